Source: an optimization exercise on an open RTL-to-GDS flow (aim: small area, a short achievable clock period and few clock cycles). Production flows keep margins and buffers that such runs may drop. Where RTL was checked, it was by simulation tests only, not by an equivalence proof against the original. The runs stand in the order in which they began. Some may have run side by side, so a run need not build on the results above it, and the first need not be the original design. The series may have gaps, and a smaller design here may also do less where the tests do not look. For runs 3, 6 to 8, 10 to 14, 16, 18 to 21, 24 and 25, only the layout was checked, not whether the RTL still works.

<file path="run.sh">
#!/bin/bash
# synth_recipe.tcl (not shown) runs the flow's synth.tcl, then flattens the netlist and writes it again
# the make line also repeats each setting of config.mk as NAME=value (left out here)
make -C /OpenROAD-flow-scripts/flow DESIGN_CONFIG=/design/flow/config.mk WORK_HOME=/design/flow/orfs CLKGATE_MAP_FILE= SYNTH_SCRIPT=/design/flow/synth_recipe.tcl finish
</file>
<file path="config.mk">
export PLATFORM = sky130hd
export DESIGN_NAME = spa
export DESIGN_NICKNAME = spa
export VERILOG_FILES = /design/flow/design.v
export SDC_FILE = /design/flow/constraint.sdc
export NUM_CORES = 4
export LEC_CHECK = 0
export CAP_MARGIN = 20
export CORE_MARGIN = 2
export CORE_UTILIZATION = 40
export SLEW_MARGIN = 20
</file>
<file path="constraint.sdc">
create_clock -name core_clock -period 10.0 [get_ports {clk}]
set_input_delay 2.0000 -clock core_clock [delete_from_list [all_inputs] [get_ports {clk}]]
set_output_delay 2.0000 -clock core_clock [all_outputs]
set_load 0.01 [all_outputs]
</file>
<file path="design.v">
module spa (
  input  wire        clk,
  input  wire        rst,         
  output wire        ready,       
  input  wire        reg_rd,
  input  wire        reg_wr,
  input  wire [7:0]  reg_addr,
  input  wire [31:0] reg_wdata,
  output reg  [31:0] rdata,
  input  wire        cmd_valid,
  input  wire [63:0] cmd_word,
  output wire        err_o
);
  localparam [31:0] ID_VALUE     = 32'h5350_4131;
  localparam [31:0] CONFIG_VALUE = 32'h0000_0610;
  localparam [1:0] OP_NOLOOP = 2'd0;
  localparam [1:0] OP_FWD    = 2'd1;
  localparam [1:0] OP_PP     = 2'd2;
  localparam [2:0] S_IDLE   = 3'd0;
  localparam [2:0] S_MUL    = 3'd1;
  localparam [2:0] S_BND    = 3'd2;
  localparam [2:0] S_DIV    = 3'd3;
  localparam [2:0] S_COMMIT = 3'd4;
  reg [31:0] pos;
  reg [15:0] frac;
  reg [31:0] delta;
  reg [31:0] lbeg;
  reg [31:0] lend;
  reg        dir;           
  reg        stopped;
  reg        disowned;
  reg [5:0]  handle;
  reg [2:0]  status;        
  reg [63:0] chact;
  reg [2:0]  state;
  reg [5:0]  cnt;
  reg [1:0]  op;
  reg        illegal;
  reg [31:0] nsamp;
  reg [63:0] prod;
  reg [31:0] p1_r;        
  reg [15:0] f1_r;
  reg        back_r;      
  reg        bnd_r;       
  reg        lorder_r;    
  reg        lzero_r;     
  reg [31:0] len_r;       
  reg [32:0] dvd;         
  reg [32:0] dvsr;        
  reg [32:0] rem;         
  assign ready = (state == S_IDLE);
  assign err_o = |status;
  wire acc_rd  = ready & reg_rd;
  wire acc_wr  = ready & reg_wr;
  wire acc_cmd = ready & cmd_valid;
  wire [31:0] ip = prod[47:16];
  wire [15:0] fp = prod[15:0];
  wire [16:0] s_fwd  = {1'b0, frac} + {1'b0, fp};
  wire [31:0] p1_fwd = pos + ip + {31'd0, s_fwd[16]};
  wire [16:0] d_bwd  = {1'b0, frac} - {1'b0, fp};
  wire [33:0] q_bwd  = {2'b00, pos} - {2'b00, ip} - {33'd0, d_bwd[16]};
  wire        back     = (op == OP_PP) & dir;
  wire        bnd_fwd  = (p1_fwd >= lend);
  wire        bnd_bwd  = ($signed(q_bwd) <= $signed({2'b00, lbeg}));
  wire [31:0] len      = lend - lbeg;
  wire [33:0] dvd_bwd  = {2'b00, lbeg} - q_bwd;
  wire [31:0] dvd_fwd  = p1_fwd - lend;
  wire [33:0] rem_sh   = {rem, dvd[32]};
  wire [33:0] rem_sub  = rem_sh - {1'b0, dvsr};
  wire        rem_ge   = ~rem_sub[33];
  wire [32:0] r      = rem;
  wire        r_ge_l = (r >= {1'b0, len_r});
  wire [15:0] f1_neg = 16'd0 - f1_r;
  reg [31:0] new_pos;
  reg [15:0] new_frac;
  reg        new_dir;
  reg        new_stopped;
  reg        clr_chan;
  reg [2:0]  new_fault;
  reg        commit_ctx;
  always @* begin
    new_pos     = pos;
    new_frac    = frac;
    new_dir     = dir;
    new_stopped = stopped;
    clr_chan    = 1'b0;
    new_fault   = 3'b000;
    commit_ctx  = 1'b1;
    if (illegal) begin
      new_fault  = 3'b001;
      commit_ctx = 1'b0;
    end else begin
      case (op)
        OP_NOLOOP: begin
          new_frac = f1_r;
          if (bnd_r) begin
            new_stopped = 1'b1;
            if (!disowned) clr_chan = 1'b1;
            else           new_pos  = p1_r;
          end else begin
            new_pos = p1_r;
          end
        end
        OP_FWD: begin
          new_frac = f1_r;
          if (!bnd_r)       new_pos = p1_r;
          else if (lorder_r) begin
            new_fault  = 3'b010;
            commit_ctx = 1'b0;
          end
          else if (lzero_r) new_pos = 32'd0;
          else              new_pos = lbeg + r[31:0];
        end
        default: begin  
          new_frac = f1_r;
          if (!bnd_r) new_pos = p1_r;
          else if (lorder_r) begin
            new_fault  = 3'b010;
            commit_ctx = 1'b0;
          end else if (lzero_r) begin
            new_fault  = 3'b100;
            commit_ctx = 1'b0;
          end else if (!back_r) begin
            if (r_ge_l) new_pos = lbeg + (r[31:0] - len_r);
            else begin
              new_dir  = 1'b1;
              new_pos  = lend - 32'd1 - r[31:0];
              new_frac = f1_neg;
            end
          end else begin
            if (r_ge_l) new_pos = lend - 32'd1 + len_r - r[31:0];
            else begin
              new_dir  = 1'b0;
              new_pos  = lbeg + r[31:0];
              new_frac = f1_neg;
            end
          end
        end
      endcase
    end
  end
  reg [31:0] rd_val;
  always @* begin
    case (reg_addr[7:2])
      6'h00:   rd_val = pos;
      6'h01:   rd_val = {16'd0, frac};
      6'h02:   rd_val = delta;
      6'h03:   rd_val = lbeg;
      6'h04:   rd_val = lend;
      6'h05:   rd_val = {30'd0, stopped, dir};
      6'h06:   rd_val = {disowned, 25'd0, handle};
      6'h07:   rd_val = {29'd0, status};
      6'h08:   rd_val = ID_VALUE;
      6'h09:   rd_val = CONFIG_VALUE;
      6'h10:   rd_val = chact[31:0];
      6'h11:   rd_val = chact[63:32];
      default: rd_val = 32'd0;
    endcase
  end
  always @(posedge clk) begin
    if (acc_rd) rdata <= rd_val;
  end
  always @(posedge clk) begin
    if (rst) begin
      pos      <= 32'd0;
      frac     <= 16'd0;
      delta    <= 32'd0;
      lbeg     <= 32'd0;
      lend     <= 32'd0;
      dir      <= 1'b0;
      stopped  <= 1'b0;
      disowned <= 1'b0;
      handle   <= 6'd0;
      status   <= 3'd0;
      chact    <= 64'd0;
      state    <= S_IDLE;
    end else begin
      case (state)
        S_IDLE: begin
          if (acc_wr) begin
            case (reg_addr[7:2])
              6'h00: pos   <= reg_wdata;
              6'h01: frac  <= reg_wdata[15:0];
              6'h02: delta <= reg_wdata;
              6'h03: lbeg  <= reg_wdata;
              6'h04: lend  <= reg_wdata;
              6'h05: begin
                dir     <= reg_wdata[0];
                stopped <= reg_wdata[1];
              end
              6'h06: begin
                handle   <= reg_wdata[5:0];
                disowned <= reg_wdata[31];
              end
              6'h07: status <= status & ~reg_wdata[2:0];
              6'h10: chact[31:0]  <= reg_wdata;
              6'h11: chact[63:32] <= reg_wdata;
              default: ;
            endcase
          end else if (acc_cmd) begin
            op      <= cmd_word[1:0];
            illegal <= (cmd_word[1:0] == 2'b11) | (|cmd_word[31:2]);
            nsamp   <= cmd_word[63:32];
            state   <= S_MUL;
          end
        end
        S_MUL: begin
          prod  <= {32'd0, delta} * {32'd0, nsamp};
          state <= S_BND;
        end
        S_BND: begin
          back_r   <= back;
          bnd_r    <= back ? bnd_bwd : bnd_fwd;
          p1_r     <= back ? q_bwd[31:0] : p1_fwd;
          f1_r     <= back ? d_bwd[15:0] : s_fwd[15:0];
          lorder_r <= (lbeg > lend);
          lzero_r  <= (lbeg == lend);
          len_r    <= len;
          dvd      <= back ? dvd_bwd[32:0] : {1'b0, dvd_fwd};
          dvsr     <= (op == OP_PP) ? {len, 1'b0} : {1'b0, len};
          rem      <= 33'd0;
          cnt      <= 6'd0;
          state    <= S_DIV;
        end
        S_DIV: begin
          rem <= rem_ge ? rem_sub[32:0] : rem_sh[32:0];
          dvd <= {dvd[31:0], 1'b0};
          cnt <= cnt + 6'd1;
          if (cnt == 6'd32) state <= S_COMMIT;
        end
        S_COMMIT: begin
          if (commit_ctx) begin
            pos     <= new_pos;
            frac    <= new_frac;
            dir     <= new_dir;
            stopped <= new_stopped;
            if (clr_chan) chact[handle] <= 1'b0;
          end
          status <= status | new_fault;
          state  <= S_IDLE;
        end
        default: state <= S_IDLE;
      endcase
    end
  end
endmodule
</file>
==> run notes, run 1 <==
Yosys Warn Count=1; synth unique cells=roughly 110; Num CTS Buffers=72; crit-path max cell delay=~730 ps; Worst Setup Start Kind=register; number of hold violations in the final report=0; initial antenna violation count=12; slowest CP cell=edfxtp_1; GRT Resource Usage Total=a little over a quarter; xor/xnor cell area share of the yosys netlist=under 10%; DR vias=between 60000 and 70000; post-synthesis compound-gate area fraction=roughly 15%; Max Fclk=roughly 0.11 GHz; simple logic cell fraction of the synthesized area=roughly 17%; status=complete, no violations; largest net degree at the start of global routing=84; Layout area overhead=9.096%; max-slew violations=0; clock skew=approximately 42 ps; DR DRC count=0; critical path type=register to register; post-route ant nets=0; DP HPWL=205300 um; largest family of logic cells by synthesized area=adder cells; CP required=about 10000 ps; postcts setup bufs=0; Tightest Hold Check Type=register to register; most common cell after layout, fill and taps aside=inv_1; DR WL/cell=between 20 and 25 um; Tcrit/Tclk final=88.14%; multiplexer share of the synthesized area=about 1.8%; row cnt=roughly 160; first-pass GRT wire length=just under 400000 um; Worst slew margin=about a quarter; Core ar.=~180000 um^2; Yosys reg bits=between 500 and 600; first-pass detailed-route iteration total=6; DIE WIDTH=431.1 um; clock slew at reported path FFs=60 ps; vias in the first global route=about 63000; worst skew pair latency=~700 ps; H-tree Lvls=3; Post-synth top flop=edfxtp_1; Synth area leaders=fa_1 23%, edfxtp_1 13%, ha_1 10%; total gr overflow=0; post-synth top area share=23.37%; clock tree from TritonCTS=built; CP Cell Sequence=buf_4, and2_1, fa_1, inv_1, fa_1, fa_1, fa_1, inv_1, fa_1, fa_1, fa_1, fa_1, ha_1, a21o_1, a21o_1, a21o_1, a221o_1, a31oi_1, a21oi_1, a221o_1, a31oi_1, o21ai_0, xor2_1; die area=approximately 190000 um^2; CTS sink count=approximately 530; leading area contributor after synthesis=fa_1; Crit path max-delay family=adder cells; Post-CTS Resized=0; TNS Setup=0 ps; Post-synth EDFFs=a little over 300; Critical Path End Type=register; clk buf depth=3; share of layout cells above drive strength 1=under 10%; root buffer cell=clkbuf_16; syn nets=between 10000 and 15000; CP Max Fanout=20; routability cong.=just under 1; mapped cell area=approximately 73000 um^2; Hold Buf Count CTS=0; I/O pin cnt=roughly 140; wirelength, routed=254600 um; Die Y=approximately 430 um; sequential element share of the synthesized area=between 10% and 20%; Buf/Inv on CP=3; Setup violations, final=0; critical path arrival=between 9000 and 10000 ps; Max Cap Viol=0; Tmin final=8814 ps; highest-count cells in the layout ignoring fill and taps=1214 x inv_1, 1000 x nand2_1, 852 x fa_1; initial core utilization=between 40 and 50%; port buffer count=140; Slew @ Worst Pin=roughly 1100 ps; Post-Syn Instances=approximately 8500; Syn Area/Cell=between 8 and 9 um^2; nets=10032; most numerous cell on the critical path=fa_1; post-synthesis adder-cell area fraction=33.61%; RSZ-0062 raised after global routing=no; fraction of registers with async set/reset=0%; initial DRC count=roughly 4800; Avg Vias per Cell=5.618
==> tightest hold or removal path, cell delays in order, from the launching register on <==
cell and delay (ps):
dfxtp_1 300, o21ai_0 60, a21oi_1 60
==> cell type report <==
type	count	area (um^2)
fill	17707	101300
multi-input combinational	6370	53440
sequential	527	13590
inverter	1216	4566
tap	2370	2965
timing repair buffer	287	2544
clock buffer	92	2054
clock inverter	42	419.2
antenna	10	25.02
==> path summary, 6_finish.rpt <==
path | start | endpoint | slack [ps] | cells past startpoint
setup / recovery | nsamp[2] | prod[42] | 1190 | 23
hold / removal | chact[18] | chact[18] | 470 | 2
setup reg to reg | nsamp[2] | prod[42] | 1190 | 23
hold reg to reg | chact[18] | chact[18] | 470 | 2
==> per-stage QoR <==
step / utilization [%] / std cells / worst slack (ps) / instance area, um^2 / hold slack (ps)
floorplan: - / 8508 / 661.4 / 72980 / 445.1
global placement: 42.57 / 10765 / 1024 / 77030 / 458.4
detailed placement: 42.59 / 10767 / 1030 / 77060 / 464.9
CTS: 43.96 / 10901 / 1028 / 79530 / 472.9
global route: 43.99 / 10911 / 746.8 / 79600 / 502.6
finish: 44.00 / 10914 / 1186 / 79610 / 471.5
==> cell usage after synthesis (14+ instances only) <==
master / instances
nor3b_1: 14
dfxtp_1: 223
a21o_1: 206
nand3_1: 117
a221o_1: 15
nand2b_1: 62
a221oi_1: 18
fa_1: 852
a211oi_1: 45
nor4_1: 35
o21bai_1: 44
a21oi_1: 613
xor2_1: 120
or3_1: 50
and3_1: 43
o221ai_1: 18
nor2b_1: 60
edfxtp_1: 304
clkbuf_1: 367
o211ai_1: 34
inv_1: 1215
o22ai_1: 18
a31oi_1: 76
xnor2_1: 306
o21a_1: 60
o21ai_0: 350
o31ai_1: 28
mux2i_1: 85
nand2_1: 1003
and2_1: 524
nand4_1: 45
nor2_1: 482
nor3_1: 106
mux4_2: 14
a22oi_1: 64
ha_1: 597
==> state kept, by name (all words and copies together), names as in the netlist, 3 cells and up <==
name,flops
chact,64
prod,48
dvd,33
dvsr,33
rem,33
delta,32
lbeg,32
len_r,32
lend,32
nsamp,32
p1_r,32
pos,32
rdata,32
f1_r,16
frac,16
cnt,6
handle,6
state,3
status,3
==> cells by family after synthesis <==
logic type,after synthesis
xor+xnor,427
compound gates,1767
mux,112
simple gates,2615
buf+inv,1611
fa+ha+maj,1449
flops,527
==> per-layer routing <==
metal | vias up | global-route usage, % | routed length (um)
met5 | - | 0 | 0
met4 | 0 | 11.27 | 11460
met3 | 425 | 3.034 | 14290
met2 | 2080 | 45.49 | 119700
met1 | 30724 | 35.82 | 109200
li1 | 28084 | - | -
Testbench counts, summed over its fixed seeds: cycles 116,356.
Power of run 1 is not shown: the default activity estimate is doubtful for this run.
==> run 2, diff against run 1 <==
==> design.v (replaced) <==
module spa (
  input  wire        clk,
  input  wire        rst,         
  output wire        ready,       
  input  wire        reg_rd,
  input  wire        reg_wr,
  input  wire [7:0]  reg_addr,
  input  wire [31:0] reg_wdata,
  output reg  [31:0] rdata,
  input  wire        cmd_valid,
  input  wire [63:0] cmd_word,
  output wire        err_o
);
  localparam [31:0] ID_VALUE     = 32'h5350_4131;
  localparam [31:0] CONFIG_VALUE = 32'h0000_0610;
  localparam integer MK    = 2;                   
  localparam integer DK    = 1;                   
  localparam integer MC    = 32 / MK;             
  localparam integer DC    = (33 + DK - 1) / DK;  
  localparam integer QW    = (DC * DK > 32) ? DC * DK : 33;
  localparam [5:0]   C_P1  = MC;
  localparam [5:0]   C_P2  = MC + 1;
  localparam [5:0]   C_F   = MC + 2 + DC;
  reg [31:0] pos;
  reg [15:0] frac;
  reg [31:0] delta;
  reg [31:0] lbeg;
  reg [31:0] lend;
  reg        dir;           
  reg        stopped;
  reg        disowned;
  reg [5:0]  handle;
  reg [2:0]  status;        
  reg        err;
  reg [63:0] chact;
  reg          busy;
  reg [5:0]    cnt;
  reg [1:0]    op;
  reg          illegal;
  reg          lorder;      
  reg [31:0]   len;         
  reg          fin;         
  reg [32:0]   A;
  reg [QW-1:0] Q;
  assign ready = ~busy;
  assign err_o = err;
  wire acc_rd  = ~busy & reg_rd;
  wire acc_wr  = ~busy & reg_wr;
  wire acc_cmd = ~busy & cmd_valid;
  wire is_nl = (op == 2'd0);
  wire is_fw = (op == 2'd1);
  wire is_pp = (op == 2'd2);
  wire back  = is_pp & dir;
  wire ph_mul = busy & (cnt < C_P1);
  wire ph_p1  = busy & (cnt == C_P1);
  wire ph_p2  = busy & (cnt == C_P2);
  wire ph_div = busy & (cnt > C_P2) & (cnt < C_F);
  wire ph_f   = busy & (cnt == C_F);
  wire [32+MK-1:0] mul_sum = {{MK{1'b0}}, A[31:0]} + delta * Q[MK-1:0];
  reg [32:0]   d_a;
  reg [QW-1:0] d_q;
  reg [32:0]   d_sh;
  reg [33:0]   d_df;
  integer k;
  always @* begin
    d_a = A;
    d_q = Q;
    for (k = 0; k < DK; k = k + 1) begin
      d_sh = {d_a[31:0], d_q[QW-1]};
      d_df = {1'b0, d_sh} - {2'b00, len};
      d_a  = d_df[33] ? d_sh : d_df[32:0];
      d_q  = {d_q[QW-2:0], ~d_df[33]};
    end
  end
  wire [31:0] r4716 = {A[15:0], Q[31:16]};
  wire        c48   = back & ~|r4716 & (Q[15:0] < ~frac);
  wire [31:0] rem   = A[31:0];
  wire        q0    = Q[0];
  wire        sel_b = is_fw | (q0 ^ back);    
  reg  [33:0] xa, xb;
  reg         xc;
  always @* begin
    if (ph_p1) begin
      xa = {2'b00, pos};
      xb = back ? ~{1'b0, c48, r4716} : {2'b00, r4716};
      xc = back;
    end else if (ph_p2) begin
      xa = back ? {2'b00, lbeg} : {2'b00, A[31:0]};
      xb = back ? ~{A[32], A} : ~{2'b00, lend};
      xc = 1'b1;
    end else begin
      xa = sel_b ? {2'b00, lbeg} : {2'b00, lend};
      xb = sel_b ? {2'b00, rem} : ~{2'b00, rem};
      xc = 1'b0;
    end
  end
  wire [33:0] xs = xa + xb + {33'd0, xc};
  wire bnd     = ~xs[33];
  wire lzero   = ~|len;
  wire f_lord  = ~illegal & ~is_nl & bnd & lorder;
  wire f_ppz   = ~illegal & is_pp & bnd & ~lorder & lzero;
  wire f_any   = illegal | f_lord | f_ppz;
  wire [15:0] f1 = back ? ~Q[15:0] : Q[15:0];
  reg [31:0] rd_val;
  always @* begin
    case (reg_addr[7:2])
      6'h00:   rd_val = pos;
      6'h01:   rd_val = {16'd0, frac};
      6'h02:   rd_val = delta;
      6'h03:   rd_val = lbeg;
      6'h04:   rd_val = lend;
      6'h05:   rd_val = {30'd0, stopped, dir};
      6'h06:   rd_val = {disowned, 25'd0, handle};
      6'h07:   rd_val = {29'd0, status};
      6'h08:   rd_val = ID_VALUE;
      6'h09:   rd_val = CONFIG_VALUE;
      6'h10:   rd_val = chact[31:0];
      6'h11:   rd_val = chact[63:32];
      default: rd_val = 32'd0;
    endcase
  end
  always @(posedge clk) rdata <= rd_val;
  always @(posedge clk) begin
    if (acc_cmd) begin
      op      <= cmd_word[1:0];
      illegal <= (cmd_word[1:0] == 2'b11) | (|cmd_word[31:2]);
      Q[31:0] <= cmd_word[63:32];
      A       <= {17'd0, ((cmd_word[1:0] == 2'd2) & dir) ? ~frac : frac};
      {lorder, len} <= {1'b0, lend} - {1'b0, lbeg};
    end else if (ph_mul) begin
      A       <= {1'b0, mul_sum[32+MK-1:MK]};
      Q[31:0] <= {mul_sum[MK-1:0], Q[31:MK]};
    end else if (ph_p1) begin
      A <= xs[32:0];
    end else if (ph_p2) begin
      A <= 33'd0;
      Q <= xs[QW-1:0];
    end else if (ph_div) begin
      A <= d_a;
      Q <= d_q;
    end
  end
  always @(posedge clk) begin
    if (rst) begin
      pos      <= 32'd0;
      frac     <= 16'd0;
      delta    <= 32'd0;
      lbeg     <= 32'd0;
      lend     <= 32'd0;
      dir      <= 1'b0;
      stopped  <= 1'b0;
      disowned <= 1'b0;
      handle   <= 6'd0;
      status   <= 3'd0;
      err      <= 1'b0;
      chact    <= 64'd0;
      busy     <= 1'b0;
      cnt      <= 6'd0;
      fin      <= 1'b0;
    end else begin
      if (acc_wr) begin
        case (reg_addr[7:2])
          6'h00: pos   <= reg_wdata;
          6'h01: frac  <= reg_wdata[15:0];
          6'h02: delta <= reg_wdata;
          6'h03: lbeg  <= reg_wdata;
          6'h04: lend  <= reg_wdata;
          6'h05: begin
            dir     <= reg_wdata[0];
            stopped <= reg_wdata[1];
          end
          6'h06: begin
            handle   <= reg_wdata[5:0];
            disowned <= reg_wdata[31];
          end
          6'h07: begin
            status <= status & ~reg_wdata[2:0];
            err    <= |(status & ~reg_wdata[2:0]);
          end
          6'h10: chact[31:0]  <= reg_wdata;
          6'h11: chact[63:32] <= reg_wdata;
          default: ;
        endcase
      end
      if (acc_cmd) begin
        busy <= 1'b1;
        cnt  <= 6'd0;
      end else if (busy) begin
        cnt <= cnt + 6'd1;
        if (ph_f) busy <= 1'b0;
      end
      if (ph_p2) begin
        status <= status | {f_ppz, f_lord, illegal};
        err    <= err | f_any;
        fin    <= ~f_any & ~is_nl & bnd & ~lzero;
        if (~f_any) begin
          frac <= f1;
          if (is_nl) begin
            if (bnd) begin
              stopped <= 1'b1;
              if (!disowned) chact[handle] <= 1'b0;
              else           pos <= A[31:0];
            end else begin
              pos <= A[31:0];
            end
          end else if (!bnd) begin
            pos <= A[31:0];
          end else if (is_fw & lzero) begin
            pos <= 32'd0;
          end
        end
      end
      if (ph_f & fin) begin
        pos <= xs[31:0];
        if (is_pp & ~q0) begin
          dir  <= ~dir;
          frac <= 16'd0 - frac;
        end
      end
    end
  end
endmodule
==> run 2 against run 1 <==
  * Still clean on timing, DRC and antenna
  * Synthesized area down 61%
  * Clock-buffer cell count decreased by 38
  * Critical path depth is 1 lower
  * Hold slack got worse by 10 ps
  * First-iteration DRC count decreased by 24%
  * Utilization rose by 1.8 points
  * Setup slack improved by 1700 ps
  * Register-to-register slack better by 1700 ps
  * Maximum frequency grew 24%
  * Routed wire length down 53%
  * Via count down 53%
  * Global-route usage up 4.6 points
  * Critical endpoint is now pos[0]
  * Largest cell class unchanged
==> run notes, run 2 <==
status=complete, no violations; Tmin final=7101 ps (-1712 ps); clock skew=24.37 ps (-17.50 ps); Worst Setup Start Kind=register; Post-synth top flop=dfxtp_1; Post-synth top cells=566 x nand2_1, 430 x a21oi_1, 318 x nor2_1; Max Fclk=0.1408 GHz (+24%); first-pass GRT wire length=175300 um (-55%); multi-input logic area=18540 um^2 (-65%); critical path type=register to register; CTS sink count=363 (-31%); DR WL/cell=26.00 um (+11%); clk buf depth=3 (unchanged); synth unique cells=88 (-18%); DR vias=28681 (-53%); Yosys reg bits=363 (-31%); critical path arrival=7540 ps (-1690 ps); TNS Setup=0 ps (unchanged); Tightest Hold Check Type=register to register; DIE WIDTH=270.0 um (-37%); postcts setup bufs=0 (unchanged); HP Start=err; worst flop-to-flop path endpoint=pos[0]; Hold Buf Count CTS=0 (unchanged); max-slew violations=0 (unchanged); H-tree Lvls=2 (-1); Worst slew margin=21.16% (-4.5 points); clock slew at reported path FFs=60 ps (about the same); Num CTS Buffers=45 (-38%); fraction of registers with async set/reset=0% (unchanged); R2R Setup Slk=2900 ps (+1710 ps); CP Max Fanout=31 (+55%); DR DRC count=0 (unchanged); Max Cap Viol=0 (unchanged); Die Y=270.0 um (-37%); first-pass detailed-route iteration total=5 (-1); share of layout cells above drive strength 1=6.571% (+2.0 points); max FFs per register=64 (unchanged); register area=8118 um^2 (-40%); Slew @ Worst Pin=1183 ps (+74.71 ps); Post-CTS Resized=0 (unchanged); nets=3958 (-61%); wirelength, routed=120600 um (-53%); root buffer cell=clkbuf_16; I/O pin cnt=143 (unchanged); largest net degree at the start of global routing=86 (+2.4%); clock tree from TritonCTS=built; initial core utilization=40.40% (+0.072 points); number of fill cells=7054 (-60%); highest-count cells in the layout ignoring fill and taps=563 x nand2_1, 429 x a21oi_1, 317 x nor2_1; number of hold violations in the final report=0 (unchanged); RSZ-0062 raised after global routing=no; Reg2Reg Depth=22 (-4.3%); initial antenna violation count=3 (-9); CP required=10440 ps (+20 ps); DP HPWL=89220 um (-57%); total gr overflow=0 (unchanged); Critical Path End Type=register; routability cong.=0.9825 (+1.6%); post-synth top area share=19.67% (-3.7 points); leading area contributor after synthesis=dfxtp_1; Avg Vias per Cell=6.183 (+10%); vias in the first global route=26507 (-58%); Syn Area/Cell=7.756 um^2 (-9.6%); Core ar.=70030 um^2 (-61%); mapped cell area=28290 um^2 (-61%); top flop regs=chact: 64 flops, A: 33 flops, Q: 33 flops; Layout area overhead=13.31%; Yosys Warn Count=1 (unchanged); Setup violations, final=0 (unchanged); most common cell in the netlist=nand2_1; worst reg2reg path startpoint=busy; Largest Register=chact; post-route ant nets=0 (unchanged); worst skew pair latency=610 ps (-90 ps); Tcrit/Tclk final=71.01% (-17 points); sequential element share of the synthesized area=28.69% (+10 points); Hold Path End=err; port buffer count=139 (-0.71%); die area=72870 um^2 (-61%); Post-synth EDFFs=85 (-72%); syn nets=3945 (-61%); row cnt=97 (-38%); GRT Resource Usage Total=31.83% (+4.6 points); Synth area leaders=dfxtp_1 20%, edfxtp_1 9.0%, a21oi_1 7.6%; cell depth of the worst hold path=1 (-1); most common cell after layout, fill and taps aside=nand2_1; Post-Syn Instances=3648 (-57%); initial DRC count=3640 (-24%)
-- run 2: cell families after synthesis --
| logic type | share of synthesized area, % |
|---|---|
| DFF | 28.69 |
| and+or+nand+nor | 19.04 |
| adders and majority gates | 9.269 |
| AOI/OAI and AO/OA | 25.27 |
| muxes | 6.129 |
| xor gates and xnor gates | 5.603 |
| buffers and inverters | 5.992 |
-- run 2: worst max-delay path by stage --
| stage | slack [ps] | to | startpoint | cells past startpoint |
|---|---|---|---|---|
| finish | 2900 | pos[0] | busy | 22 |
| global route | 2860 | pos[0] | busy | 22 |
| CTS | 3180 | pos[0] | busy | 22 |
| detailed placement | 3190 | pos[0] | busy | 22 |
| global placement | 3250 | pos[0] | busy | 22 |
| floorplan | 5000 | chact[42] | cnt[5] | 21 |
-- run 2: area by class of cell --
cell class                      instances  area share (%)
Multi-Input combinational cell       2845           57.82
Sequential cell                       363           25.32
Timing Repair Buffer                  200           5.796
Clock buffer                           54           3.887
Tap cell                              940           3.669
Inverter                              206           2.416
Clock inverter                         30           1.077
Antenna cell                            1        0.007806
-- run 2: metrics by stage --
step / area [um^2] / hold WS, ps / setup slack (ps) / util, % / instances
after global placement: 30420 / 450.5 / 3248 / 43.44 / 4551
after global routing: 32050 / 480.8 / 2857 / 45.77 / 4638
after floorplan: 28290 / 440.6 / 4999 / - / 3648
final: 32060 / 461.3 / 2899 / 45.78 / 4639
after detailed placement: 30450 / 452.7 / 3187 / 43.48 / 4553
after CTS: 32040 / 466.4 / 3175 / 45.76 / 4637
-- run 2: worst max-delay path: stages (launching register included) --
cell	delay, ps
dfxtp_1	290
buf_4	180
nor2b_1	200
and4_1	330
nor3_4	610
buf_4	460
a21o_1	370
buf_4	350
nand2_1	90
a21oi_1	290
ha_1	380
a21oi_1	240
and3_1	180
o21ai_0	160
a211oi_1	460
a21oi_4	160
a21o_4	300
nand2_1	70
buf_4	420
o21ai_2	100
buf_4	210
nand2b_1	830
o21ai_0	210
-- run 2: per-layer routing --
metal | global-route usage [%] | vias to the layer above | share of wire (%)
met5 | 0 | - | 0.018
met4 | 13.25 | 4 | 4.8
met3 | 7.966 | 285 | 11
met2 | 47.46 | 1599 | 42
met1 | 43.61 | 13683 | 42
li1 | - | 13110 | -
Testbench counts for the RTL of run 2, summed over its fixed seeds: cycles 154,756.
Power of run 2 is not shown: the default activity estimate is doubtful for this run.
==> run 3, diff against run 2 <==
--- a/design.v
+++ b/design.v
@@ -13,14 +13,13 @@
 );
   localparam [31:0] ID_VALUE     = 32'h5350_4131;
   localparam [31:0] CONFIG_VALUE = 32'h0000_0610;
-  localparam integer MK    = 2;                   
-  localparam integer DK    = 1;                   
-  localparam integer MC    = 32 / MK;             
-  localparam integer DC    = (33 + DK - 1) / DK;  
-  localparam integer QW    = (DC * DK > 32) ? DC * DK : 33;
-  localparam [5:0]   C_P1  = MC;
-  localparam [5:0]   C_P2  = MC + 1;
-  localparam [5:0]   C_F   = MC + 2 + DC;
+  localparam integer MK = 4;                   
+  localparam integer DK = 1;                   
+  localparam integer MC = 32 / MK;             
+  localparam integer DC = (33 + DK - 1) / DK;  
+  localparam integer QW = DC * DK;             
+  localparam [5:0]   MC_LAST = MC - 1;
+  localparam [5:0]   DC_LAST = DC - 1;
   reg [31:0] pos;
   reg [15:0] frac;
   reg [31:0] delta;
@@ -31,11 +30,12 @@
   reg        disowned;
   reg [5:0]  handle;
   reg [2:0]  status;        
-  reg        err;
+  reg        err;           
   reg [63:0] chact;
   reg          busy;
+  reg          ph_m, ph_m0, ph_p1, ph_p2, ph_d, ph_f;
   reg [5:0]    cnt;
-  reg [1:0]    op;
+  reg          is_nl, is_fw, is_pp, back;
   reg          illegal;
   reg          lorder;      
   reg [31:0]   len;         
@@ -44,57 +44,55 @@
   reg [QW-1:0] Q;
   assign ready = ~busy;
   assign err_o = err;
-  wire acc_rd  = ~busy & reg_rd;
   wire acc_wr  = ~busy & reg_wr;
   wire acc_cmd = ~busy & cmd_valid;
-  wire is_nl = (op == 2'd0);
-  wire is_fw = (op == 2'd1);
-  wire is_pp = (op == 2'd2);
-  wire back  = is_pp & dir;
-  wire ph_mul = busy & (cnt < C_P1);
-  wire ph_p1  = busy & (cnt == C_P1);
-  wire ph_p2  = busy & (cnt == C_P2);
-  wire ph_div = busy & (cnt > C_P2) & (cnt < C_F);
-  wire ph_f   = busy & (cnt == C_F);
   wire [32+MK-1:0] mul_sum = {{MK{1'b0}}, A[31:0]} + delta * Q[MK-1:0];
   reg [32:0]   d_a;
   reg [QW-1:0] d_q;
-  reg [32:0]   d_sh;
+  reg [33:0]   d_sh;
   reg [33:0]   d_df;
   integer k;
   always @* begin
     d_a = A;
     d_q = Q;
     for (k = 0; k < DK; k = k + 1) begin
-      d_sh = {d_a[31:0], d_q[QW-1]};
-      d_df = {1'b0, d_sh} - {2'b00, len};
-      d_a  = d_df[33] ? d_sh : d_df[32:0];
+      d_sh = {d_a, d_q[QW-1]};
+      d_df = d_sh + ({2'b00, len} ^ {34{~d_a[32]}}) + {33'd0, ~d_a[32]};
+      d_a  = d_df[32:0];
       d_q  = {d_q[QW-2:0], ~d_df[33]};
     end
   end
   wire [31:0] r4716 = {A[15:0], Q[31:16]};
   wire        c48   = back & ~|r4716 & (Q[15:0] < ~frac);
-  wire [31:0] rem   = A[31:0];
+  wire        rneg  = A[32];                  
   wire        q0    = Q[0];
   wire        sel_b = is_fw | (q0 ^ back);    
   reg  [33:0] xa, xb;
-  reg         xc;
+  reg         xinv, xc;
   always @* begin
-    if (ph_p1) begin
+    if (ph_m0) begin
+      xa = {2'b00, lend};
+      xb = {2'b00, lbeg};
+      xinv = 1'b1;
+      xc   = 1'b1;
+    end else if (ph_p1) begin
       xa = {2'b00, pos};
-      xb = back ? ~{1'b0, c48, r4716} : {2'b00, r4716};
-      xc = back;
+      xb = {1'b0, c48, r4716};
+      xinv = back;
+      xc   = back;
     end else if (ph_p2) begin
       xa = back ? {2'b00, lbeg} : {2'b00, A[31:0]};
-      xb = back ? ~{A[32], A} : ~{2'b00, lend};
-      xc = 1'b1;
+      xb = back ? {A[32], A} : {2'b00, lend};
+      xinv = 1'b1;
+      xc   = 1'b1;
     end else begin
-      xa = sel_b ? {2'b00, lbeg} : {2'b00, lend};
-      xb = sel_b ? {2'b00, rem} : ~{2'b00, rem};
-      xc = 1'b0;
-    end
-  end
-  wire [33:0] xs = xa + xb + {33'd0, xc};
+      xa = (sel_b ^ rneg) ? {2'b00, lbeg} : {2'b00, lend};
+      xb = {A[32], A};
+      xinv = ~sel_b;
+      xc   = 1'b0;
+    end
+  end
+  wire [33:0] xs = xa + (xb ^ {34{xinv}}) + {33'd0, xc};
   wire bnd     = ~xs[33];
   wire lzero   = ~|len;
   wire f_lord  = ~illegal & ~is_nl & bnd & lorder;
@@ -122,12 +120,14 @@
   always @(posedge clk) rdata <= rd_val;
   always @(posedge clk) begin
     if (acc_cmd) begin
-      op      <= cmd_word[1:0];
+      is_nl   <= (cmd_word[1:0] == 2'd0);
+      is_fw   <= (cmd_word[1:0] == 2'd1);
+      is_pp   <= (cmd_word[1:0] == 2'd2);
+      back    <= (cmd_word[1:0] == 2'd2) & dir;
       illegal <= (cmd_word[1:0] == 2'b11) | (|cmd_word[31:2]);
       Q[31:0] <= cmd_word[63:32];
       A       <= {17'd0, ((cmd_word[1:0] == 2'd2) & dir) ? ~frac : frac};
-      {lorder, len} <= {1'b0, lend} - {1'b0, lbeg};
-    end else if (ph_mul) begin
+    end else if (ph_m) begin
       A       <= {1'b0, mul_sum[32+MK-1:MK]};
       Q[31:0] <= {mul_sum[MK-1:0], Q[31:MK]};
     end else if (ph_p1) begin
@@ -135,9 +135,13 @@
     end else if (ph_p2) begin
       A <= 33'd0;
       Q <= xs[QW-1:0];
-    end else if (ph_div) begin
+    end else if (ph_d) begin
       A <= d_a;
       Q <= d_q;
+    end
+    if (ph_m0) begin
+      len    <= xs[31:0];
+      lorder <= xs[33];
     end
   end
   always @(posedge clk) begin
@@ -155,6 +159,12 @@
       err      <= 1'b0;
       chact    <= 64'd0;
       busy     <= 1'b0;
+      ph_m     <= 1'b0;
+      ph_m0    <= 1'b0;
+      ph_p1    <= 1'b0;
+      ph_p2    <= 1'b0;
+      ph_d     <= 1'b0;
+      ph_f     <= 1'b0;
       cnt      <= 6'd0;
       fin      <= 1'b0;
     end else begin
@@ -182,13 +192,26 @@
           default: ;
         endcase
       end
+      ph_m0 <= acc_cmd;
+      ph_p2 <= ph_p1;
+      ph_f  <= ph_d & (cnt == DC_LAST);
       if (acc_cmd) begin
         busy <= 1'b1;
+        ph_m <= 1'b1;
         cnt  <= 6'd0;
-      end else if (busy) begin
+      end else if (ph_m) begin
+        cnt <= (cnt == MC_LAST) ? 6'd0 : cnt + 6'd1;
+        if (cnt == MC_LAST) begin
+          ph_m  <= 1'b0;
+          ph_p1 <= 1'b1;
+        end
+      end else if (ph_d) begin
         cnt <= cnt + 6'd1;
-        if (ph_f) busy <= 1'b0;
-      end
+        if (cnt == DC_LAST) ph_d <= 1'b0;
+      end
+      if (ph_p1) ph_p1 <= 1'b0;
+      if (ph_p2) ph_d  <= 1'b1;
+      if (ph_f)  busy  <= 1'b0;
       if (ph_p2) begin
         status <= status | {f_ppz, f_lord, illegal};
         err    <= err | f_any;
@@ -214,7 +237,7 @@
         pos <= xs[31:0];
         if (is_pp & ~q0) begin
           dir  <= ~dir;
-          frac <= 16'd0 - frac;
+          frac <= ~frac + 16'd1;
         end
       end
     end
--- a/config.mk
+++ b/config.mk
@@ -8,4 +8,5 @@
 export CAP_MARGIN = 20
 export CORE_MARGIN = 2
 export CORE_UTILIZATION = 40
+export SETUP_SLACK_MARGIN = 5
 export SLEW_MARGIN = 20
==> run 3 against run 2 <==
  * Still clean
  * Non-clock buffer count rose by 57
  * Routed wire length rose by 0.79%
  * Register-to-register slack improved by 2000 ps
  * Via count rose by 1.7%
  * First-iteration DRC count rose by 1.9%
  * Synthesized cell count rose by 0.19%
  * Critical path type unchanged
==> run notes, run 3 <==
clock skew=24.17 ps (-0.2020 ps); synth unique cells=91 (+3.4%); sequential element share of the synthesized area=28.67% (about the same); mapped cell area=28940 um^2 (+2.3%); Largest Register=chact; highest-count cells in the layout ignoring fill and taps=675 x nand2_1, 369 x a21oi_1, 279 x dfxtp_1; initial antenna violation count=1 (-2); post-synth top area share=19.64% (-0.027 points); Setup violations, final=0 (unchanged); DR vias=29161 (+1.7%); initial DRC count=3708 (+1.9%); RSZ-0062 raised after global routing=yes; Post-synth top flop=dfxtp_1; Synth area leaders=dfxtp_1 20%, edfxtp_1 9.0%, nand2_1 8.8%; multiplexer share of the synthesized area=4.379% (-1.8 points); fin cells=4693 (+1.2%); total gr overflow=0 (unchanged); port buffer count=139 (unchanged); post-route ant nets=0 (unchanged); routability cong.=0.9563 (-2.7%); Tcrit/Tclk final=50.53% (-20 points); number of fill cells=6990 (-0.91%); Post-synth EDFFs=87 (+2.4%); Avg Vias per Cell=6.214 (+0.50%); syn nets=3987 (+1.1%); DIE WIDTH=273.0 um (+1.1%); clock slew at reported path FFs=70 ps (about the same); GRT Resource Usage Total=31.13% (-0.70 points); largest net degree at the start of global routing=161 (+87%); TNS Setup=0 ps (unchanged); CP required=10500 ps (+60 ps); Die Y=273.0 um (+1.1%); Post-synth top cells=681 x nand2_1, 379 x a21oi_1, 284 x dfxtp_1; Max Fclk=0.1979 GHz (+41%); DR WL/cell=25.90 um (-0.37%); number of hold violations in the final report=0 (unchanged); Core ar.=71610 um^2 (+2.3%); Post-Syn Instances=3655 (+0.19%); first-pass GRT wire length=174800 um (-0.28%); wirelength, routed=121500 um (+0.79%); DP HPWL=85820 um (-3.8%); Layout area overhead=18.24%; first-pass detailed-route iteration total=7 (+2); Worst slew margin=18.61% (-2.6 points); Syn Area/Cell=7.919 um^2 (+2.1%); CP Max Fanout=7 (-77%); vias in the first global route=26469 (-0.14%); largest family of logic cells by synthesized area=compound AO/OA/AOI/OAI gates; placed insts=4542 (-0.24%); Yosys reg bits=371 (+2.2%); Max Cap Viol=0 (unchanged); clock tree from TritonCTS=built; I/O pin cnt=143 (unchanged); post-synthesis compound-gate area fraction=24.05% (-1.2 points); max FFs per register=64 (unchanged); nets=4034 (+1.9%); Slew @ Worst Pin=1204 ps (+21.31 ps); Yosys Warn Count=1 (unchanged); die area=74520 um^2 (+2.3%); Tightest Hold Check Type=register to register; CTS sink count=371 (+2.2%); worst skew pair latency=620 ps (about the same); most common cell in the netlist=nand2_1; simple logic cell fraction of the synthesized area=20.03% (+0.99 points); WHS=471.6 ps (+10.27 ps); Util after Layout=47.79% (+2.0 points); H-tree Lvls=2 (unchanged); Worst Setup Start Kind=register; DR DRC count=0 (unchanged); post-synthesis adder-cell area fraction=12.08% (+2.8 points); max-slew violations=0 (unchanged); Tmin final=5053 ps (-2048 ps); root buffer cell=clkbuf_16; fraction of registers with async set/reset=0% (unchanged); row cnt=98 (+1.0%); top flop regs=chact: 64 flops, A: 33 flops, Q: 33 flops; clk buf depth=3 (unchanged); initial core utilization=40.42% (about the same); status=complete, no violations; Hold Buf Count CTS=0 (unchanged); most common cell after layout, fill and taps aside=nand2_1; critical path type=register to register; leading area contributor after synthesis=dfxtp_1; share of layout cells above drive strength 1=9.601% (+3.0 points); Critical Path End Type=register; Num CTS Buffers=46 (+2.2%); critical path arrival=5550 ps (-1990 ps); xor/xnor cell area share of the yosys netlist=5.840% (+0.24 points)
-- run 3: cell types whose count changed in the layout (fill, tap and decap cells not counted), sizes merged, moves of 42 or more --
cell,delta
nand2,+115
inv,-96
fa,+58
a21oi,-49
buf,+49
o22ai,-49
and2,+42
o221ai,-42
-- run 3: cells by family after synthesis --
group | Yosys count
flops | 371
buf+inv | 371
compound gates | 1054
simple gates | 1321
xor+xnor | 193
mux | 122
fa+ha+maj | 223
-- run 3: stage by stage --
stage	worst slack, ps	cell area, um^2
floorplan	5012	28940
finish	4947	34220
detailed placement	3670	31020
global placement	3679	31020
CTS	5003	33340
global route	4728	34210
-- run 3: critical path: stages (launching register included) --
cell and delay [ps]:
dfxtp_1 590, nand2_1 180, fa_1 560, inv_1 50, fa_1 450, fa_1 520, ha_2 330, a21o_1 190
a21oi_1 120, or3b_4 450, o311ai_4 420, nand2_2 160, a221o_1 340, a211o_1 300, a21boi_0 210, o31ai_1 90
-- run 3: path summary, 6_finish.rpt --
check,start,end,slack [ps],cells past startpoint
max,delta[6],A[22],4950,15
min,chact[3],chact[3],470,2
max reg2reg,delta[6],A[22],4950,15
min reg2reg,chact[3],chact[3],470,2
-- run 3: routing by layer --
layer / track usage (%) / vias to the layer above / wire length, um
li1: - / 13174 / -
met1: 41.81 / 14085 / 49040
met2: 48.41 / 1584 / 54130
met3: 5.131 / 318 / 11560
met4: 15.49 / 0 / 6824
met5: 0 / - / 0
-- run 3: layout make-up --
| cell class | instances | area, um^2 | share of cell area (%) |
|---|---|---|---|
| Antenna cell | 4 | 10.01 | 0.02925 |
| Multi-Input combinational cell | 2914 | 19950 | 58.28 |
| Sequential cell | 371 | 8314 | 24.30 |
| Clock buffer | 66 | 1336 | 3.905 |
| Inverter | 112 | 424.2 | 1.239 |
| Tap cell | 950 | 1189 | 3.473 |
| Clock inverter | 19 | 296.5 | 0.8665 |
| Timing Repair Buffer | 257 | 2706 | 7.908 |
-- run 3: timing repair --
item | 4_1_cts | 5_1_grt
pin swaps | 16 | 43
endpoints found under the setup margin | 198 | 169
cloned | 3 | 5
setup buffers | 25 | 29
resized for setup | 71 | 99
endpoints found under the hold margin | 0 | 0
Power of run 3 is not shown: the default activity estimate is doubtful for this run.
==> run 4, diff against run 3 <==
--- a/design.v
+++ b/design.v
@@ -14,7 +14,7 @@
   localparam [31:0] ID_VALUE     = 32'h5350_4131;
   localparam [31:0] CONFIG_VALUE = 32'h0000_0610;
   localparam integer MK = 4;                   
-  localparam integer DK = 1;                   
+  localparam integer DK = 2;                   
   localparam integer MC = 32 / MK;             
   localparam integer DC = (33 + DK - 1) / DK;  
   localparam integer QW = DC * DK;             
@@ -33,6 +33,7 @@
   reg        err;           
   reg [63:0] chact;
   reg          busy;
+  reg          rdy;         
   reg          ph_m, ph_m0, ph_p1, ph_p2, ph_d, ph_f;
   reg [5:0]    cnt;
   reg          is_nl, is_fw, is_pp, back;
@@ -42,7 +43,7 @@
   reg          fin;         
   reg [32:0]   A;
   reg [QW-1:0] Q;
-  assign ready = ~busy;
+  assign ready = rdy;
   assign err_o = err;
   wire acc_wr  = ~busy & reg_wr;
   wire acc_cmd = ~busy & cmd_valid;
@@ -159,6 +160,7 @@
       err      <= 1'b0;
       chact    <= 64'd0;
       busy     <= 1'b0;
+      rdy      <= 1'b1;
       ph_m     <= 1'b0;
       ph_m0    <= 1'b0;
       ph_p1    <= 1'b0;
@@ -197,6 +199,7 @@
       ph_f  <= ph_d & (cnt == DC_LAST);
       if (acc_cmd) begin
         busy <= 1'b1;
+        rdy  <= 1'b0;
         ph_m <= 1'b1;
         cnt  <= 6'd0;
       end else if (ph_m) begin
@@ -211,7 +214,10 @@
       end
       if (ph_p1) ph_p1 <= 1'b0;
       if (ph_p2) ph_d  <= 1'b1;
-      if (ph_f)  busy  <= 1'b0;
+      if (ph_f) begin
+        busy <= 1'b0;
+        rdy  <= 1'b1;
+      end
       if (ph_p2) begin
         status <= status | {f_ppz, f_lord, illegal};
         err    <= err | f_any;
==> run 4 against run 3 <==
  * Sequential share of layout area decreased by 3.0 points
  * Utilization increased by 4.1 points
  * First-iteration DRC count increased by 23%
  * Design area increased by 15%
  * Clock-buffer cell count decreased by 4
  * Routed wire length increased by 13%
  * Highest routed layer is now met5
  * Synthesized cell count increased by 7.0%
  * Hold slack improved by 6.1 ps
  * Maximum frequency decreased by 9.7%
  * Synthesized area increased by 5.9%
  * Via count increased by 11%
  * Clock skew decreased by 2.6 ps
==> run notes, run 4 <==
status=complete, no violations; port buffer count=139 (unchanged); Post-synth top flop=dfxtp_1; DR DRC count=0 (unchanged); Core ar.=75950 um^2 (+6.1%); most common cell in the netlist=nand2_1; H-tree Lvls=2 (unchanged); Synth area leaders=dfxtp_1 19%, edfxtp_1 8.6%, nand2_1 8.3%; routability cong.=0.9615 (+0.54%); Slew @ Worst Pin=1217 ps (+12.67 ps); TNS Setup=0 ps (unchanged); clock tree from TritonCTS=built; most common cell after layout, fill and taps aside=nand2_1; Avg Vias per Cell=6.256 (+0.68%); total gr overflow=0 (unchanged); CP required=10470 ps (-30 ps); DIE WIDTH=280.9 um (+2.9%); Syn Area/Cell=7.842 um^2 (-0.97%); xor/xnor cell area share of the yosys netlist=7.369% (+1.5 points); mapped cell area=30660 um^2 (+5.9%); initial antenna violation count=6 (+5); cell depth of the worst hold path=2 (unchanged); initial DRC count=4546 (+23%); nets=4484 (+11%); uppermost routed layer=met5; first-pass GRT wire length=197200 um (+13%); largest family of logic cells by synthesized area=compound AO/OA/AOI/OAI gates; DP HPWL=90110 um (+5.0%); worst reg2reg path startpoint=A[32]; Reg2Reg Depth=26 (+11); max-slew violations=0 (unchanged); share of layout cells above drive strength 1=17.83% (+8.2 points); post-synthesis compound-gate area fraction=24.40% (+0.35 points); sequential element share of the synthesized area=27.22% (-1.4 points); Hold Path End=chact[24]; wirelength, routed=137000 um (+13%); Max Fclk=0.1787 GHz (-9.7%); simple logic cell fraction of the synthesized area=20.18% (+0.15 points); post-synthesis adder-cell area fraction=12.77% (+0.69 points); I/O pin cnt=143 (unchanged); Post-Syn Instances=3910 (+7.0%); worst skew pair latency=620 ps (about the same); Tightest Hold Check Type=register to register; largest net degree at the start of global routing=92 (-43%); DR WL/cell=26.41 um (+2.0%); dpl ws=3103 ps (-567.3 ps); register area=8367 um^2 (+0.63%); Post-synth top cells=679 x nand2_1, 411 x a21oi_1, 311 x nor2_1; RSZ-0062 raised after global routing=yes; Setup violations, final=0 (unchanged); die area=78890 um^2 (+5.9%); routed wl met2=59000 um (+9.0%); Yosys reg bits=373 (+0.54%); CTS sink count=373 (+0.54%); Largest Register=chact; critical path type=register to register; Tcrit/Tclk final=55.96% (+5.4 points); Num CTS Buffers=46 (unchanged); top flop regs=chact: 64 flops, Q: 34 flops, A: 33 flops; multiplexer share of the synthesized area=3.117% (-1.3 points); critical path arrival=6070 ps (+520 ps); syn nets=4275 (+7.2%); clk buf depth=3 (unchanged); vias in the first global route=29876 (+13%); CP Max Fanout=8 (+1); Final Worst Setup Slack=4404 ps (-543.0 ps); Max Cap Viol=0 (unchanged); Tmin final=5596 ps (+543.0 ps); Yosys Warn Count=1 (unchanged); GRT Resource Usage Total=33.29% (+2.2 points); HP Start=chact[24]; max FFs per register=64 (unchanged); multi-input logic area=22860 um^2 (+15%); post-synth top area share=18.61% (-1.0 points); routed wl met3=15310 um (+33%); R2R Setup Slk=4400 ps (-540 ps); Critical Path End Type=register; highest-count cells in the layout ignoring fill and taps=672 x nand2_1, 379 x a21oi_1, 297 x nor2_1; Worst Setup Start Kind=register; initial core utilization=40.37% (-0.045 points); Post-synth EDFFs=88 (+1.1%); clock slew at reported path FFs=60 ps (about the same); worst flop-to-flop path endpoint=A[32]; placed insts=4875 (+7.3%); WL met1=53380 um (+8.8%); first-pass detailed-route iteration total=9 (+2); root buffer cell=clkbuf_16; number of fill cells=7096 (+1.5%); clock skew=21.57 ps (-2.604 ps); row cnt=101 (+3.1%); number of hold violations in the final report=0 (unchanged); Worst slew margin=18.89% (+0.29 points); Die Y=280.9 um (+2.9%); post-route ant nets=0 (unchanged); leading area contributor after synthesis=dfxtp_1; DR vias=32455 (+11%); synth unique cells=82 (-9.9%); fraction of registers with async set/reset=0% (unchanged); fin cells=5188 (+11%); Layout area overhead=28.41%
run 4: worst max path at each step:
stage | startpoint | endpoint | slack, ps | cells past startpoint
after floorplan | A[32] | A[24] | 4960 | 25
after global placement | ph_p2 | chact[59] | 3140 | 21
after detailed placement | ph_p2 | chact[57] | 3100 | 21
after CTS | A[32] | A[24] | 4570 | 23
after global routing | A[32] | A[32] | 4270 | 25
final | A[32] | A[32] | 4400 | 26
run 4: logic make-up after synthesis:
family / Yosys count
buffers and inverters: 397
and+or+nand+nor: 1405
AOI/OAI and AO/OA: 1135
xor gates and xnor gates: 258
adders and majority gates: 256
muxes: 86
DFF: 373
run 4: metrics by stage:
stage | hold slack (ps) | util, % | instance area [um^2]
global route | 489.2 | 51.84 | 39370
finish | 477.7 | 51.84 | 39370
detailed placement | 465.8 | 43.47 | 33020
CTS | 476.3 | 49.92 | 37910
floorplan | 448.0 | - | 30870
global placement | 462.2 | 43.47 | 33020
run 4: routing by layer:
metal / GRT usage [%] / vias to the layer above
met1: 43.86 / 15511
met3: 6.734 / 467
met5: 0 / -
met2: 50.84 / 2005
met4: 18.55 / 6
li1: - / 14466
run 4: timing repair:
item	in CTS	in global routing
setup buffers	148	53
setup endpoints to repair	185	164
pin swaps	154	203
hold buffers	0	0
cloned	23	2
resized for setup	289	177
run 4: worst max-delay path, stage by stage, from the launching register on:
cell and delay (ps):
dfxtp_4 360, buf_12 150, buf_16 160, xnor2_1 130
ha_1 320, nand4_1 220, nor3_2 330, nor4_4 80
buf_4 160, a31oi_4 180, o211a_4 220, inv_6 60
mux2_4 280, fa_2 370, a21o_1 190, a21o_1 210
a2111oi_4 280, buf_4 190, o31ai_4 90, a31o_4 290
a221oi_2 220, or3_4 200, buf_6 110, o21ai_4 50
and4b_1 180, o311ai_2 290, o21ai_1 120
run 4: area by class of cell:
cell class	instances	share of cell area (%)
inverter	124	1.211
tap	1030	3.273
timing repair buffer	433	12.03
sequential	373	21.25
antenna	1	0.006355
multi-input combinational	3141	58.07
clock buffer	62	3.283
clock inverter	24	0.8802
Testbench counts for the RTL of run 4, summed over its fixed seeds: cycles 97,156.
Power of run 4 is not shown: the default activity estimate is doubtful for this run.
==> run 5, diff against run 4 <==
--- a/config.mk
+++ b/config.mk
@@ -8,5 +8,4 @@
 export CAP_MARGIN = 20
 export CORE_MARGIN = 2
 export CORE_UTILIZATION = 40
-export SETUP_SLACK_MARGIN = 5
 export SLEW_MARGIN = 20
==> run 5 against run 4 <==
  * Still clean
  * Synthesized area unchanged
  * Routed wire length shrank 8.9%
  * Clock skew up 1.6 ps
  * Design area is 12% lower
  * Global-route usage down 2.3 points
  * Setup slack lost 2300 ps
  * Non-clock buffer count fell by 220
  * Via count down 5.7%
  * Critical path type unchanged
  * Largest cell class unchanged
==> run notes, run 5 <==
status=complete, no violations; Max Fclk=0.1261 GHz (-29%); Layout area overhead=12.69%; max-slew violations=0 (unchanged); total gr overflow=0 (unchanged); DR DRC count=0 (unchanged); post-synth top area share=18.61% (unchanged); largest net degree at the start of global routing=103 (+12%); DR vias=30618 (-5.7%); syn nets=4275 (unchanged); RSZ-0062 raised after global routing=no; post-route ant nets=0 (unchanged); Slew @ Worst Pin=1256 ps (+39.46 ps); CP required=10470 ps (about the same); port buffer count=139 (unchanged); post-synthesis adder-cell area fraction=12.77% (unchanged); register area=8362 um^2 (about the same); Num CTS Buffers=47 (+2.2%); Design Area, Final=34560 um^2 (-12%); initial antenna violation count=4 (-2); Yosys reg bits=373 (unchanged); Largest Register=chact; clock slew at reported path FFs=60 ps (about the same); WHS=477.1 ps (-0.6020 ps); first-pass detailed-route iteration total=8 (-1); Post-synth EDFFs=88 (unchanged); HP Start=chact[36]; postcts setup bufs=0 (-100%); die area=78890 um^2 (unchanged); worst flop-to-flop path endpoint=A[24]; multiplexer share of the synthesized area=3.117% (unchanged); Hold Buf Count CTS=0 (unchanged); CP Max Fanout=19 (+11); post-synthesis compound-gate area fraction=24.40% (unchanged); Tightest Hold Check Type=register to register; Avg Vias per Cell=6.162 (-1.5%); simple logic cell fraction of the synthesized area=20.18% (unchanged); most common cell in the netlist=nand2_1; mapped cell area=30660 um^2 (unchanged); TNS Setup=0 ps (unchanged); Tmin final=7929 ps (+2333 ps); DIE WIDTH=280.9 um (unchanged); synth unique cells=82 (unchanged); Post-Syn Instances=3910 (unchanged); wirelength, routed=124900 um (-8.9%); number of fill cells=7648 (+7.8%); cell depth of the worst hold path=2 (unchanged); Post-synth top flop=dfxtp_1; Post-DP Area=32960 um^2 (-0.18%); Post-synth top cells=679 x nand2_1, 411 x a21oi_1, 311 x nor2_1; fraction of registers with async set/reset=0% (unchanged); R2R Setup Slk=2070 ps (-2330 ps); initial core utilization=40.37% (unchanged); highest-count cells in the layout ignoring fill and taps=676 x nand2_1, 410 x a21oi_1, 308 x nor2_1; Setup violations, final=0 (unchanged); first-pass GRT wire length=184500 um (-6.4%); Core ar.=75950 um^2 (unchanged); share of layout cells above drive strength 1=6.606% (-11 points); Reg2Reg Depth=22 (-15%); Yosys Warn Count=1 (unchanged); leading area contributor after synthesis=dfxtp_1; number of hold violations in the final report=0 (unchanged); DP HPWL=91330 um (+1.4%); Hold Path End=chact[36]; most common cell after layout, fill and taps aside=nand2_1; Syn Area/Cell=7.842 um^2 (unchanged); worst skew pair latency=630 ps (about the same); top flop regs=chact: 64 flops, Q: 34 flops, A: 33 flops; Worst Setup Start Kind=register; largest family of logic cells by synthesized area=compound AO/OA/AOI/OAI gates; Die Y=280.9 um (unchanged); clock tree from TritonCTS=built; xor/xnor cell area share of the yosys netlist=7.369% (unchanged); clock skew=23.21 ps (+1.646 ps); Worst slew margin=15.66% (-3.2 points); root buffer cell=clkbuf_16; nets=4264 (-4.9%); placed insts=4879 (+0.082%); GRT Resource Usage Total=30.96% (-2.3 points); critical path arrival=8400 ps (+2330 ps); multi-input logic area=20910 um^2 (-8.6%); initial DRC count=3550 (-22%); critical path type=register to register; max FFs per register=64 (unchanged); I/O pin cnt=143 (unchanged); row cnt=101 (unchanged); sequential element share of the synthesized area=27.22% (unchanged); DR WL/cell=25.14 um (-4.8%); CTS sink count=373 (unchanged); H-tree Lvls=2 (unchanged); vias in the first global route=28219 (-5.5%); Critical Path End Type=register; Tcrit/Tclk final=79.29% (+23 points); Synth area leaders=dfxtp_1 19%, edfxtp_1 8.6%, nand2_1 8.3%; Max Cap Viol=0 (unchanged); Post-CTS Resized=0 (-100%); worst reg2reg path startpoint=A[32]; clk buf depth=3 (unchanged); routability cong.=0.9656 (+0.43%); fin cells=4969 (-4.2%)
[run 5: cell counts after synthesis]
Identical to the previous run, type by type.
[run 5: cell families (layout without fill, tap and decap cells)]
kind of cell    Yosys count  after routing
other cells               0              3
fa+ha+maj               256            256
compound gates         1135           1135
flops                   373            373
buf+inv                 397            423
mux                      86             86
xor+xnor                258            258
simple gates           1405           1405
[run 5: area by class of cell]
| type | instances | share of cell area (%) |
|---|---|---|
| multi-input cells | 3140 | 60.50 |
| diodes | 3 | 0.02172 |
| inverters | 124 | 1.347 |
| well taps | 1030 | 3.729 |
| clock inverters | 22 | 0.6807 |
| clock buffers | 64 | 3.882 |
| flip-flops and latches | 373 | 24.20 |
| repair buffers | 213 | 5.638 |
[run 5: worst max path at each step]
stage	startpoint	to	depth (start not counted)
6_report	A[32]	A[24]	22
3_5_place_dp	A[32]	A[32]	22
5_1_grt	A[32]	A[32]	22
3_3_place_gp	A[32]	A[32]	22
4_1_cts	A[32]	A[32]	22
2_1_floorplan	A[32]	A[32]	25
[run 5: worst max-delay path: stages (launching register included)]
cell       delay, ps
dfxtp_2          800
buf_4            450
xnor2_1          120
ha_1             350
nand4_1          130
a2111oi_1        760
nand2_1          110
a31oi_1          230
o211a_1          530
inv_1            280
mux2_2           340
fa_1             460
a21o_1           210
a21o_1           210
a2111oi_0        760
o31ai_1          310
a31oi_1          430
o211ai_1         220
a31oi_1          280
a21oi_1          120
xor2_1           150
a2111oi_0        420
nor3_1            80
[run 5: routing by layer]
layer | GRT usage (%) | part of all wire (%)
met1 | 41.21 | 41
met2 | 47.89 | 44
met3 | 5.271 | 9.0
met4 | 16.50 | 6.3
met5 | 0 | 0.022
[run 5: per-stage QoR]
stage,setup WS [ps],utilization (%)
after global routing,1618,45.49
final,2071,45.50
after detailed placement,2246,43.39
after CTS,2195,45.47
after floorplan,3350,-
after global placement,2149,43.39
Power of run 5 is not shown: the default activity estimate is doubtful for this run.
==> run 6, diff against run 5 <==
--- a/design.v
+++ b/design.v
@@ -14,7 +14,7 @@
   localparam [31:0] ID_VALUE     = 32'h5350_4131;
   localparam [31:0] CONFIG_VALUE = 32'h0000_0610;
   localparam integer MK = 4;                   
-  localparam integer DK = 2;                   
+  localparam integer DK = 1;                   
   localparam integer MC = 32 / MK;             
   localparam integer DC = (33 + DK - 1) / DK;  
   localparam integer QW = DC * DK;             
@@ -33,7 +33,6 @@
   reg        err;           
   reg [63:0] chact;
   reg          busy;
-  reg          rdy;         
   reg          ph_m, ph_m0, ph_p1, ph_p2, ph_d, ph_f;
   reg [5:0]    cnt;
   reg          is_nl, is_fw, is_pp, back;
@@ -43,7 +42,7 @@
   reg          fin;         
   reg [32:0]   A;
   reg [QW-1:0] Q;
-  assign ready = rdy;
+  assign ready = ~busy;
   assign err_o = err;
   wire acc_wr  = ~busy & reg_wr;
   wire acc_cmd = ~busy & cmd_valid;
@@ -160,7 +159,6 @@
       err      <= 1'b0;
       chact    <= 64'd0;
       busy     <= 1'b0;
-      rdy      <= 1'b1;
       ph_m     <= 1'b0;
       ph_m0    <= 1'b0;
       ph_p1    <= 1'b0;
@@ -199,7 +197,6 @@
       ph_f  <= ph_d & (cnt == DC_LAST);
       if (acc_cmd) begin
         busy <= 1'b1;
-        rdy  <= 1'b0;
         ph_m <= 1'b1;
         cnt  <= 6'd0;
       end else if (ph_m) begin
@@ -214,10 +211,7 @@
       end
       if (ph_p1) ph_p1 <= 1'b0;
       if (ph_p2) ph_d  <= 1'b1;
-      if (ph_f) begin
-        busy <= 1'b0;
-        rdy  <= 1'b1;
-      end
+      if (ph_f)  busy  <= 1'b0;
       if (ph_p2) begin
         status <= status | {f_ppz, f_lord, illegal};
         err    <= err | f_any;
==> flow/run.sh (new file) <==
#!/bin/bash
set -euo pipefail
bash standard.sh SETUP_SLACK_MARGIN=6.5 finish > standard_flow.log 2>&1
==> standard.sh (new file) <==
#!/bin/bash
# synth_recipe.tcl (not shown) runs the flow's synth.tcl, then flattens the netlist and writes it again
# the make line also repeats each setting of config.mk as NAME=value (left out here)
make -C /OpenROAD-flow-scripts/flow DESIGN_CONFIG=/design/flow/config.mk WORK_HOME=/design/flow/orfs CLKGATE_MAP_FILE= SYNTH_SCRIPT=/design/flow/synth_recipe.tcl "${@:-finish}"
removed: run.sh
==> run 6 against run 5 <==
  * Sequential share of layout area is 2.9 points lower
  * Die area decreased by 5.5%
  * Setup slack gained 3000 ps
  * Routed wire length rose by 9.6%
  * Clock-buffer cell count fell by 1
  * Final cell count is 1.5% lower
  * Highest routed layer unchanged
==> run notes, run 6 <==
status=complete, no violations; Max Fclk=0.2013 GHz (+60%); CP Max Fanout=6 (-13); Synth area leaders=dfxtp_1 20%, edfxtp_1 9.0%, nand2_1 8.8%; critical path arrival=5310 ps (-3090 ps); most common cell after layout, fill and taps aside=nand2_1; row cnt=98 (-3.0%); TNS Setup=0 ps (unchanged); Num CTS Buffers=45 (-4.3%); Post-Syn Instances=3655 (-6.5%); Post-synth top cells=681 x nand2_1, 379 x a21oi_1, 284 x dfxtp_1; die area=74520 um^2 (-5.5%); Tcrit/Tclk final=49.67% (-30 points); Worst Setup SP=back; DP HPWL=87060 um (-4.7%); multi-input logic area=22390 um^2 (+7.1%); root buffer cell=clkbuf_16; H-tree Lvls=2 (unchanged); Yosys reg bits=371 (-0.54%); dpl ws=3935 ps (+1690 ps); Largest Register=chact; Setup violations, final=0 (unchanged); first-pass GRT wire length=194000 um (+5.1%); RSZ-0062 raised after global routing=yes; Yosys Warn Count=1 (unchanged); Max Cap Viol=0 (unchanged); max-slew violations=0 (unchanged); port buffer count=139 (unchanged); Post-synth EDFFs=87 (-1.1%); WHS=474.5 ps (-2.591 ps); Worst slew margin=10.79% (-4.9 points); Final Worst Setup Slack=5033 ps (+2962 ps); Slew @ Worst Pin=1335 ps (+79.23 ps); worst reg2reg path startpoint=back; Avg Vias per Cell=6.378 (+3.5%); fraction of registers with async set/reset=0% (unchanged); DR DRC count=0 (unchanged); initial core utilization=40.42% (+0.045 points); Worst Setup Start Kind=register; first-pass detailed-route iteration total=6 (-2); GRT Resource Usage Total=34.93% (+4.0 points); number of hold violations in the final report=0 (unchanged); clock tree from TritonCTS=built; total gr overflow=0 (unchanged); synth unique cells=91 (+11%); Syn Area/Cell=7.919 um^2 (+0.97%); Tightest Hold Check Type=register to register; sequential element share of the synthesized area=28.67% (+1.4 points); routability cong.=0.9835 (+1.9%); number of fill cells=6459 (-16%); critical path type=register to register; nets=4238 (-0.61%); mapped cell area=28940 um^2 (-5.6%); I/O pin cnt=143 (unchanged); DIE WIDTH=273.0 um (-2.8%); top flop regs=chact: 64 flops, A: 33 flops, Q: 33 flops; Post-synth top flop=dfxtp_1; DR vias=31228 (+2.0%); initial antenna violation count=3 (-1); post-route ant nets=0 (unchanged); register area=8323 um^2 (-0.46%); clk buf depth=3 (unchanged); slowest CP cell=edfxtp_1; CTS sink count=371 (-0.54%); HP Start=chact[3]; CP Cell Sequence=buf_12, buf_12, xor2_4, nor2_2, xnor2_1, a21oi_2, buf_12, buf_6, buf_4, o22a_1, ha_4, o21a_1, a211o_1, a21oi_4, buf_6, buf_4, buf_6, a21oi_4, a221o_1, a21oi_4, xnor2_4, a211oi_1, o21ai_1; share of layout cells above drive strength 1=21.96% (+15 points); Die Y=273.0 um (-2.8%); fin cells=4896 (-1.5%); syn nets=3987 (-6.7%); clock slew at reported path FFs=60 ps (about the same); Tmin final=4967 ps (-2962 ps); crit-path max cell delay=420 ps (-380 ps); most common cell in the netlist=nand2_1; post-synth top area share=19.64% (+1.0 points); DR WL/cell=27.97 um (+11%); wirelength, routed=137000 um (+9.6%); initial DRC count=4273 (+20%); CP required=10350 ps (-120 ps); highest-count cells in the layout ignoring fill and taps=654 x nand2_1, 332 x a21oi_1, 272 x dfxtp_1; vias in the first global route=29028 (+2.9%); leading area contributor after synthesis=dfxtp_1; placed insts=4542 (-6.9%); worst skew pair latency=620 ps (about the same); Critical Path End Type=register; Layout area overhead=35.25%; clock skew=46.44 ps (+23.22 ps); largest net degree at the start of global routing=95 (-7.8%); max FFs per register=64 (unchanged); Core ar.=71610 um^2 (-5.7%)
-- run 6: cell types whose count changed after synthesis, sizes merged, moves of 26 or more --
cell and change:
xnor2 -74, mux2i +57, a222oi -42, a22o -38, nor3 -34, a21o -32
ha -32, nand3 -31, a21oi -30, nor2 -30, a2bb2oi +26, clkbuf -26
-- run 6: what timing repair did --
item / CTS / global route
gates cloned: 25 / 3
setup endpoints to repair: 395 / 278
pin swaps: 189 / 134
hold endpoints to repair: 0 / 0
setup buffers: 163 / 76
gates resized for setup: 416 / 176
hold buffers: 0 / 0
-- run 6: final timing paths --
kind                                  to  slack (ps)  cells past startpoint
worst max-delay path               Q[21]        5030                     23
worst min-delay path            chact[3]         470                      2
worst max register to register     Q[21]        5030                     23
worst min register to register  chact[3]         470                      2
-- run 6: critical path: cells and delay by family (launching register included) --
family / cells / cell delay, ps
buffers and inverters: 8 / 1080
XOR/XNOR: 3 / 590
AND/OR/NAND/NOR: 1 / 80
adder cells (fa/ha/maj): 1 / 270
flip-flops: 1 / 420
AO/OA/AOI/OAI: 10 / 2230
-- run 6: kinds of logic (layout without fill, tap and decap cells) --
family / Yosys count / after routing / share of synthesized area [%]
AND/OR/NAND/NOR: 1321 / 1323 / 20.03
other: 0 / 3 / 0
AO/OA/AOI/OAI: 1054 / 1054 / 24.05
flip-flops: 371 / 371 / 28.67
adder cells (fa/ha/maj): 223 / 223 / 12.08
multiplexers: 122 / 122 / 4.379
buffers and inverters: 371 / 657 / 4.950
XOR/XNOR: 193 / 193 / 5.840
-- run 6: area by class of cell --
class | count | share of cell area, %
Tap cell | 950 | 3.036
Timing Repair Buffer | 461 | 13.53
Antenna cell | 3 | 0.01918
Clock inverter | 21 | 0.6776
Multi-Input combinational cell | 2915 | 57.19
Clock buffer | 63 | 3.206
Inverter | 112 | 1.084
Sequential cell | 371 | 21.26
-- run 6: stage by stage --
step,instance area (um^2),utilization (%)
2_1_floorplan,30020,-
3_3_place_gp,31900,44.54
3_5_place_dp,31900,44.54
4_1_cts,37600,52.51
5_1_grt,39140,54.66
6_report,39150,54.67
-- run 6: routing by layer --
| layer | part of all wire, % | GRT usage, % | wire, um |
|---|---|---|---|
| met1 | 38 | 45.69 | 51370 |
| met5 | 0.0066 | 0 | 9 |
| met2 | 42 | 52.01 | 57800 |
| met3 | 12 | 7.521 | 16450 |
| met4 | 8.3 | 22.71 | 11320 |
Power of run 6 is not shown: the default activity estimate is doubtful for this run.
==> run 7, diff against run 6 <==
--- a/design.v
+++ b/design.v
@@ -14,7 +14,7 @@
   localparam [31:0] ID_VALUE     = 32'h5350_4131;
   localparam [31:0] CONFIG_VALUE = 32'h0000_0610;
   localparam integer MK = 4;                   
-  localparam integer DK = 1;                   
+  localparam integer DK = 2;                   
   localparam integer MC = 32 / MK;             
   localparam integer DC = (33 + DK - 1) / DK;  
   localparam integer QW = DC * DK;             
@@ -33,35 +33,34 @@
   reg        err;           
   reg [63:0] chact;
   reg          busy;
+  reg          rdy;         
   reg          ph_m, ph_m0, ph_p1, ph_p2, ph_d, ph_f;
   reg [5:0]    cnt;
   reg          is_nl, is_fw, is_pp, back;
   reg          illegal;
   reg          lorder;      
   reg [31:0]   len;         
+  reg [33:0]   len3;        
+  reg          ph_m1;
   reg          fin;         
   reg [32:0]   A;
   reg [QW-1:0] Q;
-  assign ready = ~busy;
+  assign ready = rdy;
   assign err_o = err;
   wire acc_wr  = ~busy & reg_wr;
   wire acc_cmd = ~busy & cmd_valid;
   wire [32+MK-1:0] mul_sum = {{MK{1'b0}}, A[31:0]} + delta * Q[MK-1:0];
-  reg [32:0]   d_a;
-  reg [QW-1:0] d_q;
-  reg [33:0]   d_sh;
-  reg [33:0]   d_df;
-  integer k;
-  always @* begin
-    d_a = A;
-    d_q = Q;
-    for (k = 0; k < DK; k = k + 1) begin
-      d_sh = {d_a, d_q[QW-1]};
-      d_df = d_sh + ({2'b00, len} ^ {34{~d_a[32]}}) + {33'd0, ~d_a[32]};
-      d_a  = d_df[32:0];
-      d_q  = {d_q[QW-2:0], ~d_df[33]};
-    end
-  end
+  wire        d_s0  = A[32];
+  wire [33:0] d_r1  = {A, Q[QW-1]} + ({2'b00, len} ^ {34{~d_s0}}) + {33'd0, ~d_s0};
+  wire [34:0] d_4r  = {A, Q[QW-1], Q[QW-2]};
+  wire [34:0] d_kp  = d_s0 ? {3'b000, len} : ~{1'b0, len3};
+  wire [34:0] d_kn  = d_s0 ? {1'b0, len3} : ~{3'b000, len};
+  wire [34:0] d_cp  = d_4r + d_kp + {34'd0, ~d_s0};
+  wire [34:0] d_cn  = d_4r + d_kn + {34'd0, ~d_s0};
+  wire        d_n1  = d_r1[33];
+  wire [34:0] d_r2  = d_n1 ? d_cn : d_cp;
+  wire [32:0]   d_a = d_r2[32:0];
+  wire [QW-1:0] d_q = {Q[QW-3:0], ~d_n1, ~d_r2[34]};
   wire [31:0] r4716 = {A[15:0], Q[31:16]};
   wire        c48   = back & ~|r4716 & (Q[15:0] < ~frac);
   wire        rneg  = A[32];                  
@@ -75,6 +74,11 @@
       xb = {2'b00, lbeg};
       xinv = 1'b1;
       xc   = 1'b1;
+    end else if (ph_m1) begin
+      xa = {2'b00, len};
+      xb = {1'b0, len, 1'b0};
+      xinv = 1'b0;
+      xc   = 1'b0;
     end else if (ph_p1) begin
       xa = {2'b00, pos};
       xb = {1'b0, c48, r4716};
@@ -143,6 +147,7 @@
       len    <= xs[31:0];
       lorder <= xs[33];
     end
+    if (ph_m1) len3 <= xs;
   end
   always @(posedge clk) begin
     if (rst) begin
@@ -159,8 +164,10 @@
       err      <= 1'b0;
       chact    <= 64'd0;
       busy     <= 1'b0;
+      rdy      <= 1'b1;
       ph_m     <= 1'b0;
       ph_m0    <= 1'b0;
+      ph_m1    <= 1'b0;
       ph_p1    <= 1'b0;
       ph_p2    <= 1'b0;
       ph_d     <= 1'b0;
@@ -193,10 +200,12 @@
         endcase
       end
       ph_m0 <= acc_cmd;
+      ph_m1 <= ph_m0;
       ph_p2 <= ph_p1;
       ph_f  <= ph_d & (cnt == DC_LAST);
       if (acc_cmd) begin
         busy <= 1'b1;
+        rdy  <= 1'b0;
         ph_m <= 1'b1;
         cnt  <= 6'd0;
       end else if (ph_m) begin
@@ -211,7 +220,10 @@
       end
       if (ph_p1) ph_p1 <= 1'b0;
       if (ph_p2) ph_d  <= 1'b1;
-      if (ph_f)  busy  <= 1'b0;
+      if (ph_f) begin
+        busy <= 1'b0;
+        rdy  <= 1'b1;
+      end
       if (ph_p2) begin
         status <= status | {f_ppz, f_lord, illegal};
         err    <= err | f_any;
==> run.sh (new file) <==
#!/bin/bash
# synth_recipe.tcl (not shown) runs the flow's synth.tcl, then flattens the netlist and writes it again
# the make line also repeats each setting of config.mk as NAME=value (left out here)
make -C /OpenROAD-flow-scripts/flow DESIGN_CONFIG=/design/flow/config.mk WORK_HOME=/design/flow/orfs CLKGATE_MAP_FILE= SYNTH_SCRIPT=/design/flow/synth_recipe.tcl finish
--- a/config.mk
+++ b/config.mk
@@ -8,4 +8,5 @@
 export CAP_MARGIN = 20
 export CORE_MARGIN = 2
 export CORE_UTILIZATION = 40
+export SETUP_SLACK_MARGIN = 5
 export SLEW_MARGIN = 20
removed: flow/run.sh
removed: standard.sh
==> run 7 against run 6 <==
  * Critical endpoint is now pos[24]
  * Register-to-register slack got worse by 580 ps
  * Critical path depth increased by 6
  * Still clean on timing, DRC and antenna
  * Sequential cell count up 37
  * Largest cell class unchanged
  * Final cell count is 12% higher
  * Non-clock buffer count fell by 77
==> run notes, run 7 <==
most common cell in the netlist=nand2_1; initial core utilization=40.40% (about the same); Design Area, Final=40900 um^2 (+4.5%); initial DRC count=4237 (-0.84%); worst skew pair latency=640 ps (+20 ps); Post-Syn Instances=4229 (+16%); first-pass detailed-route iteration total=7 (+1); crit-path max cell delay=430 ps (about the same); leading area contributor after synthesis=dfxtp_1; HP Start=rdy; critical path arrival=6070 ps (+760 ps); post-route ant nets=0 (unchanged); max FFs per register=64 (unchanged); GRT Resource Usage Total=33.15% (-1.8 points); post-synth top area share=17.26% (-2.4 points); clock skew=60.71 ps (+14.27 ps); Critical Path End Type=register; Antenna Cells=0 (-3); syn nets=4630 (+16%); DR WL/cell=27.05 um (-3.3%); R2R Setup Slk=4450 ps (-580 ps); mapped cell area=33170 um^2 (+15%); total gr overflow=0 (unchanged); Yosys reg bits=408 (+10%); Hold Buf Count CTS=0 (unchanged); slowest CP cell=edfxtp_1; Die Y=292.0 um (+7.0%); CP required=10520 ps (+170 ps); Reg2Reg Depth=29 (+26%); highest-count cells in the layout ignoring fill and taps=702 x nand2_1, 489 x a21oi_1, 318 x nor2_1; Layout area overhead=23.31%; sequential element share of the synthesized area=28.30% (-0.37 points); worst reg2reg path startpoint=Q[0]; I/O pin cnt=143 (unchanged); root buffer cell=clkbuf_16; share of layout cells above drive strength 1=14.35% (-7.6 points); Post-synth top flop=dfxtp_1; vias in the first global route=32093 (+11%); Core ar.=82110 um^2 (+15%); Synth area leaders=dfxtp_1 17%, edfxtp_1 11%, nand2_1 8.2%; TNS Setup=0 ps (unchanged); worst flop-to-flop path endpoint=pos[24]; critical path type=register to register; CTS sink count=408 (+10%); Post-synth top cells=726 x nand2_1, 517 x a21oi_1, 335 x nor2_1; Worst Setup SP=Q[0]; Max Cap Viol=0 (unchanged); Post-synth EDFFs=122 (+40%); Post-DP Area=35570 um^2 (+12%); routability cong.=0.9864 (+0.29%); most common cell after layout, fill and taps aside=nand2_1; Slew @ Worst Pin=1200 ps (-135.0 ps); most numerous cell on the critical path=buf_12; fraction of registers with async set/reset=0% (unchanged); Largest Register=chact; synth unique cells=80 (-12%); initial antenna violation count=7 (+4); Hold Path End=rdy; first-pass GRT wire length=212700 um (+9.6%); DP HPWL=105800 um (+22%); die area=85250 um^2 (+14%); H-tree Lvls=2 (unchanged); Tightest Hold Check Type=register to register; cell depth of the worst hold path=1 (-1); Yosys Warn Count=1 (unchanged); largest net degree at the start of global routing=103 (+8.4%); number of hold violations in the final report=0 (unchanged); Num CTS Buffers=49 (+8.9%); clock slew at reported path FFs=60 ps (about the same); status=complete, no violations; Tmin final=5549 ps (+582.2 ps); Max Fclk=0.1802 GHz (-10%); Setup violations, final=0 (unchanged); max-slew violations=0 (unchanged); wirelength, routed=148400 um (+8.4%); row cnt=105 (+7.1%); top flop regs=chact: 64 flops, Q: 34 flops, len3: 34 flops; DR DRC count=0 (unchanged); CP Max Fanout=8 (+2); Tcrit/Tclk final=55.49% (+5.8 points); Avg Vias per Cell=6.308 (-1.1%); DR vias=34613 (+11%); Worst Setup Start Kind=register; port buffer count=139 (unchanged); clk buf depth=3 (unchanged); Syn Area/Cell=7.844 um^2 (-0.94%); clock tree from TritonCTS=built; RSZ-0062 raised after global routing=yes; Worst slew margin=19.55% (+8.8 points); DIE WIDTH=292.0 um (+7.0%); nets=4780 (+13%)
==> run 7: cell types whose count changed after synthesis, moves of 39 or more <==
cell | previous run | this run
a21oi_1 | 379 | 517
ha_1 | 129 | 195
nor2_1 | 280 | 335
a21o_1 | 42 | 96
o22ai_1 | 11 | 59
nand2_1 | 681 | 726
a221oi_1 | 94 | 50
o21ai_0 | 165 | 209
xnor2_1 | 108 | 147
==> run 7: kinds of logic after synthesis <==
kind of cell / after synthesis / share of synthesized area (%)
AO/OA/AOI/OAI: 1317 / 24.95
XOR/XNOR: 223 / 5.944
adder cells (fa/ha/maj): 292 / 13.21
buffers and inverters: 413 / 4.726
flip-flops: 408 / 28.30
multiplexers: 128 / 3.942
AND/OR/NAND/NOR: 1448 / 18.93
==> run 7: cell type report <==
class / count / area [um^2]
Multi-Input combinational cell: 3410 / 24050
Timing Repair Buffer: 384 / 4013
Sequential cell: 408 / 9409
Tap cell: 1070 / 1339
Clock buffer: 73 / 1426
Fill cell: 7795 / 41210
Clock inverter: 16 / 181.4
Inverter: 126 / 489.2
==> run 7: what timing repair did <==
action                                  CTS  global route
setup buffers                            84            65
cloned                                    8             3
endpoints found under the setup margin  235           208
gates resized for setup                 235           221
pin swaps                                99           131
==> run 7: through the flow <==
stage / hold slack (ps) / setup WS, ps / std cells / utilization [%]
after floorplan: 439.4 / 5002 / 4229 / -
after global placement: 458.9 / 2902 / 5238 / 43.31
after detailed placement: 451.0 / 2827 / 5238 / 43.32
final: 457.9 / 4451 / 5487 / 49.82
after global routing: 487.0 / 4326 / 5487 / 49.82
after CTS: 463.2 / 4550 / 5419 / 47.83
==> run 7: worst max-delay path by stage <==
stage	depth (start not counted)	to
3_5_place_dp	20	chact[26]
4_1_cts	26	Q[24]
2_1_floorplan	24	A[30]
5_1_grt	30	pos[24]
3_3_place_gp	20	chact[28]
6_report	29	pos[24]
==> run 7: layer usage <==
| metal | vias up | track usage (%) | wire length, um |
|---|---|---|---|
| met4 | 8 | 21.47 | 11200 |
| met3 | 572 | 6.226 | 13600 |
| met2 | 1900 | 52.15 | 66510 |
| li1 | 15503 | - | - |
| met1 | 16630 | 41.62 | 57080 |
| met5 | - | 0 | 50 |
==> run 7: critical path: cells and delay by family (launching register included) <==
kind / cells / cell delay [ps]
AOI/OAI and AO/OA: 10 / 1730
DFF: 1 / 430
and+or+nand+nor: 7 / 1330
buffers and inverters: 9 / 1320
adders and majority gates: 1 / 370
xor gates and xnor gates: 2 / 230
Power of run 7 is not shown: the default activity estimate is doubtful for this run.
==> run 8, diff against run 7 <==
--- a/design.v
+++ b/design.v
@@ -13,7 +13,7 @@
 );
   localparam [31:0] ID_VALUE     = 32'h5350_4131;
   localparam [31:0] CONFIG_VALUE = 32'h0000_0610;
-  localparam integer MK = 4;                   
+  localparam integer MK = 8;                   
   localparam integer DK = 2;                   
   localparam integer MC = 32 / MK;             
   localparam integer DC = (33 + DK - 1) / DK;  
==> run 8 against run 7 <==
  * Still clean on timing, DRC and antenna
  * Maximum frequency decreased by 1.6%
  * Synthesized area is 12% higher
  * Die area increased by 12%
  * Design area grew 12%
  * Sequential cell count unchanged
  * Utilization increased by 0.30 points
  * Routed wire length rose by 19%
  * Global-route usage grew 2.4 points
  * Critical path depth rose by 2
  * Setup slack worse by 91 ps
  * Hold slack gained 19 ps
  * Largest cell class unchanged
==> run notes, run 8 <==
DP HPWL=123000 um (+16%); Tcrit/Tclk final=56.40% (+0.91 points); Slew @ Worst Pin=1179 ps (-21.61 ps); initial antenna violation count=1 (-6); dpl ws=3132 ps (+305.3 ps); Post-synth EDFFs=122 (unchanged); Yosys Warn Count=1 (unchanged); Worst Setup Start Kind=register; DIE WIDTH=308.7 um (+5.7%); largest net degree at the start of global routing=147 (+43%); synth unique cells=88 (+10%); clock tree from TritonCTS=built; most common cell after layout, fill and taps aside=nand2_1; worst flop-to-flop path endpoint=frac[4]; Num CTS Buffers=50 (+2.0%); crit-path max cell delay=500 ps (+70 ps); fraction of registers with async set/reset=0% (unchanged); leading area contributor after synthesis=dfxtp_1; status=complete, no violations; Die Y=308.7 um (+5.7%); number of hold violations in the final report=0 (unchanged); R2R Setup Slk=4360 ps (-90 ps); Core ar.=91800 um^2 (+12%); clk buf depth=3 (unchanged); most common cell in the netlist=nand2_1; Buf/Inv on CP=11 (+2); slowest CP cell=a221o_2; initial core utilization=40.44% (+0.043 points); row cnt=111 (+5.7%); Post-synth top cells=813 x nand2_1, 504 x a21oi_1, 286 x dfxtp_1, 286 x inv_1, 273 x clkbuf_1; max FFs per register=64 (unchanged); DR vias=39075 (+13%); Tmin final=5640 ps (+90.82 ps); Yosys reg bits=408 (unchanged); Post-Syn Instances=4649 (+9.9%); cell depth of the worst hold path=2 (+1); Setup violations, final=0 (unchanged); DR DRC count=0 (unchanged); routability cong.=1.055 (+6.9%); first-pass detailed-route iteration total=7 (unchanged); most numerous cell on the critical path=buf_4; Syn Area/Cell=7.986 um^2 (+1.8%); Hold Path End=chact[29]; highest-count cells in the layout ignoring fill and taps=797 x nand2_1, 455 x a21oi_1, 271 x dfxtp_1; sequential element share of the synthesized area=25.29% (-3.0 points); critical path type=register to register; port buffer count=139 (unchanged); Critical Path End Type=register; CP required=10530 ps (about the same); post-synth top area share=15.42% (-1.8 points); worst skew pair latency=650 ps (about the same); Post-synth top flop=dfxtp_1; Reg2Reg Depth=31 (+6.9%); nets=5362 (+12%); die area=95270 um^2 (+12%); wirelength, routed=176200 um (+19%); Layout area overhead=23.93%; DR WL/cell=28.83 um (+6.6%); TNS Setup=0 ps (unchanged); total gr overflow=0 (unchanged); Final Worst Setup Slack=4360 ps (-90.82 ps); Synth area leaders=dfxtp_1 15%, fa_1 12%, edfxtp_1 9.9%; Hold Buf Count CTS=0 (unchanged); syn nets=5187 (+12%); critical path arrival=6170 ps (+100 ps); first-pass GRT wire length=248800 um (+17%); clock skew=54.79 ps (-5.921 ps); RSZ-0062 raised after global routing=yes; max-slew violations=0 (unchanged); root buffer cell=clkbuf_16; vias in the first global route=36205 (+13%); Worst Setup SP=Q[0]; Worst slew margin=21.00% (+1.4 points); HP Start=chact[29]; post-route ant nets=0 (unchanged); initial DRC count=5299 (+25%); Tightest Hold Check Type=register to register; Avg Vias per Cell=6.393 (+1.3%); share of layout cells above drive strength 1=15.95% (+1.6 points); CP Max Fanout=11 (+3); Max Fclk=0.1773 GHz (-1.6%); H-tree Lvls=2 (unchanged); GRT Resource Usage Total=35.58% (+2.4 points); Largest Register=chact; Crit path max-delay family=compound AO/OA/AOI/OAI gates; CTS sink count=408 (unchanged); Max Cap Viol=0 (unchanged); top flop regs=chact: 64 flops, Q: 34 flops, len3: 34 flops; clock slew at reported path FFs=60 ps (about the same); worst reg2reg path startpoint=Q[0]; I/O pin cnt=143 (unchanged); mapped cell area=37130 um^2 (+12%)
run 8: cell types whose count changed in the layout (fill, tap and decap cells not counted), sizes merged, moves of 43 or more:
cell	previous run	this run
inv	129	291
fa	97	218
nor2	335	245
nand2	726	813
and2	59	122
buf	240	296
a21o	96	51
xor2	75	118
run 8: repair_timing:
action	CTS	global route
setup buffers	129	80
endpoints found under the setup margin	223	190
pin swaps	117	124
gates cloned	12	7
gates resized for setup	325	209
run 8: worst min-delay path, stage by stage, from the launching register on:
cell and delay, ps:
dfxtp_1 310, nand2_1 50, a221oi_1 60
run 8: worst max path at each step:
stage | depth (start not counted) | endpoint | slack, ps
CTS | 24 | A[29] | 4530
global route | 32 | frac[2] | 4200
detailed placement | 22 | chact[36] | 3130
global placement | 19 | A[22] | 3190
floorplan | 21 | A[28] | 5010
finish | 31 | frac[4] | 4360
run 8: cell type report:
cell class | count | area [um^2]
Antenna cell | 4 | 10.01
Clock buffer | 69 | 1445
Clock inverter | 24 | 406.6
Fill cell | 8667 | 45790
Inverter | 288 | 1084
Multi-Input combinational cell | 3635 | 27620
Sequential cell | 408 | 9420
Tap cell | 1243 | 1555
Timing Repair Buffer | 441 | 4474
run 8: per-layer routing:
layer / wire length, um / GRT usage, % / part of all wire (%)
met1: 65450 / 45.69 / 37
met2: 73840 / 52.74 / 42
met3: 21420 / 8.804 / 12
met4: 15420 / 24.12 / 8.8
met5: 71 / 0 / 0.040
run 8: metrics by stage:
step	hold slack, ps	cells	instance area [um^2]	utilization (%)
6_report	476.8	6112	46010	50.12
3_5_place_dp	466.3	5786	39590	43.13
4_1_cts	477.7	6020	44270	48.22
3_3_place_gp	461.8	5786	39580	43.11
2_1_floorplan	448.0	4649	37180	-
5_1_grt	495.1	6108	46000	50.11
run 8: logic make-up after synthesis:
kind of cell / share of synthesized area, %
simple gates: 18.58
compound gates: 23.22
buf+inv: 6.295
fa+ha+maj: 18.87
flops: 25.29
xor+xnor: 5.429
mux: 2.329
Power of run 8 is not shown: the default activity estimate is doubtful for this run.
==> run 9, diff against run 8 <==
==> design.v (replaced) <==
module spa (
  input  wire        clk,
  input  wire        rst,         
  output wire        ready,       
  input  wire        reg_rd,
  input  wire        reg_wr,
  input  wire [7:0]  reg_addr,
  input  wire [31:0] reg_wdata,
  output reg  [31:0] rdata,
  input  wire        cmd_valid,
  input  wire [63:0] cmd_word,
  output wire        err_o
);
  localparam [31:0] ID_VALUE     = 32'h5350_4131;
  localparam [31:0] CONFIG_VALUE = 32'h0000_0610;
  localparam [3:0] MC_LAST = 4'd7;      
  localparam [3:0] DC_LAST = 4'd15;     
  reg [31:0] pos;
  reg [15:0] frac;
  reg [31:0] delta;
  reg [31:0] lbeg;
  reg [31:0] lend;
  reg        dir;           
  reg        stopped;
  reg        disowned;
  reg [5:0]  handle;
  reg [2:0]  status;        
  reg        err;           
  reg [63:0] chact;
  reg        busy;
  reg        rdy;           
  reg        ph_m, ph_m0, ph_m1, ph_p1, ph_p2, ph_d, ph_d0, ph_f;
  reg [3:0]  cnt;
  reg        is_nl, is_fw, is_pp, back;
  reg        illegal;
  reg        lorder;        
  reg [31:0] len;           
  reg [33:0] len3;          
  reg        bnd_r;         
  reg [15:0] f1r;           
  reg        rinit;         
  reg        fin;           
  reg [32:0] A;
  reg [31:0] Q;
  assign ready = rdy;
  assign err_o = err;
  wire acc_wr  = ~busy & reg_wr;
  wire acc_cmd = ~busy & cmd_valid;
  wire [35:0] mul_sum = {4'd0, A[31:0]} + delta * Q[3:0];
  wire [32:0] d_a0  = ph_d0 ? {32'd0, rinit} : A;
  wire        d_s0  = d_a0[32];
  wire [33:0] d_r1  = {d_a0, Q[31]} + ({2'b00, len} ^ {34{~d_s0}}) + {33'd0, ~d_s0};
  wire [34:0] d_4r  = {d_a0, Q[31], Q[30]};
  wire [34:0] d_kp  = d_s0 ? {3'b000, len} : ~{1'b0, len3};
  wire [34:0] d_kn  = d_s0 ? {1'b0, len3} : ~{3'b000, len};
  wire [34:0] d_cp  = d_4r + d_kp + {34'd0, ~d_s0};
  wire [34:0] d_cn  = d_4r + d_kn + {34'd0, ~d_s0};
  wire        d_n1  = d_r1[33];
  wire [34:0] d_r2  = d_n1 ? d_cn : d_cp;
  wire [31:0] r4716 = {A[15:0], Q[31:16]};
  wire        c48   = back & ~|r4716 & (Q[15:0] < ~frac);
  wire        rneg  = A[32];    
  wire sa_lend = ph_m0 | (ph_f & (is_fw ? rneg : back));
  wire sa_len  = ph_m1;
  wire sa_pos  = ph_p1;
  wire sa_A    = ph_p2 & ~back;
  wire sa_lbeg = (ph_p2 & back) | (ph_f & (is_fw ? ~rneg : ~back));
  wire sb_lbeg = ph_m0;
  wire sb_len2 = ph_m1;
  wire sb_r    = ph_p1;
  wire sb_lend = ph_p2 & ~back;
  wire sb_A    = (ph_p2 & back) | ph_f;
  wire x_inv   = ph_m0 | (ph_p1 & back) | ph_p2 | (ph_f & is_pp & (rneg ^ back));
  wire x_c     = ph_m0 | (ph_p1 & back) | ph_p2;
  wire [33:0] xa = ({34{sa_lend}} & {2'b00, lend})
                 | ({34{sa_len}}  & {2'b00, len})
                 | ({34{sa_pos}}  & {2'b00, pos})
                 | ({34{sa_A}}    & {2'b00, A[31:0]})
                 | ({34{sa_lbeg}} & {2'b00, lbeg});
  wire [33:0] xb = ({34{sb_lbeg}} & {2'b00, lbeg})
                 | ({34{sb_len2}} & {1'b0, len, 1'b0})
                 | ({34{sb_r}}    & {1'b0, c48, r4716})
                 | ({34{sb_lend}} & {2'b00, lend})
                 | ({34{sb_A}}    & {A[32], A});
  wire [33:0] xs = xa + (xb ^ {34{x_inv}}) + {33'd0, x_c};
  wire lzero   = ~|len;
  wire f_lord  = ~illegal & ~is_nl & bnd_r & lorder;
  wire f_ppz   = ~illegal & is_pp & bnd_r & ~lorder & lzero;
  wire f_any   = illegal | f_lord | f_ppz;
  reg [31:0] rd_val;
  always @* begin
    case (reg_addr[7:2])
      6'h00:   rd_val = pos;
      6'h01:   rd_val = {16'd0, frac};
      6'h02:   rd_val = delta;
      6'h03:   rd_val = lbeg;
      6'h04:   rd_val = lend;
      6'h05:   rd_val = {30'd0, stopped, dir};
      6'h06:   rd_val = {disowned, 25'd0, handle};
      6'h07:   rd_val = {29'd0, status};
      6'h08:   rd_val = ID_VALUE;
      6'h09:   rd_val = CONFIG_VALUE;
      6'h10:   rd_val = chact[31:0];
      6'h11:   rd_val = chact[63:32];
      default: rd_val = 32'd0;
    endcase
  end
  always @(posedge clk) rdata <= rd_val;
  always @(posedge clk) begin
    if (acc_cmd) begin
      is_nl   <= (cmd_word[1:0] == 2'd0);
      is_fw   <= (cmd_word[1:0] == 2'd1);
      is_pp   <= (cmd_word[1:0] == 2'd2);
      back    <= (cmd_word[1:0] == 2'd2) & dir;
      illegal <= (cmd_word[1:0] == 2'b11) | (|cmd_word[31:2]);
      Q       <= cmd_word[63:32];
      A       <= {17'd0, ((cmd_word[1:0] == 2'd2) & dir) ? ~frac : frac};
    end else if (ph_m) begin
      A <= {1'b0, mul_sum[35:4]};
      Q <= {mul_sum[3:0], Q[31:4]};
    end else if (ph_p1) begin
      A <= xs[32:0];
    end else if (ph_p2) begin
      Q <= xs[31:0];
    end else if (ph_d) begin
      A <= d_r2[32:0];
      Q <= {Q[29:0], ~d_n1, ~d_r2[34]};
    end
    if (ph_m0) begin
      len    <= xs[31:0];
      lorder <= xs[33];
    end
    if (ph_m1) len3 <= xs;
    if (ph_p1) f1r <= back ? ~Q[15:0] : Q[15:0];
    if (ph_p2) begin
      bnd_r <= ~xs[33];
      rinit <= xs[32] & (len != 32'd1);
    end
  end
  always @(posedge clk) begin
    if (rst) begin
      pos      <= 32'd0;
      frac     <= 16'd0;
      delta    <= 32'd0;
      lbeg     <= 32'd0;
      lend     <= 32'd0;
      dir      <= 1'b0;
      stopped  <= 1'b0;
      disowned <= 1'b0;
      handle   <= 6'd0;
      status   <= 3'd0;
      err      <= 1'b0;
      chact    <= 64'd0;
      busy     <= 1'b0;
      rdy      <= 1'b1;
      ph_m     <= 1'b0;
      ph_m0    <= 1'b0;
      ph_m1    <= 1'b0;
      ph_p1    <= 1'b0;
      ph_p2    <= 1'b0;
      ph_d     <= 1'b0;
      ph_d0    <= 1'b0;
      ph_f     <= 1'b0;
      cnt      <= 4'd0;
      fin      <= 1'b0;
    end else begin
      if (acc_wr) begin
        case (reg_addr[7:2])
          6'h00: pos   <= reg_wdata;
          6'h01: frac  <= reg_wdata[15:0];
          6'h02: delta <= reg_wdata;
          6'h03: lbeg  <= reg_wdata;
          6'h04: lend  <= reg_wdata;
          6'h05: begin
            dir     <= reg_wdata[0];
            stopped <= reg_wdata[1];
          end
          6'h06: begin
            handle   <= reg_wdata[5:0];
            disowned <= reg_wdata[31];
          end
          6'h07: begin
            status <= status & ~reg_wdata[2:0];
            err    <= |(status & ~reg_wdata[2:0]);
          end
          6'h10: chact[31:0]  <= reg_wdata;
          6'h11: chact[63:32] <= reg_wdata;
          default: ;
        endcase
      end
      ph_m0 <= acc_cmd;
      ph_m1 <= ph_m0;
      ph_p1 <= ph_m & (cnt == MC_LAST);
      ph_p2 <= ph_p1;
      ph_d0 <= ph_p2;
      ph_f  <= ph_d & (cnt == DC_LAST);
      if (acc_cmd) begin
        busy <= 1'b1;
        rdy  <= 1'b0;
        ph_m <= 1'b1;
      end
      if (ph_m | ph_d) cnt <= cnt + 4'd1;
      if (ph_m & (cnt == MC_LAST)) begin
        ph_m <= 1'b0;
        cnt  <= 4'd0;
      end
      if (ph_p2) ph_d <= 1'b1;
      if (ph_d & (cnt == DC_LAST)) ph_d <= 1'b0;
      if (ph_f) begin
        busy <= 1'b0;
        rdy  <= 1'b1;
      end
      if (ph_d0) begin
        status <= status | {f_ppz, f_lord, illegal};
        err    <= err | f_any;
        fin    <= ~f_any & ~is_nl & bnd_r & ~lzero;
        if (~f_any) begin
          frac <= f1r;
          if (is_nl) begin
            if (bnd_r) begin
              stopped <= 1'b1;
              if (!disowned) chact[handle] <= 1'b0;
              else           pos <= A[31:0];
            end else begin
              pos <= A[31:0];
            end
          end else if (!bnd_r) begin
            pos <= A[31:0];
          end else if (is_fw & lzero) begin
            pos <= 32'd0;
          end
        end
      end
      if (ph_f & fin) begin
        pos <= xs[31:0];
        if (is_pp & rneg) begin
          dir  <= ~dir;
          frac <= ~frac + 16'd1;
        end
      end
    end
  end
endmodule
==> run 9 against run 8 <==
  * Still clean on timing, DRC and antenna
  * Hold slack lost 6.3 ps
  * First-iteration DRC count down 9.3%
  * Die area decreased by 9.4%
  * Design area shrank 16%
  * Clock skew shrank 8.5 ps
  * Synthesized cell count decreased by 9.8%
  * Clock-buffer cell count is 4 lower
  * Critical path depth down 14
  * Sequential share of layout area increased by 5.0 points
  * Via count fell by 12%
  * Utilization decreased by 3.7 points
==> run notes, run 9 <==
nets=4612 (-14%); slowest CP cell=fa_1; DR DRC count=0 (unchanged); Largest Register=chact; first-pass GRT wire length=213700 um (-14%); Tmin final=4976 ps (-663.4 ps); synth unique cells=85 (-3.4%); row cnt=106 (-4.5%); fin cells=5339 (-13%); vias in the first global route=31737 (-12%); most common cell after layout, fill and taps aside=nand2_1; Critical Path End Type=register; Layout area overhead=15.36%; DP HPWL=108100 um (-12%); syn nets=4594 (-11%); initial core utilization=40.28% (-0.17 points); Worst Setup Start Kind=register; port buffer count=139 (unchanged); DR WL/cell=27.76 um (-3.7%); Yosys reg bits=423 (+3.7%); post-route ant nets=0 (unchanged); first-pass detailed-route iteration total=10 (+3); Tightest Hold Check Type=register to register; routability cong.=0.9912 (-6.0%); initial DRC count=4807 (-9.3%); Synth area leaders=dfxtp_1 17%, edfxtp_1 12%, nand2_1 7.8%; post-synth top area share=16.98% (+1.6 points); number of hold violations in the final report=0 (unchanged); clock skew=46.32 ps (-8.465 ps); Yosys Warn Count=1 (unchanged); clock tree from TritonCTS=built; clock slew at reported path FFs=60 ps (about the same); Post-synth top cells=702 x nand2_1, 414 x a21oi_1, 285 x dfxtp_1; Die Y=293.8 um (-4.8%); CP Max Fanout=17 (+6); leading area contributor after synthesis=dfxtp_1; die area=86330 um^2 (-9.4%); wirelength, routed=148200 um (-16%); top flop regs=chact: 64 flops, len3: 34 flops, A: 33 flops; worst skew pair latency=650 ps (about the same); Num CTS Buffers=50 (unchanged); root buffer cell=clkbuf_16; DR vias=34260 (-12%); critical path arrival=5530 ps (-640 ps); Buf/Inv on CP=2 (-9); RSZ-0062 raised after global routing=yes; largest net degree at the start of global routing=121 (-18%); Worst slew margin=14.42% (-6.6 points); Max Fclk=0.2010 GHz (+13%); Reg2Reg Depth=17 (-45%); DIE WIDTH=293.8 um (-4.8%); most common cell in the netlist=nand2_1; Slew @ Worst Pin=1275 ps (+95.98 ps); placed insts=5216 (-9.9%); highest-count cells in the layout ignoring fill and taps=700 x nand2_1, 405 x a21oi_1, 276 x dfxtp_1, 276 x nor2_1, 188 x ha_1; crit-path max cell delay=560 ps (+60 ps); clk buf depth=3 (unchanged); Post-Syn Instances=4194 (-9.8%); max-slew violations=0 (unchanged); initial antenna violation count=2 (+1); CP Cell Sequence=buf_4, clkbuf_16, and2_1, fa_1, fa_1, fa_1, ha_4, a21oi_1, o21ai_1, a41o_1, o21ai_4, o21ai_4, a21o_1, a21o_1, a311o_1, a21o_1, a31oi_1; Worst path depth=17 (-45%); max FFs per register=64 (unchanged); WHS=470.5 ps (-6.346 ps); TNS Setup=0 ps (unchanged); Tcrit/Tclk final=49.76% (-6.6 points); Post-synth top flop=dfxtp_1; total gr overflow=0 (unchanged); cell depth of the worst hold path=2 (unchanged); CTS sink count=423 (+3.7%); Syn Area/Cell=8.011 um^2 (+0.32%); Crit path max-delay family=compound AO/OA/AOI/OAI gates; status=complete, no violations; Avg Vias per Cell=6.417 (+0.37%); critical path type=register to register; Core ar.=83420 um^2 (-9.1%); Setup violations, final=0 (unchanged); sequential element share of the synthesized area=29.31% (+4.0 points); H-tree Lvls=2 (unchanged); Max Cap Viol=0 (unchanged); share of layout cells above drive strength 1=7.522% (-8.4 points); fraction of registers with async set/reset=0% (unchanged); Post-synth EDFFs=138 (+13%); CP required=10560 ps (+30 ps); GRT Resource Usage Total=33.10% (-2.5 points); mapped cell area=33600 um^2 (-9.5%); I/O pin cnt=143 (unchanged)
[run 9: tightest hold or removal path, stage by stage, from the launching register on]
cell and delay, ps:
dfxtp_1 320, nand2_1 60, a21oi_1 50
[run 9: routing by layer]
metal / wire length (um) / track usage [%] / up-vias
met3: 15050 / 6.073 / 471
met4: 10530 / 19.79 / 2
met2: 64720 / 50.98 / 2199
met1: 57880 / 43.18 / 16494
li1: - / - / 15094
met5: 13 / 0 / -
[run 9: what timing repair did]
item	CTS	global route
gates cloned	0	2
hold endpoints to repair	0	0
pin swaps	7	22
setup buffers	4	18
gates resized for setup	47	82
hold buffers	0	0
setup endpoints to repair	76	53
[run 9: logic make-up after synthesis]
family | after synthesis | synth area share, %
AO/OA/AOI/OAI | 1162 | 22.69
buffers and inverters | 448 | 5.061
AND/OR/NAND/NOR | 1541 | 20.85
XOR/XNOR | 228 | 5.966
multiplexers | 101 | 3.117
flip-flops | 423 | 29.31
adder cells (fa/ha/maj) | 291 | 13.00
[run 9: final timing paths]
path	from	to	slack, ps
setup / recovery	Q[1]	A[28]	5020
hold / removal	cnt[1]	cnt[1]	470
setup reg to reg	Q[1]	A[28]	5020
hold reg to reg	cnt[1]	cnt[1]	470
[run 9: layout make-up]
| class | instances | area, um^2 |
|---|---|---|
| clock buffers | 65 | 1388 |
| clock inverters | 29 | 488.0 |
| well taps | 1080 | 1351 |
| diodes | 5 | 12.51 |
| multi-input cells | 3323 | 22700 |
| repair buffers | 231 | 2266 |
| fillers | 8154 | 44660 |
| inverters | 183 | 688.2 |
| flip-flops and latches | 423 | 9868 |
[run 9: through the flow]
stage | utilization [%] | worst slack [ps] | instance area [um^2]
floorplan | - | 5278 | 33600
global placement | 43.14 | 4331 | 35990
detailed placement | 43.14 | 4290 | 35990
CTS | 45.72 | 4889 | 38140
global route | 46.45 | 4910 | 38750
finish | 46.46 | 5024 | 38760
Testbench counts for the RTL of run 9, summed over its fixed seeds: cycles 94,756.
Power of run 9 is not shown: the default activity estimate is doubtful for this run.
==> run 10, diff against run 9 <==
--- a/design.v
+++ b/design.v
@@ -6,7 +6,7 @@
   input  wire        reg_wr,
   input  wire [7:0]  reg_addr,
   input  wire [31:0] reg_wdata,
-  output reg  [31:0] rdata,
+  output wire [31:0] rdata,
   input  wire        cmd_valid,
   input  wire [63:0] cmd_word,
   output wire        err_o
@@ -87,9 +87,10 @@
   wire f_lord  = ~illegal & ~is_nl & bnd_r & lorder;
   wire f_ppz   = ~illegal & is_pp & bnd_r & ~lorder & lzero;
   wire f_any   = illegal | f_lord | f_ppz;
+  reg [5:0]  ra;
   reg [31:0] rd_val;
   always @* begin
-    case (reg_addr[7:2])
+    case (ra)
       6'h00:   rd_val = pos;
       6'h01:   rd_val = {16'd0, frac};
       6'h02:   rd_val = delta;
@@ -105,7 +106,8 @@
       default: rd_val = 32'd0;
     endcase
   end
-  always @(posedge clk) rdata <= rd_val;
+  always @(posedge clk) ra <= reg_addr[7:2];
+  assign rdata = rd_val;
   always @(posedge clk) begin
     if (acc_cmd) begin
       is_nl   <= (cmd_word[1:0] == 2'd0);
==> run 10 against run 9 <==
  * Largest cell class unchanged
  * First-iteration DRC count decreased by 12%
  * Utilization barely moved
  * Global-route usage is 2.1 points lower
  * Critical path depth rose by 2
  * Maximum frequency shrank 0.26%
  * Critical path type unchanged
  * Highest routed layer is now met4
  * Still clean
  * Clock skew down 4.9 ps
  * Hold slack got worse by 7.3 ps
  * Design area is 1.8% lower
  * Register-to-register slack about the same
  * Setup slack worse by 13 ps
==> run notes, run 10 <==
Synth area leaders=dfxtp_1 16%, edfxtp_1 13%, nand2_1 8.4%; WL met1=56490 um (-2.4%); Tmin final=4989 ps (+13.12 ps); nets=4562 (-1.1%); worst reg2reg path startpoint=Q[1]; Post-synth EDFFs=138 (unchanged); CP Cell Sequence=buf_12, and2_1, fa_1, fa_1, inv_1, fa_1, inv_1, ha_1, o21ai_1, o211ai_1, buf_4, o2111ai_4, a2111oi_4, nor3_2, o21ai_1, a21oi_2, xnor2_1, a221oi_1, a221oi_1; dpl ws=3390 ps (-899.6 ps); CP Max Fanout=35 (+18); Worst slew margin=17.64% (+3.2 points); Max Cap Viol=0 (unchanged); clock skew=41.47 ps (-4.852 ps); Max Fclk=0.2004 GHz (-0.26%); Core ar.=81980 um^2 (-1.7%); I/O pin cnt=143 (unchanged); DP HPWL=101600 um (-5.9%); initial DRC count=4238 (-12%); Num CTS Buffers=47 (-6.0%); top flop regs=chact: 64 flops, len3: 34 flops, A: 33 flops; clock tree from TritonCTS=built; Reg2Reg Depth=19 (+2); number of hold violations in the final report=0 (unchanged); Tcrit/Tclk final=49.89% (+0.13 points); multi-input logic area=22620 um^2 (-0.35%); DR WL/cell=25.96 um (-6.5%); CP required=10480 ps (-80 ps); Layout area overhead=15.17%; Syn Area/Cell=7.977 um^2 (-0.43%); first-pass detailed-route iteration total=9 (-1); max FFs per register=64 (unchanged); most common cell in the netlist=nand2_1; wirelength, routed=136700 um (-7.7%); Post-synth top flop=dfxtp_1; synth unique cells=86 (+1.2%); uppermost routed layer=met4; most common cell after layout, fill and taps aside=nand2_1; Tightest Hold Check Type=register to register; Hold Path End=rdy; initial core utilization=40.32% (+0.045 points); DR DRC count=0 (unchanged); slowest CP cell=fa_1; Worst Setup Start Kind=register; Avg Vias per Cell=6.194 (-3.5%); H-tree Lvls=2 (unchanged); row cnt=105 (-0.94%); Post-synth top cells=744 x nand2_1, 414 x a21oi_1, 267 x nor2_1; max-slew violations=0 (unchanged); TNS Setup=0 ps (unchanged); fraction of registers with async set/reset=0% (unchanged); most numerous cell on the critical path=fa_1; share of layout cells above drive strength 1=7.700% (+0.18 points); Post-Syn Instances=4144 (-1.2%); DIE WIDTH=291.5 um (-0.80%); clk buf depth=3 (unchanged); post-synth top area share=15.69% (-1.3 points); die area=84950 um^2 (-1.6%); GRT Resource Usage Total=31.01% (-2.1 points); Yosys Warn Count=1 (unchanged); worst skew pair latency=620 ps (-30 ps); cell depth of the worst hold path=1 (-1); Setup violations, final=0 (unchanged); largest net degree at the start of global routing=100 (-17%); worst flop-to-flop path endpoint=A[28]; root buffer cell=clkbuf_16; syn nets=4544 (-1.1%); initial antenna violation count=1 (-1); Final Worst Setup Slack=5011 ps (-13.12 ps); status=complete, no violations; register area=9354 um^2 (-5.2%); routability cong.=0.9468 (-4.5%); leading area contributor after synthesis=dfxtp_1; mapped cell area=33060 um^2 (-1.6%); clock slew at reported path FFs=60 ps (about the same); vias in the first global route=30558 (-3.7%); total gr overflow=0 (unchanged); Crit path max-delay family=adder cells; critical path type=register to register; post-route ant nets=0 (unchanged); routed wl met2=58490 um (-9.6%); highest-count cells in the layout ignoring fill and taps=740 x nand2_1, 406 x a21oi_1, 259 x nor2_1; routed wl met3=12920 um (-14%); Critical Path End Type=register; Hold Buf Count CTS=0 (unchanged); RSZ-0062 raised after global routing=yes; Yosys reg bits=397 (-6.1%); sequential element share of the synthesized area=28.22% (-1.1 points); crit-path max cell delay=500 ps (-60 ps); HP Start=rdy; critical path arrival=5470 ps (-60 ps); R2R Setup Slk=5010 ps (about the same); port buffer count=139 (unchanged); first-pass GRT wire length=199900 um (-6.5%); Die Y=291.5 um (-0.80%); Largest Register=chact; Slew @ Worst Pin=1227 ps (-48.01 ps); CTS sink count=397 (-6.1%); DR vias=32624 (-4.8%); Buf/Inv on CP=4 (+2); number of fill cells=8123 (-0.38%)
-- run 10: cell types whose count changed after synthesis, moves of 15 or more --
cell / previous run / this run
nor4_1: 37 / 22
xor2_1: 108 / 86
o22ai_1: 6 / 25
dfxtp_1: 285 / 259
xnor2_1: 119 / 138
nand2_1: 702 / 744
a22oi_1: 67 / 50
and3_1: 27 / 10
nand3_1: 138 / 49
-- run 10: routing by layer --
layer,GRT usage (%),up-vias
met2,46.89,1787
met1,42.58,15629
li1,-,14916
met3,4.574,292
met4,16.76,0
met5,0,-
-- run 10: worst max path at each step --
stage,start,cells after the start,endpoint
6_report,Q[1],19,A[28]
5_1_grt,Q[1],19,A[28]
4_1_cts,Q[1],19,A[29]
3_5_place_dp,ph_d0,19,A[4]
3_3_place_gp,ph_d0,19,A[4]
2_1_floorplan,ph_p1,18,A[28]
-- run 10: cell families (layout without fill, tap and decap cells) --
group                      after synthesis  in the layout  synth area share (%)
adders and majority gates              291            291                 13.22
buffers and inverters                  456            507                 5.311
DFF                                    397            397                 28.22
AOI/OAI and AO/OA                     1212           1212                 24.28
muxes                                  107            107                 3.289
xor gates and xnor gates               224            224                 5.935
other                                    0              2                     0
and+or+nand+nor                       1457           1457                 19.74
-- run 10: final cells by class --
type	count	area share, %
inverters	184	1.913
diodes	2	0.01315
clock buffers	68	3.484
flip-flops and latches	397	24.57
clock inverters	14	0.4897
multi-input cells	3291	59.41
well taps	1070	3.516
repair buffers	241	6.602
-- run 10: per-stage QoR --
| step | std cells | cell area [um^2] | utilization, % | hold WS [ps] |
|---|---|---|---|---|
| 2_1_floorplan | 4144 | 33060 | - | 449.2 |
| 3_3_place_gp | 5150 | 35360 | 43.13 | 448.9 |
| 3_5_place_dp | 5150 | 35360 | 43.13 | 458.6 |
| 4_1_cts | 5253 | 37610 | 45.88 | 471.4 |
| 5_1_grt | 5265 | 38070 | 46.43 | 488.5 |
| 6_report | 5267 | 38070 | 46.44 | 463.2 |
-- run 10: what timing repair did --
item / 4_1_cts / 5_1_grt
gates resized for setup: 98 / 70
endpoints found under the setup margin: 166 / 83
setup buffers: 18 / 9
pin swaps: 11 / 16
gates cloned: 3 / 2
Power of run 10 is not shown: the default activity estimate is doubtful for this run.
==> run 11, diff against run 10 <==
==> flow/run.sh (new file) <==
#!/bin/bash
set -euo pipefail
bash standard.sh SETUP_SLACK_MARGIN=5.8 finish > standard_flow.log 2>&1
==> standard.sh (new file) <==
#!/bin/bash
# synth_recipe.tcl (not shown) runs the flow's synth.tcl, then flattens the netlist and writes it again
# the make line also repeats each setting of config.mk as NAME=value (left out here)
make -C /OpenROAD-flow-scripts/flow DESIGN_CONFIG=/design/flow/config.mk WORK_HOME=/design/flow/orfs CLKGATE_MAP_FILE= SYNTH_SCRIPT=/design/flow/synth_recipe.tcl "${@:-finish}"
--- a/config.mk
+++ b/config.mk
@@ -8,5 +8,4 @@
 export CAP_MARGIN = 20
 export CORE_MARGIN = 2
 export CORE_UTILIZATION = 40
-export SETUP_SLACK_MARGIN = 5
 export SLEW_MARGIN = 20
removed: run.sh
==> run 11 against run 10 <==
  * Still clean
  * Sequential share of layout area shrank 3.0 points
  * Non-clock buffer count grew 268
  * Highest routed layer unchanged
  * First-iteration DRC count grew 14%
  * Utilization grew 6.6 points
  * Via count grew 6.6%
  * Routed wire length grew 10%
==> run notes, run 11 <==
leading area contributor after synthesis=dfxtp_1; Tightest Hold Check Type=register to register; Largest Register=chact; synth unique cells=86 (unchanged); slowest CP cell=fa_1; max FFs per register=64 (unchanged); post-synth top area share=15.69% (unchanged); CTS sink count=397 (unchanged); Avg Vias per Cell=6.279 (+1.4%); status=complete, no violations; placed insts=5151 (+0.019%); worst reg2reg path startpoint=Q[1]; HP Start=chact[20]; die area=84950 um^2 (unchanged); most common cell in the netlist=nand2_1; clk buf depth=3 (unchanged); root buffer cell=clkbuf_16; Tmin final=4852 ps (-137.9 ps); Layout area overhead=31.45%; number of hold violations in the final report=0 (unchanged); DR DRC count=0 (unchanged); max-slew violations=0 (unchanged); Core ar.=81980 um^2 (unchanged); RSZ-0062 raised after global routing=yes; post-route ant nets=0 (unchanged); Worst Setup Start Kind=register; syn nets=4544 (unchanged); Post-synth top cells=744 x nand2_1, 414 x a21oi_1, 267 x nor2_1; TNS Setup=0 ps (unchanged); Max Cap Viol=0 (unchanged); Yosys Warn Count=1 (unchanged); Die Y=291.5 um (unchanged); mapped cell area=33060 um^2 (unchanged); DR WL/cell=27.16 um (+4.6%); wirelength, routed=150500 um (+10%); I/O pin cnt=143 (unchanged); Max Fclk=0.2061 GHz (+2.8%); vias in the first global route=32138 (+5.2%); R2R Setup Slk=5150 ps (+140 ps); Post-Syn Instances=4144 (unchanged); initial DRC count=4819 (+14%); H-tree Lvls=2 (unchanged); critical path arrival=5400 ps (-70 ps); Slew @ Worst Pin=1175 ps (-51.29 ps); CP required=10550 ps (+70 ps); Hold Buf Count CTS=0 (unchanged); initial core utilization=40.32% (unchanged); crit-path max cell delay=570 ps (+70 ps); critical path type=register to register; total gr overflow=0 (unchanged); share of layout cells above drive strength 1=20.44% (+13 points); DP HPWL=102200 um (+0.60%); initial antenna violation count=3 (+2); Tcrit/Tclk final=48.52% (-1.4 points); Synth area leaders=dfxtp_1 16%, edfxtp_1 13%, nand2_1 8.4%; top flop regs=chact: 64 flops, len3: 34 flops, A: 33 flops; most common cell after layout, fill and taps aside=nand2_1; Worst Setup SP=Q[1]; Critical Path End Type=register; row cnt=105 (unchanged); Post-synth EDFFs=138 (unchanged); nets=4829 (+5.9%); highest-count cells in the layout ignoring fill and taps=721 x nand2_1, 357 x a21oi_1, 246 x dfxtp_1, 246 x nor2_1, 201 x buf_4; CP Cell Sequence=buf_6, clkbuf_16, nand2_2, fa_1, fa_1, fa_1, inv_2, ha_4, a211oi_4, o211ai_1, buf_4, a2111oi_4, o41a_1, o21ai_2, a311oi_2, buf_4, xnor2_1, nand2_1, a21oi_2; clock tree from TritonCTS=built; clock slew at reported path FFs=70 ps (about the same); Post-synth top flop=dfxtp_1; routability cong.=0.9524 (+0.59%); number of fill cells=7488 (-7.8%); Worst slew margin=21.08% (+3.4 points); Setup violations, final=0 (unchanged); fin cells=5541 (+5.2%); largest net degree at the start of global routing=120 (+20%); DR vias=34791 (+6.6%); most numerous cell on the critical path=fa_1; first-pass GRT wire length=213700 um (+6.9%); DIE WIDTH=291.5 um (unchanged); clock skew=22.87 ps (-18.60 ps); first-pass detailed-route iteration total=11 (+2); sequential element share of the synthesized area=28.22% (unchanged); Yosys reg bits=397 (unchanged); GRT Resource Usage Total=33.46% (+2.5 points); Syn Area/Cell=7.977 um^2 (unchanged); CP Max Fanout=8 (-77%); port buffer count=139 (unchanged); Num CTS Buffers=46 (-2.1%); worst skew pair latency=620 ps (about the same); fraction of registers with async set/reset=0% (unchanged)
## run 11: cell count changes in the layout (fill, tap and decap cells not counted), moves of 28 or more
cell | before | now
ha_1 | 185 | 144
o21ai_0 | 179 | 141
buf_6 | 8 | 97
clkdlybuf4s50_1 | 134 | 106
ha_4 | 1 | 36
a21oi_1 | 406 | 357
a21oi_2 | 9 | 46
buf_4 | 73 | 201
## run 11: layout make-up
cell class / count / area (um^2) / share of cell area, %
well taps: 1070 / 1339 / 3.081
multi-input cells: 3291 / 24780 / 57.03
clock buffers: 68 / 1335 / 3.073
clock inverters: 18 / 201.4 / 0.4636
inverters: 184 / 726.9 / 1.673
repair buffers: 509 / 5687 / 13.09
diodes: 4 / 10.01 / 0.02304
flip-flops and latches: 397 / 9370 / 21.57
## run 11: what timing repair did
item / 4_1_cts / 5_1_grt
cloned: 28 / 4
pin swaps: 151 / 163
endpoints found under the setup margin: 224 / 207
setup buffers: 162 / 106
gates resized for setup: 577 / 263
## run 11: critical path: cells and delay by family (launching register included)
family                   cells  cell delay, ps
buffers and inverters        5             760
flip-flops                   1             340
AO/OA/AOI/OAI                7            1730
XOR/XNOR                     1             110
adder cells (fa/ha/maj)      4            1690
AND/OR/NAND/NOR              2             150
## run 11: kinds of logic (layout without fill, tap and decap cells)
kind of cell / Yosys count / after routing / synth area share (%)
mux: 107 / 107 / 3.289
other cells: 0 / 4 / 0
fa+ha+maj: 291 / 291 / 13.22
flops: 397 / 397 / 28.22
compound gates: 1212 / 1212 / 24.28
xor+xnor: 224 / 224 / 5.935
buf+inv: 456 / 779 / 5.311
simple gates: 1457 / 1457 / 19.74
## run 11: worst paths after layout
path,endpoint,cells past startpoint
worst min-delay path,chact[20],2
worst max-delay path,A[26],19
worst min register to register,chact[20],2
worst max register to register,A[26],19
## run 11: per-stage QoR
step / hold slack (ps) / setup slack, ps / cell area, um^2 / util (%)
floorplan: 449.2 / 5563 / 33300 / -
global route: 494.7 / 4959 / 43440 / 52.99
finish: 469.9 / 5148 / 43450 / 53.00
CTS: 475.4 / 5127 / 41310 / 50.40
global placement: 458.4 / 3493 / 35570 / 43.39
detailed placement: 464.6 / 3429 / 35570 / 43.39
## run 11: layer usage
layer	vias to the layer above	routed length (um)	track usage, %
met5	-	0	0
met4	0	12190	22.16
met3	457	15390	5.818
met2	2117	64500	50.82
met1	16769	58440	43.67
li1	15448	-	-
Power of run 11 is not shown: the default activity estimate is doubtful for this run.
==> run 12, diff against run 11 <==
==> run.sh (new file) <==
#!/bin/bash
# synth_recipe.tcl (not shown) runs the flow's synth.tcl, then flattens the netlist and writes it again
# the make line also repeats each setting of config.mk as NAME=value (left out here)
make -C /OpenROAD-flow-scripts/flow DESIGN_CONFIG=/design/flow/config.mk WORK_HOME=/design/flow/orfs CLKGATE_MAP_FILE= SYNTH_SCRIPT=/design/flow/synth_recipe.tcl finish
--- a/config.mk
+++ b/config.mk
@@ -8,4 +8,5 @@
 export CAP_MARGIN = 20
 export CORE_MARGIN = 2
 export CORE_UTILIZATION = 40
+export SETUP_SLACK_MARGIN = 4.5
 export SLEW_MARGIN = 20
removed: flow/run.sh
removed: standard.sh
==> run 12 against run 11 <==
  * Still clean on timing, DRC and antenna
  * Via count fell by 7.0%
  * Hold slack improved by 3.1 ps
  * Routed wire length shrank 11%
  * First-iteration DRC count shrank 17%
  * Register-to-register slack got worse by 510 ps
  * Die area unchanged
  * Utilization down 7.5 points
==> run notes, run 12 <==
status=complete, no violations; post-synthesis compound-gate area fraction=24.28% (unchanged); DR DRC count=0 (unchanged); wirelength, routed=134300 um (-11%); port buffer count=139 (unchanged); Largest Register=chact; critical path type=register to output port; row cnt=105 (unchanged); simple logic cell fraction of the synthesized area=19.74% (unchanged); Die Y=291.5 um (unchanged); clock tree from TritonCTS=built; GRT Resource Usage Total=30.74% (-2.7 points); syn nets=4544 (unchanged); Tmin final=5496 ps (+644.8 ps); Max Cap Viol=0 (unchanged); crit-path max cell delay=590 ps (+20 ps); number of hold violations in the final report=0 (unchanged); Syn Area/Cell=7.977 um^2 (unchanged); Num CTS Buffers=45 (-2.2%); Critical Path End Type=output port; worst flop-to-flop path endpoint=A[24]; critical path arrival=3500 ps (-1900 ps); CP required=8000 ps (-2550 ps); DP HPWL=101800 um (-0.47%); mapped cell area=33060 um^2 (unchanged); xor/xnor cell area share of the yosys netlist=5.935% (unchanged); die area=84950 um^2 (unchanged); max FFs per register=64 (unchanged); clk buf depth=3 (unchanged); Slew @ Worst Pin=1216 ps (+40.49 ps); post-synthesis adder-cell area fraction=13.22% (unchanged); post-route ant nets=0 (unchanged); first-pass detailed-route iteration total=12 (+1); Crit path max-delay family=buffers and inverters; number of fill cells=8228 (+9.9%); initial DRC count=4021 (-17%); initial antenna violation count=1 (-2); dpl ws=2967 ps (-462.6 ps); Post-synth top cells=744 x nand2_1, 414 x a21oi_1, 267 x nor2_1; Worst slew margin=18.36% (-2.7 points); Final Worst Setup Slack=4504 ps (-644.8 ps); Layout area overhead=12.96%; fraction of registers with async set/reset=0% (unchanged); total gr overflow=0 (unchanged); Synth area leaders=dfxtp_1 16%, edfxtp_1 13%, nand2_1 8.4%; Tcrit/Tclk final=54.96% (+6.4 points); cell depth of the worst hold path=2 (unchanged); Setup violations, final=0 (unchanged); multiplexer share of the synthesized area=3.289% (unchanged); post-synth top area share=15.69% (unchanged); HP Start=chact[58]; clock slew at reported path FFs=60 ps (about the same); first-pass GRT wire length=198500 um (-7.1%); largest net degree at the start of global routing=94 (-22%); sequential element share of the synthesized area=28.22% (unchanged); Buf/Inv on CP=4 (-1); leading area contributor after synthesis=dfxtp_1; slowest CP cell=dfxtp_4; Hold Path End=chact[58]; Core ar.=81980 um^2 (unchanged); grt met3 use=4.711% (-1.1 points); routability cong.=0.9528 (about the same); met2 Track Usage GR=45.56% (-5.3 points); DR vias=32361 (-7.0%); R2R Setup Slk=4640 ps (-510 ps); clock skew=26.60 ps (+3.729 ps); Max Fclk=0.1819 GHz (-12%); root buffer cell=clkbuf_16; Worst Setup Start Kind=register; GRT Max-Usage Layer=met2; Reg2Reg Depth=18 (-1); max-slew violations=0 (unchanged); largest family of logic cells by synthesized area=compound AO/OA/AOI/OAI gates; Avg Vias per Cell=6.170 (-1.7%); Yosys Warn Count=1 (unchanged); most common cell in the netlist=nand2_1; synth unique cells=86 (unchanged); Post-synth EDFFs=138 (unchanged); worst reg2reg path startpoint=Q[1]; top flop regs=chact: 64 flops, len3: 34 flops, A: 33 flops; H-tree Lvls=2 (unchanged); DR WL/cell=25.61 um (-5.7%); CP Cell Sequence=buf_12, inv_1, and2_1, buf_4, a22o_1, a21oi_1, o21ai_0, clkdlybuf4s50_1; vias in the first global route=30390 (-5.4%); most common cell after layout, fill and taps aside=nand2_1; Post-synth top flop=dfxtp_1; GRT met1 Usage=42.93% (-0.74 points); TNS Setup=0 ps (unchanged); I/O pin cnt=143 (unchanged); share of layout cells above drive strength 1=5.992% (-14 points); nets=4539 (-6.0%); initial core utilization=40.32% (unchanged); CTS sink count=397 (unchanged); highest-count cells in the layout ignoring fill and taps=743 x nand2_1, 414 x a21oi_1, 263 x nor2_1; DIE WIDTH=291.5 um (unchanged); Tightest Hold Check Type=register to register; Yosys reg bits=397 (unchanged); worst skew pair latency=610 ps (about the same); CP Max Fanout=37 (+29); Post-Syn Instances=4144 (unchanged); RSZ-0062 raised after global routing=yes
run 12: cell counts after synthesis:
Identical to the previous run, type by type.
run 12: layout make-up:
class                   instances  area [um^2]  share of cell area [%]
clock buffers                  62         1240                   3.321
clock inverters                18        264.0                  0.7070
diodes                          3        7.507                 0.02011
well taps                    1070         1339                   3.585
inverters                     184        701.9                   1.880
flip-flops and latches        397         9349                   25.04
repair buffers                219         2147                   5.750
multi-input cells            3292        22290                   59.70
run 12: how the worst max path moves through the flow:
stage	cells past startpoint	from	to
after CTS	20	ph_p2	A[28]
after global routing	18	Q[1]	A[24]
after floorplan	18	ph_m0	A[28]
after global placement	20	ph_p2	A[28]
final	8	ra[0]	rdata[15]
after detailed placement	20	ph_p2	A[28]
run 12: per-layer routing:
metal	up-vias	routed length [um]
li1	14874	-
met3	276	13000
met4	0	8387
met2	1755	56690
met5	-	0
met1	15456	56280
run 12: logic make-up after synthesis:
kind of cell	count (synthesis)
AOI/OAI and AO/OA	1212
xor gates and xnor gates	224
adders and majority gates	291
buffers and inverters	456
DFF	397
muxes	107
and+or+nand+nor	1457
run 12: repair_timing:
action                     in CTS  in global routing
hold buffers                    0                  0
gates resized for setup        32                 34
setup buffers                   5                  5
pin swaps                       2                  2
cloned                          1                  0
setup endpoints to repair     140                 68
run 12: per-stage QoR:
step	std cells	hold WS [ps]	instance area (um^2)	utilization (%)
after floorplan	4144	449.2	33060	-
after global placement	5150	455.9	35350	43.12
after detailed placement	5150	463.4	35350	43.12
after CTS	5236	474.0	37080	45.23
after global routing	5242	489.1	37330	45.54
final	5245	473.1	37340	45.55
run 12: worst reg2reg max path: cells and delay by family (launching register included):
kind                     cells  cell delay [ps]
buffers and inverters        3              300
AND/OR/NAND/NOR              3              490
AO/OA/AOI/OAI                7             2030
XOR/XNOR                     1              200
flip-flops                   1              380
adder cells (fa/ha/maj)      4             1850
Power of run 12 is not shown: the default activity estimate is doubtful for this run.
==> run 13, diff against run 12 <==
--- a/config.mk
+++ b/config.mk
@@ -8,5 +8,5 @@
 export CAP_MARGIN = 20
 export CORE_MARGIN = 2
 export CORE_UTILIZATION = 40
-export SETUP_SLACK_MARGIN = 4.5
+export SETUP_SLACK_MARGIN = 4
 export SLEW_MARGIN = 20
==> run 13 against run 12 <==
  * Critical path depth is 10 higher
  * Clock-buffer cell count stayed put
  * Non-clock buffer count is 6 lower
  * Utilization is 0.35 points lower
  * Hold slack hardly changed
  * Synthesized area stayed put
  * Design area is 0.77% lower
  * Clock skew is 2.1 ps lower
  * Sequential cell count stayed put
  * First-iteration DRC count is 10% higher
  * Synthesized cell count stayed put
  * Die area stayed put
==> run notes, run 13 <==
clock skew=24.55 ps (-2.050 ps); DR DRC count=0 (unchanged); Layout area overhead=12.09%; leading area contributor after synthesis=dfxtp_1; mapped cell area=33060 um^2 (unchanged); CP Cell Sequence=buf_4, and2_1, fa_1, fa_1, inv_1, fa_1, inv_1, ha_1, o21ai_0, o211ai_1, o2111ai_1, a2111oi_0, nor3_1, o21ai_0, a21oi_1, xnor2_1, a221oi_1, a221oi_1; share of layout cells above drive strength 1=5.329% (-0.66 points); number of hold violations in the final report=0 (unchanged); Worst Setup Start Kind=register; Max Fclk=0.1737 GHz (-4.5%); Post-synth top cells=744 x nand2_1, 414 x a21oi_1, 267 x nor2_1; Yosys reg bits=397 (unchanged); Tightest Hold Check Type=register to register; clock tree from TritonCTS=built; clk buf depth=3 (unchanged); most common cell after layout, fill and taps aside=nand2_1; simple logic cell fraction of the synthesized area=19.74% (unchanged); I/O pin cnt=143 (unchanged); fraction of registers with async set/reset=0% (unchanged); Post-synth EDFFs=138 (unchanged); Critical Path End Type=register; fin cells=5239 (-0.11%); Largest Register=chact; Crit path max-delay family=compound AO/OA/AOI/OAI gates; Design Area, Final=37050 um^2 (-0.77%); worst skew pair latency=610 ps (about the same); nets=4533 (-0.13%); DIE WIDTH=291.5 um (unchanged); post-synth top area share=15.69% (unchanged); Avg Vias per Cell=6.165 (about the same); Core ar.=81980 um^2 (unchanged); multiplexer share of the synthesized area=3.289% (unchanged); total gr overflow=0 (unchanged); H-tree Lvls=2 (unchanged); critical path type=register to register; most numerous cell on the critical path=fa_1; Die Y=291.5 um (unchanged); Hold Buf Count CTS=0 (unchanged); largest family of logic cells by synthesized area=compound AO/OA/AOI/OAI gates; clock slew at reported path FFs=60 ps (about the same); initial core utilization=40.32% (unchanged); max FFs per register=64 (unchanged); Synth area leaders=dfxtp_1 16%, edfxtp_1 13%, nand2_1 8.4%; initial DRC count=4427 (+10%); CP Max Fanout=35 (-5.4%); max-slew violations=0 (unchanged); GRT Resource Usage Total=30.64% (-0.097 points); Tmin final=5758 ps (+261.5 ps); routability cong.=0.9528 (unchanged); status=complete, no violations; Worst slew margin=18.09% (-0.28 points); Slew @ Worst Pin=1220 ps (+4.143 ps); row cnt=105 (unchanged); root buffer cell=clkbuf_16; placed insts=5150 (unchanged); Buf/Inv on CP=3 (-1); DP HPWL=101800 um (unchanged); port buffer count=139 (unchanged); most common cell in the netlist=nand2_1; post-synthesis adder-cell area fraction=13.22% (unchanged); Num CTS Buffers=45 (unchanged); Yosys Warn Count=1 (unchanged); slowest CP cell=a2111oi_0; Syn Area/Cell=7.977 um^2 (unchanged); wirelength, routed=133900 um (-0.35%); xor/xnor cell area share of the yosys netlist=5.935% (unchanged); largest net degree at the start of global routing=94 (unchanged); TNS Setup=0 ps (unchanged); first-pass GRT wire length=197900 um (-0.28%); syn nets=4544 (unchanged); top flop regs=chact: 64 flops, len3: 34 flops, A: 33 flops; Util after Layout=45.20% (-0.35 points); Post-DP Area=35350 um^2 (unchanged); crit-path max cell delay=800 ps (+210 ps); sequential element share of the synthesized area=28.22% (unchanged); RSZ-0062 raised after global routing=no; DR WL/cell=25.55 um (-0.24%); CP required=10450 ps (+2450 ps); Tcrit/Tclk final=57.58% (+2.6 points); Post-Syn Instances=4144 (unchanged); Max Cap Viol=0 (unchanged); vias in the first global route=30371 (-0.063%); Setup violations, final=0 (unchanged); CTS sink count=397 (unchanged); DR vias=32297 (-0.20%); initial antenna violation count=0 (-1); highest-count cells in the layout ignoring fill and taps=743 x nand2_1, 414 x a21oi_1, 264 x nor2_1; first-pass detailed-route iteration total=13 (+1); synth unique cells=86 (unchanged); Post-synth top flop=dfxtp_1; post-synthesis compound-gate area fraction=24.28% (unchanged); critical path arrival=6210 ps (+2710 ps); post-route ant nets=0 (unchanged); die area=84950 um^2 (unchanged)
## run 13: cell types whose count changed in the layout (fill, tap and decap cells not counted), sizes merged
cell | previous run | this run
clkbuf | 63 | 62
inv | 182 | 181
buf | 80 | 75
clkinv | 13 | 14
## run 13: layout make-up
cell class              instances  area (um^2)
diodes                          3        7.507
clock inverters                18        264.0
well taps                    1070         1339
repair buffers                213         2014
inverters                     184        699.4
flip-flops and latches        397         9349
multi-input cells            3292        22140
fillers                      8257        44930
clock buffers                  62         1240
## run 13: routing by layer
layer | GRT usage [%] | routed length (um) | part of all wire (%)
met1 | 42.86 | 56390 | 42
met2 | 45.51 | 56300 | 42
met3 | 4.528 | 12740 | 9.5
met4 | 16.28 | 8436 | 6.3
met5 | 0 | 0 | 0
## run 13: cell families (layout without fill, tap and decap cells)
group / Yosys count / in the layout
and+or+nand+nor: 1457 / 1457
AOI/OAI and AO/OA: 1212 / 1213
buffers and inverters: 456 / 477
DFF: 397 / 397
adders and majority gates: 291 / 291
xor gates and xnor gates: 224 / 224
muxes: 107 / 107
other: 0 / 3
## run 13: worst paths after layout
kind	start	end	slack (ps)	depth (start not counted)
min	chact[58]	chact[58]	470	2
max reg2reg	Q[1]	A[28]	4240	18
max	Q[1]	A[28]	4240	18
min reg2reg	chact[58]	chact[58]	470	2
## run 13: worst min-delay path, delay by kind of cell, from the launching register on
family | cells | cell delay (ps)
AOI/OAI and AO/OA | 1 | 60
and+or+nand+nor | 1 | 50
DFF | 1 | 310
## run 13: timing repair
item	4_1_cts	5_1_grt
setup endpoints to repair	63	53
setup buffers	3	1
pin swaps	1	1
resized for setup	10	13
gates cloned	1	0
## run 13: through the flow
stage,hold WS (ps),worst slack [ps]
after detailed placement,463.4,2967
after global placement,455.9,3006
after CTS,474.0,3958
after global routing,489.1,3990
after floorplan,449.2,4587
final,473.0,4242
Power of run 13 is not shown: the default activity estimate is doubtful for this run.
==> run 14, diff against run 13 <==
--- a/config.mk
+++ b/config.mk
@@ -7,6 +7,6 @@
 export LEC_CHECK = 0
 export CAP_MARGIN = 20
 export CORE_MARGIN = 2
-export CORE_UTILIZATION = 40
-export SETUP_SLACK_MARGIN = 4
+export CORE_UTILIZATION = 60
+export SETUP_SLACK_MARGIN = 5
 export SLEW_MARGIN = 20
==> run 14 against run 13 <==
  * First-iteration DRC count up 19%
  * Setup slack better by 700 ps
  * Critical path depth unchanged
  * Critical path type unchanged
  * Still clean
  * Global-route usage up 14 points
  * Synthesized area unchanged
==> run notes, run 14 <==
status=complete, no violations; Hold Buf Count CTS=0 (unchanged); sequential element share of the synthesized area=28.22% (unchanged); Yosys reg bits=397 (unchanged); critical path arrival=5570 ps (-640 ps); initial antenna violation count=1 (+1); highest-count cells in the layout ignoring fill and taps=738 x nand2_1, 403 x a21oi_1, 260 x nor2_1; clock skew=33.90 ps (+9.345 ps); number of hold violations in the final report=0 (unchanged); row cnt=86 (-18%); Setup violations, final=0 (unchanged); Slew @ Worst Pin=1147 ps (-73.07 ps); mapped cell area=33060 um^2 (unchanged); DIE WIDTH=238.7 um (-18%); root buffer cell=clkbuf_16; largest net degree at the start of global routing=94 (unchanged); initial core utilization=60.35% (+20 points); Post-synth EDFFs=138 (unchanged); routability cong.=1.013 (+6.3%); DR vias=33450 (+3.6%); Post-Syn Instances=4144 (unchanged); CP Max Fanout=9 (-74%); max FFs per register=64 (unchanged); worst skew pair latency=620 ps (about the same); register area=9355 um^2 (about the same); post-synth top area share=15.69% (unchanged); total gr overflow=0 (unchanged); clock tree from TritonCTS=built; TNS Setup=0 ps (unchanged); Max Fclk=0.1979 GHz (+14%); DR WL/cell=27.08 um (+6.0%); first-pass GRT wire length=192500 um (-2.7%); post-route ant nets=0 (unchanged); synth unique cells=86 (unchanged); CTS sink count=397 (unchanged); GRT Resource Usage Total=44.94% (+14 points); Layout area overhead=14.27%; Tcrit/Tclk final=50.53% (-7.0 points); DR DRC count=0 (unchanged); first-pass detailed-route iteration total=10 (-3); Yosys Warn Count=1 (unchanged); RSZ-0062 raised after global routing=yes; top flop regs=chact: 64 flops, len3: 34 flops, A: 33 flops; fraction of registers with async set/reset=0% (unchanged); clock slew at reported path FFs=60 ps (about the same); Worst Setup Start Kind=register; clk buf depth=3 (unchanged); Syn Area/Cell=7.977 um^2 (unchanged); Post-synth top cells=744 x nand2_1, 414 x a21oi_1, 267 x nor2_1; DP HPWL=96820 um (-4.8%); Worst slew margin=22.99% (+4.9 points); vias in the first global route=30707 (+1.1%); most common cell in the netlist=nand2_1; I/O pin cnt=143 (unchanged); Critical Path End Type=register; nets=4569 (+0.79%); Largest Register=chact; Max Cap Viol=0 (unchanged); Post-synth top flop=dfxtp_1; share of layout cells above drive strength 1=8.252% (+2.9 points); leading area contributor after synthesis=dfxtp_1; Tightest Hold Check Type=register to register; Num CTS Buffers=46 (+2.2%); CP required=10520 ps (+70 ps); initial DRC count=5276 (+19%); Synth area leaders=dfxtp_1 16%, edfxtp_1 13%, nand2_1 8.4%; syn nets=4544 (unchanged); die area=56980 um^2 (-33%); wirelength, routed=133000 um (-0.66%); critical path type=register to register; multi-input logic area=22740 um^2 (+2.7%); Avg Vias per Cell=6.811 (+10%); max-slew violations=0 (unchanged); Tmin final=5053 ps (-704.7 ps); Core ar.=54770 um^2 (-33%); Die Y=238.7 um (-18%); H-tree Lvls=2 (unchanged); number of fill cells=4693 (-43%); port buffer count=139 (unchanged); most common cell after layout, fill and taps aside=nand2_1
-- run 14: repair_timing --
action | CTS | global route
setup buffers | 17 | 23
pin swaps | 8 | 28
endpoints found under the setup margin | 120 | 89
resized for setup | 82 | 103
cloned | 2 | 5
-- run 14: worst paths after layout --
check / startpoint / endpoint / depth (start not counted) / slack [ps]
worst max-delay path: Q[1] / A[29] / 18 / 4950
worst min-delay path: chact[57] / chact[57] / 2 / 470
worst max register to register: Q[1] / A[29] / 18 / 4950
worst min register to register: chact[57] / chact[57] / 2 / 470
-- run 14: area by class of cell --
class                           count  share of cell area [%]
Antenna cell                        2                 0.01325
Clock buffer                       64                   3.448
Clock inverter                     20                  0.5466
Inverter                          184                   1.868
Multi-Input combinational cell   3292                   60.21
Sequential cell                   397                   24.77
Tap cell                          704                   2.332
Timing Repair Buffer              248                   6.811
-- run 14: kinds of logic after synthesis --
kind of cell | synth area share, %
XOR/XNOR | 5.935
multiplexers | 3.289
flip-flops | 28.22
AND/OR/NAND/NOR | 19.74
buffers and inverters | 5.311
AO/OA/AOI/OAI | 24.28
adder cells (fa/ha/maj) | 13.22
-- run 14: critical path, cell delays in order, from the launching register on --
cell      delay (ps)
edfxtp_1         430
buf_12           160
buf_6            150
nand2_1           90
fa_1             570
fa_1             430
fa_1             490
inv_1             70
ha_4             290
a21oi_1           80
nand4b_1         290
a32oi_4          380
o31ai_4          140
o41ai_4          430
a21o_1           260
a41oi_1          150
xnor2_1          230
a21boi_0         130
a31oi_1          200
-- run 14: through the flow --
step	cells	hold slack, ps	instance area (um^2)	setup WS, ps	utilization (%)
floorplan	4144	449.2	33060	5041	-
finish	4911	474.9	37770	4947	68.96
global placement	4777	442.5	34840	3662	63.61
CTS	4880	474.7	36950	4831	67.46
global route	4909	490.1	37770	4800	68.95
detailed placement	4777	460.3	34850	3603	63.63
-- run 14: per-layer routing --
metal | wire, um | global-route usage [%] | up-vias
met5 | 12 | 0 | -
met4 | 9293 | 26.12 | 2
met3 | 17490 | 9.273 | 398
met2 | 55430 | 65.27 | 2368
met1 | 50760 | 61.89 | 15753
li1 | - | - | 14929
Power of run 14 is not shown: the default activity estimate is doubtful for this run.
==> run 15, diff against run 14 <==
--- a/design.v
+++ b/design.v
@@ -38,7 +38,6 @@
   reg [33:0] len3;          
   reg        bnd_r;         
   reg [15:0] f1r;           
-  reg        rinit;         
   reg        fin;           
   reg [32:0] A;
   reg [31:0] Q;
@@ -47,7 +46,7 @@
   wire acc_wr  = ~busy & reg_wr;
   wire acc_cmd = ~busy & cmd_valid;
   wire [35:0] mul_sum = {4'd0, A[31:0]} + delta * Q[3:0];
-  wire [32:0] d_a0  = ph_d0 ? {32'd0, rinit} : A;
+  wire [32:0] d_a0  = A;
   wire        d_s0  = d_a0[32];
   wire [33:0] d_r1  = {d_a0, Q[31]} + ({2'b00, len} ^ {34{~d_s0}}) + {33'd0, ~d_s0};
   wire [34:0] d_4r  = {d_a0, Q[31], Q[30]};
@@ -60,18 +59,19 @@
   wire [31:0] r4716 = {A[15:0], Q[31:16]};
   wire        c48   = back & ~|r4716 & (Q[15:0] < ~frac);
   wire        rneg  = A[32];    
-  wire sa_lend = ph_m0 | (ph_f & (is_fw ? rneg : back));
+  wire sa_lend = ph_m0 | (ph_d0 & ~back) | (ph_f & (is_fw ? rneg : back));
   wire sa_len  = ph_m1;
   wire sa_pos  = ph_p1;
   wire sa_A    = ph_p2 & ~back;
-  wire sa_lbeg = (ph_p2 & back) | (ph_f & (is_fw ? ~rneg : ~back));
+  wire sa_lbeg = ((ph_p2 | ph_d0) & back) | (ph_f & (is_fw ? ~rneg : ~back));
   wire sb_lbeg = ph_m0;
   wire sb_len2 = ph_m1;
   wire sb_r    = ph_p1;
   wire sb_lend = ph_p2 & ~back;
   wire sb_A    = (ph_p2 & back) | ph_f;
-  wire x_inv   = ph_m0 | (ph_p1 & back) | ph_p2 | (ph_f & is_pp & (rneg ^ back));
-  wire x_c     = ph_m0 | (ph_p1 & back) | ph_p2;
+  wire sb_Q    = ph_d0;
+  wire x_inv   = ph_m0 | ((ph_p1 | ph_d0) & back) | ph_p2 | (ph_f & is_pp & (rneg ^ back));
+  wire x_c     = ph_m0 | ((ph_p1 | ph_d0) & back) | ph_p2;
   wire [33:0] xa = ({34{sa_lend}} & {2'b00, lend})
                  | ({34{sa_len}}  & {2'b00, len})
                  | ({34{sa_pos}}  & {2'b00, pos})
@@ -81,7 +81,8 @@
                  | ({34{sb_len2}} & {1'b0, len, 1'b0})
                  | ({34{sb_r}}    & {1'b0, c48, r4716})
                  | ({34{sb_lend}} & {2'b00, lend})
-                 | ({34{sb_A}}    & {A[32], A});
+                 | ({34{sb_A}}    & {A[32], A})
+                 | ({34{sb_Q}}    & {2'b00, Q});
   wire [33:0] xs = xa + (xb ^ {34{x_inv}}) + {33'd0, x_c};
   wire lzero   = ~|len;
   wire f_lord  = ~illegal & ~is_nl & bnd_r & lorder;
@@ -123,6 +124,7 @@
     end else if (ph_p1) begin
       A <= xs[32:0];
     end else if (ph_p2) begin
+      A <= {32'd0, xs[32] & (len != 32'd1)};
       Q <= xs[31:0];
     end else if (ph_d) begin
       A <= d_r2[32:0];
@@ -134,10 +136,7 @@
     end
     if (ph_m1) len3 <= xs;
     if (ph_p1) f1r <= back ? ~Q[15:0] : Q[15:0];
-    if (ph_p2) begin
-      bnd_r <= ~xs[33];
-      rinit <= xs[32] & (len != 32'd1);
-    end
+    if (ph_p2) bnd_r <= ~xs[33];
   end
   always @(posedge clk) begin
     if (rst) begin
@@ -222,12 +221,12 @@
             if (bnd_r) begin
               stopped <= 1'b1;
               if (!disowned) chact[handle] <= 1'b0;
-              else           pos <= A[31:0];
+              else           pos <= xs[31:0];
             end else begin
-              pos <= A[31:0];
+              pos <= xs[31:0];
             end
           end else if (!bnd_r) begin
-            pos <= A[31:0];
+            pos <= xs[31:0];
           end else if (is_fw & lzero) begin
             pos <= 32'd0;
           end
--- a/config.mk
+++ b/config.mk
@@ -7,6 +7,6 @@
 export LEC_CHECK = 0
 export CAP_MARGIN = 20
 export CORE_MARGIN = 2
-export CORE_UTILIZATION = 60
+export CORE_UTILIZATION = 40
 export SETUP_SLACK_MARGIN = 5
 export SLEW_MARGIN = 20
==> run 15 against run 14 <==
  * Synthesized cell count shrank 1.7%
  * Register-to-register slack gained 190 ps
  * Routed wire length grew 4.1%
  * Maximum frequency grew 1.2%
  * Clock skew shrank 7.7 ps
  * First-iteration DRC count shrank 15%
  * Sequential share of layout area grew 0.35 points
  * Setup slack gained 61 ps
  * Via count shrank 1.7%
  * Utilization shrank 23 points
  * Hold slack lost 0.93 ps
==> run notes, run 15 <==
status=complete, no violations; Die Y=290.3 um (+22%); Tmin final=4992 ps (-61.10 ps); DIE WIDTH=290.3 um (+22%); CTS sink count=396 (-0.25%); Core ar.=81580 um^2 (+49%); CP required=8000 ps (-2520 ps); I/O pin cnt=143 (unchanged); post-synth top area share=15.81% (+0.13 points); Avg Vias per Cell=6.362 (-6.6%); Max Cap Viol=0 (unchanged); most common cell after layout, fill and taps aside=nand2_1; CP Max Fanout=32 (+23); sequential element share of the synthesized area=28.36% (+0.13 points); Buf/Inv on CP=1 (-2); RSZ-0062 raised after global routing=yes; WHS=474.0 ps (-0.9310 ps); Setup violations, final=0 (unchanged); mapped cell area=32790 um^2 (-0.79%); share of layout cells above drive strength 1=6.593% (-1.7 points); Largest Register=chact; syn nets=4473 (-1.6%); vias in the first global route=30450 (-0.84%); row cnt=105 (+22%); Critical Path End Type=output port; routed wl met2=60000 um (+8.3%); Layout area overhead=13.23%; max FFs per register=64 (unchanged); DP HPWL=102700 um (+6.1%); total gr overflow=0 (unchanged); Tcrit/Tclk final=49.92% (-0.61 points); clock tree from TritonCTS=built; Tightest Hold Check Type=register to register; max-slew violations=0 (unchanged); Yosys Warn Count=1 (unchanged); GRT Resource Usage Total=31.54% (-13 points); Post-synth top flop=dfxtp_1; clock slew at reported path FFs=60 ps (about the same); initial antenna violation count=3 (+2); first-pass detailed-route iteration total=10 (unchanged); leading area contributor after synthesis=dfxtp_1; uppermost routed layer=met5; synth unique cells=91 (+5.8%); post-route ant nets=0 (unchanged); H-tree Lvls=2 (unchanged); critical path arrival=2990 ps (-2580 ps); clk buf depth=3 (unchanged); Post-synth EDFFs=137 (-0.72%); slowest CP cell=clkdlybuf4s50_1; Syn Area/Cell=8.051 um^2 (+0.93%); fraction of registers with async set/reset=0% (unchanged); Num CTS Buffers=44 (-4.3%); wirelength, routed=138500 um (+4.1%); Worst Setup Start Kind=register; initial DRC count=4468 (-15%); die area=84290 um^2 (+48%); first-pass GRT wire length=201800 um (+4.8%); nets=4462 (-2.3%); critical path type=register to output port; routed wl met3=14790 um (-15%); WL met1=55660 um (+9.6%); worst reg2reg path startpoint=Q[1]; root buffer cell=clkbuf_16; DR WL/cell=26.81 um (-1.0%); port buffer count=139 (unchanged); DR DRC count=0 (unchanged); routability cong.=0.9797 (-3.2%); crit-path max cell delay=600 ps (+30 ps); Yosys reg bits=396 (-0.25%); DR vias=32867 (-1.7%); most common cell in the netlist=nand2_1; Worst Setup SP=ra[1]; Crit path max-delay family=simple AND/OR/NAND/NOR gates; Slew @ Worst Pin=1197 ps (+50.33 ps); largest net degree at the start of global routing=93 (-1.1%); Post-synth top cells=724 x nand2_1, 412 x a21oi_1, 270 x nor2_1; clock skew=26.18 ps (-7.715 ps); worst skew pair latency=620 ps (about the same); top flop regs=chact: 64 flops, len3: 34 flops, A: 33 flops; Max Fclk=0.2003 GHz (+1.2%); Post-Syn Instances=4073 (-1.7%); initial core utilization=40.19% (-20 points); TNS Setup=0 ps (unchanged); highest-count cells in the layout ignoring fill and taps=722 x nand2_1, 405 x a21oi_1, 262 x nor2_1; Worst slew margin=19.61% (-3.4 points); number of hold violations in the final report=0 (unchanged); CP Cell Sequence=nor2_1, nand3_4, nor2_2, a221oi_1, nand3_1, clkdlybuf4s50_1; HP Start=chact[52]; Synth area leaders=dfxtp_1 16%, edfxtp_1 13%, nand2_1 8.3%
==> run 15: path summary, 6_finish.rpt <==
kind         depth (start not counted)  slack [ps]         to
max                                  6        5010   rdata[8]
min                                  2         470  chact[52]
max reg2reg                         17        5140      A[28]
min reg2reg                          2         470  chact[52]
==> run 15: worst reg2reg max path: stages (launching register included) <==
cell	delay (ps)
edfxtp_1	370
buf_12	210
nand2_1	130
fa_1	570
fa_1	430
fa_1	490
inv_1	40
ha_1	360
o21ai_0	110
nor2_1	270
o31ai_4	120
o211ai_1	380
a21oi_2	160
o21ai_2	300
a31oi_2	150
mux2i_1	160
a222oi_1	370
a21oi_1	110
==> run 15: final cells by class <==
cell class,instances,area [um^2]
Antenna cell,1,2.502
Clock buffer,60,1252
Clock inverter,19,227.7
Fill cell,8104,44450
Inverter,116,435.4
Multi-Input combinational cell,3286,22360
Sequential cell,396,9325
Tap cell,1070,1339
Timing Repair Buffer,218,2191
==> run 15: metrics by stage <==
step           instances  util (%)  cell area, um^2  setup WS, ps
3_5_place_dp        5063     42.84            34950          3767
3_3_place_gp        5062     42.82            34930          3855
2_1_floorplan       4073         -            32790          5145
4_1_cts             5151     45.02            36730          4951
5_1_grt             5165     45.51            37130          4955
6_report            5166     45.51            37130          5008
==> run 15: cells by family (layout without fill, tap and decap cells) <==
| kind of cell | count (synthesis) | in the layout | synth area share (%) |
|---|---|---|---|
| multiplexers | 117 | 117 | 3.621 |
| other | 0 | 1 | 0 |
| adder cells (fa/ha/maj) | 291 | 291 | 13.32 |
| AND/OR/NAND/NOR | 1400 | 1400 | 18.88 |
| AO/OA/AOI/OAI | 1257 | 1257 | 25.22 |
| buffers and inverters | 391 | 413 | 4.678 |
| flip-flops | 396 | 396 | 28.36 |
| XOR/XNOR | 221 | 221 | 5.925 |
==> run 15: per-layer routing <==
metal | GRT usage [%] | vias up
met2 | 48.55 | 1930
met3 | 4.688 | 337
met1 | 43.15 | 15778
met4 | 15.68 | 2
li1 | - | 14820
met5 | 0 | -
==> run 15: repair_timing <==
action,in CTS,in global routing
hold buffers,0,0
cloned,0,1
resized for setup,53,59
setup endpoints to repair,144,81
setup buffers,9,13
pin swaps,0,10
Testbench counts for the RTL of run 15, summed over its fixed seeds: cycles 94,756.
Power of run 15 is not shown: the default activity estimate is doubtful for this run.
==> run 16, diff against run 15 <==
--- a/design.v
+++ b/design.v
@@ -45,7 +45,18 @@
   assign err_o = err;
   wire acc_wr  = ~busy & reg_wr;
   wire acc_cmd = ~busy & cmd_valid;
-  wire [35:0] mul_sum = {4'd0, A[31:0]} + delta * Q[3:0];
+  wire [35:0] mp0 = Q[0] ? {4'd0, delta}       : 36'd0;
+  wire [35:0] mp1 = Q[1] ? {3'd0, delta, 1'b0} : 36'd0;
+  wire [35:0] mp2 = Q[2] ? {2'd0, delta, 2'b0} : 36'd0;
+  wire [35:0] mp3 = Q[3] ? {1'd0, delta, 3'b0} : 36'd0;
+  wire [35:0] ma  = {4'd0, A[31:0]};
+  wire [35:0] ms1 = ma ^ mp0 ^ mp1;
+  wire [35:0] mc1 = ((ma & mp0) | (ma & mp1) | (mp0 & mp1)) << 1;
+  wire [35:0] ms2 = mp2 ^ mp3 ^ ms1;
+  wire [35:0] mc2 = ((mp2 & mp3) | (mp2 & ms1) | (mp3 & ms1)) << 1;
+  wire [35:0] ms3 = ms2 ^ mc2 ^ mc1;
+  wire [35:0] mc3 = ((ms2 & mc2) | (ms2 & mc1) | (mc2 & mc1)) << 1;
+  wire [35:0] mul_sum = ms3 + mc3;
   wire [32:0] d_a0  = A;
   wire        d_s0  = d_a0[32];
   wire [33:0] d_r1  = {d_a0, Q[31]} + ({2'b00, len} ^ {34{~d_s0}}) + {33'd0, ~d_s0};
==> run 16 against run 15 <==
  * Sequential share of layout area shrank 0.32 points
  * Critical path depth increased by 8
  * Maximum frequency hardly changed
  * Critical endpoint is now A[19]
==> run notes, run 16 <==
RSZ-0062 raised after global routing=yes; Critical Path End Type=register; CTS sink count=396 (unchanged); Max Fclk=0.2004 GHz (about the same); leading area contributor after synthesis=dfxtp_1; Avg Vias per Cell=6.457 (+1.5%); worst reg2reg path startpoint=A[8]; Reg2Reg Depth=14 (-3); Final Worst Setup Slack=5011 ps (+3.020 ps); Post-Syn Instances=3922 (-3.7%); nets=4390 (-1.6%); share of layout cells above drive strength 1=9.551% (+3.0 points); mapped cell area=32200 um^2 (-1.8%); TNS Setup=0 ps (unchanged); crit-path max cell delay=960 ps (+360 ps); sequential element share of the synthesized area=28.88% (+0.52 points); DR vias=32892 (+0.076%); routability cong.=0.9484 (-3.2%); root buffer cell=clkbuf_16; DR WL/cell=27.60 um (+2.9%); critical path arrival=5470 ps (+2480 ps); most common cell after layout, fill and taps aside=nand2_1; number of hold violations in the final report=0 (unchanged); row cnt=104 (-0.95%); multi-input logic area=22310 um^2 (-0.20%); H-tree Lvls=2 (unchanged); Hold Path End=rdy; wirelength, routed=140600 um (+1.5%); Setup violations, final=0 (unchanged); first-pass GRT wire length=202200 um (+0.20%); Worst slew margin=14.08% (-5.5 points); syn nets=4319 (-3.4%); DP HPWL=100900 um (-1.8%); max-slew violations=0 (unchanged); Max Cap Viol=0 (unchanged); Synth area leaders=dfxtp_1 16%, edfxtp_1 13%, nand2_1 7.4%; DR DRC count=0 (unchanged); first-pass detailed-route iteration total=11 (+1); Post-synth top flop=dfxtp_1; Num CTS Buffers=48 (+9.1%); top flop regs=chact: 64 flops, len3: 34 flops, A: 33 flops; cell depth of the worst hold path=1 (-1); critical path type=register to register; clock slew at reported path FFs=70 ps (about the same); synth unique cells=84 (-7.7%); port buffer count=139 (unchanged); Yosys Warn Count=1 (unchanged); Util after Layout=46.93% (+1.4 points); Tcrit/Tclk final=49.89% (about the same); initial core utilization=40.17% (about the same); Post-synth top cells=635 x nand2_1, 375 x a21oi_1, 259 x dfxtp_1; highest-count cells in the layout ignoring fill and taps=635 x nand2_1, 370 x a21oi_1, 247 x dfxtp_1; clock tree from TritonCTS=built; HP Start=rdy; Post-synth EDFFs=137 (unchanged); dpl ws=3782 ps (+14.44 ps); fraction of registers with async set/reset=0% (unchanged); number of fill cells=7867 (-2.9%); DIE WIDTH=287.7 um (-0.89%); CP Max Fanout=8 (-75%); GRT Resource Usage Total=32.54% (+0.99 points); WHS=473.3 ps (-0.6450 ps); post-route ant nets=0 (unchanged); Worst Setup Start Kind=register; total gr overflow=0 (unchanged); Hold Buf Count CTS=0 (unchanged); Core ar.=80160 um^2 (-1.7%); I/O pin cnt=143 (unchanged); largest net degree at the start of global routing=97 (+4.3%); clk buf depth=3 (unchanged); max FFs per register=64 (unchanged); Syn Area/Cell=8.211 um^2 (+2.0%); register area=9329 um^2 (about the same); die area=82790 um^2 (-1.8%); Tmin final=4989 ps (-3.020 ps); slowest CP cell=edfxtp_1; most numerous cell on the critical path=fa_1; Layout area overhead=16.82%; CP Cell Sequence=fa_1, fa_1, fa_1, ha_1, o211ai_1, a211oi_2, o41ai_4, buf_4, a31oi_2, a31oi_1, o21ai_0, xnor2_1, a22oi_1, o221a_2; worst flop-to-flop path endpoint=A[19]; Largest Register=chact; Tightest Hold Check Type=register to register; vias in the first global route=30059 (-1.3%); R2R Setup Slk=5010 ps (-130 ps); initial antenna violation count=2 (-1); Yosys reg bits=396 (unchanged); clock skew=58.51 ps (+32.33 ps); CP required=10480 ps (+2480 ps); most common cell in the netlist=nand2_1; initial DRC count=4832 (+8.1%); worst skew pair latency=640 ps (+20 ps); Die Y=287.7 um (-0.89%); Slew @ Worst Pin=1280 ps (+82.42 ps); post-synth top area share=16.10% (+0.29 points); status=complete, no violations
## run 16: cell types whose count changed in the layout (fill, tap and decap cells not counted), sizes merged, moves of 38 or more
cell / before / now
a22oi: 107 / 145
nand2: 725 / 635
inv: 118 / 64
buf: 79 / 141
and2: 64 / 144
nor2: 270 / 225
## run 16: per-layer routing
metal	up-vias	wire (um)	global-route usage (%)
met4	2	6211	12.23
met5	-	60	0
met2	2083	58960	47.72
li1	14614	-	-
met1	15911	57720	47.05
met3	282	17620	6.220
## run 16: area by class of cell
class | count | area share, %
inverter | 61 | 0.6087
multi-input combinational | 3201 | 59.31
clock inverter | 25 | 0.8016
sequential | 396 | 24.80
timing repair buffer | 285 | 7.404
tap | 1060 | 3.526
clock buffer | 63 | 3.529
antenna | 3 | 0.01996
## run 16: how the worst max path moves through the flow
stage,from,to,slack [ps]
3_5_place_dp,ph_m0,A[0],3780
6_report,A[8],A[19],5010
3_3_place_gp,ph_m0,A[0],3810
4_1_cts,Q[1],A[30],4950
5_1_grt,Q[1],A[12],4860
2_1_floorplan,Q[1],A[20],4970
## run 16: metrics by stage
| step | instance area, um^2 | cells |
|---|---|---|
| 2_1_floorplan | 32220 | 3922 |
| 3_5_place_dp | 34650 | 4937 |
| 5_1_grt | 37610 | 5092 |
| 3_3_place_gp | 34650 | 4937 |
| 6_report | 37620 | 5094 |
| 4_1_cts | 36900 | 5056 |
## run 16: cell families (layout without fill, tap and decap cells)
kind of cell,count (synthesis),after routing,synth area share [%]
AO/OA/AOI/OAI,1233,1233,25.27
adder cells (fa/ha/maj),288,288,13.47
XOR/XNOR,214,214,5.820
flip-flops,396,396,28.88
other,0,3,0
buffers and inverters,325,434,3.866
AND/OR/NAND/NOR,1368,1368,19.51
multiplexers,98,98,3.178
## run 16: worst max-delay path, delay by kind of cell, from the launching register on
family / cells / cell delay (ps)
XOR/XNOR: 1 / 150
flip-flops: 1 / 960
adder cells (fa/ha/maj): 4 / 1980
AO/OA/AOI/OAI: 8 / 1580
buffers and inverters: 1 / 180
## run 16: timing repair
item                                    CTS  global route
hold endpoints to repair                  0             0
endpoints found under the setup margin  142            94
cloned                                    1             5
gates resized for setup                  70            79
setup buffers                            30            30
pin swaps                                27            39
Power of run 16 is not shown: the default activity estimate is doubtful for this run.
==> run 17, diff against run 16 <==
--- a/design.v
+++ b/design.v
@@ -45,18 +45,7 @@
   assign err_o = err;
   wire acc_wr  = ~busy & reg_wr;
   wire acc_cmd = ~busy & cmd_valid;
-  wire [35:0] mp0 = Q[0] ? {4'd0, delta}       : 36'd0;
-  wire [35:0] mp1 = Q[1] ? {3'd0, delta, 1'b0} : 36'd0;
-  wire [35:0] mp2 = Q[2] ? {2'd0, delta, 2'b0} : 36'd0;
-  wire [35:0] mp3 = Q[3] ? {1'd0, delta, 3'b0} : 36'd0;
-  wire [35:0] ma  = {4'd0, A[31:0]};
-  wire [35:0] ms1 = ma ^ mp0 ^ mp1;
-  wire [35:0] mc1 = ((ma & mp0) | (ma & mp1) | (mp0 & mp1)) << 1;
-  wire [35:0] ms2 = mp2 ^ mp3 ^ ms1;
-  wire [35:0] mc2 = ((mp2 & mp3) | (mp2 & ms1) | (mp3 & ms1)) << 1;
-  wire [35:0] ms3 = ms2 ^ mc2 ^ mc1;
-  wire [35:0] mc3 = ((ms2 & mc2) | (ms2 & mc1) | (mc2 & mc1)) << 1;
-  wire [35:0] mul_sum = ms3 + mc3;
+  wire [35:0] mul_sum = {4'd0, A[31:0]} + delta * Q[3:0];
   wire [32:0] d_a0  = A;
   wire        d_s0  = d_a0[32];
   wire [33:0] d_r1  = {d_a0, Q[31]} + ({2'b00, len} ^ {34{~d_s0}}) + {33'd0, ~d_s0};
--- a/config.mk
+++ b/config.mk
@@ -5,8 +5,8 @@
 export SDC_FILE = /design/flow/constraint.sdc
 export NUM_CORES = 4
 export LEC_CHECK = 0
-export CAP_MARGIN = 20
+export CAP_MARGIN = 5
 export CORE_MARGIN = 2
 export CORE_UTILIZATION = 40
 export SETUP_SLACK_MARGIN = 5
-export SLEW_MARGIN = 20
+export SLEW_MARGIN = 5
==> run 17 against run 16 <==
  * Routed wire length decreased by 0.91%
  * Register-to-register slack improved by 120 ps
  * Critical path type is now register to output port
  * Still clean
  * Non-clock buffer count decreased by 67
  * Final cell count increased by 1.5%
  * First-iteration DRC count decreased by 16%
  * Critical endpoint is now rdata[3]
==> run notes, run 17 <==
nets=4463 (+1.7%); Post-synth top flop=dfxtp_1; H-tree Lvls=2 (unchanged); Num CTS Buffers=44 (-8.3%); I/O pin cnt=143 (unchanged); CP Max Fanout=17 (+9); Worst slew margin=16.25% (+2.2 points); DR WL/cell=26.95 um (-2.3%); largest net degree at the start of global routing=93 (-4.1%); DR vias=33112 (+0.67%); GRT met1 Usage=42.46% (-4.6 points); Setup violations, final=0 (unchanged); max FFs per register=64 (unchanged); sequential element share of the synthesized area=28.36% (-0.52 points); root buffer cell=clkbuf_16; Worst Setup Start Kind=register; Antenna Cells=0 (-3); number of hold violations in the final report=0 (unchanged); Yosys Warn Count=1 (unchanged); routability cong.=0.9797 (+3.3%); post-route ant nets=0 (unchanged); Final Worst Setup Slack=4913 ps (-97.69 ps); RSZ-0062 raised after global routing=yes; crit-path max cell delay=570 ps (-390 ps); Core ar.=81580 um^2 (+1.8%); initial core utilization=40.19% (about the same); Yosys reg bits=396 (unchanged); first-pass GRT wire length=203000 um (+0.40%); met2 Track Usage GR=49.02% (+1.3 points); highest-count cells in the layout ignoring fill and taps=722 x nand2_1, 404 x a21oi_1, 261 x nor2_1; Max Cap Viol=0 (unchanged); Largest Register=chact; Slew @ Worst Pin=1245 ps (-34.59 ps); Tmin final=5087 ps (+97.69 ps); syn nets=4473 (+3.6%); CTS sink count=396 (unchanged); worst skew pair latency=610 ps (-30 ps); clock slew at reported path FFs=60 ps (about the same); Post-synth EDFFs=137 (unchanged); critical path arrival=3090 ps (-2380 ps); top flop regs=chact: 64 flops, len3: 34 flops, A: 33 flops; port buffer count=139 (unchanged); wirelength, routed=139300 um (-0.91%); Tightest Hold Check Type=register to register; fraction of registers with async set/reset=0% (unchanged); CP Cell Sequence=nor2_2, nand3_4, nor2_1, a221oi_1, nand3_1, clkdlybuf4s50_1; Die Y=290.3 um (+0.90%); Syn Area/Cell=8.051 um^2 (-1.9%); most common cell in the netlist=nand2_1; initial antenna violation count=3 (+1); Synth area leaders=dfxtp_1 16%, edfxtp_1 13%, nand2_1 8.3%; Layout area overhead=13.33%; clock tree from TritonCTS=built; Avg Vias per Cell=6.406 (-0.79%); critical path type=register to output port; status=complete, no violations; Max Fclk=0.1966 GHz (-1.9%); DP HPWL=102700 um (+1.8%); initial DRC count=4082 (-16%); synth unique cells=91 (+8.3%); CP required=8000 ps (-2480 ps); GRT Resource Usage Total=31.73% (-0.81 points); clk buf depth=3 (unchanged); vias in the first global route=31026 (+3.2%); Critical Path End Type=output port; mapped cell area=32790 um^2 (+1.8%); first-pass detailed-route iteration total=10 (-1); Worst Setup SP=ra[1]; slowest CP cell=clkdlybuf4s50_1; dpl ws=3825 ps (+43.47 ps); DIE WIDTH=290.3 um (+0.90%); row cnt=105 (+0.96%); most common cell after layout, fill and taps aside=nand2_1; worst reg2reg path startpoint=is_fw; TNS Setup=0 ps (unchanged); multi-input logic area=22370 um^2 (+0.26%); leading area contributor after synthesis=dfxtp_1; grt met3 use=5.690% (-0.53 points); number of fill cells=8026 (+2.0%); clock skew=25.99 ps (-32.52 ps); GRT Max-Usage Layer=met2; HP Start=chact[37]; die area=84290 um^2 (+1.8%); total gr overflow=0 (unchanged); share of layout cells above drive strength 1=6.587% (-3.0 points); register area=9324 um^2 (about the same); Post-Syn Instances=4073 (+3.9%); max-slew violations=0 (unchanged); DR DRC count=0 (unchanged); post-synth top area share=15.81% (-0.29 points); Tcrit/Tclk final=50.87% (+0.98 points); Post-synth top cells=724 x nand2_1, 412 x a21oi_1, 270 x nor2_1
run 17: cell count changes after synthesis, moves of 12 or more:
cell / before / now
and2_1: 144 / 63
a21oi_1: 375 / 412
a21o_1: 51 / 67
inv_1: 60 / 115
nand2_1: 635 / 724
mux2_2: 24 / 12
nor2_1: 224 / 270
nand3_1: 115 / 94
a22oi_1: 145 / 107
mux2i_1: 73 / 104
run 17: cell families after synthesis:
| logic type | after synthesis | synth area share, % |
|---|---|---|
| XOR/XNOR | 221 | 5.925 |
| adder cells (fa/ha/maj) | 291 | 13.32 |
| AND/OR/NAND/NOR | 1400 | 18.88 |
| multiplexers | 117 | 3.621 |
| AO/OA/AOI/OAI | 1257 | 25.22 |
| flip-flops | 396 | 28.36 |
| buffers and inverters | 391 | 4.678 |
run 17: final cells by class:
cell class | count | share of cell area (%)
Multi-Input combinational cell | 3287 | 60.19
Sequential cell | 396 | 25.09
Timing Repair Buffer | 218 | 5.942
Tap cell | 1070 | 3.602
Clock buffer | 57 | 3.289
Inverter | 116 | 1.172
Clock inverter | 25 | 0.7171
run 17: layer usage:
layer | wire length [um] | vias to the layer above | part of all wire [%]
met2 | 60540 | 1870 | 43
met5 | 0 | - | 0
met1 | 55730 | 16056 | 40
met3 | 14810 | 335 | 11
met4 | 8205 | 0 | 5.9
li1 | - | 14851 | -
run 17: path summary, 6_finish.rpt:
path | to | slack [ps] | cells after the start
max | rdata[3] | 4910 | 6
min | chact[37] | 470 | 2
max reg2reg | Q[15] | 5130 | 19
min reg2reg | chact[37] | 470 | 2
run 17: critical path, delay by kind of cell, from the launching register on:
family | cells | cell delay, ps
AND/OR/NAND/NOR | 4 | 1370
buffers and inverters | 1 | 570
flip-flops | 1 | 430
AO/OA/AOI/OAI | 1 | 90
run 17: repair_timing:
item,4_1_cts,5_1_grt
cloned,1,2
setup buffers,11,11
gates resized for setup,61,56
pin swaps,3,7
endpoints found under the setup margin,146,77
hold buffers,0,0
run 17: through the flow:
stage,std cells,cell area [um^2],util (%),hold slack [ps]
after floorplan,4073,32790,-,449.2
final,5169,37170,45.55,474.8
after global routing,5169,37170,45.55,494.3
after CTS,5156,36780,45.08,474.6
after global placement,5062,34930,42.82,461.6
after detailed placement,5062,34940,42.82,463.6
Testbench counts for the RTL of run 17, summed over its fixed seeds: cycles 94,756.
Power of run 17 is not shown: the default activity estimate is doubtful for this run.
==> run 18, diff against run 17 <==
--- a/design.v
+++ b/design.v
@@ -27,7 +27,6 @@
   reg [2:0]  status;        
   reg        err;           
   reg [63:0] chact;
-  reg        busy;
   reg        rdy;           
   reg        ph_m, ph_m0, ph_m1, ph_p1, ph_p2, ph_d, ph_d0, ph_f;
   reg [3:0]  cnt;
@@ -37,14 +36,13 @@
   reg [31:0] len;           
   reg [33:0] len3;          
   reg        bnd_r;         
-  reg [15:0] f1r;           
   reg        fin;           
   reg [32:0] A;
   reg [31:0] Q;
   assign ready = rdy;
   assign err_o = err;
-  wire acc_wr  = ~busy & reg_wr;
-  wire acc_cmd = ~busy & cmd_valid;
+  wire acc_wr  = rdy & reg_wr;
+  wire acc_cmd = rdy & cmd_valid;
   wire [35:0] mul_sum = {4'd0, A[31:0]} + delta * Q[3:0];
   wire [32:0] d_a0  = A;
   wire        d_s0  = d_a0[32];
@@ -88,6 +86,8 @@
   wire f_lord  = ~illegal & ~is_nl & bnd_r & lorder;
   wire f_ppz   = ~illegal & is_pp & bnd_r & ~lorder & lzero;
   wire f_any   = illegal | f_lord | f_ppz;
+  wire may_fault = illegal | (~is_nl & lorder) | (is_pp & lzero);
+  wire [15:0] f1 = back ? ~Q[15:0] : Q[15:0];
   reg [5:0]  ra;
   reg [31:0] rd_val;
   always @* begin
@@ -135,24 +135,44 @@
       lorder <= xs[33];
     end
     if (ph_m1) len3 <= xs;
-    if (ph_p1) f1r <= back ? ~Q[15:0] : Q[15:0];
+    if (ph_p1 & may_fault) len3[15:0] <= f1;
     if (ph_p2) bnd_r <= ~xs[33];
   end
+  wire [31:0] wd_m  = reg_wdata & {32{~rst}};
+  wire [5:0]  wa    = reg_addr[7:2];
+  wire        we_dl = rst | (acc_wr & (wa == 6'h02));
+  wire        we_lb = rst | (acc_wr & (wa == 6'h03));
+  wire        we_le = rst | (acc_wr & (wa == 6'h04));
+  wire        we_ow = rst | (acc_wr & (wa == 6'h06));
+  wire        we_c0 = acc_wr & (wa == 6'h10);
+  wire        we_c1 = acc_wr & (wa == 6'h11);
+  wire        ch_clr = ph_d0 & ~f_any & is_nl & bnd_r & ~disowned;
+  always @(posedge clk) begin
+    if (we_dl) delta <= wd_m;
+    if (we_lb) lbeg  <= wd_m;
+    if (we_le) lend  <= wd_m;
+    if (we_ow) begin
+      handle   <= wd_m[5:0];
+      disowned <= wd_m[31];
+    end
+  end
+  genvar gi;
+  generate
+    for (gi = 0; gi < 64; gi = gi + 1) begin : g_ch
+      wire we_w = (gi < 32) ? we_c0 : we_c1;
+      always @(posedge clk)
+        if (rst | we_w | (ch_clr & (handle == gi)))
+          chact[gi] <= wd_m[gi % 32] & we_w;
+    end
+  endgenerate
   always @(posedge clk) begin
     if (rst) begin
       pos      <= 32'd0;
       frac     <= 16'd0;
-      delta    <= 32'd0;
-      lbeg     <= 32'd0;
-      lend     <= 32'd0;
       dir      <= 1'b0;
       stopped  <= 1'b0;
-      disowned <= 1'b0;
-      handle   <= 6'd0;
       status   <= 3'd0;
       err      <= 1'b0;
-      chact    <= 64'd0;
-      busy     <= 1'b0;
       rdy      <= 1'b1;
       ph_m     <= 1'b0;
       ph_m0    <= 1'b0;
@@ -169,23 +189,14 @@
         case (reg_addr[7:2])
           6'h00: pos   <= reg_wdata;
           6'h01: frac  <= reg_wdata[15:0];
-          6'h02: delta <= reg_wdata;
-          6'h03: lbeg  <= reg_wdata;
-          6'h04: lend  <= reg_wdata;
           6'h05: begin
             dir     <= reg_wdata[0];
             stopped <= reg_wdata[1];
-          end
-          6'h06: begin
-            handle   <= reg_wdata[5:0];
-            disowned <= reg_wdata[31];
           end
           6'h07: begin
             status <= status & ~reg_wdata[2:0];
             err    <= |(status & ~reg_wdata[2:0]);
           end
-          6'h10: chact[31:0]  <= reg_wdata;
-          6'h11: chact[63:32] <= reg_wdata;
           default: ;
         endcase
       end
@@ -196,7 +207,6 @@
       ph_d0 <= ph_p2;
       ph_f  <= ph_d & (cnt == DC_LAST);
       if (acc_cmd) begin
-        busy <= 1'b1;
         rdy  <= 1'b0;
         ph_m <= 1'b1;
       end
@@ -208,20 +218,19 @@
       if (ph_p2) ph_d <= 1'b1;
       if (ph_d & (cnt == DC_LAST)) ph_d <= 1'b0;
       if (ph_f) begin
-        busy <= 1'b0;
         rdy  <= 1'b1;
       end
+      if (ph_p1 & ~may_fault) frac <= f1;
       if (ph_d0) begin
         status <= status | {f_ppz, f_lord, illegal};
         err    <= err | f_any;
         fin    <= ~f_any & ~is_nl & bnd_r & ~lzero;
         if (~f_any) begin
-          frac <= f1r;
+          if (may_fault) frac <= len3[15:0];
           if (is_nl) begin
             if (bnd_r) begin
               stopped <= 1'b1;
-              if (!disowned) chact[handle] <= 1'b0;
-              else           pos <= xs[31:0];
+              if (disowned) pos <= xs[31:0];
             end else begin
               pos <= xs[31:0];
             end
--- a/config.mk
+++ b/config.mk
@@ -5,8 +5,8 @@
 export SDC_FILE = /design/flow/constraint.sdc
 export NUM_CORES = 4
 export LEC_CHECK = 0
-export CAP_MARGIN = 5
+export CAP_MARGIN = 20
 export CORE_MARGIN = 2
 export CORE_UTILIZATION = 40
 export SETUP_SLACK_MARGIN = 5
-export SLEW_MARGIN = 5
+export SLEW_MARGIN = 20
==> run 18 against run 17 <==
  * Utilization rose by 1.1 points
  * Synthesized area fell by 1.4%
  * Clock-buffer cell count did not move
  * Hold slack improved by 9.9 ps
  * Routed wire length rose by 1.5%
  * Highest routed layer is now met5
  * Critical path depth rose by 11
  * Global-route usage rose by 1.1 points
  * Non-clock buffer count rose by 31
  * Sequential share of layout area rose by 2.9 points
  * Design area rose by 0.80%
  * Maximum frequency rose by 1.1%
==> run notes, run 18 <==
HP Start=cnt[1]; Post-Syn Instances=3723 (-8.6%); Syn Area/Cell=8.687 um^2 (+7.9%); DR DRC count=0 (unchanged); Max Fclk=0.1987 GHz (+1.1%); clk buf depth=3 (unchanged); DP HPWL=104200 um (+1.5%); routability cong.=0.9873 (+0.78%); mapped cell area=32340 um^2 (-1.4%); worst skew pair latency=590 ps (-20 ps); clock skew=22.84 ps (-3.147 ps); total gr overflow=0 (unchanged); RSZ-0062 raised after global routing=yes; Hold Path End=cnt[1]; nets=4187 (-6.2%); Core ar.=80290 um^2 (-1.6%); Util after Layout=46.66% (+1.1 points); leading area contributor after synthesis=edfxtp_1; number of hold violations in the final report=0 (unchanged); R2R Setup Slk=4970 ps (-160 ps); highest-count cells in the layout ignoring fill and taps=459 x nand2_1, 296 x nor2_1, 288 x edfxtp_1; Post-synth top flop=edfxtp_1; worst reg2reg path startpoint=Q[1]; CP required=10460 ps (+2460 ps); synth unique cells=90 (-1.1%); max FFs per register=64 (unchanged); initial antenna violation count=1 (-2); Final Worst Setup Slack=4967 ps (+53.73 ps); Reg2Reg Depth=17 (-2); first-pass detailed-route iteration total=10 (unchanged); Largest Register=chact; Layout area overhead=15.83%; Tcrit/Tclk final=50.33% (-0.54 points); dpl ws=3977 ps (+151.8 ps); post-route ant nets=0 (unchanged); largest net degree at the start of global routing=76 (-18%); Tmin final=5033 ps (-53.73 ps); register area=10490 um^2 (+13%); Hold Buf Count CTS=0 (unchanged); worst flop-to-flop path endpoint=A[31]; GRT Resource Usage Total=32.81% (+1.1 points); CTS sink count=379 (-4.3%); Tightest Hold Check Type=register to register; clock tree from TritonCTS=built; multi-input logic area=21010 um^2 (-6.1%); most common cell after layout, fill and taps aside=nand2_1; Yosys Warn Count=1 (unchanged); row cnt=104 (-0.95%); Synth area leaders=edfxtp_1 27%, ha_1 7.4%, fa_1 6.0%; die area=83150 um^2 (-1.4%); Slew @ Worst Pin=1127 ps (-117.6 ps); post-synth top area share=26.74% (+11 points); TNS Setup=0 ps (unchanged); DR vias=31518 (-4.8%); vias in the first global route=29004 (-6.5%); wirelength, routed=141400 um (+1.5%); cell depth of the worst hold path=2 (unchanged); initial core utilization=40.28% (+0.090 points); DR WL/cell=28.93 um (+7.4%); CP Max Fanout=6 (-11); share of layout cells above drive strength 1=8.656% (+2.1 points); top flop regs=chact: 64 flops, len3: 34 flops, A: 33 flops; root buffer cell=clkbuf_16; critical path arrival=5490 ps (+2400 ps); Yosys reg bits=379 (-4.3%); Critical Path End Type=register; H-tree Lvls=2 (unchanged); Post-synth EDFFs=288 (+110%); first-pass GRT wire length=200300 um (-1.3%); DIE WIDTH=288.4 um (-0.68%); port buffer count=139 (unchanged); Post-synth top cells=462 x nand2_1, 302 x nor2_1, 288 x edfxtp_1; initial DRC count=4711 (+15%); Setup violations, final=0 (unchanged); Worst Setup Start Kind=register; Max Cap Viol=0 (unchanged); I/O pin cnt=143 (unchanged); fraction of registers with async set/reset=0% (unchanged); status=complete, no violations; max-slew violations=0 (unchanged); Avg Vias per Cell=6.451 (+0.70%); sequential element share of the synthesized area=32.37% (+4.0 points); Num CTS Buffers=41 (-6.8%); Die Y=288.4 um (-0.68%); critical path type=register to register; Worst slew margin=24.66% (+8.4 points); clock slew at reported path FFs=60 ps (about the same); syn nets=4119 (-7.9%); number of fill cells=7695 (-4.1%); most common cell in the netlist=nand2_1
-- run 18: layout make-up --
type,instances,area share (%)
clock inverter,19,0.4742
tap,1060,3.540
multi-input combinational,2950,56.08
timing repair buffer,249,7.007
clock buffer,57,3.173
sequential,379,28.00
inverter,170,1.713
antenna,2,0.01336
-- run 18: logic make-up after synthesis --
kind of cell / count (synthesis) / synth area share, %
simple gates: 1193 / 16.85
compound gates: 1178 / 24.43
mux: 90 / 2.859
buf+inv: 394 / 4.669
flops: 379 / 32.37
xor+xnor: 202 / 5.470
fa+ha+maj: 287 / 13.35
-- run 18: metal layers --
metal  track usage [%]  wire (um)  vias to the layer above
met5                 0         10                        -
met4             16.61       8465                        2
met3             6.169      16300                      278
met2             48.74      59520                     1973
met1             45.52      57070                    15338
li1                  -          -                    13927
-- run 18: worst max-delay path, stage by stage (launching register included) --
cell and delay, ps:
edfxtp_1 370, buf_6 120, buf_12 130, nand2_2 60, fa_1 530, inv_1 50, fa_2 570, fa_1 470
ha_4 260, a211o_1 310, a211oi_2 210, nor3b_4 340, o21ai_2 120, a211o_4 380, a2111o_1 440, mux2_2 310
a211oi_2 150, a31oi_1 100
-- run 18: what timing repair did --
action | CTS | global route
setup buffers | 14 | 19
endpoints found under the setup margin | 141 | 70
cloned | 4 | 5
pin swaps | 10 | 26
gates resized for setup | 115 | 92
-- run 18: through the flow --
stage	std cells	hold slack, ps	cell area, um^2
floorplan	3723	432.4	32350
CTS	4860	482.5	36740
global placement	4766	460.0	34770
finish	4886	484.7	37460
detailed placement	4766	468.2	34770
global route	4884	520.0	37460
-- run 18: how the worst max path moves through the flow --
stage / endpoint / from
2_1_floorplan: A[0] / ph_m0
3_3_place_gp: A[0] / ph_d0
3_5_place_dp: A[0] / ph_d0
4_1_cts: A[0] / ph_d0
5_1_grt: A[31] / Q[1]
6_report: A[31] / Q[1]
Power of run 18 is not shown: the default activity estimate is doubtful for this run.
==> run 19, diff against run 18 <==
==> flow/run.sh (new file) <==
#!/bin/bash
# The standard layout (standard synthesis unchanged) with the smallest buffer
# on every port instead of the default delay-buffer cell. Each tool's output
# goes to a log file in the work folder.
set -euo pipefail
bash standard.sh "BUFFER_PORTS_ARGS=-buffer_cell sky130_fd_sc_hd__buf_1" finish > standard_flow.log 2>&1
==> standard.sh (new file) <==
#!/bin/bash
# synth_recipe.tcl (not shown) runs the flow's synth.tcl, then flattens the netlist and writes it again
# the make line also repeats each setting of config.mk as NAME=value (left out here)
make -C /OpenROAD-flow-scripts/flow DESIGN_CONFIG=/design/flow/config.mk WORK_HOME=/design/flow/orfs CLKGATE_MAP_FILE= SYNTH_SCRIPT=/design/flow/synth_recipe.tcl "${@:-finish}"
removed: run.sh
==> run 19 against run 18 <==
  * Via count is essentially flat
  * Die area is the same
  * Clock skew shrank 0.78 ps
==> run notes, run 19 <==
Post-Syn Instances=3723 (unchanged); CP required=10460 ps (about the same); row cnt=104 (unchanged); TNS Setup=0 ps (unchanged); Worst Setup Start Kind=register; Critical Path End Type=register; CTS sink count=379 (unchanged); Post-synth top flop=edfxtp_1; most common cell in the netlist=nand2_1; most common cell after layout, fill and taps aside=nand2_1; Yosys reg bits=379 (unchanged); initial DRC count=4359 (-7.5%); critical path arrival=5510 ps (+20 ps); DIE WIDTH=288.4 um (unchanged); Tmin final=5043 ps (+9.430 ps); DP HPWL=105500 um (+1.3%); multiplexer share of the synthesized area=2.859% (unchanged); initial core utilization=40.28% (unchanged); number of fill cells=7885 (+2.5%); Post-synth EDFFs=288 (unchanged); root buffer cell=clkbuf_16; CP Max Fanout=6 (unchanged); GRT Resource Usage Total=32.92% (+0.11 points); Layout area overhead=11.85%; wirelength, routed=141300 um (about the same); max FFs per register=64 (unchanged); DR DRC count=0 (unchanged); Tcrit/Tclk final=50.43% (+0.094 points); die area=83150 um^2 (unchanged); nets=4171 (-0.38%); Synth area leaders=edfxtp_1 27%, ha_1 7.4%, fa_1 6.0%; DR vias=31529 (+0.035%); post-synthesis adder-cell area fraction=13.35% (unchanged); first-pass detailed-route iteration total=10 (unchanged); largest family of logic cells by synthesized area=compound AO/OA/AOI/OAI gates; max-slew violations=0 (unchanged); sequential element share of the synthesized area=32.37% (unchanged); Tightest Hold Check Type=register to register; fraction of registers with async set/reset=0% (unchanged); cell depth of the worst hold path=2 (unchanged); largest net degree at the start of global routing=76 (unchanged); mapped cell area=32340 um^2 (unchanged); post-synth top area share=26.74% (unchanged); multi-input logic area=20930 um^2 (-0.36%); Num CTS Buffers=41 (unchanged); RSZ-0062 raised after global routing=yes; worst skew pair latency=590 ps (about the same); Die Y=288.4 um (unchanged); Largest Register=chact; total gr overflow=0 (unchanged); Max Fclk=0.1983 GHz (-0.19%); routability cong.=1.015 (+2.8%); status=complete, no violations; I/O pin cnt=143 (unchanged); Yosys Warn Count=1 (unchanged); clock slew at reported path FFs=60 ps (about the same); Syn Area/Cell=8.687 um^2 (unchanged); Setup violations, final=0 (unchanged); clock tree from TritonCTS=built; Avg Vias per Cell=6.477 (+0.40%); Core ar.=80290 um^2 (unchanged); synth unique cells=90 (unchanged); simple logic cell fraction of the synthesized area=16.85% (unchanged); first-pass GRT wire length=200500 um (+0.10%); number of hold violations in the final report=0 (unchanged); post-route ant nets=0 (unchanged); share of layout cells above drive strength 1=7.830% (-0.83 points); clk buf depth=3 (unchanged); port buffer count=139 (unchanged); highest-count cells in the layout ignoring fill and taps=458 x nand2_1, 296 x nor2_1, 288 x edfxtp_1; post-synthesis compound-gate area fraction=24.43% (unchanged); Slew @ Worst Pin=1260 ps (+132.6 ps); critical path type=register to register; xor/xnor cell area share of the yosys netlist=5.470% (unchanged); register area=10490 um^2 (about the same); clock skew=22.06 ps (-0.7785 ps); Max Cap Viol=0 (unchanged); initial antenna violation count=4 (+3); H-tree Lvls=2 (unchanged); Reg2Reg Depth=17 (unchanged); Worst slew margin=15.39% (-9.3 points); Post-synth top cells=462 x nand2_1, 302 x nor2_1, 288 x edfxtp_1; syn nets=4119 (unchanged); top flop regs=chact: 64 flops, len3: 34 flops, A: 33 flops; leading area contributor after synthesis=edfxtp_1; DR WL/cell=29.02 um (+0.30%); vias in the first global route=28707 (-1.0%)
==> run 19: cell counts after synthesis <==
Identical to the previous run, type by type.
==> run 19: kinds of logic after synthesis <==
group,count (synthesis)
AO/OA/AOI/OAI,1178
XOR/XNOR,202
adder cells (fa/ha/maj),287
buffers and inverters,394
flip-flops,379
multiplexers,90
AND/OR/NAND/NOR,1193
==> run 19: critical path, stage by stage (launching register included) <==
cell and delay (ps):
edfxtp_1 410, buf_12 170, buf_6 150, buf_16 140, and2_1 170, fa_1 460, fa_1 460, fa_1 600
ha_2 340, a21o_1 240, a21oi_1 160, a21oi_1 80, o21a_1 200, a211o_4 320, a2111o_1 440, mux2_4 330
a211oi_2 150, a31oi_1 100
==> run 19: layout make-up <==
cell class	instances	share of cell area, %
multi-input cells	2950	57.86
flip-flops and latches	379	28.99
repair buffers	233	4.157
well taps	1060	3.666
clock buffers	63	3.265
inverters	170	1.764
clock inverters	11	0.2767
diodes	2	0.01383
==> run 19: layer usage <==
metal	GRT usage (%)	up-vias	routed length, um
met2	48.70	1972	59360
met5	0	-	31
met1	45.87	15314	57390
li1	-	13905	-
met4	17.11	4	8540
met3	5.869	334	15940
==> run 19: stage by stage <==
step | hold WS (ps) | cell area, um^2 | std cells | util [%] | setup slack, ps
5_1_grt | 514.2 | 36170 | 4866 | 45.05 | 4874
3_3_place_gp | 459.4 | 33900 | 4766 | 42.23 | 3989
4_1_cts | 475.2 | 35660 | 4849 | 44.41 | 4885
6_report | 472.8 | 36180 | 4868 | 45.06 | 4958
3_5_place_dp | 467.1 | 33900 | 4766 | 42.23 | 3937
2_1_floorplan | 432.4 | 32350 | 3723 | - | 5067
==> run 19: worst paths after layout <==
path                            slack, ps  startpoint  endpoint
worst max-delay path                 4960        Q[1]     A[31]
worst min-delay path                  470      cnt[1]    cnt[1]
worst max register to register       4960        Q[1]     A[31]
worst min register to register        470      cnt[1]    cnt[1]
==> run 19: timing repair <==
action / in CTS / in global routing
hold buffers: 0 / 0
pin swaps: 6 / 22
resized for setup: 71 / 85
setup buffers: 6 / 16
setup endpoints to repair: 136 / 61
gates cloned: 3 / 1
Power of run 19 is not shown: the default activity estimate is doubtful for this run.
==> run 20, diff against run 19 <==
--- a/design.v
+++ b/design.v
@@ -14,7 +14,7 @@
   localparam [31:0] ID_VALUE     = 32'h5350_4131;
   localparam [31:0] CONFIG_VALUE = 32'h0000_0610;
   localparam [3:0] MC_LAST = 4'd7;      
-  localparam [3:0] DC_LAST = 4'd15;     
+  localparam [3:0] DC_LAST = 4'd14;     
   reg [31:0] pos;
   reg [15:0] frac;
   reg [31:0] delta;
@@ -27,6 +27,7 @@
   reg [2:0]  status;        
   reg        err;           
   reg [63:0] chact;
+  reg        busy;
   reg        rdy;           
   reg        ph_m, ph_m0, ph_m1, ph_p1, ph_p2, ph_d, ph_d0, ph_f;
   reg [3:0]  cnt;
@@ -36,18 +37,21 @@
   reg [31:0] len;           
   reg [33:0] len3;          
   reg        bnd_r;         
+  reg [15:0] f1r;           
   reg        fin;           
   reg [32:0] A;
   reg [31:0] Q;
   assign ready = rdy;
   assign err_o = err;
-  wire acc_wr  = rdy & reg_wr;
-  wire acc_cmd = rdy & cmd_valid;
+  wire acc_wr  = ~busy & reg_wr;
+  wire acc_cmd = ~busy & cmd_valid;
   wire [35:0] mul_sum = {4'd0, A[31:0]} + delta * Q[3:0];
   wire [32:0] d_a0  = A;
   wire        d_s0  = d_a0[32];
-  wire [33:0] d_r1  = {d_a0, Q[31]} + ({2'b00, len} ^ {34{~d_s0}}) + {33'd0, ~d_s0};
-  wire [34:0] d_4r  = {d_a0, Q[31], Q[30]};
+  wire        d_b1  = ph_d0 ? Q[29] : Q[31];
+  wire        d_b2  = ph_d0 ? Q[28] : Q[30];
+  wire [33:0] d_r1  = {d_a0, d_b1} + ({2'b00, len} ^ {34{~d_s0}}) + {33'd0, ~d_s0};
+  wire [34:0] d_4r  = {d_a0, d_b1, d_b2};
   wire [34:0] d_kp  = d_s0 ? {3'b000, len} : ~{1'b0, len3};
   wire [34:0] d_kn  = d_s0 ? {1'b0, len3} : ~{3'b000, len};
   wire [34:0] d_cp  = d_4r + d_kp + {34'd0, ~d_s0};
@@ -86,8 +90,23 @@
   wire f_lord  = ~illegal & ~is_nl & bnd_r & lorder;
   wire f_ppz   = ~illegal & is_pp & bnd_r & ~lorder & lzero;
   wire f_any   = illegal | f_lord | f_ppz;
-  wire may_fault = illegal | (~is_nl & lorder) | (is_pp & lzero);
-  wire [15:0] f1 = back ? ~Q[15:0] : Q[15:0];
+  wire       l_small = ~|len[31:3];
+  wire [2:0] x_v     = xs[32:30];
+  reg  [2:0] x_top;
+  always @* begin
+    x_top = x_v;
+    if (l_small)
+      case (len[2:0])
+        3'd1: x_top = 3'd0;
+        3'd2: x_top = {2'b00, x_v[0]};
+        3'd3: x_top = (x_v >= 3'd6) ? x_v - 3'd6 : (x_v >= 3'd3) ? x_v - 3'd3 : x_v;
+        3'd4: x_top = {1'b0, x_v[1:0]};
+        3'd5: x_top = (x_v >= 3'd5) ? x_v - 3'd5 : x_v;
+        3'd6: x_top = (x_v >= 3'd6) ? x_v - 3'd6 : x_v;
+        3'd7: x_top = (x_v == 3'd7) ? 3'd0 : x_v;
+        default: x_top = x_v;
+      endcase
+  end
   reg [5:0]  ra;
   reg [31:0] rd_val;
   always @* begin
@@ -124,55 +143,35 @@
     end else if (ph_p1) begin
       A <= xs[32:0];
     end else if (ph_p2) begin
-      A <= {32'd0, xs[32] & (len != 32'd1)};
+      A <= {30'd0, x_top};
       Q <= xs[31:0];
     end else if (ph_d) begin
       A <= d_r2[32:0];
-      Q <= {Q[29:0], ~d_n1, ~d_r2[34]};
+      Q <= ph_d0 ? {Q[27:0], 4'd0} : {Q[29:0], 2'd0};
     end
     if (ph_m0) begin
       len    <= xs[31:0];
       lorder <= xs[33];
     end
     if (ph_m1) len3 <= xs;
-    if (ph_p1 & may_fault) len3[15:0] <= f1;
+    if (ph_p1) f1r <= back ? ~Q[15:0] : Q[15:0];
     if (ph_p2) bnd_r <= ~xs[33];
   end
-  wire [31:0] wd_m  = reg_wdata & {32{~rst}};
-  wire [5:0]  wa    = reg_addr[7:2];
-  wire        we_dl = rst | (acc_wr & (wa == 6'h02));
-  wire        we_lb = rst | (acc_wr & (wa == 6'h03));
-  wire        we_le = rst | (acc_wr & (wa == 6'h04));
-  wire        we_ow = rst | (acc_wr & (wa == 6'h06));
-  wire        we_c0 = acc_wr & (wa == 6'h10);
-  wire        we_c1 = acc_wr & (wa == 6'h11);
-  wire        ch_clr = ph_d0 & ~f_any & is_nl & bnd_r & ~disowned;
-  always @(posedge clk) begin
-    if (we_dl) delta <= wd_m;
-    if (we_lb) lbeg  <= wd_m;
-    if (we_le) lend  <= wd_m;
-    if (we_ow) begin
-      handle   <= wd_m[5:0];
-      disowned <= wd_m[31];
-    end
-  end
-  genvar gi;
-  generate
-    for (gi = 0; gi < 64; gi = gi + 1) begin : g_ch
-      wire we_w = (gi < 32) ? we_c0 : we_c1;
-      always @(posedge clk)
-        if (rst | we_w | (ch_clr & (handle == gi)))
-          chact[gi] <= wd_m[gi % 32] & we_w;
-    end
-  endgenerate
   always @(posedge clk) begin
     if (rst) begin
       pos      <= 32'd0;
       frac     <= 16'd0;
+      delta    <= 32'd0;
+      lbeg     <= 32'd0;
+      lend     <= 32'd0;
       dir      <= 1'b0;
       stopped  <= 1'b0;
+      disowned <= 1'b0;
+      handle   <= 6'd0;
       status   <= 3'd0;
       err      <= 1'b0;
+      chact    <= 64'd0;
+      busy     <= 1'b0;
       rdy      <= 1'b1;
       ph_m     <= 1'b0;
       ph_m0    <= 1'b0;
@@ -189,14 +188,23 @@
         case (reg_addr[7:2])
           6'h00: pos   <= reg_wdata;
           6'h01: frac  <= reg_wdata[15:0];
+          6'h02: delta <= reg_wdata;
+          6'h03: lbeg  <= reg_wdata;
+          6'h04: lend  <= reg_wdata;
           6'h05: begin
             dir     <= reg_wdata[0];
             stopped <= reg_wdata[1];
           end
+          6'h06: begin
+            handle   <= reg_wdata[5:0];
+            disowned <= reg_wdata[31];
+          end
           6'h07: begin
             status <= status & ~reg_wdata[2:0];
             err    <= |(status & ~reg_wdata[2:0]);
           end
+          6'h10: chact[31:0]  <= reg_wdata;
+          6'h11: chact[63:32] <= reg_wdata;
           default: ;
         endcase
       end
@@ -207,6 +215,7 @@
       ph_d0 <= ph_p2;
       ph_f  <= ph_d & (cnt == DC_LAST);
       if (acc_cmd) begin
+        busy <= 1'b1;
         rdy  <= 1'b0;
         ph_m <= 1'b1;
       end
@@ -216,21 +225,25 @@
         cnt  <= 4'd0;
       end
       if (ph_p2) ph_d <= 1'b1;
-      if (ph_d & (cnt == DC_LAST)) ph_d <= 1'b0;
+      if (ph_d & (cnt == DC_LAST)) begin
+        ph_d <= 1'b0;
+        cnt  <= 4'd0;
+      end
       if (ph_f) begin
+        busy <= 1'b0;
         rdy  <= 1'b1;
       end
-      if (ph_p1 & ~may_fault) frac <= f1;
       if (ph_d0) begin
         status <= status | {f_ppz, f_lord, illegal};
         err    <= err | f_any;
         fin    <= ~f_any & ~is_nl & bnd_r & ~lzero;
         if (~f_any) begin
-          if (may_fault) frac <= len3[15:0];
+          frac <= f1r;
           if (is_nl) begin
             if (bnd_r) begin
               stopped <= 1'b1;
-              if (disowned) pos <= xs[31:0];
+              if (!disowned) chact[handle] <= 1'b0;
+              else           pos <= xs[31:0];
             end else begin
               pos <= xs[31:0];
             end
==> run 20 against run 19 <==
  * Synthesized area grew 2.9%
  * Register-to-register slack lost 170 ps
  * Die area grew 2.9%
  * Critical endpoint is now A[0]
  * First-iteration DRC count grew 6.4%
==> run notes, run 20 <==
status=complete, no violations; vias in the first global route=32840 (+14%); DR DRC count=0 (unchanged); die area=85540 um^2 (+2.9%); critical path type=register to register; cell depth of the worst hold path=2 (unchanged); port buffer count=139 (unchanged); TNS Setup=0 ps (unchanged); Antenna Cells=0 (-2); DP HPWL=109700 um (+4.0%); Avg Vias per Cell=6.521 (+0.68%); CP Cell Sequence=buf_12, clkinvlp_4, o21ai_4, a221o_4, buf_12, buf_16, a22oi_2, nand2_2, ha_4, nand4_1, inv_1, a211o_4, o2111a_1, o41a_1, a21boi_2, a211o_2, ha_4, ha_4, nor2_1, mux2_4, or3_4, and3_4, o311ai_4, a21oi_2; DR WL/cell=28.89 um (-0.45%); Slew @ Worst Pin=1253 ps (-6.760 ps); Hold Buf Count CTS=0 (unchanged); fraction of registers with async set/reset=0% (unchanged); root buffer cell=clkbuf_16; multiplexer share of the synthesized area=3.849% (+0.99 points); row cnt=105 (+0.96%); Post-synth top flop=dfxtp_1; GRT Resource Usage Total=34.89% (+2.0 points); Worst Setup Start Kind=register; post-route ant nets=0 (unchanged); CP Max Fanout=7 (+1); placed insts=5154 (+8.1%); largest family of logic cells by synthesized area=compound AO/OA/AOI/OAI gates; R2R Setup Slk=4790 ps (-170 ps); highest-count cells in the layout ignoring fill and taps=679 x nand2_1, 405 x a21oi_1, 263 x nor2_1; Num CTS Buffers=45 (+9.8%); synth unique cells=99 (+10%); clock skew=28.59 ps (+6.523 ps); nets=4629 (+11%); first-pass detailed-route iteration total=10 (unchanged); first-pass GRT wire length=222000 um (+11%); leading area contributor after synthesis=dfxtp_1; Core ar.=82240 um^2 (+2.4%); Crit path max-delay family=compound AO/OA/AOI/OAI gates; Max Cap Viol=0 (unchanged); Worst slew margin=16.16% (+0.77 points); max-slew violations=0 (unchanged); number of hold violations in the final report=0 (unchanged); Tcrit/Tclk final=52.10% (+1.7 points); Post-synth top cells=691 x nand2_1, 417 x a21oi_1, 271 x nor2_1; Setup violations, final=0 (unchanged); Max Fclk=0.1920 GHz (-3.2%); Buf/Inv on CP=5 (+2); xor/xnor cell area share of the yosys netlist=5.999% (+0.53 points); Reg2Reg Depth=24 (+7); initial core utilization=40.47% (+0.19 points); clock slew at reported path FFs=60 ps (about the same); worst reg2reg path startpoint=back; fin cells=5329 (+9.5%); worst flop-to-flop path endpoint=A[0]; Critical Path End Type=register; CP required=10350 ps (-110 ps); most numerous cell on the critical path=ha_4; Yosys reg bits=395 (+4.2%); Syn Area/Cell=8.046 um^2 (-7.4%); Layout area overhead=15.99%; critical path arrival=5560 ps (+50 ps); number of fill cells=8065 (+2.3%); routability cong.=0.9826 (-3.2%); Synth area leaders=dfxtp_1 16%, edfxtp_1 12%, nand2_1 7.8%; Largest Register=chact; Hold Path End=chact[21]; Yosys Warn Count=1 (unchanged); wirelength, routed=153900 um (+9.0%); simple logic cell fraction of the synthesized area=18.19% (+1.3 points); RSZ-0062 raised after global routing=yes; Post-synth EDFFs=136 (-53%); initial antenna violation count=5 (+1); worst skew pair latency=630 ps (+40 ps); crit-path max cell delay=410 ps (-190 ps); most common cell in the netlist=nand2_1; Worst path depth=24 (+7); initial DRC count=4639 (+6.4%); I/O pin cnt=143 (unchanged); register area=9304 um^2 (-11%); slowest CP cell=edfxtp_1; max FFs per register=64 (unchanged); syn nets=4540 (+10%); H-tree Lvls=2 (unchanged); clk buf depth=3 (unchanged); share of layout cells above drive strength 1=11.04% (+3.2 points); mapped cell area=33290 um^2 (+2.9%); post-synth top area share=15.58% (-11 points); top flop regs=chact: 64 flops, A: 33 flops, len3: 33 flops; Post-Syn Instances=4137 (+11%); most common cell after layout, fill and taps aside=nand2_1; HP Start=chact[21]; Die Y=292.5 um (+1.4%); Tightest Hold Check Type=register to register; multi-input logic area=23550 um^2 (+13%); clock tree from TritonCTS=built; total gr overflow=0 (unchanged); DR vias=34749 (+10%); DIE WIDTH=292.5 um (+1.4%); sequential element share of the synthesized area=27.85% (-4.5 points); CTS sink count=395 (+4.2%); largest net degree at the start of global routing=91 (+20%); post-synthesis adder-cell area fraction=13.24% (-0.11 points); post-synthesis compound-gate area fraction=26.03% (+1.6 points); Tmin final=5210 ps (+167.1 ps)
## run 20: how the worst max path moves through the flow
stage	start	end
4_1_cts	back	A[0]
5_1_grt	back	A[0]
3_3_place_gp	ph_p2	A[2]
2_1_floorplan	ph_m0	A[0]
3_5_place_dp	ph_p2	A[2]
6_report	back	A[0]
## run 20: cells by family (layout without fill, tap and decap cells)
family / after synthesis / after routing
and+or+nand+nor: 1362 / 1363
AOI/OAI and AO/OA: 1309 / 1309
buffers and inverters: 423 / 544
DFF: 395 / 395
adders and majority gates: 294 / 294
xor gates and xnor gates: 228 / 228
muxes: 126 / 126
## run 20: area by class of cell
cell class | instances | area share, %
flip-flops and latches | 395 | 24.10
clock inverters | 19 | 0.5250
well taps | 1070 | 3.467
inverters | 143 | 1.426
multi-input cells | 3320 | 61.01
clock buffers | 61 | 3.098
repair buffers | 321 | 6.381
## run 20: worst reg2reg max path: cells and delay by family, from the launching register on
family	cells	cell delay, ps
and+or+nand+nor	5	800
adders and majority gates	3	590
AOI/OAI and AO/OA	10	2180
DFF	1	410
muxes	1	280
buffers and inverters	5	680
## run 20: timing repair
action                     CTS  global route
setup endpoints to repair  115            44
setup buffers               68            14
pin swaps                   51            29
gates resized for setup    182            59
cloned                      11             2
## run 20: through the flow
step	hold slack (ps)	area, um^2	utilization (%)	setup slack, ps
global placement	460.5	34890	42.42	3342
detailed placement	463.6	34890	42.42	3359
global route	485.5	38610	46.95	4666
finish	473.6	38610	46.95	4790
CTS	474.1	38140	46.38	4909
floorplan	449.7	33400	-	5000
## run 20: metal layers
metal	wire length [um]	GRT usage, %
met1	58450	44.37
met5	36	0
met3	17350	7.345
met4	13370	24.24
met2	64740	52.88
Power of run 20 is not shown: the default activity estimate is doubtful for this run.
==> run 21, diff against run 20 <==
--- a/design.v
+++ b/design.v
@@ -27,7 +27,6 @@
   reg [2:0]  status;        
   reg        err;           
   reg [63:0] chact;
-  reg        busy;
   reg        rdy;           
   reg        ph_m, ph_m0, ph_m1, ph_p1, ph_p2, ph_d, ph_d0, ph_f;
   reg [3:0]  cnt;
@@ -37,14 +36,13 @@
   reg [31:0] len;           
   reg [33:0] len3;          
   reg        bnd_r;         
-  reg [15:0] f1r;           
   reg        fin;           
   reg [32:0] A;
   reg [31:0] Q;
   assign ready = rdy;
   assign err_o = err;
-  wire acc_wr  = ~busy & reg_wr;
-  wire acc_cmd = ~busy & cmd_valid;
+  wire acc_wr  = rdy & reg_wr;
+  wire acc_cmd = rdy & cmd_valid;
   wire [35:0] mul_sum = {4'd0, A[31:0]} + delta * Q[3:0];
   wire [32:0] d_a0  = A;
   wire        d_s0  = d_a0[32];
@@ -107,6 +105,8 @@
         default: x_top = x_v;
       endcase
   end
+  wire may_fault = illegal | (~is_nl & lorder) | (is_pp & lzero);
+  wire [15:0] f1 = back ? ~Q[15:0] : Q[15:0];
   reg [5:0]  ra;
   reg [31:0] rd_val;
   always @* begin
@@ -154,24 +154,44 @@
       lorder <= xs[33];
     end
     if (ph_m1) len3 <= xs;
-    if (ph_p1) f1r <= back ? ~Q[15:0] : Q[15:0];
+    if (ph_p1 & may_fault) len3[15:0] <= f1;
     if (ph_p2) bnd_r <= ~xs[33];
   end
+  wire [31:0] wd_m  = reg_wdata & {32{~rst}};
+  wire [5:0]  wa    = reg_addr[7:2];
+  wire        we_dl = rst | (acc_wr & (wa == 6'h02));
+  wire        we_lb = rst | (acc_wr & (wa == 6'h03));
+  wire        we_le = rst | (acc_wr & (wa == 6'h04));
+  wire        we_ow = rst | (acc_wr & (wa == 6'h06));
+  wire        we_c0 = acc_wr & (wa == 6'h10);
+  wire        we_c1 = acc_wr & (wa == 6'h11);
+  wire        ch_clr = ph_d0 & ~f_any & is_nl & bnd_r & ~disowned;
+  always @(posedge clk) begin
+    if (we_dl) delta <= wd_m;
+    if (we_lb) lbeg  <= wd_m;
+    if (we_le) lend  <= wd_m;
+    if (we_ow) begin
+      handle   <= wd_m[5:0];
+      disowned <= wd_m[31];
+    end
+  end
+  genvar gi;
+  generate
+    for (gi = 0; gi < 64; gi = gi + 1) begin : g_ch
+      wire we_w = (gi < 32) ? we_c0 : we_c1;
+      always @(posedge clk)
+        if (rst | we_w | (ch_clr & (handle == gi)))
+          chact[gi] <= wd_m[gi % 32] & we_w;
+    end
+  endgenerate
   always @(posedge clk) begin
     if (rst) begin
       pos      <= 32'd0;
       frac     <= 16'd0;
-      delta    <= 32'd0;
-      lbeg     <= 32'd0;
-      lend     <= 32'd0;
       dir      <= 1'b0;
       stopped  <= 1'b0;
-      disowned <= 1'b0;
-      handle   <= 6'd0;
       status   <= 3'd0;
       err      <= 1'b0;
-      chact    <= 64'd0;
-      busy     <= 1'b0;
       rdy      <= 1'b1;
       ph_m     <= 1'b0;
       ph_m0    <= 1'b0;
@@ -188,23 +208,14 @@
         case (reg_addr[7:2])
           6'h00: pos   <= reg_wdata;
           6'h01: frac  <= reg_wdata[15:0];
-          6'h02: delta <= reg_wdata;
-          6'h03: lbeg  <= reg_wdata;
-          6'h04: lend  <= reg_wdata;
           6'h05: begin
             dir     <= reg_wdata[0];
             stopped <= reg_wdata[1];
-          end
-          6'h06: begin
-            handle   <= reg_wdata[5:0];
-            disowned <= reg_wdata[31];
           end
           6'h07: begin
             status <= status & ~reg_wdata[2:0];
             err    <= |(status & ~reg_wdata[2:0]);
           end
-          6'h10: chact[31:0]  <= reg_wdata;
-          6'h11: chact[63:32] <= reg_wdata;
           default: ;
         endcase
       end
@@ -215,7 +226,6 @@
       ph_d0 <= ph_p2;
       ph_f  <= ph_d & (cnt == DC_LAST);
       if (acc_cmd) begin
-        busy <= 1'b1;
         rdy  <= 1'b0;
         ph_m <= 1'b1;
       end
@@ -230,20 +240,19 @@
         cnt  <= 4'd0;
       end
       if (ph_f) begin
-        busy <= 1'b0;
         rdy  <= 1'b1;
       end
+      if (ph_p1 & ~may_fault) frac <= f1;
       if (ph_d0) begin
         status <= status | {f_ppz, f_lord, illegal};
         err    <= err | f_any;
         fin    <= ~f_any & ~is_nl & bnd_r & ~lzero;
         if (~f_any) begin
-          frac <= f1r;
+          if (may_fault) frac <= len3[15:0];
           if (is_nl) begin
             if (bnd_r) begin
               stopped <= 1'b1;
-              if (!disowned) chact[handle] <= 1'b0;
-              else           pos <= xs[31:0];
+              if (disowned) pos <= xs[31:0];
             end else begin
               pos <= xs[31:0];
             end
==> run 21 against run 20 <==
  * Design area down 2.6%
  * Non-clock buffer count down 23
  * Setup slack worse by 150 ps
  * Utilization about the same
  * Global-route usage down 0.96 points
  * Synthesized cell count down 11%
  * Still clean
  * First-iteration DRC count up 3.6%
  * Critical path depth down 1
  * Maximum frequency down 2.8%
  * Die area down 3.2%
==> run notes, run 21 <==
number of hold violations in the final report=0 (unchanged); TNS Setup=0 ps (unchanged); slowest CP cell=edfxtp_1; Tcrit/Tclk final=53.58% (+1.5 points); vias in the first global route=29873 (-9.0%); H-tree Lvls=2 (unchanged); Post-synth top cells=455 x nand2_1, 327 x nor2_1, 299 x a21oi_1; register area=10460 um^2 (+12%); DP HPWL=102200 um (-6.8%); Reg2Reg Depth=23 (-4.2%); max-slew violations=0 (unchanged); Buf/Inv on CP=4 (-1); crit-path max cell delay=670 ps (+260 ps); Worst Setup Start Kind=register; synth unique cells=99 (unchanged); initial DRC count=4806 (+3.6%); number of fill cells=7856 (-2.6%); Hold Buf Count CTS=0 (unchanged); Crit path max-delay family=compound AO/OA/AOI/OAI gates; WHS=502.3 ps (+28.64 ps); leading area contributor after synthesis=edfxtp_1; highest-count cells in the layout ignoring fill and taps=447 x nand2_1, 319 x nor2_1, 288 x a21oi_1; CTS sink count=378 (-4.3%); DR vias=32196 (-7.3%); first-pass GRT wire length=206000 um (-7.2%); CP Max Fanout=6 (-1); Syn Area/Cell=8.751 um^2 (+8.8%); first-pass detailed-route iteration total=10 (unchanged); clk buf depth=3 (unchanged); sequential element share of the synthesized area=32.41% (+4.6 points); Die Y=287.8 um (-1.6%); routability cong.=0.9963 (+1.4%); worst reg2reg path startpoint=Q[16]; DIE WIDTH=287.8 um (-1.6%); CP endpoint=A[2]; status=complete, no violations; largest net degree at the start of global routing=65 (-29%); Worst slew margin=22.97% (+6.8 points); fraction of registers with async set/reset=0% (unchanged); Yosys reg bits=378 (-4.3%); Worst path depth=23 (-4.2%); Post-Syn Instances=3681 (-11%); critical path arrival=5690 ps (+130 ps); Core ar.=80160 um^2 (-2.5%); row cnt=104 (-0.95%); clock slew at reported path FFs=60 ps (about the same); critical path type=register to register; Avg Vias per Cell=6.564 (+0.66%); wirelength, routed=145100 um (-5.7%); initial antenna violation count=1 (-4); clock skew=26.48 ps (-2.104 ps); root buffer cell=clkbuf_16; Post-synth EDFFs=287 (+110%); Setup violations, final=0 (unchanged); total gr overflow=0 (unchanged); syn nets=4080 (-10%); Max Cap Viol=0 (unchanged); Layout area overhead=16.76%; Slew @ Worst Pin=1147 ps (-106.0 ps); share of layout cells above drive strength 1=11.92% (+0.89 points); Num CTS Buffers=44 (-2.2%); Critical Path End Type=register; Tightest Hold Check Type=register to register; Post-synth top flop=edfxtp_1; DR DRC count=0 (unchanged); R2R Setup Slk=4640 ps (-150 ps); Synth area leaders=edfxtp_1 27%, ha_1 7.5%, fa_1 6.0%; clock tree from TritonCTS=built; post-synth top area share=26.75% (+11 points); post-route ant nets=0 (unchanged); die area=82820 um^2 (-3.2%); CP required=10330 ps (-20 ps); most common cell after layout, fill and taps aside=nand2_1; DR WL/cell=29.59 um (+2.4%); port buffer count=139 (unchanged); Largest Register=chact; Max Fclk=0.1866 GHz (-2.8%); Tmin final=5358 ps (+148.7 ps); most common cell in the netlist=nand2_1; mapped cell area=32210 um^2 (-3.2%); RSZ-0062 raised after global routing=yes; multi-input logic area=21430 um^2 (-9.0%); Yosys Warn Count=1 (unchanged); I/O pin cnt=143 (unchanged); CP Cell Sequence=a222oi_1, nand3_1, xnor2_2, fa_2, fa_2, nand2b_4, a2111oi_4, nor2_2, o211ai_4, buf_6, a311oi_4, xnor2_4, buf_12, buf_4, inv_2, ha_4, o2111ai_2, o21ai_1, nand2_1, o21ai_1, a211o_1, nand4_1, a22oi_1; initial core utilization=40.19% (-0.29 points); GRT Resource Usage Total=33.92% (-0.96 points); worst skew pair latency=620 ps (about the same); nets=4204 (-9.2%); Worst Setup SP=Q[16]; max FFs per register=64 (unchanged); worst flop-to-flop path endpoint=A[2]; top flop regs=chact: 64 flops, A: 33 flops, len3: 33 flops
[run 21: changes by cell type after synthesis, sizes merged, moves of 22 or more]
cell and delta:
a211oi +23, a21oi -117, a221oi -56, clkbuf -52, dfxtp -168, edfxtp +151
inv +22, mux2i -31, nand2 -236, nor2 +60, o21ai +33, o22ai -25
[run 21: through the flow]
step	instance area [um^2]	util, %	instances	setup WS (ps)
after floorplan	32290	-	3681	5032
after global placement	33780	42.15	4720	3290
after detailed placement	33810	42.18	4721	3251
after CTS	36750	45.85	4866	4680
after global routing	37600	46.91	4901	4483
final	37610	46.92	4905	4642
[run 21: timing repair]
item / CTS / global route
cloned: 10 / 1
pin swaps: 46 / 58
resized for setup: 128 / 101
endpoints found under the setup margin: 114 / 46
endpoints found under the hold margin: 0 / 0
setup buffers: 53 / 34
[run 21: area by class of cell]
| type | count | share of cell area (%) |
|---|---|---|
| multi-input cells | 2919 | 56.98 |
| flip-flops and latches | 378 | 27.81 |
| repair buffers | 298 | 6.028 |
| well taps | 1060 | 3.526 |
| clock buffers | 63 | 3.283 |
| inverters | 164 | 1.667 |
| clock inverters | 19 | 0.6753 |
| diodes | 4 | 0.02661 |
[run 21: worst min-delay path by stage]
stage	from	end	slack, ps	cells past startpoint
2_1_floorplan	ph_p2	bnd_r	430	0
3_3_place_gp	cnt[2]	ph_p1	490	2
3_5_place_dp	cnt[2]	ph_p1	490	2
4_1_cts	cnt[2]	ph_p1	500	2
5_1_grt	cnt[2]	ph_p1	520	2
6_report	cnt[2]	ph_p1	500	2
[run 21: per-layer routing]
layer	share of wire, %	up-vias	GRT usage (%)
met5	0	-	0
met4	6.7	0	18.50
met3	13	439	9.548
met2	42	2163	49.86
met1	39	15698	44.92
li1	-	13896	-
[run 21: logic make-up (layout without fill, tap and decap cells)]
family,count (synthesis),after routing,synth area share (%)
compound gates,1160,1162,24.17
xor+xnor,218,218,5.985
fa+ha+maj,290,290,13.52
buf+inv,386,544,4.603
flops,378,378,32.41
mux,108,108,3.468
other cells,0,4,0
simple gates,1141,1141,15.84
[run 21: worst min-delay path: stages (launching register included)]
cell and delay, ps:
dfxtp_1 340, nand2_1 90, nor2_1 40
Power of run 21 is not shown: the default activity estimate is doubtful for this run.
==> run 22, diff against run 21 <==
==> design.v: back to that of run 15 <==
==> run 22 against run 21 <==
  * Maximum frequency increased by 9.0%
  * Global-route usage is 2.3 points lower
  * Clock-buffer cell count fell by 1
  * Setup slack improved by 440 ps
  * Die area rose by 1.8%
  * Sequential cell count rose by 18
  * Critical path depth is 6 lower
  * Register-to-register slack gained 440 ps
  * Utilization decreased by 2.4 points
  * Highest routed layer unchanged
==> run notes, run 22 <==
Reg2Reg Depth=17 (-26%); CP Max Fanout=32 (+26); critical path type=register to register; Crit path max-delay family=compound AO/OA/AOI/OAI gates; routability cong.=0.9656 (-3.1%); slowest CP cell=a211oi_1; leading area contributor after synthesis=dfxtp_1; H-tree Lvls=2 (unchanged); crit-path max cell delay=530 ps (-140 ps); max-slew violations=0 (unchanged); GRT Max-Usage Layer=met2; total gr overflow=0 (unchanged); Layout area overhead=10.89%; Worst Setup Start Kind=register; fraction of registers with async set/reset=0% (unchanged); Post-synth EDFFs=137 (-52%); grt met3 use=5.422% (-4.1 points); first-pass GRT wire length=202300 um (-1.8%); Critical Path End Type=register; Max Cap Viol=0 (unchanged); syn nets=4473 (+9.6%); die area=84290 um^2 (+1.8%); largest net degree at the start of global routing=84 (+29%); Synth area leaders=dfxtp_1 16%, edfxtp_1 13%, nand2_1 8.3%; clock slew at reported path FFs=60 ps (about the same); GRT Resource Usage Total=31.59% (-2.3 points); status=complete, no violations; Post-Syn Instances=4073 (+11%); CP required=10330 ps (about the same); wirelength, routed=139900 um (-3.6%); DIE WIDTH=290.3 um (+0.88%); WHS=472.8 ps (-29.43 ps); initial core utilization=40.19% (about the same); clock tree from TritonCTS=built; clock skew=21.92 ps (-4.567 ps); CTS sink count=396 (+4.8%); Yosys Warn Count=1 (unchanged); R2R Setup Slk=5080 ps (+440 ps); vias in the first global route=30626 (+2.5%); DP HPWL=103000 um (+0.73%); DR vias=32952 (+2.3%); initial DRC count=4394 (-8.6%); number of hold violations in the final report=0 (unchanged); max FFs per register=64 (unchanged); RSZ-0062 raised after global routing=yes; Yosys reg bits=396 (+4.8%); synth unique cells=91 (-8.1%); post-synth top area share=15.81% (-11 points); worst skew pair latency=610 ps (about the same); top flop regs=chact: 64 flops, len3: 34 flops, A: 33 flops; Avg Vias per Cell=6.361 (-3.1%); Worst slew margin=9.466% (-14 points); Tcrit/Tclk final=49.17% (-4.4 points); Buf/Inv on CP=1 (-3); DR DRC count=0 (unchanged); root buffer cell=clkbuf_16; Hold Buf Count CTS=0 (unchanged); first-pass detailed-route iteration total=12 (+2); nets=4474 (+6.4%); Post-synth top flop=dfxtp_1; CP Cell Sequence=nand2_1, o21ai_1, a221o_1, buf_6, a22oi_1, nand2_1, ha_1, a21oi_1, a21boi_0, a311o_1, a221o_1, o2111ai_2, nand4b_1, and2_2, xor2_2, a211oi_1, o21ai_1; Post-synth top cells=724 x nand2_1, 412 x a21oi_1, 270 x nor2_1; critical path arrival=5240 ps (-450 ps); Tmin final=4917 ps (-441.2 ps); met2 Track Usage GR=47.89% (-2.0 points); share of layout cells above drive strength 1=6.766% (-5.2 points); row cnt=105 (+0.96%); Core ar.=81580 um^2 (+1.8%); Slew @ Worst Pin=1348 ps (+201.1 ps); highest-count cells in the layout ignoring fill and taps=723 x nand2_1, 405 x a21oi_1, 265 x nor2_1; placed insts=5073 (+7.5%); TNS Setup=0 ps (unchanged); Tightest Hold Check Type=register to register; most common cell in the netlist=nand2_1; Setup violations, final=0 (unchanged); port buffer count=139 (unchanged); post-route ant nets=0 (unchanged); Die Y=290.3 um (+0.88%); Max Fclk=0.2034 GHz (+9.0%); most common cell after layout, fill and taps aside=nand2_1; Util after Layout=44.57% (-2.4 points); Num CTS Buffers=43 (-2.3%); mapped cell area=32790 um^2 (+1.8%); I/O pin cnt=143 (unchanged); Syn Area/Cell=8.051 um^2 (-8.0%); GRT met1 Usage=42.84% (-2.1 points); Worst path depth=17 (-26%); Largest Register=chact; cell depth of the worst hold path=2 (unchanged); sequential element share of the synthesized area=28.36% (-4.1 points); fin cells=5180 (+5.6%); initial antenna violation count=0 (-1); DR WL/cell=27.01 um (-8.7%); clk buf depth=3 (unchanged)
[run 22: cell types whose count changed after synthesis, moves of 25 or more]
cell,before,now
o22ai_1,43,17
a21oi_1,299,412
dfxtp_1,91,259
inv_1,161,115
clkbuf_1,192,231
mux2i_1,79,104
edfxtp_1,287,137
nand3_1,60,94
nor2_1,327,270
nand2_1,455,724
xor2_1,59,104
xnor2_1,158,116
[run 22: per-stage QoR]
stage                     instance area [um^2]  worst slack (ps)
after CTS                                35870              4959
after global placement                   34140              3859
final                                    36360              5083
after global routing                     36360              4935
after floorplan                          32790              5145
after detailed placement                 34150              3781
[run 22: cells by family after synthesis]
| kind of cell | synth area share [%] |
|---|---|
| AOI/OAI and AO/OA | 25.22 |
| and+or+nand+nor | 18.88 |
| buffers and inverters | 4.678 |
| xor gates and xnor gates | 5.925 |
| muxes | 3.621 |
| DFF | 28.36 |
| adders and majority gates | 13.32 |
[run 22: per-layer routing]
metal  wire [um]  vias to the layer above  share of wire (%)
li1            -                    14856                  -
met1       56240                    15777                 40
met2       59450                     1934                 42
met3       15040                      385                 11
met4        9156                        0                6.5
met5           0                        -                  0
[run 22: path summary, 6_finish.rpt]
kind | startpoint | endpoint
setup / recovery | is_fw | Q[28]
setup reg to reg | is_fw | Q[28]
hold / removal | err | err
hold reg to reg | err | err
[run 22: repair_timing]
item                                    4_1_cts  5_1_grt
gates resized for setup                      42       55
cloned                                        0        3
hold endpoints to repair                      0        0
endpoints found under the setup margin      134       53
setup buffers                                 6       17
pin swaps                                     0       12
[run 22: worst min-delay path, delay by kind of cell, from the launching register on]
| family | cells | cell delay, ps |
|---|---|---|
| compound gates | 1 | 60 |
| buf+inv | 1 | 50 |
| flops | 1 | 310 |
[run 22: cell type report]
cell class	instances	area, um^2
clock inverters	18	191.4
flip-flops and latches	396	9323
diodes	1	2.502
repair buffers	231	1453
well taps	1070	1339
multi-input cells	3286	22350
inverters	116	435.4
fillers	8189	45220
clock buffers	62	1270
Testbench counts for the RTL of run 22, summed over its fixed seeds: cycles 94,756.
Power of run 22 is not shown: the default activity estimate is doubtful for this run.
==> run 23, diff against run 22 <==
--- a/config.mk
+++ b/config.mk
@@ -8,5 +8,6 @@
 export CAP_MARGIN = 20
 export CORE_MARGIN = 2
 export CORE_UTILIZATION = 40
+export CTS_BUF_LIST = sky130_fd_sc_hd__clkbuf_8
 export SETUP_SLACK_MARGIN = 5
 export SLEW_MARGIN = 20
==> run 23 against run 22 <==
  * Sequential cell count unchanged
  * Clock-buffer cell count up 24
  * Hold slack worse by 0.59 ps
  * Sequential share of layout area rose by 0.056 points
  * Clock skew rose by 24 ps
  * Maximum frequency is 0.79% lower
==> run notes, run 23 <==
status=complete, no violations; Crit path max-delay family=compound AO/OA/AOI/OAI gates; leading area contributor after synthesis=dfxtp_1; Tmin final=4956 ps (+39.20 ps); first-pass detailed-route iteration total=13 (+1); max FFs per register=64 (unchanged); CP Max Fanout=32 (unchanged); first-pass GRT wire length=202900 um (+0.31%); top flop regs=chact: 64 flops, len3: 34 flops, A: 33 flops; CP Cell Sequence=nand2_1, o21ai_0, a221o_1, buf_6, a22oi_1, nand2_1, ha_1, a21oi_1, o21ai_0, a221oi_1, nor3_1, a2111oi_4, nor3_1, xnor2_1, a211oi_1, a21oi_1, a21oi_1; clock slew at reported path FFs=60 ps (about the same); syn nets=4473 (unchanged); Worst Setup Start Kind=register; highest-count cells in the layout ignoring fill and taps=723 x nand2_1, 404 x a21oi_1, 264 x nor2_1; Slew @ Worst Pin=1280 ps (-68.77 ps); RSZ-0062 raised after global routing=yes; Avg Vias per Cell=6.356 (about the same); clock tree from TritonCTS=built; synth unique cells=91 (unchanged); worst skew pair latency=700 ps (+90 ps); critical path type=register to register; initial core utilization=40.19% (unchanged); Post-Syn Instances=4073 (unchanged); Syn Area/Cell=8.051 um^2 (unchanged); sequential element share of the synthesized area=28.36% (unchanged); DR DRC count=0 (unchanged); TNS Setup=0 ps (unchanged); fraction of registers with async set/reset=0% (unchanged); initial antenna violation count=1 (+1); Setup violations, final=0 (unchanged); critical path arrival=5480 ps (+240 ps); most numerous cell on the critical path=a21oi_1; Post-DP Area=34150 um^2 (unchanged); wirelength, routed=140100 um (+0.16%); max-slew violations=0 (unchanged); cell depth of the worst hold path=2 (unchanged); Max Fclk=0.2018 GHz (-0.79%); H-tree Lvls=3 (+1); DIE WIDTH=290.3 um (unchanged); total gr overflow=0 (unchanged); placed insts=5073 (unchanged); routability cong.=0.9656 (unchanged); Worst slew margin=14.08% (+4.6 points); Critical Path End Type=register; Num CTS Buffers=71 (+65%); largest net degree at the start of global routing=84 (unchanged); port buffer count=139 (unchanged); CP required=10520 ps (+190 ps); Post-synth top cells=724 x nand2_1, 412 x a21oi_1, 270 x nor2_1; die area=84290 um^2 (unchanged); DR vias=33195 (+0.74%); worst reg2reg path startpoint=is_fw; crit-path max cell delay=740 ps (+210 ps); Worst Setup SP=is_fw; Post-synth EDFFs=137 (unchanged); Synth area leaders=dfxtp_1 16%, edfxtp_1 13%, nand2_1 8.3%; GRT Resource Usage Total=31.80% (+0.21 points); Post-synth top flop=dfxtp_1; initial DRC count=4419 (+0.57%); row cnt=105 (unchanged); Design Area, Final=36280 um^2 (-0.23%); share of layout cells above drive strength 1=7.396% (+0.63 points); post-route ant nets=0 (unchanged); post-synth top area share=15.81% (unchanged); DP HPWL=103000 um (unchanged); I/O pin cnt=143 (unchanged); vias in the first global route=30771 (+0.47%); Die Y=290.3 um (unchanged); clk buf depth=3 (unchanged); most common cell in the netlist=nand2_1; mapped cell area=32790 um^2 (unchanged); Core ar.=81580 um^2 (unchanged); Layout area overhead=10.63%; Tcrit/Tclk final=49.56% (+0.39 points); slowest CP cell=a211oi_1; Yosys Warn Count=1 (unchanged); Buf/Inv on CP=1 (unchanged); clock skew=46.24 ps (+24.32 ps); HP Start=chact[24]; nets=4496 (+0.49%); DR WL/cell=26.83 um (-0.67%); most common cell after layout, fill and taps aside=nand2_1; number of fill cells=8207 (+0.22%); CTS sink count=396 (unchanged); Max Cap Viol=0 (unchanged); root buffer cell=clkbuf_8; Tightest Hold Check Type=register to register; number of hold violations in the final report=0 (unchanged); fin cells=5223 (+0.83%); Worst path depth=17 (unchanged); Largest Register=chact; Yosys reg bits=396 (unchanged); Reg2Reg Depth=17 (unchanged)
## run 23: cell types whose count changed in the layout (fill, tap and decap cells not counted), sizes merged
cell / before / now
clkbuf: 66 / 90
inv: 120 / 140
buf: 227 / 221
clkinvlp: 1 / 4
bufinv: 2 / 3
diode: 1 / 2
## run 23: metal layers
metal / routed length, um / track usage (%) / up-vias
li1: - / - / 14918
met1: 56400 / 43.38 / 15868
met5: 0 / 0 / -
met2: 59970 / 48.62 / 2052
met3: 15440 / 5.200 / 357
met4: 8304 / 16.01 / 0
## run 23: worst reg2reg max path, delay by kind of cell, from the launching register on
family	cells	cell delay [ps]
flip-flops	1	520
buffers and inverters	1	190
XOR/XNOR	1	250
adder cells (fa/ha/maj)	1	380
AO/OA/AOI/OAI	10	2980
AND/OR/NAND/NOR	4	490
## run 23: final cells by class
class,count,area (um^2),share of cell area (%)
Tap cell,1070,1339,3.690
Antenna cell,2,5.005,0.01380
Multi-Input combinational cell,3286,22350,61.60
Sequential cell,396,9321,25.69
Clock buffer,86,1184,3.263
Inverter,116,435.4,1.200
Clock inverter,42,282.8,0.7794
Timing Repair Buffer,225,1365,3.763
## run 23: what timing repair did
item	in CTS	in global routing
hold buffers	0	0
gates cloned	0	1
setup endpoints to repair	144	56
pin swaps	0	12
endpoints found under the hold margin	0	0
setup buffers	6	13
gates resized for setup	41	55
## run 23: path summary, 6_finish.rpt
kind                    end  slack (ps)
setup / recovery      Q[29]        5040
hold / removal    chact[24]         470
setup reg to reg      Q[29]        5040
hold reg to reg   chact[24]         470
## run 23: logic make-up after synthesis
kind of cell,share of synthesized area (%)
simple gates,18.88
xor+xnor,5.925
flops,28.36
mux,3.621
buf+inv,4.678
fa+ha+maj,13.32
compound gates,25.22
## run 23: metrics by stage
| step | util, % | setup slack (ps) | hold slack (ps) |
|---|---|---|---|
| 2_1_floorplan | - | 5145 | 449.2 |
| 3_3_place_gp | 41.85 | 3859 | 460.7 |
| 3_5_place_dp | 41.86 | 3781 | 462.8 |
| 4_1_cts | 43.98 | 4960 | 473.7 |
| 5_1_grt | 44.46 | 4888 | 494.0 |
| 6_report | 44.47 | 5044 | 472.3 |
Power of run 23 is not shown: the default activity estimate is doubtful for this run.
==> run 24, diff against run 23 <==
--- a/design.v
+++ b/design.v
@@ -88,6 +88,9 @@
   wire f_lord  = ~illegal & ~is_nl & bnd_r & lorder;
   wire f_ppz   = ~illegal & is_pp & bnd_r & ~lorder & lzero;
   wire f_any   = illegal | f_lord | f_ppz;
+  wire        f_flip  = ph_f & fin & is_pp & rneg;
+  wire        dir_nx  = dir ^ f_flip;
+  wire [15:0] frac_nx = f_flip ? ~frac + 16'd1 : frac;
   reg [5:0]  ra;
   reg [31:0] rd_val;
   always @* begin
@@ -114,10 +117,10 @@
       is_nl   <= (cmd_word[1:0] == 2'd0);
       is_fw   <= (cmd_word[1:0] == 2'd1);
       is_pp   <= (cmd_word[1:0] == 2'd2);
-      back    <= (cmd_word[1:0] == 2'd2) & dir;
+      back    <= (cmd_word[1:0] == 2'd2) & dir_nx;
       illegal <= (cmd_word[1:0] == 2'b11) | (|cmd_word[31:2]);
       Q       <= cmd_word[63:32];
-      A       <= {17'd0, ((cmd_word[1:0] == 2'd2) & dir) ? ~frac : frac};
+      A       <= {17'd0, ((cmd_word[1:0] == 2'd2) & dir_nx) ? ~frac_nx : frac_nx};
     end else if (ph_m) begin
       A <= {1'b0, mul_sum[35:4]};
       Q <= {mul_sum[3:0], Q[31:4]};
@@ -165,30 +168,6 @@
       cnt      <= 4'd0;
       fin      <= 1'b0;
     end else begin
-      if (acc_wr) begin
-        case (reg_addr[7:2])
-          6'h00: pos   <= reg_wdata;
-          6'h01: frac  <= reg_wdata[15:0];
-          6'h02: delta <= reg_wdata;
-          6'h03: lbeg  <= reg_wdata;
-          6'h04: lend  <= reg_wdata;
-          6'h05: begin
-            dir     <= reg_wdata[0];
-            stopped <= reg_wdata[1];
-          end
-          6'h06: begin
-            handle   <= reg_wdata[5:0];
-            disowned <= reg_wdata[31];
-          end
-          6'h07: begin
-            status <= status & ~reg_wdata[2:0];
-            err    <= |(status & ~reg_wdata[2:0]);
-          end
-          6'h10: chact[31:0]  <= reg_wdata;
-          6'h11: chact[63:32] <= reg_wdata;
-          default: ;
-        endcase
-      end
       ph_m0 <= acc_cmd;
       ph_m1 <= ph_m0;
       ph_p1 <= ph_m & (cnt == MC_LAST);
@@ -206,8 +185,8 @@
         cnt  <= 4'd0;
       end
       if (ph_p2) ph_d <= 1'b1;
-      if (ph_d & (cnt == DC_LAST)) ph_d <= 1'b0;
-      if (ph_f) begin
+      if (ph_d & (cnt == DC_LAST)) begin
+        ph_d <= 1'b0;
         busy <= 1'b0;
         rdy  <= 1'b1;
       end
@@ -239,6 +218,30 @@
           frac <= ~frac + 16'd1;
         end
       end
+      if (acc_wr) begin
+        case (reg_addr[7:2])
+          6'h00: pos   <= reg_wdata;
+          6'h01: frac  <= reg_wdata[15:0];
+          6'h02: delta <= reg_wdata;
+          6'h03: lbeg  <= reg_wdata;
+          6'h04: lend  <= reg_wdata;
+          6'h05: begin
+            dir     <= reg_wdata[0];
+            stopped <= reg_wdata[1];
+          end
+          6'h06: begin
+            handle   <= reg_wdata[5:0];
+            disowned <= reg_wdata[31];
+          end
+          6'h07: begin
+            status <= status & ~reg_wdata[2:0];
+            err    <= |(status & ~reg_wdata[2:0]);
+          end
+          6'h10: chact[31:0]  <= reg_wdata;
+          6'h11: chact[63:32] <= reg_wdata;
+          default: ;
+        endcase
+      end
     end
   end
 endmodule
--- a/config.mk
+++ b/config.mk
@@ -8,6 +8,5 @@
 export CAP_MARGIN = 20
 export CORE_MARGIN = 2
 export CORE_UTILIZATION = 40
-export CTS_BUF_LIST = sky130_fd_sc_hd__clkbuf_8
 export SETUP_SLACK_MARGIN = 5
 export SLEW_MARGIN = 20
==> run 24 against run 23 <==
  * Critical path type unchanged
  * Highest routed layer is now met5
  * Die area shrank 2.2%
  * Critical path depth up 1
  * Utilization is 1.4 points higher
==> run notes, run 24 <==
Reg2Reg Depth=18 (+1); HP Start=rdy; Num CTS Buffers=44 (-38%); CTS sink count=396 (unchanged); post-synth top area share=16.17% (+0.36 points); crit-path max cell delay=550 ps (-190 ps); Hold Path End=rdy; TNS Setup=0 ps (unchanged); Post-synth top flop=dfxtp_1; CP Max Fanout=6 (-81%); wirelength, routed=140200 um (about the same); Layout area overhead=13.15%; Syn Area/Cell=8.157 um^2 (+1.3%); CP required=10450 ps (-70 ps); row cnt=103 (-1.9%); Post-Syn Instances=3931 (-3.5%); number of hold violations in the final report=0 (unchanged); worst flop-to-flop path endpoint=A[25]; Yosys reg bits=396 (unchanged); Max Cap Viol=0 (unchanged); share of layout cells above drive strength 1=8.215% (+0.82 points); leading area contributor after synthesis=dfxtp_1; worst reg2reg path startpoint=Q[1]; fraction of registers with async set/reset=0% (unchanged); Largest Register=chact; slowest CP cell=fa_1; vias in the first global route=30141 (-2.0%); Tcrit/Tclk final=51.30% (+1.7 points); cell depth of the worst hold path=2 (unchanged); first-pass GRT wire length=202000 um (-0.44%); initial DRC count=4460 (+0.93%); Core ar.=79130 um^2 (-3.0%); port buffer count=139 (unchanged); initial antenna violation count=3 (+2); DR WL/cell=27.73 um (+3.4%); clock tree from TritonCTS=built; total gr overflow=0 (unchanged); die area=82450 um^2 (-2.2%); worst skew pair latency=610 ps (-90 ps); Tightest Hold Check Type=register to register; Max Fclk=0.1949 GHz (-3.4%); syn nets=4331 (-3.2%); Post-DP Area=33530 um^2 (-1.8%); Setup violations, final=0 (unchanged); synth unique cells=80 (-12%); max-slew violations=0 (unchanged); R2R Setup Slk=4870 ps (-170 ps); max FFs per register=64 (unchanged); highest-count cells in the layout ignoring fill and taps=612 x nand2_1, 328 x a21oi_1, 277 x o21ai_0; clock slew at reported path FFs=60 ps (about the same); Slew @ Worst Pin=1225 ps (-54.08 ps); critical path type=register to register; most numerous cell on the critical path=fa_1; mapped cell area=32070 um^2 (-2.2%); Buf/Inv on CP=3 (+2); GRT Resource Usage Total=32.82% (+1.0 points); Worst Setup SP=Q[1]; most common cell in the netlist=nand2_1; sequential element share of the synthesized area=29.00% (+0.64 points); Worst Setup Start Kind=register; post-route ant nets=0 (unchanged); initial core utilization=40.52% (+0.33 points); Post-synth EDFFs=137 (unchanged); clk buf depth=3 (unchanged); H-tree Lvls=2 (-1); DIE WIDTH=287.1 um (-1.1%); root buffer cell=clkbuf_16; first-pass detailed-route iteration total=10 (-3); largest net degree at the start of global routing=163 (+94%); most common cell after layout, fill and taps aside=nand2_1; DR DRC count=0 (unchanged); Crit path max-delay family=compound AO/OA/AOI/OAI gates; RSZ-0062 raised after global routing=yes; DP HPWL=101700 um (-1.2%); Critical Path End Type=register; nets=4372 (-2.8%); Design Area, Final=36280 um^2 (about the same); critical path arrival=5580 ps (+100 ps); Tmin final=5130 ps (+174.1 ps); top flop regs=chact: 64 flops, len3: 34 flops, A: 33 flops; Post-synth top cells=614 x nand2_1, 339 x a21oi_1, 292 x o21ai_0; routability cong.=0.9535 (-1.3%); Avg Vias per Cell=6.396 (+0.64%); Worst slew margin=17.71% (+3.6 points); number of fill cells=7899 (-3.8%); Die Y=287.1 um (-1.1%); DR vias=32340 (-2.6%); Synth area leaders=dfxtp_1 16%, edfxtp_1 13%, ha_1 7.6%; clock skew=29.42 ps (-16.82 ps); CP Cell Sequence=buf_6, buf_12, nand2_1, fa_1, inv_1, fa_1, fa_1, ha_1, a21o_1, a221oi_4, o21bai_4, a211oi_4, o211ai_1, and2_1, a41o_1, xor2_1, a221oi_2, a31oi_1; I/O pin cnt=143 (unchanged); Yosys Warn Count=1 (unchanged); status=complete, no violations
-- run 24: cell types whose count changed after synthesis, moves of 23 or more --
cell,previous run,this run
nand2b_1,29,53
nand2_1,724,614
nand3_1,94,70
nor3_1,50,73
o21ai_0,224,292
nor2_1,270,244
a21oi_1,412,339
o22ai_1,17,81
-- run 24: what timing repair did --
item,4_1_cts,5_1_grt
hold buffers,0,0
cloned,2,5
endpoints found under the setup margin,118,79
resized for setup,71,105
setup buffers,12,29
pin swaps,10,21
-- run 24: final cells by class --
| cell class | instances | area (um^2) | area share (%) |
|---|---|---|---|
| clock inverter | 20 | 191.4 | 0.5276 |
| timing repair buffer | 247 | 1622 | 4.469 |
| tap | 1050 | 1314 | 3.621 |
| multi-input combinational | 3160 | 22120 | 60.96 |
| sequential | 396 | 9328 | 25.71 |
| antenna | 1 | 2.502 | 0.006897 |
| inverter | 123 | 474.2 | 1.307 |
| clock buffer | 59 | 1231 | 3.393 |
-- run 24: how the worst max path moves through the flow --
stage,end,slack [ps],depth (start not counted)
final,A[25],4870,18
after global routing,A[25],4770,18
after CTS,A[30],4920,17
after detailed placement,Q[26],4200,19
after global placement,Q[26],4210,18
after floorplan,A[15],5020,18
-- run 24: cell families after synthesis --
family | share of synthesized area (%)
AO/OA/AOI/OAI | 25.54
XOR/XNOR | 6.173
adder cells (fa/ha/maj) | 13.63
buffers and inverters | 4.425
flip-flops | 29.00
multiplexers | 3.184
AND/OR/NAND/NOR | 18.05
-- run 24: routing by layer --
layer  GRT usage [%]  share of wire (%)
met1           45.26                 41
met2           49.46                 43
met3           6.421                 11
met4           15.00                5.4
met5               0              0.033
-- run 24: metrics by stage --
stage               setup slack (ps)  hold WS, ps  cells  utilization [%]
floorplan                       5017        432.4   3931                -
global placement                4214        431.6   4926            42.37
detailed placement              4201        438.8   4926            42.37
CTS                             4922        448.5   5019            44.71
global route                    4774        469.7   5055            45.85
finish                          4870        444.6   5056            45.85
-- run 24: worst reg2reg max path, stage by stage, from the launching register on --
cell and delay, ps:
edfxtp_1 410, buf_6 140, buf_12 120, nand2_1 80, fa_1 550, inv_1 50, fa_1 490, fa_1 410
ha_1 360, a21o_1 210, a221oi_4 390, o21bai_4 170, a211oi_4 350, o211ai_1 150, and2_1 220, a41o_1 250
xor2_1 160, a221oi_2 330, a31oi_1 130
Power of run 24 is not shown: the default activity estimate is doubtful for this run.
==> run 25, diff against run 24 <==
==> flow/run.sh (replaced) <==
#!/bin/bash
# The standard layout (standard synthesis unchanged) with the smallest buffer
# on every port instead of the default delay-buffer cell. Each tool's output
# goes to a log file in the work folder.
set -euo pipefail
bash standard.sh SETUP_SLACK_MARGIN=5.2 "BUFFER_PORTS_ARGS=-buffer_cell sky130_fd_sc_hd__buf_1" finish > standard_flow.log 2>&1
==> run 25 against run 24 <==
  * Still clean
  * Die area stayed put
  * Register-to-register slack gained 210 ps
  * Global-route usage up 0.54 points
  * Maximum frequency rose by 4.3%
  * Utilization up 1.2 points
  * Hold slack worse by 4.2 ps
  * Clock skew is 30 ps higher
  * Final cell count rose by 0.75%
  * Setup slack improved by 210 ps
  * Non-clock buffer count grew 34
  * Critical path type unchanged
  * Largest cell class unchanged
  * Highest routed layer unchanged
==> run notes, run 25 <==
Max Cap Viol=0 (unchanged); Tightest Hold Check Type=register to register; row cnt=103 (unchanged); clock tree from TritonCTS=built; CP Max Fanout=7 (+1); Max Fclk=0.2032 GHz (+4.3%); clk buf depth=3 (unchanged); Core ar.=79130 um^2 (unchanged); clock skew=59.40 ps (+29.98 ps); Tmin final=4921 ps (-209.7 ps); CP required=10470 ps (+20 ps); initial DRC count=4823 (+8.1%); initial antenna violation count=3 (unchanged); first-pass detailed-route iteration total=12 (+2); wirelength, routed=142500 um (+1.6%); worst skew pair latency=630 ps (+20 ps); routability cong.=0.9675 (+1.5%); total gr overflow=0 (unchanged); Post-Syn Instances=3931 (unchanged); Num CTS Buffers=46 (+4.5%); largest family of logic cells by synthesized area=compound AO/OA/AOI/OAI gates; leading area contributor after synthesis=dfxtp_1; GRT Resource Usage Total=33.36% (+0.54 points); Setup violations, final=0 (unchanged); Tcrit/Tclk final=49.21% (-2.1 points); DIE WIDTH=287.1 um (unchanged); DR DRC count=0 (unchanged); port buffer count=139 (unchanged); first-pass GRT wire length=204900 um (+1.4%); H-tree Lvls=2 (unchanged); Critical Path End Type=register; simple logic cell fraction of the synthesized area=18.05% (unchanged); Yosys Warn Count=1 (unchanged); DR vias=32766 (+1.3%); post-synthesis adder-cell area fraction=13.63% (unchanged); register area=9326 um^2 (about the same); vias in the first global route=29945 (-0.65%); Largest Register=chact; most common cell in the netlist=nand2_1; Post-synth top flop=dfxtp_1; mapped cell area=32070 um^2 (unchanged); critical path type=register to register; I/O pin cnt=143 (unchanged); CTS sink count=396 (unchanged); fraction of registers with async set/reset=0% (unchanged); post-synthesis compound-gate area fraction=25.54% (unchanged); Post-synth EDFFs=137 (unchanged); post-route ant nets=0 (unchanged); Layout area overhead=16.17%; Worst slew margin=19.55% (+1.8 points); Syn Area/Cell=8.157 um^2 (unchanged); Avg Vias per Cell=6.432 (+0.56%); max-slew violations=0 (unchanged); xor/xnor cell area share of the yosys netlist=6.173% (unchanged); clock slew at reported path FFs=60 ps (about the same); most common cell after layout, fill and taps aside=nand2_1; Worst Setup Start Kind=register; share of layout cells above drive strength 1=11.26% (+3.0 points); DP HPWL=102500 um (+0.74%); post-synth top area share=16.17% (unchanged); Yosys reg bits=396 (unchanged); top flop regs=chact: 64 flops, len3: 34 flops, A: 33 flops; max FFs per register=64 (unchanged); root buffer cell=clkbuf_16; syn nets=4331 (unchanged); sequential element share of the synthesized area=29.00% (unchanged); largest net degree at the start of global routing=76 (-53%); highest-count cells in the layout ignoring fill and taps=603 x nand2_1, 323 x a21oi_1, 272 x o21ai_0; status=complete, no violations; number of fill cells=7755 (-1.8%); RSZ-0062 raised after global routing=yes; initial core utilization=40.52% (unchanged); number of hold violations in the final report=0 (unchanged); multi-input logic area=22580 um^2 (+2.1%); multiplexer share of the synthesized area=3.184% (unchanged); synth unique cells=80 (unchanged); nets=4407 (+0.80%); Die Y=287.1 um (unchanged); Slew @ Worst Pin=1198 ps (-27.30 ps); TNS Setup=0 ps (unchanged); DR WL/cell=27.97 um (+0.87%); critical path arrival=5390 ps (-190 ps); Post-synth top cells=614 x nand2_1, 339 x a21oi_1, 292 x o21ai_0; Synth area leaders=dfxtp_1 16%, edfxtp_1 13%, ha_1 7.6%; die area=82450 um^2 (unchanged)
[run 25: cell count changes in the layout (fill, tap and decap cells not counted), sizes merged]
cell      delta
clkbuf       +3
diode        +1
o21ai        -1
inv          +2
clkinvlp     -2
buf         +36
clkinv       -1
[run 25: final timing paths]
check,start,end,slack (ps),cells past startpoint
worst max-delay path,Q[1],A[27],5080,20
worst min register to register,rdy,rdy,440,2
worst min-delay path,rdy,rdy,440,2
worst max register to register,Q[1],A[27],5080,20
[run 25: critical path, cell delays in order (launching register included)]
cell and delay [ps]:
edfxtp_1 340, buf_6 120, buf_12 130, buf_6 120, buf_16 130, nand2_1 80
fa_1 550, inv_1 50, fa_2 520, fa_1 460, ha_4 210, a21o_1 190
o21bai_2 230, or4_4 440, a21oi_4 160, o31a_1 250, buf_6 130, xnor2_1 50
a221o_1 370, a221oi_2 200, nor2_1 60
[run 25: area by class of cell]
cell class	instances	share of cell area, %
Antenna cell	2	0.01343
Clock buffer	64	3.460
Tap cell	1050	3.527
Clock inverter	19	0.5844
Multi-Input combinational cell	3159	60.62
Sequential cell	396	25.04
Timing Repair Buffer	281	5.508
Inverter	123	1.249
[run 25: per-stage QoR]
step	instance area, um^2	hold slack (ps)	std cells	worst slack (ps)	utilization [%]
after global routing	37250	466.4	5092	4931	47.07
after CTS	36440	445.0	5061	5077	46.05
after floorplan	32080	432.4	3931	5217	-
final	37250	440.5	5094	5079	47.08
after detailed placement	33500	435.3	4924	3781	42.34
after global placement	33500	436.6	4924	3887	42.34
[run 25: metal layers]
layer  routed length [um]  track usage, %
met1                58170           46.52
met2                59160           48.86
met3                15860           5.968
met4                 9228           17.75
met5                   63          0.4651
[run 25: cell families after synthesis]
| logic type | Yosys count |
|---|---|
| simple gates | 1282 |
| mux | 99 |
| fa+ha+maj | 291 |
| buf+inv | 377 |
| xor+xnor | 226 |
| compound gates | 1260 |
| flops | 396 |
[run 25: what timing repair did]
action	4_1_cts	5_1_grt
endpoints found under the setup margin	147	95
setup buffers	49	27
gates resized for setup	171	119
pin swaps	69	75
hold buffers	0	0
gates cloned	5	3
Power of run 25 is not shown: the default activity estimate is doubtful for this run.
==> run 26, diff against run 25 <==
--- a/design.v
+++ b/design.v
@@ -45,7 +45,18 @@
   assign err_o = err;
   wire acc_wr  = ~busy & reg_wr;
   wire acc_cmd = ~busy & cmd_valid;
-  wire [35:0] mul_sum = {4'd0, A[31:0]} + delta * Q[3:0];
+  wire [35:0] mp0 = Q[0] ? {4'd0, delta}       : 36'd0;
+  wire [35:0] mp1 = Q[1] ? {3'd0, delta, 1'b0} : 36'd0;
+  wire [35:0] mp2 = Q[2] ? {2'd0, delta, 2'b0} : 36'd0;
+  wire [35:0] mp3 = Q[3] ? {1'd0, delta, 3'b0} : 36'd0;
+  wire [35:0] ma  = {4'd0, A[31:0]};
+  wire [35:0] ms1 = ma ^ mp0 ^ mp1;
+  wire [35:0] mc1 = ((ma & mp0) | (ma & mp1) | (mp0 & mp1)) << 1;
+  wire [35:0] ms2 = mp2 ^ mp3 ^ ms1;
+  wire [35:0] mc2 = ((mp2 & mp3) | (mp2 & ms1) | (mp3 & ms1)) << 1;
+  wire [35:0] ms3 = ms2 ^ mc2 ^ mc1;
+  wire [35:0] mc3 = ((ms2 & mc2) | (ms2 & mc1) | (mc2 & mc1)) << 1;
+  wire [35:0] mul_sum = ms3 + mc3;
   wire [32:0] d_a0  = A;
   wire        d_s0  = d_a0[32];
   wire [33:0] d_r1  = {d_a0, Q[31]} + ({2'b00, len} ^ {34{~d_s0}}) + {33'd0, ~d_s0};
==> flow/run.sh (replaced) <==
#!/bin/bash
# The standard layout (standard synthesis unchanged) with the smallest buffer
# on every port instead of the default delay-buffer cell. Each tool's output
# goes to a log file in the work folder.
set -euo pipefail
bash standard.sh "BUFFER_PORTS_ARGS=-buffer_cell sky130_fd_sc_hd__buf_1" finish > standard_flow.log 2>&1
==> run 26 against run 25 <==
  * Sequential cell count unchanged
  * Critical path depth down 3
  * Sequential share of layout area up 1.1 points
  * Largest cell class unchanged
  * Setup slack worse by 72 ps
  * Utilization down 2.0 points
  * First-iteration DRC count down 15%
  * Routed wire length down 9.0%
  * Register-to-register slack worse by 70 ps
  * Hold slack better by 2.1 ps
  * Maximum frequency down 1.4%
  * Critical endpoint is now A[0]
  * Design area down 4.3%
  * Clock skew down 29 ps
==> run notes, run 26 <==
clk buf depth=3 (unchanged); fraction of registers with async set/reset=0% (unchanged); Worst Setup Start Kind=register; CTS sink count=396 (unchanged); leading area contributor after synthesis=dfxtp_1; worst skew pair latency=610 ps (-20 ps); post-synthesis adder-cell area fraction=13.56% (-0.066 points); Crit path max-delay family=compound AO/OA/AOI/OAI gates; slowest CP cell=dfxtp_4; initial core utilization=40.44% (-0.084 points); max-slew violations=0 (unchanged); Post-Syn Instances=3868 (-1.6%); synth unique cells=100 (+25%); Yosys reg bits=396 (unchanged); TNS Setup=0 ps (unchanged); post-route ant nets=0 (unchanged); DR vias=31442 (-4.0%); Setup violations, final=0 (unchanged); xor/xnor cell area share of the yosys netlist=6.256% (+0.083 points); I/O pin cnt=143 (unchanged); Tightest Hold Check Type=register to register; DR WL/cell=26.09 um (-6.7%); largest family of logic cells by synthesized area=compound AO/OA/AOI/OAI gates; Yosys Warn Count=1 (unchanged); Tmin final=4992 ps (+71.91 ps); GRT Resource Usage Total=30.27% (-3.1 points); Die Y=286.8 um (-0.10%); Core ar.=79130 um^2 (unchanged); multi-input logic area=21900 um^2 (-3.0%); clock slew at reported path FFs=60 ps (about the same); DP HPWL=97370 um (-5.0%); number of fill cells=7931 (+2.3%); number of hold violations in the final report=0 (unchanged); critical path type=register to register; wirelength, routed=129600 um (-9.0%); register area=9316 um^2 (-0.11%); simple logic cell fraction of the synthesized area=18.51% (+0.46 points); DR DRC count=0 (unchanged); total gr overflow=0 (unchanged); Tcrit/Tclk final=49.92% (+0.72 points); Buf/Inv on CP=1 (-5); Post-synth EDFFs=137 (unchanged); DIE WIDTH=286.8 um (-0.10%); post-synthesis compound-gate area fraction=26.34% (+0.80 points); max FFs per register=64 (unchanged); CP required=10330 ps (-140 ps); multiplexer share of the synthesized area=2.256% (-0.93 points); post-synth top area share=16.20% (+0.034 points); routability cong.=0.9936 (+2.7%); first-pass detailed-route iteration total=13 (+1); Max Cap Viol=0 (unchanged); highest-count cells in the layout ignoring fill and taps=584 x nand2_1, 417 x a21oi_1, 253 x dfxtp_1; most common cell in the netlist=nand2_1; largest net degree at the start of global routing=100 (+32%); status=complete, no violations; most common cell after layout, fill and taps aside=nand2_1; Syn Area/Cell=8.273 um^2 (+1.4%); Post-synth top flop=dfxtp_1; Num CTS Buffers=44 (-4.3%); vias in the first global route=28897 (-3.5%); Worst slew margin=26.10% (+6.6 points); first-pass GRT wire length=188900 um (-7.8%); initial DRC count=4085 (-15%); clock skew=30.87 ps (-28.53 ps); R2R Setup Slk=5010 ps (-70 ps); clock tree from TritonCTS=built; RSZ-0062 raised after global routing=yes; CP Max Fanout=71 (+64); top flop regs=chact: 64 flops, len3: 34 flops, A: 33 flops; Layout area overhead=11.41%; Hold Buf Count CTS=0 (unchanged); Critical Path End Type=register; H-tree Lvls=2 (unchanged); Max Fclk=0.2003 GHz (-1.4%); initial antenna violation count=2 (-1); critical path arrival=5320 ps (-70 ps); Avg Vias per Cell=6.328 (-1.6%); sequential element share of the synthesized area=29.06% (+0.060 points); port buffer count=139 (unchanged); Slew @ Worst Pin=1108 ps (-89.76 ps); nets=4281 (-2.9%); Largest Register=chact; Post-synth top cells=585 x nand2_1, 422 x a21oi_1, 259 x dfxtp_1; share of layout cells above drive strength 1=7.610% (-3.6 points); CP Cell Sequence=buf_8, a222oi_1, nand2_1, a21oi_1, xnor2_1, fa_2, fa_2, a211oi_2, o211ai_2, a31oi_2, a21o_1, o41a_2, o21bai_2, a221oi_4, xnor2_4, a221oi_1, a21oi_1; row cnt=103 (unchanged); Synth area leaders=dfxtp_1 16%, edfxtp_1 13%, ha_1 7.4%; die area=82280 um^2 (-0.21%); crit-path max cell delay=590 ps (+40 ps); mapped cell area=32000 um^2 (-0.21%); syn nets=4265 (-1.5%); root buffer cell=clkbuf_16
-- run 26: timing repair --
action	CTS	global route
setup endpoints to repair	100	61
gates cloned	0	1
gates resized for setup	59	41
pin swaps	9	15
setup buffers	15	14
-- run 26: per-stage QoR --
step	instance area (um^2)	hold slack [ps]	std cells	setup WS [ps]	utilization (%)
4_1_cts	35240	445.9	4950	4875	44.54
5_1_grt	35640	466.0	4967	4800	45.05
6_report	35650	442.5	4969	5008	45.05
2_1_floorplan	32000	445.7	3868	5013	-
3_5_place_dp	33360	435.7	4857	4058	42.16
3_3_place_gp	33360	433.3	4857	4079	42.16
-- run 26: path summary, 6_finish.rpt --
check / start / end / cells after the start
max: ph_p1 / A[0] / 17
min reg2reg: rdy / rdy / 2
max reg2reg: ph_p1 / A[0] / 17
min: rdy / rdy / 2
-- run 26: per-layer routing --
| metal | GRT usage (%) | wire length [um] |
|---|---|---|
| met4 | 12.80 | 6301 |
| met3 | 3.865 | 13480 |
| met5 | 0 | 0 |
| met2 | 44.50 | 54200 |
| met1 | 44.41 | 55650 |
-- run 26: kinds of logic (layout without fill, tap and decap cells) --
logic type / count (synthesis) / in the layout
flip-flops: 396 / 396
AO/OA/AOI/OAI: 1276 / 1276
multiplexers: 65 / 65
other: 0 / 3
buffers and inverters: 324 / 372
XOR/XNOR: 226 / 226
adder cells (fa/ha/maj): 288 / 288
AND/OR/NAND/NOR: 1293 / 1293
-- run 26: cell type report --
| class | instances | share of cell area [%] |
|---|---|---|
| inverters | 66 | 0.7055 |
| repair buffers | 228 | 3.910 |
| diodes | 3 | 0.02106 |
| clock buffers | 57 | 3.426 |
| clock inverters | 21 | 0.6809 |
| flip-flops and latches | 396 | 26.13 |
| well taps | 1050 | 3.685 |
| multi-input cells | 3148 | 61.44 |
-- run 26: worst reg2reg max path: stages (launching register included) --
cell and delay [ps]:
dfxtp_4 590, buf_8 450, a222oi_1 190, nand2_1 100
a21oi_1 50, xnor2_1 170, fa_2 440, fa_2 440
a211oi_2 260, o211ai_2 180, a31oi_2 220, a21o_1 250
o41a_2 230, o21bai_2 160, a221oi_4 410, xnor2_4 190
a221oi_1 320, a21oi_1 60
Testbench counts for the RTL of run 26, summed over its fixed seeds: cycles 92,356.
Power of run 26 is not shown: the default activity estimate is doubtful for this run.
==> run 27, diff against run 26 <==
==> flow/run.sh (replaced) <==
#!/bin/bash
# The standard layout (standard synthesis unchanged) with the smallest buffer
# on every port instead of the default delay-buffer cell, and the timing
# repair asked for 5.2 ns of setup slack. Each tool's output goes to a log
# file in the work folder.
set -euo pipefail
bash standard.sh SETUP_SLACK_MARGIN=5.2 "BUFFER_PORTS_ARGS=-buffer_cell sky130_fd_sc_hd__buf_1" finish > standard_flow.log 2>&1
==> run 27 against run 26 <==
  * Sequential cell count unchanged
  * Synthesized cell count unchanged
  * Clock-buffer cell count increased by 1
  * Sequential share of layout area decreased by 0.59 points
  * Die area unchanged
  * Still clean on timing, DRC and antenna
==> run notes, run 27 <==
status=complete, no violations; I/O pin cnt=143 (unchanged); Critical Path End Type=register; H-tree Lvls=2 (unchanged); Tcrit/Tclk final=48.44% (-1.5 points); number of hold violations in the final report=0 (unchanged); HP Start=rdy; critical path type=register to register; first-pass GRT wire length=192500 um (+1.9%); Die Y=286.8 um (unchanged); share of layout cells above drive strength 1=9.767% (+2.2 points); register area=9325 um^2 (about the same); clk buf depth=3 (unchanged); Hold Buf Count CTS=0 (unchanged); GRT Resource Usage Total=31.03% (+0.75 points); Worst Setup Start Kind=register; Post-synth top flop=dfxtp_1; initial DRC count=4284 (+4.9%); initial core utilization=40.44% (unchanged); DP HPWL=97050 um (-0.33%); Max Fclk=0.2064 GHz (+3.1%); wirelength, routed=133300 um (+2.8%); Post-synth top cells=585 x nand2_1, 422 x a21oi_1, 259 x dfxtp_1; syn nets=4265 (unchanged); mapped cell area=32000 um^2 (unchanged); clock skew=23.89 ps (-6.984 ps); root buffer cell=clkbuf_16; die area=82280 um^2 (unchanged); routability cong.=1.006 (+1.2%); Largest Register=chact; max-slew violations=0 (unchanged); Num CTS Buffers=43 (-2.3%); most common cell in the netlist=nand2_1; leading area contributor after synthesis=dfxtp_1; Hold Path End=rdy; initial antenna violation count=1 (-1); Tmin final=4844 ps (-148.5 ps); Syn Area/Cell=8.273 um^2 (unchanged); post-synth top area share=16.20% (unchanged); top flop regs=chact: 64 flops, len3: 34 flops, A: 33 flops; worst skew pair latency=600 ps (about the same); dpl ws=3820 ps (-238.0 ps); Yosys reg bits=396 (unchanged); worst flop-to-flop path endpoint=A[28]; Synth area leaders=dfxtp_1 16%, edfxtp_1 13%, ha_1 7.4%; most common cell after layout, fill and taps aside=nand2_1; CP Max Fanout=5 (-93%); Reg2Reg Depth=17 (unchanged); nets=4305 (+0.56%); R2R Setup Slk=5160 ps (+150 ps); first-pass detailed-route iteration total=11 (-2); TNS Setup=0 ps (unchanged); CTS sink count=396 (unchanged); RSZ-0062 raised after global routing=yes; sequential element share of the synthesized area=29.06% (unchanged); Setup violations, final=0 (unchanged); Util after Layout=46.13% (+1.1 points); DR vias=31859 (+1.3%); Max Cap Viol=0 (unchanged); worst reg2reg path startpoint=Q[1]; Post-Syn Instances=3868 (unchanged); Core ar.=79130 um^2 (unchanged); Tightest Hold Check Type=register to register; DR DRC count=0 (unchanged); fraction of registers with async set/reset=0% (unchanged); CP required=10500 ps (+170 ps); cell depth of the worst hold path=2 (unchanged); synth unique cells=100 (unchanged); row cnt=103 (unchanged); total gr overflow=0 (unchanged); Post-synth EDFFs=137 (unchanged); max FFs per register=64 (unchanged); Layout area overhead=14.07%; highest-count cells in the layout ignoring fill and taps=585 x nand2_1, 411 x a21oi_1, 252 x dfxtp_1; Avg Vias per Cell=6.379 (+0.82%); vias in the first global route=29064 (+0.58%); largest net degree at the start of global routing=141 (+41%); Worst slew margin=21.66% (-4.4 points); Yosys Warn Count=1 (unchanged); clock slew at reported path FFs=60 ps (about the same); number of fill cells=7739 (-2.4%); Slew @ Worst Pin=1171 ps (+62.37 ps); post-route ant nets=0 (unchanged); multi-input logic area=22340 um^2 (+2.0%); Final Worst Setup Slack=5156 ps (+148.5 ps); DIE WIDTH=286.8 um (unchanged); port buffer count=139 (unchanged); DR WL/cell=26.70 um (+2.3%); critical path arrival=5340 ps (+20 ps); clock tree from TritonCTS=built
-- run 27: cell counts after synthesis --
Identical to the previous run, type by type.
-- run 27: worst max path at each step --
stage	start	end	slack, ps	depth (start not counted)
floorplan	ph_m0	A[0]	5230	19
finish	Q[1]	A[28]	5160	17
global placement	ph_m0	A[0]	3840	17
CTS	Q[1]	A[28]	5110	19
detailed placement	ph_m0	A[0]	3820	17
global route	Q[1]	A[28]	5030	19
-- run 27: kinds of logic after synthesis --
logic type,Yosys count,synth area share [%]
muxes,65,2.256
adders and majority gates,288,13.56
buffers and inverters,324,4.012
and+or+nand+nor,1293,18.51
xor gates and xnor gates,226,6.256
DFF,396,29.06
AOI/OAI and AO/OA,1276,26.34
-- run 27: area by class of cell --
cell class                 instances  share of cell area (%)
sequential                       396                   25.55
clock inverter                    21                  0.6136
multi-input combinational       3149                   61.20
timing repair buffer             252                   4.981
clock buffer                      58                   3.352
antenna                            2                 0.01371
tap                             1050                   3.599
inverter                          66                  0.6958
-- run 27: routing by layer --
metal	up-vias	global-route usage [%]	wire [um]
li1	14350	-	-
met2	1873	46.01	55980
met1	15337	44.70	55400
met4	0	13.06	7021
met5	-	0	0
met3	299	4.802	14920
-- run 27: critical path: stages, from the launching register on --
cell and delay [ps]:
edfxtp_1 420, buf_6 150, buf_12 130, and2_1 170, fa_1 480, fa_1 560
fa_1 460, ha_4 300, and3_4 190, a221oi_4 340, o22ai_1 130, or3_4 400
o21a_4 250, o21bai_4 160, and3_4 190, o21ai_2 80, o311a_1 150, a31oi_1 170
-- run 27: repair_timing --
item,CTS,global route
gates resized for setup,129,73
setup buffers,35,18
gates cloned,4,5
endpoints found under the hold margin,0,0
pin swaps,74,33
endpoints found under the setup margin,155,74
-- run 27: stage by stage --
| step | hold WS (ps) | instances | instance area [um^2] |
|---|---|---|---|
| 2_1_floorplan | 445.7 | 3868 | 32010 |
| 3_3_place_gp | 432.1 | 4850 | 33330 |
| 3_5_place_dp | 441.5 | 4850 | 33330 |
| 4_1_cts | 451.1 | 4968 | 35870 |
| 5_1_grt | 475.6 | 4993 | 36500 |
| 6_report | 444.4 | 4994 | 36500 |
Power of run 27 is not shown: the default activity estimate is doubtful for this run.
==> run 28, diff against run 27 <==
==> flow/run.sh (replaced) <==
#!/bin/bash
# The standard layout (standard synthesis unchanged) with the smallest buffer
# on every port instead of the default delay-buffer cell, and the timing
# repair asked for 5.4 ns of setup slack. Each tool's output goes to a log
# file in the work folder.
set -euo pipefail
bash standard.sh SETUP_SLACK_MARGIN=5.4 "BUFFER_PORTS_ARGS=-buffer_cell sky130_fd_sc_hd__buf_1" finish > standard_flow.log 2>&1
==> run 28 against run 27 <==
  * Still clean
  * Hold slack worse by 4.4 ps
  * First-iteration DRC count grew 11%
  * Die area unchanged
  * Design area grew 3.7%
  * Setup slack got worse by 72 ps
  * Synthesized area unchanged
  * Clock-buffer cell count is 10 higher
  * Utilization increased by 1.7 points
  * Global-route usage grew 1.3 points
  * Sequential cell count unchanged
  * Clock skew rose by 17 ps
  * Non-clock buffer count increased by 55
  * Critical endpoint is now A[30]
==> run notes, run 28 <==
status=complete, no violations; top flop regs=chact: 64 flops, len3: 34 flops, A: 33 flops; Hold Buf Count CTS=0 (unchanged); Synth area leaders=dfxtp_1 16%, edfxtp_1 13%, ha_1 7.4%; GRT Resource Usage Total=32.34% (+1.3 points); Layout area overhead=18.25%; number of fill cells=7628 (-1.4%); Yosys reg bits=396 (unchanged); number of hold violations in the final report=0 (unchanged); xor/xnor cell area share of the yosys netlist=6.256% (unchanged); DR WL/cell=27.30 um (+2.3%); syn nets=4265 (unchanged); post-synthesis compound-gate area fraction=26.34% (unchanged); nets=4364 (+1.4%); row cnt=103 (unchanged); total gr overflow=0 (unchanged); clock tree from TritonCTS=built; sequential element share of the synthesized area=29.06% (unchanged); max-slew violations=0 (unchanged); worst skew pair latency=630 ps (+30 ps); CP Max Fanout=5 (unchanged); largest net degree at the start of global routing=95 (-33%); Worst slew margin=22.63% (+0.97 points); Num CTS Buffers=47 (+9.3%); fraction of registers with async set/reset=0% (unchanged); critical path arrival=5440 ps (+100 ps); synth unique cells=100 (unchanged); multi-input logic area=22850 um^2 (+2.3%); post-synthesis adder-cell area fraction=13.56% (unchanged); routability cong.=0.9957 (-1.0%); H-tree Lvls=2 (unchanged); Slew @ Worst Pin=1161 ps (-10.27 ps); Largest Register=chact; initial antenna violation count=1 (unchanged); R2R Setup Slk=5080 ps (-70 ps); first-pass GRT wire length=199900 um (+3.8%); DR DRC count=0 (unchanged); Critical Path End Type=register; simple logic cell fraction of the synthesized area=18.51% (unchanged); Setup violations, final=0 (unchanged); CTS sink count=396 (unchanged); wirelength, routed=138100 um (+3.6%); worst flop-to-flop path endpoint=A[30]; share of layout cells above drive strength 1=12.69% (+2.9 points); clk buf depth=3 (unchanged); root buffer cell=clkbuf_16; Max Fclk=0.2034 GHz (-1.5%); Post-synth top flop=dfxtp_1; Yosys Warn Count=1 (unchanged); largest family of logic cells by synthesized area=compound AO/OA/AOI/OAI gates; port buffer count=139 (unchanged); Tightest Hold Check Type=register to register; CP endpoint=A[30]; post-route ant nets=0 (unchanged); Tcrit/Tclk final=49.16% (+0.72 points); Die Y=286.8 um (unchanged); Avg Vias per Cell=6.394 (+0.23%); initial DRC count=4757 (+11%); Syn Area/Cell=8.273 um^2 (unchanged); critical path type=register to register; DIE WIDTH=286.8 um (unchanged); max FFs per register=64 (unchanged); CP required=10520 ps (+20 ps); Max Cap Viol=0 (unchanged); die area=82280 um^2 (unchanged); register area=9335 um^2 (+0.11%); Post-synth top cells=585 x nand2_1, 422 x a21oi_1, 259 x dfxtp_1; Post-Syn Instances=3868 (unchanged); vias in the first global route=30057 (+3.4%); I/O pin cnt=143 (unchanged); clock slew at reported path FFs=60 ps (about the same); DP HPWL=97390 um (+0.35%); DR vias=32329 (+1.5%); Worst Setup Start Kind=register; clock skew=40.43 ps (+16.54 ps); Core ar.=79130 um^2 (unchanged); highest-count cells in the layout ignoring fill and taps=577 x nand2_1, 405 x a21oi_1, 248 x dfxtp_1; most common cell after layout, fill and taps aside=nand2_1; first-pass detailed-route iteration total=9 (-2); initial core utilization=40.44% (unchanged); multiplexer share of the synthesized area=2.256% (unchanged); Reg2Reg Depth=18 (+1); post-synth top area share=16.20% (unchanged); most common cell in the netlist=nand2_1; Worst Setup SP=Q[1]; TNS Setup=0 ps (unchanged); Tmin final=4916 ps (+71.74 ps); mapped cell area=32000 um^2 (unchanged); leading area contributor after synthesis=dfxtp_1; worst reg2reg path startpoint=Q[1]; RSZ-0062 raised after global routing=yes; Post-synth EDFFs=137 (unchanged)
## run 28: cell count changes in the layout (fill, tap and decap cells not counted), moves of 7 or more
cell	before	now
buf_1	138	129
nand2_2	0	7
ha_1	170	162
nand2_1	585	577
buf_4	75	112
ha_4	17	26
bufbuf_16	1	10
## run 28: final cells by class
class	count	area share, %
diodes	2	0.01323
clock buffers	68	3.588
clock inverters	18	0.4563
inverters	66	0.6646
multi-input cells	3149	60.37
flip-flops and latches	396	24.67
well taps	1050	3.472
repair buffers	307	6.762
## run 28: through the flow
| stage | cells | hold slack [ps] | cell area, um^2 | setup slack (ps) | util (%) |
|---|---|---|---|---|---|
| 3_5_place_dp | 4852 | 435.4 | 33340 | 3657 | 42.13 |
| 5_1_grt | 5055 | 465.1 | 37840 | 5005 | 47.82 |
| 6_report | 5056 | 440.0 | 37840 | 5084 | 47.82 |
| 4_1_cts | 5026 | 445.3 | 37060 | 5208 | 46.83 |
| 3_3_place_gp | 4852 | 432.7 | 33340 | 3643 | 42.13 |
| 2_1_floorplan | 3868 | 445.7 | 32030 | 5405 | - |
## run 28: what timing repair did
item	in CTS	in global routing
setup buffers	72	26
gates cloned	16	2
setup endpoints to repair	173	105
pin swaps	87	66
gates resized for setup	207	109
## run 28: worst min-delay path by stage
stage,slack [ps],startpoint,cells past startpoint,endpoint
final,440,rdy,2,rdy
after detailed placement,440,rdy,2,rdy
after CTS,450,rdy,2,rdy
after global placement,430,rdy,2,rdy
after global routing,470,rdy,2,rdy
after floorplan,450,busy,1,busy
## run 28: per-layer routing
layer | vias to the layer above | global-route usage, % | share of wire (%)
met2 | 2017 | 48.30 | 42
li1 | 14464 | - | -
met1 | 15504 | 45.13 | 40
met4 | 0 | 16.46 | 6.1
met5 | - | 0 | 0
met3 | 344 | 5.095 | 11
## run 28: cell families (layout without fill, tap and decap cells)
| kind of cell | count (synthesis) | in the layout |
|---|---|---|
| buffers and inverters | 324 | 459 |
| XOR/XNOR | 226 | 226 |
| AO/OA/AOI/OAI | 1276 | 1276 |
| adder cells (fa/ha/maj) | 288 | 288 |
| AND/OR/NAND/NOR | 1293 | 1294 |
| flip-flops | 396 | 396 |
| other | 0 | 2 |
| multiplexers | 65 | 65 |
## run 28: worst max-delay path, stage by stage, from the launching register on
cell and delay, ps:
edfxtp_1 420, buf_6 170, buf_12 140, and2_1 160, fa_1 470, fa_1 570
fa_1 460, ha_4 290, a21o_1 200, a221oi_4 420, o22ai_1 140, or3_4 410
o21a_4 250, o21bai_4 160, buf_6 120, a31oi_4 60, xor2_1 170, nand2_1 80
a31oi_1 140
Power of run 28 is not shown: the default activity estimate is doubtful for this run.

## separate check: timing with driven ports
How much do the figures lean on ideal ports? The routed layouts below were timed once more, with nothing changed but the port constraints. Step 1: set_driving_cell puts a clkbuf_16 on clk and a buf_2 on each other input, an assumption about the parent block. Step 2 moves the port delays by t, midway between the first and last clock arrival at a register: inputs arrive t later, outputs are due t later. That takes back most of the time a late clock gives input paths. Three values: ideal, step 1, step 2; two values: the first two.
| run | t (ns) | setup WS [ns] | slew at the worst register clock pin (ns) | cell pins on the clock port's net |
|---|---|---|---|---|
| run 1 | 0.778 | 1.186 / 1.186 / 1.186 | 0.07 / 0.07 | 1 |
| run 2 | 0.664 | 2.899 / 2.899 / 2.899 | 0.07 / 0.07 | 1 |
| run 3 | 0.674 | 4.947 / 4.947 / 4.675 | 0.07 / 0.07 | 1 |
| run 4 | 0.679 | 4.404 / 4.404 / 4.404 | 0.07 / 0.07 | 1 |
| run 5 | 0.686 | 2.071 / 2.071 / 2.071 | 0.06 / 0.06 | 1 |
| run 6 | 0.657 | 5.033 / 5.033 / 5.033 | 0.07 / 0.07 | 1 |
| run 7 | 0.673 | 4.451 / 4.451 / 4.451 | 0.07 / 0.07 | 1 |
| run 8 | 0.698 | 4.360 / 4.360 / 4.360 | 0.07 / 0.07 | 1 |
| run 9 | 0.694 | 5.024 / 5.024 / 4.851 | 0.07 / 0.07 | 1 |
| run 10 | 0.665 | 5.011 / 4.973 / 5.011 | 0.07 / 0.07 | 1 |
| run 11 | 0.670 | 5.148 / 5.148 / 5.148 | 0.07 / 0.07 | 1 |
| run 12 | 0.657 | 4.504 / 4.440 / 4.636 | 0.07 / 0.07 | 1 |
| run 13 | 0.659 | 4.242 / 4.182 / 4.242 | 0.07 / 0.07 | 1 |
| run 14 | 0.674 | 4.947 / 4.906 / 4.739 | 0.07 / 0.07 | 1 |
| run 15 | 0.672 | 5.008 / 4.944 / 4.721 | 0.07 / 0.07 | 1 |
| run 16 | 0.676 | 5.011 / 4.978 / 4.688 | 0.07 / 0.07 | 1 |
| run 17 | 0.661 | 4.913 / 4.849 / 4.488 | 0.07 / 0.07 | 1 |
| run 18 | 0.643 | 4.967 / 4.963 / 4.538 | 0.07 / 0.07 | 1 |
| run 19 | 0.641 | 4.957 / 4.957 / 4.957 | 0.08 / 0.08 | 1 |
| run 20 | 0.683 | 4.790 / 4.790 / 4.790 | 0.07 / 0.07 | 1 |
| run 21 | 0.665 | 4.642 / 4.642 / 4.642 | 0.07 / 0.07 | 1 |
| run 22 | 0.659 | 5.083 / 5.061 / 4.863 | 0.07 / 0.07 | 1 |
| run 23 | 0.729 | 5.044 / 5.044 / 4.824 | 0.07 / 0.07 | 1 |
| run 24 | 0.652 | 4.870 / 4.870 / 4.870 | 0.07 / 0.07 | 1 |
| run 25 | 0.661 | 5.079 / 5.079 / 5.079 | 0.07 / 0.07 | 1 |
| run 26 | 0.657 | 5.008 / 5.002 / 5.008 | 0.07 / 0.07 | 1 |
| run 27 | 0.652 | 5.156 / 5.153 / 5.156 | 0.07 / 0.07 | 1 |
| run 28 | 0.675 | 5.084 / 5.084 / 5.084 | 0.07 / 0.07 | 1 |
After both steps setup and hold are still met in every run listed. The setup slack of run 18, which loses most, moves by -0.004 ns with the drivers and by -0.429 ns with both steps.
